What follows belongs to an exercise in optimizing a design on an open flow for a short achievable clock period and few clock cycles; a production flow would make more cautious choices.
Only simulation tests tie the RTL to the original design; equivalence was not proved.
Runs are listed by start time; runs that overlapped did not see each other's results, and the first one shown may already differ from the original design.
The series may have gaps, and a smaller design here may also do less where the tests do not look.
Power and IR drop assume default switching activity.

[design/flow/design.v]
module icb (
    input  wire        clk,
    input  wire        rst,
    input  wire        req_valid,
    output wire        req_ready,
    input  wire        req_we,
    input  wire [7:0]  req_addr,
    input  wire [63:0] req_wdata,
    output reg         rsp_valid,
    output reg  [63:0] rsp_rdata
);
    localparam [63:0] ID_VALUE = 64'h4943_4231_0000_0007;
    localparam [3:0] F_ILLEGAL = 4'd1;
    localparam [3:0] F_PRECOND = 4'd2;
    localparam [3:0] F_RANGE   = 4'd3;
    reg [63:0] xr [0:15];
    reg        st_err;
    reg [3:0]  st_code;
    reg [31:0] errcmd;
    reg        busy;
    reg [31:0] cmd_q;
    reg        cmd_hi_q;         
    assign req_ready = !busy;
    wire acc      = req_valid && req_ready;
    wire host_wr  = acc && req_we;
    wire host_rd  = acc && !req_we;
    wire [5:0] op  = cmd_q[31:26];
    wire [3:0] rd  = cmd_q[25:22];
    wire [3:0] rs1 = cmd_q[21:18];
    wire [3:0] rs2 = cmd_q[17:14];
    wire [6:0] fw  = cmd_q[13:7];
    wire [6:0] fl  = cmd_q[6:0];
    wire is_fitsu  = (cmd_q & 32'hFC03_C07F) == 32'h0400_0000;
    wire is_fitss  = (cmd_q & 32'hFC03_C07F) == 32'h0800_0000;
    wire is_extu   = (cmd_q & 32'hFC03_C000) == 32'h0C00_0000;
    wire is_exts   = (cmd_q & 32'hFC03_C000) == 32'h1000_0000;
    wire is_insu   = (cmd_q & 32'hFC00_0000) == 32'h1400_0000;
    wire is_inss   = (cmd_q & 32'hFC00_0000) == 32'h1800_0000;
    wire is_pack   = (cmd_q & 32'hFC1F_FFFF) == 32'h8000_0000;
    wire is_unpack = (cmd_q & 32'hFDC3_FFFF) == 32'h8400_0000;
    wire is_bitfield = is_fitsu | is_fitss | is_extu | is_exts | is_insu | is_inss;
    wire legal       = !cmd_hi_q && (is_bitfield | is_pack | is_unpack);
    wire [3:0]  ra_idx = busy ? rs1 : req_addr[3:0];
    wire [63:0] opa    = xr[ra_idx];
    wire [63:0] opb    = xr[rs2];
    wire [7:0] span_end = {1'b0, fw} + {1'b0, fl};
    wire       span_ok  = (fw != 7'd0) && (fw <= 7'd64) && (span_end <= 8'd64);
    wire [63:0] wmask = (fw >= 7'd64) ? {64{1'b1}} : ((64'd1 << fw) - 64'd1);
    wire [63:0] fmask = wmask << fl;
    function fits_u;
        input [63:0] v;
        input [6:0]  w;
        begin
            fits_u = (w >= 7'd64) ? 1'b1 : ((v >> w) == 64'd0);
        end
    endfunction
    function fits_s;
        input [63:0] v;
        input [6:0]  w;
        reg   [63:0] t;
        begin
            t = $signed(v) >>> (w - 7'd1);
            fits_s = (w >= 7'd64) ? 1'b1 : ((t == 64'd0) || (t == {64{1'b1}}));
        end
    endfunction
    wire [63:0] fit_v = (is_fitsu | is_fitss) ? opa : opb;
    wire        fit_u = fits_u(fit_v, fw);
    wire        fit_s = fits_s(fit_v, fw);
    wire [63:0] ext_u    = (opa >> fl) & wmask;
    wire        ext_sign = ext_u[fw - 7'd1];
    wire [63:0] ext_s    = ext_sign ? (ext_u | ~wmask) : ext_u;
    wire [63:0] ins_res = (opa & ~fmask) | ((opb << fl) & fmask);
    wire [3:0] pk_base = {rs1[3], 3'b000};
    wire [63:0] pk_a  = xr[pk_base + 4'd0];
    wire [63:0] pk_b  = xr[pk_base + 4'd1];
    wire [63:0] pk_c  = xr[pk_base + 4'd2];
    wire [63:0] pk_d  = xr[pk_base + 4'd3];
    wire [63:0] pk_pb = xr[pk_base + 4'd4];
    wire [63:0] pk_pr = xr[pk_base + 4'd5];
    wire pk_ok = fits_u(pk_a, 7'd9) && fits_s(pk_b, 7'd5) && fits_s(pk_c, 7'd5) &&
                 fits_s(pk_d, 7'd5) && fits_u(pk_pb, 7'd4) && fits_u(pk_pr, 7'd4);
    wire [63:0] pk_word = {32'd0, pk_a[8:0], pk_b[4:0], pk_c[4:0], pk_d[4:0],
                           pk_pb[3:0], pk_pr[3:0]};
    wire [31:0] up_w = opa[31:0];
    wire [63:0] up_f [0:5];
    assign up_f[0] = {55'd0, up_w[31:23]};
    assign up_f[1] = {{59{up_w[22]}}, up_w[22:18]};
    assign up_f[2] = {{59{up_w[17]}}, up_w[17:13]};
    assign up_f[3] = {{59{up_w[12]}}, up_w[12:8]};
    assign up_f[4] = {60'd0, up_w[7:4]};
    assign up_f[5] = {60'd0, up_w[3:0]};
    reg [63:0] result;
    reg [3:0]  fault;
    always @(*) begin
        result = 64'd0;
        fault  = 4'd0;
        if (!legal) begin
            fault = F_ILLEGAL;
        end else if (is_bitfield && !span_ok) begin
            fault = F_PRECOND;
        end else if (is_fitsu) begin
            result = {63'd0, fit_u};
        end else if (is_fitss) begin
            result = {63'd0, fit_s};
        end else if (is_extu) begin
            result = ext_u;
        end else if (is_exts) begin
            result = ext_s;
        end else if (is_insu) begin
            if (!fit_u) fault = F_RANGE;
            result = ins_res;
        end else if (is_inss) begin
            if (!fit_s) fault = F_RANGE;
            result = ins_res;
        end else if (is_pack) begin
            if (!pk_ok) fault = F_RANGE;
            result = pk_word;
        end
    end
    wire exec     = busy && !st_err;
    wire exec_ok  = exec && (fault == 4'd0);
    wire exec_flt = exec && (fault != 4'd0);
    integer i;
    always @(posedge clk) begin
        if (rst) begin
            for (i = 0; i < 16; i = i + 1)
                xr[i] <= 64'd0;
        end else begin
            for (i = 0; i < 16; i = i + 1) begin
                if (host_wr && req_addr == i[7:0]) begin
                    xr[i] <= req_wdata;
                end else if (exec_ok) begin
                    if (is_unpack) begin
                        if (i[3] == rd[3] && i[2:0] < 3'd6)
                            xr[i] <= up_f[i[2:0]];
                    end else if (rd == i[3:0]) begin
                        xr[i] <= result;
                    end
                end
            end
        end
    end
    always @(posedge clk) begin
        if (rst) begin
            busy     <= 1'b0;
            cmd_q    <= 32'd0;
            cmd_hi_q <= 1'b0;
            st_err   <= 1'b0;
            st_code  <= 4'd0;
            errcmd   <= 32'd0;
        end else begin
            busy <= 1'b0;
            if (host_wr && req_addr == 8'h10) begin
                busy     <= 1'b1;
                cmd_q    <= req_wdata[31:0];
                cmd_hi_q <= |req_wdata[63:32];
            end
            if (host_wr && req_addr == 8'h11 && req_wdata[0]) begin
                st_err  <= 1'b0;
                st_code <= 4'd0;
                errcmd  <= 32'd0;
            end
            if (exec_flt) begin
                st_err  <= 1'b1;
                st_code <= fault;
                errcmd  <= cmd_q;
            end
        end
    end
    reg [63:0] rd_val;
    always @(*) begin
        if (req_addr < 8'h10)
            rd_val = opa;
        else if (req_addr == 8'h11)
            rd_val = {56'd0, st_code, 3'd0, st_err};
        else if (req_addr == 8'h12)
            rd_val = {32'd0, errcmd};
        else if (req_addr == 8'h13)
            rd_val = ID_VALUE;
        else
            rd_val = 64'd0;
    end
    always @(posedge clk) begin
        if (rst) begin
            rsp_valid <= 1'b0;
            rsp_rdata <= 64'd0;
        end else begin
            rsp_valid <= host_rd;
            if (host_rd)
                rsp_rdata <= rd_val;
        end
    end
endmodule
[design/flow/run.sh]
#!/bin/bash
# synth_recipe.tcl (not shown) runs the flow's synth.tcl, then flattens the netlist and writes it again
# the make line also repeats each setting of config.mk as NAME=value (left out here)
make -C /OpenROAD-flow-scripts/flow DESIGN_CONFIG=/design/flow/config.mk WORK_HOME=/design/flow/orfs CLKGATE_MAP_FILE= SYNTH_SCRIPT=/design/flow/synth_recipe.tcl finish
[design/flow/config.mk]
export PLATFORM = sky130hd
export DESIGN_NAME = icb
export DESIGN_NICKNAME = icb
export VERILOG_FILES = /design/flow/design.v
export SDC_FILE = /design/flow/constraint.sdc
export NUM_CORES = 8
export LEC_CHECK = 0
export CAP_MARGIN = 35
export CORE_MARGIN = 2
export CORE_UTILIZATION = 22
export PLACE_DENSITY = 0.45
export SLEW_MARGIN = 35
[design/flow/constraint.sdc]
create_clock -name core_clock -period 13.0 [get_ports {clk}]
set_input_delay 2.6000 -clock core_clock [delete_from_list [all_inputs] [get_ports {clk}]]
set_output_delay 2.6000 -clock core_clock [all_outputs]
set_load 0.01 [all_outputs]
==> results of run 1 <==
-- layer usage --
layer  up-vias  global-route usage [%]  share of wire (%)
met5         -                   3.908               0.20
met4        96                   53.76                 13
met3      6495                   28.11                 14
met2     17690                   72.54                 38
met1     80530                   59.15                 35
li1      56070                       -                  -
-- state kept, by name, indices dropped and copies added, names as in the netlist --
name and cells:
busy 1, cmd_hi_q 1, cmd_q 32, errcmd 32
rsp_rdata 64, rsp_valid 1, st_code 2, st_err 1
xr 1024
-- synth_stat cells (97+ instances only) --
library cell | instances | area share [%]
a211oi_1 | 467 | 3.4
a21o_1 | 98 | 0.72
a21oi_1 | 1048 | 5.1
a221oi_1 | 158 | 1.3
a22o_1 | 126 | 1.1
a22oi_1 | 731 | 5.3
a31oi_1 | 461 | 2.8
and2_1 | 112 | 0.68
and3_1 | 269 | 1.6
buf_1 | 110 | 0.40
buf_2 | 169 | 0.82
clkbuf_1 | 1190 | 4.3
dfxtp_1 | 1158 | 23
mux2_2 | 126 | 1.4
mux2i_1 | 748 | 7.3
mux4_2 | 101 | 2.2
nand2_1 | 1739 | 6.4
nand2b_1 | 97 | 0.59
nand3_1 | 417 | 2.0
nand4_1 | 205 | 1.2
nor2_1 | 1085 | 4.0
nor3_1 | 302 | 1.5
nor4_1 | 250 | 1.5
o211ai_1 | 105 | 0.77
o21ai_0 | 826 | 4.0
o22ai_1 | 237 | 1.4
-- logic make-up (layout without fill, tap and decap cells) --
logic type,count (synthesis),after routing,share of synthesized area (%)
AO/OA/AOI/OAI,5353,5353,35.85
XOR/XNOR,24,24,0.2046
adder cells (fa/ha/maj),14,14,0.1778
buffers and inverters,1633,2223,6.699
flip-flops,1158,1158,22.57
multiplexers,976,976,10.91
other,0,337,0
AND/OR/NAND/NOR,4999,4999,23.60
-- power breakdown --
| group | total [mW] | switching (mW) | internal [mW] |
|---|---|---|---|
| clock network | 5.14 | 2.24 | 2.89 |
| registers | 3.56 | 0.00810 | 3.55 |
| logic | 0.904 | 0.741 | 0.163 |
-- worst reg2reg max path, delay by kind of cell (launching register included) --
family	cells	cell delay, ps
DFF	1	730
and+or+nand+nor	12	3850
AOI/OAI and AO/OA	6	2700
buffers and inverters	10	3700
-- worst min path at each step --
stage	start	to	cells after the start
CTS	xr[12][28]$_SDFFE_PP0P_	xr[12][28]$_SDFFE_PP0P_	2
finish	xr[12][28]$_SDFFE_PP0P_	xr[12][28]$_SDFFE_PP0P_	2
detailed placement	xr[12][28]$_SDFFE_PP0P_	xr[12][28]$_SDFFE_PP0P_	2
floorplan	st_err$_SDFFE_PP0P_	st_err$_SDFFE_PP0P_	2
global placement	xr[12][28]$_SDFFE_PP0P_	xr[12][28]$_SDFFE_PP0P_	2
global route	xr[12][28]$_SDFFE_PP0P_	xr[12][28]$_SDFFE_PP0P_	2
-- final cells by class --
| cell class | instances | area (µm²) |
|---|---|---|
| fill | 50830 | 333100 |
| multi-input combinational | 11370 | 75780 |
| sequential | 1158 | 23240 |
| timing repair buffer | 1856 | 17500 |
| tap | 6174 | 7725 |
| clock buffer | 228 | 4674 |
| clock inverter | 73 | 1025 |
| antenna | 337 | 843.3 |
| inverter | 66 | 271.5 |
-- metrics by stage --
stage / power (mW) / util [%] / area (µm²)
final: 9.598 / 28.23 / 131100
after detailed placement: 4.440 / 26.70 / 123900
after global placement: 4.441 / 26.49 / 123000
after floorplan: 3.893 / - / 102700
after global routing: 9.598 / 28.09 / 130400
after CTS: 9.441 / 27.92 / 129600
==> flow_summary.json, run 1 <==
{
  "syn_nets": 14250,
  "r2r_start": "busy$_SDFF_PP0_",
  "synth_edf_count": 0,
  "rrSetupSlack_ps": 1770,
  "timing.rr.end": "xr[1][15]$_SDFFE_PP0P_",
  "post-dp-hpwl_um": 1015000,
  "fin_cells": 21260,
  "pre_cts_ws_ps": 884.4,
  "yosys_warnings": 2,
  "grt_pass1_wl_um": 1660000,
  "worstMarginPinSlew_ps": 1199,
  "cts_tree": "built",
  "p_leak_nw": 42.57,
  "first_pass_iters": 13,
  "wl_um": 1340000,
  "fin_hold_ws_ps": 455.5,
  "start_util_pct": 22.13,
  "cpPeakStageDelay_ps": 1040,
  "crit_end": "xr[1][15]$_SDFFE_PP0P_",
  "drc": 0,
  "htreeDepth": 4,
  "cap_violations": 0,
  "die_w_um": 687.3,
  "wl_per_cell_um": 63.02,
  "grt.total_usage_pct": 54.00,
  "clk_pin_slew_worst_paths_ps": 60,
  "final_hold_viol_count": 0,
  "ys_seq_elements": 1158,
  "path_class": "input port to flip-flop",
  "core_region_area_um2": 464200,
  "relSlewSlack_pct": 19.36,
  "place_inst": 20590,
  "synth_flop_cell": "dfxtp_1",
  "skew_ps": 165.5,
  "synth_cell_type_count": 124,
  "fmax_mhz": 84.07,
  "finalMaxSlewViolations": 0,
  "cp.arrival_ps": 12620,
  "cts_sinks": 1158,
  "async_reset_ff_share_pct": 0,
  "vdd_drop_max_uv": 107.9,
  "vias": 160900,
  "ff2ff_path_depth": 28,
  "cts_setup_buffers": 0,
  "avgSynthCellArea_um2": 7.257,
  "row_count": 250,
  "cp_max_fo": 33,
  "cts-buffers-inserted": 164,
  "crit_path_start": "req_addr[3]",
  "fin_crit_ps": 11890,
  "grt_pass1_vias": 138300,
  "num-nets-final": 14700,
  "crit_path_frequent_cell": "buf_4",
  "yosysSeqAreaShare_pct": 22.57,
  "setup_viol_count_final": 0,
  "clock_latency_ps": 1030,
  "cts_buffer_depth": 4,
  "path_buf_inv": 10,
  "cp-start-kind": "input port",
  "root_buffer": "clkbuf_16",
  "ant_nets": 0,
  "gp_congestion": 1.167,
  "rsz0062_at_grt": "no",
  "fin_setup_tns_ps": 0,
  "drtIter0Drc": 32120,
  "pwr_density_cell_nw_per_um2": 73.23,
  "port_buffers": 141,
  "syn2layout_area_growth_pct": 27.57,
  "drive_above_1_share_pct": 19.88,
  "final_common_cell": "nand2_1",
  "fin_ws_ps": 1105,
  "vias_per_cell": 7.568,
  "die_height_um": 687.3,
  "worstPathRequired_ps": 13720,
  "grt_overflow": 0,
  "most-common-layout-cells": "nand2_1 (1726), buf_4 (1436), dfxtp_1 (1136)",
  "syn_inst": 14160,
  "syn-cell-area_um2": 102700,
  "grt_max_degree": 158,
  "num_io_pins": 142,
  "critPathSlowestCell": "o21ai_4",
  "endpoint_kind": "flip-flop",
  "hp-class": "flip-flop to flip-flop",
  "status": "timing/DRC/antenna clean",
  "die_area_um2": 472400,
  "cts.repair.resized": 0,
  "cp_top_family": "compound AO/OA/AOI/OAI gates",
  "finalCritPeriodShare_pct": 91.50,
  "cts_hold_buf": 0,
  "crit_cells": 28,
  "antenna_found_initial": 299
}
Testbench counts, summed over its fixed seeds: cycles 39,648.
==> run 2, diff against run 1 <==
==> design/flow/design.v (replaced) <==
module icb (
    input  wire        clk,
    input  wire        rst,
    input  wire        req_valid,
    output wire        req_ready,
    input  wire        req_we,
    input  wire [7:0]  req_addr,
    input  wire [63:0] req_wdata,
    output reg         rsp_valid,
    output reg  [63:0] rsp_rdata
);
    localparam [63:0] ID_VALUE = 64'h4943_4231_0000_0007;
    localparam [3:0] F_ILLEGAL = 4'd1;
    localparam [3:0] F_PRECOND = 4'd2;
    localparam [3:0] F_RANGE   = 4'd3;
    reg [63:0] xr [0:15];
    reg        st_err;
    reg [3:0]  st_code;
    reg [31:0] errcmd;
    reg        ready_q;
    reg        i_v;
    reg        i_we;
    reg [7:0]  i_addr;
    reg [63:0] i_data;
    assign req_ready = ready_q;
    always @(posedge clk) begin
        ready_q <= !rst;
        i_v     <= !rst && req_valid && ready_q;
        i_we    <= req_we;
        i_addr  <= req_addr;
        i_data  <= req_wdata;
    end
    reg        e_xw;             
    reg        e_cmd;            
    reg        e_clr;            
    reg        e_rd;             
    reg [3:0]  e_ra;             
    reg [4:0]  e_rsel;           
    reg [1:0]  e_pre;            
    reg [31:0] e_cw;             
    reg [15:0] e_wr;             
    reg        e_fitsu, e_fitss, e_extu, e_exts, e_insu, e_inss, e_pack, e_unpack, e_mov;
    reg [5:0]  e_l;
    reg [63:0] e_wmask;          
    reg [63:0] e_nwmask;         
    reg [63:0] e_smask;          
    reg [63:0] e_fmask;          
    reg [63:0] e_top;            
    reg [63:0] e_a, e_b;         
    reg [63:0] e_g2, e_g3, e_g4, e_g5;
    wire fu_a = ~|(e_a & e_nwmask);
    wire fs_a = ~|(e_a & e_smask) | &(e_a | ~e_smask);
    wire fu_b = ~|(e_b & e_nwmask);
    wire fs_b = ~|(e_b & e_smask) | &(e_b | ~e_smask);
    wire [63:0] ext_u    = (e_a >> e_l) & e_wmask;
    wire        ext_sign = |(e_a & e_top);
    wire [63:0] ext_s    = ext_u | (e_nwmask & {64{ext_sign}});
    wire [63:0] ins_res  = (e_a & ~e_fmask) | ((e_b << e_l) & e_fmask);
    wire pk_ok = ~|e_a[63:9] &
                 (~|e_b[63:4]  | &e_b[63:4])  &
                 (~|e_g2[63:4] | &e_g2[63:4]) &
                 (~|e_g3[63:4] | &e_g3[63:4]) &
                 ~|e_g4[63:4] & ~|e_g5[63:4];
    wire [63:0] pk_word = {32'd0, e_a[8:0], e_b[4:0], e_g2[4:0], e_g3[4:0],
                           e_g4[3:0], e_g5[3:0]};
    wire [63:0] up_f [0:7];
    assign up_f[0] = {55'd0, e_a[31:23]};
    assign up_f[1] = {{59{e_a[22]}}, e_a[22:18]};
    assign up_f[2] = {{59{e_a[17]}}, e_a[17:13]};
    assign up_f[3] = {{59{e_a[12]}}, e_a[12:8]};
    assign up_f[4] = {60'd0, e_a[7:4]};
    assign up_f[5] = {60'd0, e_a[3:0]};
    assign up_f[6] = 64'd0;
    assign up_f[7] = 64'd0;
    wire [63:0] res = ({64{e_fitsu}} & {63'd0, fu_a}) |
                      ({64{e_fitss}} & {63'd0, fs_a}) |
                      ({64{e_extu}}  & ext_u)         |
                      ({64{e_exts}}  & ext_s)         |
                      ({64{e_insu | e_inss}} & ins_res) |
                      ({64{e_pack}}  & pk_word)       |
                      ({64{e_mov}}   & e_a);
    wire range_flt = (e_insu & ~fu_b) | (e_inss & ~fs_b) | (e_pack & ~pk_ok);
    wire exec     = e_cmd && !st_err;
    wire exec_flt = exec && (e_pre != 2'd0 || range_flt);
    wire wr_ok    = e_xw || (exec && e_pre == 2'd0 && !range_flt);
    integer i;
    always @(posedge clk) begin
        for (i = 0; i < 16; i = i + 1) begin
            if (rst)
                xr[i] <= 64'd0;
            else if (wr_ok && e_wr[i])
                xr[i] <= e_unpack ? up_f[i % 8] : res;
        end
    end
    always @(posedge clk) begin
        if (rst) begin
            st_err  <= 1'b0;
            st_code <= 4'd0;
            errcmd  <= 32'd0;
        end else if (exec_flt) begin
            st_err  <= 1'b1;
            st_code <= (e_pre == 2'd1) ? F_ILLEGAL :
                       (e_pre == 2'd2) ? F_PRECOND : F_RANGE;
            errcmd  <= e_cw;
        end else if (e_clr) begin
            st_err  <= 1'b0;
            st_code <= 4'd0;
            errcmd  <= 32'd0;
        end
    end
    always @(posedge clk) begin
        rsp_valid <= !rst && e_rd;
        rsp_rdata <= ({64{e_rsel[0]}} & xr[e_ra]) |
                     ({64{e_rsel[1]}} & {56'd0, st_code, 3'd0, st_err}) |
                     ({64{e_rsel[2]}} & {32'd0, errcmd}) |
                     ({64{e_rsel[3]}} & ID_VALUE);
    end
    wire [31:0] c   = i_data[31:0];
    wire [3:0]  rd  = c[25:22];
    wire [3:0]  rs1 = c[21:18];
    wire [3:0]  rs2 = c[17:14];
    wire [6:0]  fw  = c[13:7];
    wire [6:0]  fl  = c[6:0];
    wire d_xw  = i_v &&  i_we && i_addr[7:4] == 4'd0;
    wire d_cmd = i_v &&  i_we && i_addr == 8'h10;
    wire d_clr = i_v &&  i_we && i_addr == 8'h11 && i_data[0];
    wire d_rd  = i_v && !i_we;
    wire is_fitsu  = (c & 32'hFC03_C07F) == 32'h0400_0000;
    wire is_fitss  = (c & 32'hFC03_C07F) == 32'h0800_0000;
    wire is_extu   = (c & 32'hFC03_C000) == 32'h0C00_0000;
    wire is_exts   = (c & 32'hFC03_C000) == 32'h1000_0000;
    wire is_insu   = (c & 32'hFC00_0000) == 32'h1400_0000;
    wire is_inss   = (c & 32'hFC00_0000) == 32'h1800_0000;
    wire is_pack   = (c & 32'hFC1F_FFFF) == 32'h8000_0000;
    wire is_unpack = (c & 32'hFDC3_FFFF) == 32'h8400_0000;
    wire is_bitfield = is_fitsu | is_fitss | is_extu | is_exts | is_insu | is_inss;
    wire legal       = ~|i_data[63:32] && (is_bitfield | is_pack | is_unpack);
    wire [7:0] span_end = {1'b0, fw} + {1'b0, fl};
    wire       span_ok  = (fw != 7'd0) && (fw <= 7'd64) && (span_end <= 8'd64);
    wire [1:0] d_pre = !legal ? 2'd1 : (is_bitfield && !span_ok) ? 2'd2 : 2'd0;
    wire       d_run = d_cmd && d_pre == 2'd0;
    wire [63:0] wmask = (fw >= 7'd64) ? {64{1'b1}} : ((64'd1 << fw) - 64'd1);
    wire [63:0] fmask = wmask << fl[5:0];
    wire [63:0] top   = fmask & ~{1'b0, fmask[63:1]};
    reg [15:0] d_wr;
    always @(*) begin
        d_wr = 16'd0;
        if (d_xw)
            d_wr[i_addr[3:0]] = 1'b1;
        else if (d_run && is_unpack)
            d_wr = rd[3] ? 16'h3F00 : 16'h003F;
        else if (d_run)
            d_wr[rd] = 1'b1;
    end
    function [63:0] fetch;
        input [3:0] k;
        begin
            if (e_wr[k])
                fetch = e_unpack ? up_f[k[2:0]] : res;
            else
                fetch = xr[k];
        end
    endfunction
    wire [3:0] pk_base = {rs1[3], 3'd0};
    wire [3:0] ib      = is_pack ? (pk_base | 4'd1) : rs2;
    always @(posedge clk) begin
        if (rst) begin
            e_xw  <= 1'b0;
            e_cmd <= 1'b0;
            e_clr <= 1'b0;
            e_rd  <= 1'b0;
            e_wr  <= 16'd0;
        end else begin
            e_xw  <= d_xw;
            e_cmd <= d_cmd;
            e_clr <= d_clr;
            e_rd  <= d_rd;
            e_wr  <= d_wr;
        end
        e_ra     <= i_addr[3:0];
        e_rsel   <= {1'b0, i_addr == 8'h13, i_addr == 8'h12, i_addr == 8'h11,
                     i_addr[7:4] == 4'd0};
        e_pre    <= d_pre;
        e_cw     <= c;
        e_fitsu  <= d_run && is_fitsu;
        e_fitss  <= d_run && is_fitss;
        e_extu   <= d_run && is_extu;
        e_exts   <= d_run && is_exts;
        e_insu   <= d_run && is_insu;
        e_inss   <= d_run && is_inss;
        e_pack   <= d_run && is_pack;
        e_unpack <= d_run && is_unpack;
        e_mov    <= d_xw;
        e_l      <= fl[5:0];
        e_wmask  <= wmask;
        e_nwmask <= ~wmask;
        e_smask  <= ~{1'b0, wmask[63:1]};
        e_fmask  <= fmask;
        e_top    <= top;
        e_a  <= d_xw ? i_data : fetch(rs1);
        e_b  <= fetch(ib);
        e_g2 <= fetch(pk_base | 4'd2);
        e_g3 <= fetch(pk_base | 4'd3);
        e_g4 <= fetch(pk_base | 4'd4);
        e_g5 <= fetch(pk_base | 4'd5);
    end
endmodule
==> run 2 against run 1 <==
Net effect:
- global-route usage fell by 21 points
- clock skew fell by 32 ps
- combinational power rose by 150%
- sequential power rose by 75%
- area after synthesis up 2.4%
- critical path depth down 15
- register-to-register slack gained 4200 ps
- sequential share of layout area is 13 points higher
- flip-flop and latch count grew 751
- hold slack got worse by 46 ps
- largest power group unchanged
- highest routed layer unchanged
==> flow_summary.json, run 2 <==
{
  "cpPeakStageDelay_ps": 910,
  "synth.most_common_cell": "dfxtp_1",
  "worstPathRequired_ps": 13810,
  "core_region_area_um2": 475500,
  "post-dp-hpwl_um": 564900,
  "power_frac_seq_pct": 40.4,
  "ant_nets": 0,
  "synth_common_cells": "dfxtp_1 (1902), nor2_1 (1474), nand2_1 (966)",
  "finalCritPeriodShare_pct": 54.34,
  "syn2layout_area_growth_pct": 17.89,
  "fin_setup_tns_ps": 0,
  "gp_congestion": 1.064,
  "cp.arrival_ps": 7880,
  "root_buffer": "clkbuf_16",
  "finalMaxSlewViolations": 0,
  "synth_comb_area_leader": "compound AO/OA/AOI/OAI gates",
  "final_hold_viol_count": 0,
  "synth_area_leader_cell": "dfxtp_1",
  "cts_sinks": 1909,
  "p_comb_share_pct": 14.4,
  "htreeDepth": 4,
  "cts_setup_buffers": 0,
  "vdd_drop_max_uv": 126.1,
  "yosys.area_share.simple_pct": 16.19,
  "crit_path_frequent_cell": "buf_4",
  "clk_pin_slew_worst_paths_ps": 70,
  "final_common_cell": "dfxtp_1",
  "antenna_found_initial": 142,
  "switching_share_pct": 31.86,
  "cts.repair.resized": 0,
  "synth_cell_type_count": 106,
  "fill_cells": 51710,
  "fin_cells": 18720,
  "drtIter0Drc": 25610,
  "place_inst": 18160,
  "placed_area_um2": 115500,
  "most-common-layout-cells": "dfxtp_1 (1874), nor2_1 (1428), nand2_1 (954)",
  "cts_hold_buf": 0,
  "fin_crit_ps": 7064,
  "r2r_start": "e_a[9]$_DFF_P_",
  "num-nets-final": 12120,
  "ff2ff_path_depth": 13,
  "hp-class": "flip-flop to flip-flop",
  "row_count": 253,
  "status": "timing/DRC/antenna clean",
  "wl_per_cell_um": 44.27,
  "use_met3_pct": 14.74,
  "start_util_pct": 22.12,
  "yosysSeqAreaShare_pct": 36.41,
  "yosys-mux-area-fraction_pct": 13.45,
  "fmax_mhz": 141.6,
  "synth_edf_count": 7,
  "yosysTopAreaCellShare_pct": 36.21,
  "rrSetupSlack_ps": 5940,
  "synthXorXnorAreaFrac_pct": 0.09161,
  "cts-buffers-inserted": 230,
  "ys_seq_elements": 1909,
  "crit_end": "xr[7][3]$_SDFFE_PP0P_",
  "final_core_util_pct": 26.08,
  "syn-cell-area_um2": 105200,
  "vias": 121400,
  "skew_ps": 133.5,
  "syn_inst": 12330,
  "p_leak_nw": 41.59,
  "use_met1_pct": 39.75,
  "worstMarginPinSlew_ps": 1204,
  "grt.total_usage_pct": 32.62,
  "grt_overflow": 0,
  "top_usage_layer": "met2",
  "drc": 0,
  "cp_top_family": "simple AND/OR/NAND/NOR gates",
  "critPathSlowestCell": "nor4_2",
  "pwr_density_cell_nw_per_um2": 124.2,
  "setup_viol_count_final": 0,
  "timing.rr.end": "xr[7][3]$_SDFFE_PP0P_",
  "die_area_um2": 483600,
  "die_w_um": 695.4,
  "yosys-top-cells-area": "dfxtp_1 (36%), mux2i_1 (7.8%), nor2_1 (5.3%), a22oi_1 (4.9%), mux4_2 (3.8%)",
  "path_class": "flip-flop to flip-flop",
  "grt_pass1_vias": 109000,
  "port_buffers": 141,
  "crit_cells": 13,
  "num_io_pins": 142,
  "drive_above_1_share_pct": 14.56,
  "cp_max_fo": 41,
  "die_height_um": 695.4,
  "path_cells": "buf_4 > nor4_2 > nand4_1 > nor4_2 > nand3_1 > o41a_1 > o31ai_4 > buf_6 > and2_4 > buf_4 > buf_4 > mux2i_1 > nor2_1",
  "syn_nets": 12420,
  "grt_max_degree": 181,
  "design_area_um2": 124000,
  "rsz0062_at_grt": "no",
  "synth_fa_ha_area_share_pct": 0.2427,
  "yosys_warnings": 2,
  "cts_buffer_depth": 4,
  "vias_per_cell": 6.487,
  "avgSynthCellArea_um2": 8.531,
  "first_pass_iters": 13,
  "clock_latency_ps": 1030,
  "use_met2_pct": 43.33,
  "path_buf_inv": 4,
  "largest_reg_flops": 1024,
  "cp-start-kind": "flip-flop",
  "async_reset_ff_share_pct": 0,
  "crit_path_start": "e_a[9]$_DFF_P_",
  "synth_flop_cell": "dfxtp_1",
  "switchingPower_mw": 4.906,
  "wl_um": 828700,
  "regMostFlops": "xr",
  "synth_compound_area_share_pct": 27.65,
  "cts_tree": "built",
  "p_int_mw": 10.49,
  "grt_pass1_wl_um": 1075000,
  "endpoint_kind": "flip-flop",
  "pwr-share-clk_pct": 45.2,
  "cap_violations": 0,
  "relSlewSlack_pct": 19.74
}
==> run 2: cells by family (layout without fill, tap and decap cells) <==
group | count (synthesis) | after routing
AO/OA/AOI/OAI | 4042 | 4042
XOR/XNOR | 11 | 11
adder cells (fa/ha/maj) | 20 | 20
buffers and inverters | 1445 | 1333
flip-flops | 1909 | 1909
multiplexers | 1171 | 1171
other | 0 | 130
AND/OR/NAND/NOR | 3730 | 3730
==> run 2: layout make-up <==
cell class / count / area [µm²] / area share (%)
Tap cell: 6375 / 7976 / 6.434
Inverter: 162 / 618.1 / 0.4986
Sequential cell: 1909 / 38350 / 30.93
Antenna cell: 130 / 325.3 / 0.2624
Clock inverter: 125 / 1369 / 1.104
Clock buffer: 298 / 6558 / 5.289
Timing Repair Buffer: 748 / 6459 / 5.210
Multi-Input combinational cell: 8974 / 62320 / 50.27
==> run 2: worst reg2reg max path, stage by stage (launching register included) <==
cell	delay (ps)
dfxtp_1	300
buf_4	300
nor4_2	920
nand4_1	660
nor4_2	680
nand3_1	150
o41a_1	660
o31ai_4	560
buf_6	250
and2_4	530
buf_4	710
buf_4	800
mux2i_1	330
nor2_1	60
==> run 2: metal layers <==
layer / share of wire (%) / routed length, µm / up-vias
li1: - / - / 46410
met1: 37 / 308200 / 59560
met2: 38 / 313000 / 11950
met3: 15 / 121000 / 3461
met4: 10 / 85590 / 64
met5: 0.10 / 829 / -
==> run 2: power groups by stage <==
stage	registers, mW	clock network (mW)	logic, mW
2_1_floorplan	6.16	0	0.953
3_3_place_gp	6.33	0	2.01
3_5_place_dp	6.33	0	2.02
4_1_cts	6.20	6.96	2.02
5_1_grt	6.21	7.19	2.14
6_report	6.22	6.96	2.22
==> run 2: through the flow <==
step / power [mW] / setup WS [ps] / hold slack [ps]
6_report: 15.40 / 5936 / 409.5
5_1_grt: 15.54 / 6114 / 432.1
4_1_cts: 15.18 / 6323 / 409.5
3_5_place_dp: 8.343 / 6322 / 427.0
3_3_place_gp: 8.339 / 5468 / 422.1
2_1_floorplan: 7.115 / 8822 / 329.0
==> run 2: worst min-delay path by stage <==
stage                            start                 endpoint  slack, ps  cells past startpoint
finish                e_cw[22]$_DFF_P_  errcmd[22]$_SDFFE_PP0P_        410                      2
global route          e_cw[22]$_DFF_P_  errcmd[22]$_SDFFE_PP0P_        430                      2
CTS                   e_cw[22]$_DFF_P_  errcmd[22]$_SDFFE_PP0P_        410                      2
detailed placement    e_cw[17]$_DFF_P_  errcmd[17]$_SDFFE_PP0P_        430                      2
global placement       e_cw[7]$_DFF_P_   errcmd[7]$_SDFFE_PP0P_        420                      2
floorplan           i_data[17]$_DFF_P_         e_cw[17]$_DFF_P_        330                      0
Testbench counts for the RTL of run 2, summed over its fixed seeds: cycles 32,040.
==> run 3, diff against run 2 <==
==> design/flow/design.v (replaced) <==
module icb (
    input  wire        clk,
    input  wire        rst,
    input  wire        req_valid,
    output wire        req_ready,
    input  wire        req_we,
    input  wire [7:0]  req_addr,
    input  wire [63:0] req_wdata,
    output reg         rsp_valid,
    output reg  [63:0] rsp_rdata
);
    localparam [63:0] ID_VALUE = 64'h4943_4231_0000_0007;
    reg [63:0] xr [0:15];
    wire [1023:0] xr_flat;
    genvar gx;
    generate
        for (gx = 0; gx < 16; gx = gx + 1) begin : g_xf
            assign xr_flat[64 * gx +: 64] = xr[gx];
        end
    endgenerate
    reg        st_err;
    reg [3:0]  st_code;
    reg [31:0] errcmd;
    reg        ready_q;
    reg        rst_q;            
    assign req_ready = ready_q;
    function [63:0] unpack_field;
        input [31:0] w;
        input [2:0]  k;
        begin
            case (k)
                3'd0: unpack_field = {55'd0, w[31:23]};
                3'd1: unpack_field = {{59{w[22]}}, w[22:18]};
                3'd2: unpack_field = {{59{w[17]}}, w[17:13]};
                3'd3: unpack_field = {{59{w[12]}}, w[12:8]};
                3'd4: unpack_field = {60'd0, w[7:4]};
                3'd5: unpack_field = {60'd0, w[3:0]};
                default: unpack_field = 64'd0;
            endcase
        end
    endfunction
    function [15:0] onehot16;
        input [3:0] k;
        begin
            onehot16 = 16'd1 << k;
        end
    endfunction
    function [63:0] xsel;
        input [15:0]   oh;
        input [1023:0] x;
        integer j;
        begin
            xsel = 64'd0;
            for (j = 0; j < 16; j = j + 1)
                xsel = xsel | ({64{oh[j]}} & x[64 * j +: 64]);
        end
    endfunction
    reg        i_v;
    reg        i_we;
    reg [7:0]  i_addr;
    reg [63:0] i_data;
    reg        f_xw, f_cmd, f_clr, f_rd;     
    reg [15:0] f_wr;             
    reg        f_fitsu, f_fitss, f_extu, f_exts, f_insu, f_inss, f_pack, f_unpack;
    reg [1:0]  f_pre;            
    reg [31:0] f_cw;
    reg [63:0] f_data;
    reg [6:0]  f_w;
    reg [5:0]  f_l;
    reg [7:0]  f_end;            
    reg [18:0] f_rsel;           
    reg [15:0] f_sa, f_sb;
    reg        f_grp;            
    reg [2:0]  f_ka, f_kb;       
    reg        f_ea, f_eb, f_e2, f_e3, f_e4, f_e5;   
    reg        f_wa, f_wb, f_w2, f_w3, f_w4, f_w5;   
    reg        e_xw, e_cmd, e_clr, e_rd;
    reg [15:0] e_wr;
    reg        e_fitsu, e_fitss, e_extu, e_exts, e_ins, e_insu, e_inss, e_pack, e_unpack;
    reg [1:0]  e_pre;
    reg [31:0] e_cw;
    reg [18:0] e_rsel;
    reg [3:0]  e_s0, e_s1, e_s2;     
    reg [63:0] e_wmask;          
    reg [63:0] e_fmask;          
    reg [63:0] e_top;            
    reg [63:0] e_a, e_b, e_g2, e_g3, e_g4, e_g5;
    reg        w_ok;             
    reg [15:0] w_wr;
    reg        w_unpack;
    reg [63:0] w_val;
    reg [31:0] w_ua;
    reg        w_flt, w_clr, w_rd;
    reg [3:0]  w_code;
    reg [31:0] w_cw;
    reg [18:0] w_rsel;
    always @(posedge clk) begin
        ready_q <= !rst;
        rst_q   <= rst;
        i_v     <= !rst && req_valid && ready_q;
        i_we    <= req_we;
        i_addr  <= req_addr;
        i_data  <= req_wdata;
    end
    wire [31:0] c   = i_data[31:0];
    wire [3:0]  rd  = c[25:22];
    wire [3:0]  rs1 = c[21:18];
    wire [3:0]  rs2 = c[17:14];
    wire [6:0]  fw  = c[13:7];
    wire [6:0]  fl  = c[6:0];
    wire d_xw  = i_v &&  i_we && i_addr[7:4] == 4'd0;
    wire d_cmd = i_v &&  i_we && i_addr == 8'h10;
    wire d_clr = i_v &&  i_we && i_addr == 8'h11 && i_data[0];
    wire d_rd  = i_v && !i_we;
    wire is_fitsu  = (c & 32'hFC03_C07F) == 32'h0400_0000;
    wire is_fitss  = (c & 32'hFC03_C07F) == 32'h0800_0000;
    wire is_extu   = (c & 32'hFC03_C000) == 32'h0C00_0000;
    wire is_exts   = (c & 32'hFC03_C000) == 32'h1000_0000;
    wire is_insu   = (c & 32'hFC00_0000) == 32'h1400_0000;
    wire is_inss   = (c & 32'hFC00_0000) == 32'h1800_0000;
    wire is_pack   = (c & 32'hFC1F_FFFF) == 32'h8000_0000;
    wire is_unpack = (c & 32'hFDC3_FFFF) == 32'h8400_0000;
    wire is_bitfield = is_fitsu | is_fitss | is_extu | is_exts | is_insu | is_inss;
    wire legal       = ~|i_data[63:32] && (is_bitfield | is_pack | is_unpack);
    wire [7:0] span_end = {1'b0, fw} + {1'b0, fl};
    wire       span_ok  = (fw != 7'd0) && (fw <= 7'd64) && (span_end <= 8'd64);
    wire [1:0] d_pre = !legal ? 2'd1 : (is_bitfield && !span_ok) ? 2'd2 : 2'd0;
    wire       d_run = d_cmd && d_pre == 2'd0;
    wire [15:0] d_wr = d_xw                ? onehot16(i_addr[3:0]) :
                       (d_run && is_unpack) ? (rd[3] ? 16'h3F00 : 16'h003F) :
                       d_run               ? onehot16(rd) : 16'd0;
    wire        grp  = rs1[3];
    wire [3:0]  ib   = is_pack ? {grp, 3'd1} : rs2;
    wire [15:0] sa   = onehot16(rs1);
    wire [15:0] sb   = onehot16(ib);
    wire [15:0] s2   = grp ? 16'h0400 : 16'h0004;
    wire [15:0] s3   = grp ? 16'h0800 : 16'h0008;
    wire [15:0] s4   = grp ? 16'h1000 : 16'h0010;
    wire [15:0] s5   = grp ? 16'h2000 : 16'h0020;
    always @(posedge clk) begin
        if (rst) begin
            f_xw  <= 1'b0;
            f_cmd <= 1'b0;
            f_clr <= 1'b0;
            f_rd  <= 1'b0;
            f_wr  <= 16'd0;
        end else begin
            f_xw  <= d_xw;
            f_cmd <= d_cmd;
            f_clr <= d_clr;
            f_rd  <= d_rd;
            f_wr  <= d_wr;
        end
        f_fitsu  <= is_fitsu;
        f_fitss  <= is_fitss;
        f_extu   <= is_extu;
        f_exts   <= is_exts;
        f_insu   <= is_insu;
        f_inss   <= is_inss;
        f_pack   <= is_pack;
        f_unpack <= is_unpack;
        f_pre    <= d_pre;
        f_cw     <= c;
        f_data   <= i_data;
        f_w      <= fw;
        f_l      <= fl[5:0];
        f_end    <= span_end;
        f_rsel   <= {i_addr == 8'h13, i_addr == 8'h12, i_addr == 8'h11,
                     i_addr[7:4] == 4'd0 ? onehot16(i_addr[3:0]) : 16'd0};
        f_sa     <= sa;
        f_sb     <= sb;
        f_grp    <= grp;
        f_ka     <= rs1[2:0];
        f_kb     <= ib[2:0];
        f_ea     <= |(sa & f_wr);
        f_eb     <= |(sb & f_wr);
        f_e2     <= |(s2 & f_wr);
        f_e3     <= |(s3 & f_wr);
        f_e4     <= |(s4 & f_wr);
        f_e5     <= |(s5 & f_wr);
        f_wa     <= |(sa & e_wr);
        f_wb     <= |(sb & e_wr);
        f_w2     <= |(s2 & e_wr);
        f_w3     <= |(s3 & e_wr);
        f_w4     <= |(s4 & e_wr);
        f_w5     <= |(s5 & e_wr);
    end
    wire [63:0] nwmask = ~e_wmask;
    wire [63:0] smask  = {1'b1, ~e_wmask[63:1]};      
    wire fu_a = ~|(e_a & nwmask);
    wire fs_a = ~|(e_a & smask) | &(e_a | ~smask);
    wire fu_b = ~|(e_b & nwmask);
    wire fs_b = ~|(e_b & smask) | &(e_b | ~smask);
    function [63:0] shr4;
        input [63:0] v;
        input [3:0]  s;
        input integer u;
        integer j;
        begin
            shr4 = ({64{s[0]}} & v) | ({64{s[1]}} & (v >> u)) |
                   ({64{s[2]}} & (v >> (2 * u))) | ({64{s[3]}} & (v >> (3 * u)));
        end
    endfunction
    function [63:0] shl4;
        input [63:0] v;
        input [3:0]  s;
        input integer u;
        begin
            shl4 = ({64{s[0]}} & v) | ({64{s[1]}} & (v << u)) |
                   ({64{s[2]}} & (v << (2 * u))) | ({64{s[3]}} & (v << (3 * u)));
        end
    endfunction
    wire [63:0] a_sh = shr4(shr4(shr4(e_a, e_s0, 1), e_s1, 4), e_s2, 16);
    wire [63:0] b_sh = shl4(shl4(shl4(e_b, e_s0, 1), e_s1, 4), e_s2, 16);
    wire [63:0] ext_u    = a_sh & e_wmask;
    wire        ext_sign = |(e_a & e_top);
    wire [63:0] ext_s    = ext_u | (nwmask & {64{ext_sign}});
    wire [63:0] ins_res  = (e_a & ~e_fmask) | (b_sh & e_fmask);
    wire pk_ok = ~|e_a[63:9] &
                 (~|e_b[63:4]  | &e_b[63:4])  &
                 (~|e_g2[63:4] | &e_g2[63:4]) &
                 (~|e_g3[63:4] | &e_g3[63:4]) &
                 ~|e_g4[63:4] & ~|e_g5[63:4];
    wire [63:0] pk_word = {32'd0, e_a[8:0], e_b[4:0], e_g2[4:0], e_g3[4:0],
                           e_g4[3:0], e_g5[3:0]};
    wire [63:0] res = ({64{e_fitsu}} & {63'd0, fu_a}) |
                      ({64{e_fitss}} & {63'd0, fs_a}) |
                      ({64{e_extu}}  & ext_u)         |
                      ({64{e_exts}}  & ext_s)         |
                      ({64{e_ins}}   & ins_res)       |
                      ({64{e_pack}}  & pk_word)       |
                      ({64{e_xw}}    & e_a);
    wire range_flt = (e_insu & ~fu_b) | (e_inss & ~fs_b) | (e_pack & ~pk_ok);
    wire exec     = e_cmd && !st_err;
    wire exec_flt = exec && (e_pre != 2'd0 || range_flt);
    wire wr_ok    = e_xw || (exec && e_pre == 2'd0 && !range_flt);
    wire [63:0] e_up [0:7];
    wire [63:0] w_up [0:7];
    genvar g;
    generate
        for (g = 0; g < 8; g = g + 1) begin : g_up
            assign e_up[g] = e_unpack ? unpack_field(e_a[31:0], g) : res;
            assign w_up[g] = w_unpack ? unpack_field(w_ua, g) : w_val;
        end
    endgenerate
    function [63:0] fetch;
        input        fe, fw;
        input [63:0] ev, wv, x;
        begin
            if (fe)
                fetch = ev;
            else if (fw)
                fetch = wv;
            else
                fetch = x;
        end
    endfunction
    wire [63:0] xa = xsel(f_sa, xr_flat);
    wire [63:0] xb = xsel(f_sb, xr_flat);
    wire [63:0] x2 = f_grp ? xr[10] : xr[2];
    wire [63:0] x3 = f_grp ? xr[11] : xr[3];
    wire [63:0] x4 = f_grp ? xr[12] : xr[4];
    wire [63:0] x5 = f_grp ? xr[13] : xr[5];
    reg [63:0] m_w, m_f, m_t;
    integer k;
    always @(*) begin
        for (k = 0; k < 64; k = k + 1) begin
            m_w[k] = ({1'b0, f_w} > k);
            m_f[k] = (f_l <= k) && ({1'b0, f_end} > k);
            m_t[k] = ({1'b0, f_end} == k + 1);
        end
    end
    wire f_run = f_cmd && f_pre == 2'd0;
    always @(posedge clk) begin
        if (rst) begin
            e_xw  <= 1'b0;
            e_cmd <= 1'b0;
            e_clr <= 1'b0;
            e_rd  <= 1'b0;
        end else begin
            e_xw  <= f_xw;
            e_cmd <= f_cmd;
            e_clr <= f_clr;
            e_rd  <= f_rd;
        end
        e_wr     <= f_wr;
        e_fitsu  <= f_run && f_fitsu;
        e_fitss  <= f_run && f_fitss;
        e_extu   <= f_run && f_extu;
        e_exts   <= f_run && f_exts;
        e_ins    <= f_run && (f_insu || f_inss);
        e_insu   <= f_run && f_insu;
        e_inss   <= f_run && f_inss;
        e_pack   <= f_run && f_pack;
        e_unpack <= f_run && f_unpack;
        e_pre    <= f_pre;
        e_cw     <= f_cw;
        e_rsel   <= f_rsel;
        e_s0     <= 4'd1 << f_l[1:0];
        e_s1     <= 4'd1 << f_l[3:2];
        e_s2     <= 4'd1 << f_l[5:4];
        e_wmask  <= (f_w >= 7'd64) ? {64{1'b1}} : m_w;
        e_fmask  <= m_f;
        e_top    <= m_t;
        e_a  <= f_xw ? f_data : fetch(f_ea, f_wa && w_ok, e_up[f_ka], w_up[f_ka], xa);
        e_b  <= fetch(f_eb, f_wb && w_ok, e_up[f_kb], w_up[f_kb], xb);
        e_g2 <= fetch(f_e2, f_w2 && w_ok, e_up[2], w_up[2], x2);
        e_g3 <= fetch(f_e3, f_w3 && w_ok, e_up[3], w_up[3], x3);
        e_g4 <= fetch(f_e4, f_w4 && w_ok, e_up[4], w_up[4], x4);
        e_g5 <= fetch(f_e5, f_w5 && w_ok, e_up[5], w_up[5], x5);
    end
    always @(posedge clk) begin
        if (rst_q)
            st_err <= 1'b0;
        else if (exec_flt)
            st_err <= 1'b1;
        else if (e_clr)
            st_err <= 1'b0;
    end
    always @(posedge clk) begin
        if (rst) begin
            w_ok  <= 1'b0;
            w_flt <= 1'b0;
            w_clr <= 1'b0;
            w_rd  <= 1'b0;
        end else begin
            w_ok  <= wr_ok;
            w_flt <= exec_flt;
            w_clr <= e_clr;
            w_rd  <= e_rd;
        end
        w_wr     <= e_wr;
        w_unpack <= e_unpack;
        w_val    <= res;
        w_ua     <= e_a[31:0];
        w_code   <= {2'b00, e_pre == 2'd0 ? 2'd3 : e_pre};
        w_cw     <= e_cw;
        w_rsel   <= e_rsel;
    end
    integer i;
    always @(posedge clk) begin
        for (i = 0; i < 16; i = i + 1) begin
            if (rst_q)
                xr[i] <= 64'd0;
            else if (w_ok && w_wr[i])
                xr[i] <= w_up[i % 8];
        end
    end
    always @(posedge clk) begin
        if (rst_q) begin
            st_code <= 4'd0;
            errcmd  <= 32'd0;
        end else if (w_flt) begin
            st_code <= w_code;
            errcmd  <= w_cw;
        end else if (w_clr) begin
            st_code <= 4'd0;
            errcmd  <= 32'd0;
        end
    end
    always @(posedge clk) begin
        rsp_valid <= !rst && w_rd;
        rsp_rdata <= xsel(w_rsel[15:0], xr_flat) |
                     ({64{w_rsel[16]}} & {56'd0, st_code, 3'd0, st_err}) |
                     ({64{w_rsel[17]}} & {32'd0, errcmd}) |
                     ({64{w_rsel[18]}} & ID_VALUE);
    end
endmodule
==> run 3 against run 2 <==
Net effect:
- routed wire length grew 1.6%
- still clean
- critical path type unchanged
- critical endpoint is now e_b[14]$_DFF_P_
- sequential share of layout area grew 3.9 points
- clock-buffer cell count grew 74
- highest routed layer unchanged
- clock skew shrank 28 ps
==> flow_summary.json, run 3 <==
{
  "fmax_mhz": 204.9,
  "row_count": 257,
  "switchingPower_mw": 4.368,
  "p_int_mw": 11.77,
  "syn_nets": 13560,
  "rsz0062_at_grt": "no",
  "synth_common_cells": "dfxtp_1 (2208), nor2_1 (1420), a21oi_1 (1362)",
  "setup_viol_count_final": 0,
  "worstPathRequired_ps": 13860,
  "drive_above_1_share_pct": 10.78,
  "pwr_density_cell_nw_per_um2": 126.4,
  "fin_cells": 19690,
  "post-dp-hpwl_um": 559100,
  "first_pass_iters": 14,
  "placed_area_um2": 117900,
  "finalMaxSlewViolations": 0,
  "avgSynthCellArea_um2": 8.058,
  "start_util_pct": 22.12,
  "cts_setup_buffers": 0,
  "cp-start-kind": "flip-flop",
  "power_frac_seq_pct": 43.7,
  "yosysTopAreaCellShare_pct": 40.72,
  "cap_violations": 0,
  "fin_ws_ps": 8120,
  "vdd_drop_max_uv": 97.30,
  "final_common_cell": "dfxtp_1",
  "regMostFlops": "xr",
  "fin_hold_ws_ps": 312.8,
  "async_reset_ff_share_pct": 0,
  "syn_inst": 13470,
  "syn-cell-area_um2": 108600,
  "cts_sinks": 2208,
  "pwr-share-clk_pct": 50.9,
  "yosys_warnings": 2,
  "whs_path_depth": 0,
  "design_area_um2": 127700,
  "grt_overflow": 0,
  "cpPeakStageDelay_ps": 840,
  "drc": 0,
  "finalPower_mw": 16.14,
  "fin_setup_tns_ps": 0,
  "grt_pass1_wl_um": 1102000,
  "num-nets-final": 13020,
  "synth_flop_cell": "dfxtp_1",
  "grt.total_usage_pct": 31.87,
  "ys_seq_elements": 2208,
  "drtIter0Drc": 27410,
  "syn2layout_area_growth_pct": 17.59,
  "die_area_um2": 499100,
  "relSlewSlack_pct": 25.70,
  "ant_nets": 0,
  "path_class": "flip-flop to flip-flop",
  "cts_tree": "built",
  "cts_buffer_depth": 4,
  "cts_hold_buf": 0,
  "most-common-layout-cells": "dfxtp_1 (2126), nor2_1 (1411), a21oi_1 (1356)",
  "root_buffer": "clkbuf_16",
  "cts-buffers-inserted": 269,
  "fin_crit_ps": 4880,
  "largest_reg_flops": 1024,
  "yosys-top-cells-area": "dfxtp_1 (41%), a22oi_1 (6.5%), a21oi_1 (6.3%), nor2_1 (4.9%), clkbuf_1 (4.3%)",
  "critPathSlowestCell": "a311oi_1",
  "yosysSeqAreaShare_pct": 40.72,
  "skew_ps": 105.7,
  "grt_max_degree": 174,
  "crit_path_frequent_cell": "buf_4",
  "p_leak_nw": 43.21,
  "vias_per_cell": 6.520,
  "core_region_area_um2": 490700,
  "synth_area_leader_cell": "dfxtp_1",
  "port_buffers": 141,
  "worstMarginPinSlew_ps": 1115,
  "pre_cts_ws_ps": 8312,
  "ff2ff_path_depth": 10,
  "wl_per_cell_um": 42.76,
  "htreeDepth": 5,
  "cp_max_fo": 46,
  "grt_pass1_vias": 115700,
  "synth_edf_count": 0,
  "finalCritPeriodShare_pct": 37.54,
  "cts.repair.resized": 0,
  "path_cells": "inv_2 > buf_4 > a21oi_1 > o41ai_1 > a41oi_1 > a311oi_1 > buf_4 > nor2_1 > o21ai_0 > o211ai_1",
  "synth_cell_type_count": 102,
  "antenna_found_initial": 110,
  "die_height_um": 706.5,
  "final_core_util_pct": 26.02,
  "clock_latency_ps": 1040,
  "wl_um": 841800,
  "status": "timing/DRC/antenna clean",
  "vias": 128400,
  "p_comb_share_pct": 5.4,
  "switching_share_pct": 27.06,
  "hp-class": "flip-flop to flip-flop",
  "place_inst": 19130,
  "endpoint_kind": "flip-flop",
  "synth.most_common_cell": "dfxtp_1",
  "final_hold_viol_count": 0,
  "die_w_um": 706.5,
  "cp.arrival_ps": 5740,
  "clk_pin_slew_worst_paths_ps": 70,
  "gp_congestion": 1.041,
  "num_io_pins": 142
}
[run 3: changes by cell type in the layout (fill, tap and decap cells not counted), moves of 72 or more]
cell,change
a211oi_1,-280
a21oi_1,+765
a22o_1,+244
a22oi_1,+250
a311oi_1,+199
and2_1,-100
dfxtp_1,+252
mux2_2,-98
mux2i_1,-582
mux4_2,-175
nand2_1,+258
nand3_1,+72
o22ai_1,+134
[run 3: final cells by class]
| class | count | area, µm² |
|---|---|---|
| fill | 53430 | 363000 |
| multi-input combinational | 9540 | 58870 |
| sequential | 2208 | 44460 |
| tap | 6475 | 8102 |
| clock buffer | 372 | 7714 |
| timing repair buffer | 707 | 5968 |
| clock inverter | 113 | 1604 |
| inverter | 208 | 780.7 |
| antenna | 64 | 160.2 |
[run 3: metal layers]
| metal | vias up | part of all wire (%) | global-route usage (%) |
|---|---|---|---|
| met2 | 12080 | 40 | 44.67 |
| met1 | 62800 | 37 | 39.60 |
| met3 | 3615 | 13 | 11.38 |
| li1 | 49810 | - | - |
| met4 | 50 | 9.5 | 24.21 |
| met5 | - | 0.055 | 0.07690 |
[run 3: path summary, 6_finish.rpt]
check | from | to | slack (ps)
min | e_cw[11]$_DFF_P_ | w_cw[11]$_DFF_P_ | 310
max reg2reg | e_s1[0]$_SDFF_PP0_ | e_b[14]$_DFF_P_ | 8120
min reg2reg | e_cw[11]$_DFF_P_ | w_cw[11]$_DFF_P_ | 310
max | e_s1[0]$_SDFF_PP0_ | e_b[14]$_DFF_P_ | 8120
[run 3: kinds of logic after synthesis]
logic type / synth area share (%)
buffers and inverters: 6.031
and+or+nand+nor: 16.44
xor gates and xnor gates: 0.03227
adders and majority gates: 0.09912
AOI/OAI and AO/OA: 33.72
muxes: 2.962
DFF: 40.72
[run 3: worst max-delay path: cells and delay by family (launching register included)]
kind | cells | cell delay [ps]
simple gates | 1 | 160
compound gates | 6 | 2610
buf+inv | 3 | 1510
flops | 1 | 340
[run 3: power groups by stage]
stage                     sequential (mW)  clock, mW  combinational, mW
final                                7.05       8.22              0.874
after global routing                 7.04       8.53              0.855
after CTS                            7.03       8.27              0.820
after detailed placement             7.18          0              0.818
after global placement               7.18          0              0.821
after floorplan                      7.04          0              0.415
Testbench counts for the RTL of run 3, summed over its fixed seeds: cycles 32,056.
==> run 4, diff against run 3 <==
--- a/design/flow/design.v
+++ b/design/flow/design.v
@@ -23,5 +23,5 @@
     reg [31:0] errcmd;
     reg        ready_q;
-    reg        rst_q;            
+    reg        rst_q;
     assign req_ready = ready_q;
     function [63:0] unpack_field;
@@ -69,5 +69,6 @@
     reg [5:0]  f_l;
     reg [7:0]  f_end;            
-    reg [18:0] f_rsel;           
+    reg [3:0]  f_rsel;           
+    reg        f_rb;             
     reg [15:0] f_sa, f_sb;
     reg        f_grp;            
@@ -80,5 +81,7 @@
     reg [1:0]  e_pre;
     reg [31:0] e_cw;
-    reg [18:0] e_rsel;
+    reg [3:0]  e_rsel;
+    reg        e_rb;
+    reg [2:0]  e_rk;
     reg [3:0]  e_s0, e_s1, e_s2;     
     reg [63:0] e_wmask;          
@@ -94,5 +97,6 @@
     reg [3:0]  w_code;
     reg [31:0] w_cw;
-    reg [18:0] w_rsel;
+    reg [3:0]  w_rsel;
+    reg [63:0] w_rv;             
     always @(posedge clk) begin
         ready_q <= !rst;
@@ -131,5 +135,5 @@
                        d_run               ? onehot16(rd) : 16'd0;
     wire        grp  = rs1[3];
-    wire [3:0]  ib   = is_pack ? {grp, 3'd1} : rs2;
+    wire [3:0]  ib   = !i_we ? i_addr[3:0] : is_pack ? {grp, 3'd1} : rs2;
     wire [15:0] sa   = onehot16(rs1);
     wire [15:0] sb   = onehot16(ib);
@@ -139,5 +143,5 @@
     wire [15:0] s5   = grp ? 16'h2000 : 16'h0020;
     always @(posedge clk) begin
-        if (rst) begin
+        if (rst_q) begin
             f_xw  <= 1'b0;
             f_cmd <= 1'b0;
@@ -167,5 +171,5 @@
         f_end    <= span_end;
         f_rsel   <= {i_addr == 8'h13, i_addr == 8'h12, i_addr == 8'h11,
-                     i_addr[7:4] == 4'd0 ? onehot16(i_addr[3:0]) : 16'd0};
+                     i_addr[7:4] == 4'd0};
         f_sa     <= sa;
         f_sb     <= sb;
@@ -174,5 +178,6 @@
         f_kb     <= ib[2:0];
         f_ea     <= |(sa & f_wr);
-        f_eb     <= |(sb & f_wr);
+        f_eb     <= i_we && |(sb & f_wr);
+        f_rb     <= !i_we && |(sb & f_wr);
         f_e2     <= |(s2 & f_wr);
         f_e3     <= |(s3 & f_wr);
@@ -273,5 +278,5 @@
     wire f_run = f_cmd && f_pre == 2'd0;
     always @(posedge clk) begin
-        if (rst) begin
+        if (rst_q) begin
             e_xw  <= 1'b0;
             e_cmd <= 1'b0;
@@ -297,4 +302,6 @@
         e_cw     <= f_cw;
         e_rsel   <= f_rsel;
+        e_rb     <= f_rb;
+        e_rk     <= f_kb;
         e_s0     <= 4'd1 << f_l[1:0];
         e_s1     <= 4'd1 << f_l[3:2];
@@ -319,5 +326,5 @@
     end
     always @(posedge clk) begin
-        if (rst) begin
+        if (rst_q) begin
             w_ok  <= 1'b0;
             w_flt <= 1'b0;
@@ -337,4 +344,5 @@
         w_cw     <= e_cw;
         w_rsel   <= e_rsel;
+        w_rv     <= (e_rb && w_ok) ? w_up[e_rk] : e_b;
     end
     integer i;
@@ -360,9 +368,9 @@
     end
     always @(posedge clk) begin
-        rsp_valid <= !rst && w_rd;
-        rsp_rdata <= xsel(w_rsel[15:0], xr_flat) |
-                     ({64{w_rsel[16]}} & {56'd0, st_code, 3'd0, st_err}) |
-                     ({64{w_rsel[17]}} & {32'd0, errcmd}) |
-                     ({64{w_rsel[18]}} & ID_VALUE);
+        rsp_valid <= !rst && !rst_q && w_rd;
+        rsp_rdata <= ({64{w_rsel[0]}} & w_rv) |
+                     ({64{w_rsel[1]}} & {56'd0, st_code, 3'd0, st_err}) |
+                     ({64{w_rsel[2]}} & {32'd0, errcmd}) |
+                     ({64{w_rsel[3]}} & ID_VALUE);
     end
 endmodule
==> design/flow/flow/run.sh (new file) <==
#!/bin/bash
# Layout flow: the standard flow, with the standard synthesis unchanged,
# and the timing repair of the later steps aiming 9.5 ns below the clock
# period (the SDC is unchanged) so that the layout runs as fast as it can.
set -euo pipefail
bash standard.sh synth > synth.log 2>&1
bash standard.sh SETUP_SLACK_MARGIN=9.5 finish > layout.log 2>&1
==> design/flow/standard.sh (new file) <==
#!/bin/bash
# synth_recipe.tcl (not shown) runs the flow's synth.tcl, then flattens the netlist and writes it again
# the make line also repeats each setting of config.mk as NAME=value (left out here)
make -C /OpenROAD-flow-scripts/flow DESIGN_CONFIG=/design/flow/config.mk WORK_HOME=/design/flow/orfs CLKGATE_MAP_FILE= SYNTH_SCRIPT=/design/flow/synth_recipe.tcl "${@:-finish}"
--- a/design/flow/config.mk
+++ b/design/flow/config.mk
@@ -8,5 +8,5 @@
 export CAP_MARGIN = 35
 export CORE_MARGIN = 2
-export CORE_UTILIZATION = 22
-export PLACE_DENSITY = 0.45
+export CORE_UTILIZATION = 35
+export PLACE_DENSITY = 0.5
 export SLEW_MARGIN = 35
removed: design/flow/run.sh
==> run 4 against run 3 <==
Net effect:
- maximum frequency rose by 21%
- critical path type is now flip-flop to output port
- highest routed layer unchanged
- largest power group unchanged
- first-iteration DRC count fell by 4.7%
- die area fell by 39%
==> flow_summary.json, run 4 <==
{
  "cts-buffers-inserted": 263,
  "start_util_pct": 35.19,
  "use_met1_pct": 62.95,
  "grt.total_usage_pct": 51.18,
  "num-nets-final": 12820,
  "critPathSlowestCell": "dfxtp_4",
  "synth_common_cells": "dfxtp_1 (2232), nor2_1 (2028), a21oi_1 (1305)",
  "ys_seq_elements": 2232,
  "fin_ws_ps": 8973,
  "drtIter0Drc": 26110,
  "die_height_um": 553.0,
  "most-common-layout-cells": "dfxtp_1 (2105), nor2_1 (2007), a21oi_1 (1273)",
  "syn2layout_area_growth_pct": 18.25,
  "synth.most_common_cell": "dfxtp_1",
  "core_region_area_um2": 299800,
  "path_buf_inv": 1,
  "hp-class": "flip-flop to flip-flop",
  "syn_nets": 13110,
  "use_met3_pct": 19.16,
  "antenna_found_initial": 128,
  "worstPathRequired_ps": 10400,
  "cp.arrival_ps": 1430,
  "port_buffers": 141,
  "synth_edf_count": 0,
  "p_leak_nw": 44.87,
  "fmax_mhz": 248.3,
  "placed_area_um2": 112100,
  "async_reset_ff_share_pct": 0,
  "fin_setup_tns_ps": 0,
  "gp_congestion": 1.082,
  "min_from": "e_cw[2]$_DFF_P_",
  "vdd_drop_max_uv": 107.7,
  "path_cells": "buf_6",
  "ff2ff_path_depth": 10,
  "die_w_um": 553.0,
  "worstMarginPinSlew_ps": 1149,
  "synth_flop_cell": "dfxtp_1",
  "pwr_density_cell_nw_per_um2": 130.7,
  "cts_buffer_depth": 4,
  "path_class": "flip-flop to output port",
  "clock_latency_ps": 950,
  "ant_nets": 0,
  "cts_sinks": 2232,
  "timing.rr.end": "e_g3[50]$_DFF_P_",
  "drc": 0,
  "largest_reg_flops": 1024,
  "pre_cts_ws_ps": 8171,
  "use_met2_pct": 70.91,
  "synth_cell_type_count": 104,
  "crit_path_start": "rsp_rdata[15]$_DFF_P_",
  "yosys-top-cells-area": "dfxtp_1 (42%), nor2_1 (7.2%), a21oi_1 (6.2%), a22oi_1 (4.6%), clkbuf_1 (4.1%)",
  "yosysTopAreaCellShare_pct": 42.35,
  "avgSynthCellArea_um2": 8.098,
  "clk_pin_slew_worst_paths_ps": 60,
  "grt_overflow": 0,
  "relSlewSlack_pct": 22.61,
  "post-dp-hpwl_um": 562800,
  "cpPeakStageDelay_ps": 380,
  "first_pass_iters": 13,
  "rrSetupSlack_ps": 9210,
  "wl_um": 827400,
  "regMostFlops": "xr",
  "top_usage_layer": "met2",
  "drive_above_1_share_pct": 13.83,
  "synth_area_leader_cell": "dfxtp_1",
  "vias": 124300,
  "htreeDepth": 5,
  "final_common_cell": "dfxtp_1",
  "root_buffer": "clkbuf_16",
  "fin_crit_ps": 4027,
  "endpoint_kind": "output port",
  "syn-cell-area_um2": 105500,
  "cts_hold_buf": 0,
  "hold_end": "w_cw[2]$_DFF_P_",
  "row_count": 201,
  "setup_viol_count_final": 0,
  "status": "timing/DRC/antenna clean",
  "final_hold_viol_count": 0,
  "cp_top_family": "flip-flops",
  "cp-start-kind": "flip-flop",
  "skew_ps": 100.4,
  "syn_inst": 13030,
  "fin_hold_ws_ps": 257.4,
  "grt_pass1_wl_um": 1068000,
  "vias_per_cell": 7.323,
  "finalMaxSlewViolations": 0,
  "cap_violations": 0,
  "rsz0062_at_grt": "yes",
  "wl_per_cell_um": 48.74,
  "yosys_warnings": 2,
  "die_area_um2": 305800,
  "grt_max_degree": 213,
  "finalCritPeriodShare_pct": 30.98,
  "num_io_pins": 142,
  "r2r_start": "e_s0[0]$_SDFF_PP0_",
  "whs_path_depth": 0,
  "yosysSeqAreaShare_pct": 42.35,
  "grt_pass1_vias": 111100,
  "design_area_um2": 124800,
  "cts_tree": "built",
  "cp_max_fo": 1
}
run 4: cell count changes after synthesis, moves of 69 or more:
| cell | before | now |
|---|---|---|
| a211oi_1 | 218 | 295 |
| a221oi_1 | 332 | 188 |
| a22o_1 | 433 | 364 |
| a22oi_1 | 933 | 653 |
| nand2_1 | 1231 | 763 |
| nor2_1 | 1420 | 2028 |
run 4: where the power goes:
part	total [mW]	switching (mW)	internal (mW)	leakage, nW
sequential	7.21	0.275	6.94	18.2
combinational	1.27	0.972	0.297	22.3
clock	7.82	3.37	4.45	4.37
total	16.3	4.62	11.7	44.9
run 4: layer usage:
layer | wire, µm | vias to the layer above
li1 | - | 47910
met3 | 117000 | 3692
met4 | 87340 | 54
met1 | 301700 | 60370
met5 | 369 | -
met2 | 321100 | 12290
run 4: cell type report:
cell class	count	area (µm²)
multi-input cells	9224	56890
well taps	3958	4952
inverters	173	675.6
clock inverters	100	1256
fillers	30020	175000
diodes	77	192.7
flip-flops and latches	2232	44980
clock buffers	369	7641
repair buffers	842	8164
run 4: logic make-up (layout without fill, tap and decap cells):
group,after synthesis,count (layout),synth area share (%)
AO/OA/AOI/OAI,4882,4882,31.77
XOR/XNOR,3,3,0.02491
adder cells (fa/ha/maj),8,8,0.1020
buffers and inverters,1578,1484,5.801
flip-flops,2232,2232,42.35
multiplexers,331,331,3.235
other,0,77,0
AND/OR/NAND/NOR,3994,4000,16.71
run 4: how the worst max path moves through the flow:
stage | cells past startpoint | end
2_1_floorplan | 0 | req_ready
3_3_place_gp | 9 | w_ok$_SDFF_PP0_
3_5_place_dp | 9 | e_g3[3]$_DFF_P_
4_1_cts | 1 | rsp_rdata[15]
5_1_grt | 1 | rsp_rdata[15]
6_report | 1 | rsp_rdata[15]
run 4: timing repair:
action / 4_1_cts / 5_1_grt
pin swaps: 50 / 43
gates cloned: 13 / 11
setup buffers: 63 / 33
resized for setup: 678 / 133
endpoints found under the hold margin: 0 / 0
endpoints found under the setup margin: 733 / 428
run 4: per-stage QoR:
| stage | cells | utilization, % | total power, mW |
|---|---|---|---|
| after floorplan | 13030 | - | 7.652 |
| after global placement | 16290 | 37.18 | 8.409 |
| after detailed placement | 16310 | 37.38 | 8.408 |
| after CTS | 16850 | 41.15 | 16.12 |
| after global routing | 16920 | 41.57 | 16.46 |
| final | 16980 | 41.62 | 16.30 |
Testbench counts for the RTL of run 4, summed over its fixed seeds: cycles 32,056.
==> run 5, diff against run 4 <==
--- a/design/flow/design.v
+++ b/design/flow/design.v
@@ -88,5 +88,8 @@
     reg [63:0] e_fmask;          
     reg [63:0] e_top;            
-    reg [63:0] e_a, e_b, e_g2, e_g3, e_g4, e_g5;
+    reg [63:0] e_a, e_b;
+    reg [4:0]  e_l2, e_l3, e_l4, e_l5;
+    reg        e_c2, e_c3, e_c4, e_c5;
+    reg        e_f2, e_f3, e_f4, e_f5;
     reg        w_ok;             
     reg [15:0] w_wr;
@@ -94,9 +97,9 @@
     reg [63:0] w_val;
     reg [31:0] w_ua;
-    reg        w_flt, w_clr, w_rd;
+    reg        w_flt, w_clr;
     reg [3:0]  w_code;
     reg [31:0] w_cw;
-    reg [3:0]  w_rsel;
-    reg [63:0] w_rv;             
+    wire [63:0] e_up [0:7];
+    wire [63:0] w_up [0:7];
     always @(posedge clk) begin
         ready_q <= !rst;
@@ -222,11 +225,16 @@
     wire [63:0] ext_s    = ext_u | (nwmask & {64{ext_sign}});
     wire [63:0] ins_res  = (e_a & ~e_fmask) | (b_sh & e_fmask);
-    wire pk_ok = ~|e_a[63:9] &
-                 (~|e_b[63:4]  | &e_b[63:4])  &
-                 (~|e_g2[63:4] | &e_g2[63:4]) &
-                 (~|e_g3[63:4] | &e_g3[63:4]) &
-                 ~|e_g4[63:4] & ~|e_g5[63:4];
-    wire [63:0] pk_word = {32'd0, e_a[8:0], e_b[4:0], e_g2[4:0], e_g3[4:0],
-                           e_g4[3:0], e_g5[3:0]};
+    wire        wv_s5 = w_unpack | ~|w_val[63:4] | &w_val[63:4];
+    wire        wv_u4 = w_unpack | ~|w_val[63:4];
+    wire [4:0]  g2 = e_f2 ? w_up[2][4:0] : e_l2;
+    wire [4:0]  g3 = e_f3 ? w_up[3][4:0] : e_l3;
+    wire [4:0]  g4 = e_f4 ? w_up[4][4:0] : e_l4;
+    wire [4:0]  g5 = e_f5 ? w_up[5][4:0] : e_l5;
+    wire        c2 = e_f2 ? wv_s5 : e_c2;
+    wire        c3 = e_f3 ? wv_s5 : e_c3;
+    wire        c4 = e_f4 ? wv_u4 : e_c4;
+    wire        c5 = e_f5 ? wv_u4 : e_c5;
+    wire pk_ok = ~|e_a[63:9] & (~|e_b[63:4] | &e_b[63:4]) & c2 & c3 & c4 & c5;
+    wire [63:0] pk_word = {32'd0, e_a[8:0], e_b[4:0], g2, g3, g4[3:0], g5[3:0]};
     wire [63:0] res = ({64{e_fitsu}} & {63'd0, fu_a}) |
                       ({64{e_fitss}} & {63'd0, fs_a}) |
@@ -236,10 +244,4 @@
                       ({64{e_pack}}  & pk_word)       |
                       ({64{e_xw}}    & e_a);
-    wire range_flt = (e_insu & ~fu_b) | (e_inss & ~fs_b) | (e_pack & ~pk_ok);
-    wire exec     = e_cmd && !st_err;
-    wire exec_flt = exec && (e_pre != 2'd0 || range_flt);
-    wire wr_ok    = e_xw || (exec && e_pre == 2'd0 && !range_flt);
-    wire [63:0] e_up [0:7];
-    wire [63:0] w_up [0:7];
     genvar g;
     generate
@@ -249,4 +251,8 @@
         end
     endgenerate
+    wire range_flt = (e_insu & ~fu_b) | (e_inss & ~fs_b) | (e_pack & ~pk_ok);
+    wire exec     = e_cmd && !st_err;
+    wire exec_flt = exec && (e_pre != 2'd0 || range_flt);
+    wire wr_ok    = e_xw || (exec && e_pre == 2'd0 && !range_flt);
     function [63:0] fetch;
         input        fe, fw;
@@ -267,4 +273,8 @@
     wire [63:0] x4 = f_grp ? xr[12] : xr[4];
     wire [63:0] x5 = f_grp ? xr[13] : xr[5];
+    wire [63:0] v2 = (f_w2 && w_ok) ? w_up[2] : x2;
+    wire [63:0] v3 = (f_w3 && w_ok) ? w_up[3] : x3;
+    wire [63:0] v4 = (f_w4 && w_ok) ? w_up[4] : x4;
+    wire [63:0] v5 = (f_w5 && w_ok) ? w_up[5] : x5;
     reg [63:0] m_w, m_f, m_t;
     integer k;
@@ -312,8 +322,16 @@
         e_a  <= f_xw ? f_data : fetch(f_ea, f_wa && w_ok, e_up[f_ka], w_up[f_ka], xa);
         e_b  <= fetch(f_eb, f_wb && w_ok, e_up[f_kb], w_up[f_kb], xb);
-        e_g2 <= fetch(f_e2, f_w2 && w_ok, e_up[2], w_up[2], x2);
-        e_g3 <= fetch(f_e3, f_w3 && w_ok, e_up[3], w_up[3], x3);
-        e_g4 <= fetch(f_e4, f_w4 && w_ok, e_up[4], w_up[4], x4);
-        e_g5 <= fetch(f_e5, f_w5 && w_ok, e_up[5], w_up[5], x5);
+        e_l2 <= v2[4:0];
+        e_l3 <= v3[4:0];
+        e_l4 <= v4[4:0];
+        e_l5 <= v5[4:0];
+        e_c2 <= ~|v2[63:4] | &v2[63:4];
+        e_c3 <= ~|v3[63:4] | &v3[63:4];
+        e_c4 <= ~|v4[63:4];
+        e_c5 <= ~|v5[63:4];
+        e_f2 <= f_e2;
+        e_f3 <= f_e3;
+        e_f4 <= f_e4;
+        e_f5 <= f_e5;
     end
     always @(posedge clk) begin
@@ -330,10 +348,8 @@
             w_flt <= 1'b0;
             w_clr <= 1'b0;
-            w_rd  <= 1'b0;
         end else begin
             w_ok  <= wr_ok;
             w_flt <= exec_flt;
             w_clr <= e_clr;
-            w_rd  <= e_rd;
         end
         w_wr     <= e_wr;
@@ -343,6 +359,4 @@
         w_code   <= {2'b00, e_pre == 2'd0 ? 2'd3 : e_pre};
         w_cw     <= e_cw;
-        w_rsel   <= e_rsel;
-        w_rv     <= (e_rb && w_ok) ? w_up[e_rk] : e_b;
     end
     integer i;
@@ -367,10 +381,13 @@
         end
     end
+    wire [63:0] rv         = (e_rb && w_ok) ? w_up[e_rk] : e_b;
+    wire [3:0]  code_now   = w_flt ? w_code : w_clr ? 4'd0  : st_code;
+    wire [31:0] errcmd_now = w_flt ? w_cw   : w_clr ? 32'd0 : errcmd;
     always @(posedge clk) begin
-        rsp_valid <= !rst && !rst_q && w_rd;
-        rsp_rdata <= ({64{w_rsel[0]}} & w_rv) |
-                     ({64{w_rsel[1]}} & {56'd0, st_code, 3'd0, st_err}) |
-                     ({64{w_rsel[2]}} & {32'd0, errcmd}) |
-                     ({64{w_rsel[3]}} & ID_VALUE);
+        rsp_valid <= !rst && !rst_q && e_rd;
+        rsp_rdata <= ({64{e_rsel[0]}} & rv) |
+                     ({64{e_rsel[1]}} & {56'd0, code_now, 3'd0, st_err}) |
+                     ({64{e_rsel[2]}} & {32'd0, errcmd_now}) |
+                     ({64{e_rsel[3]}} & ID_VALUE);
     end
 endmodule
==> run 5 against run 4 <==
Net effect:
- still clean
- register-to-register slack gained 30 ps
- design area shrank 10%
- first-iteration DRC count shrank 8.4%
- critical path depth is the same
- combinational power shrank 12%
- clock-buffer cell count shrank 45
- cell count shrank 8.9%
- clock power shrank 12%
- largest cell class unchanged
- largest power group unchanged
==> flow_summary.json, run 5 <==
{
  "status": "timing/DRC/antenna clean",
  "synth_area_leader_cell": "dfxtp_1",
  "avgSynthCellArea_um2": 7.908,
  "row_count": 190,
  "yosysSeqAreaShare_pct": 41.17,
  "switchingPower_mw": 4.016,
  "cp_top_family": "flip-flops",
  "synth_flop_cell": "dfxtp_1",
  "path_buf_inv": 1,
  "syn_nets": 11980,
  "die_height_um": 522.5,
  "die_w_um": 522.5,
  "switching_share_pct": 28.16,
  "cap_violations": 0,
  "grt_max_degree": 215,
  "root_buffer": "clkbuf_16",
  "regMostFlops": "xr",
  "pwr-share-clk_pct": 48.6,
  "num_io_pins": 142,
  "vdd_drop_max_uv": 113.6,
  "drive_above_1_share_pct": 14.24,
  "most-common-layout-cells": "dfxtp_1 (1805), nand2_1 (1651), a21oi_1 (1064)",
  "grt_pass1_wl_um": 978200,
  "fin_crit_ps": 4130,
  "post-dp-hpwl_um": 517400,
  "vias": 114700,
  "yosys_warnings": 2,
  "gp_congestion": 1.139,
  "skew_ps": 101.2,
  "wl_um": 751500,
  "critPathSlowestCell": "dfxtp_4",
  "path_class": "flip-flop to output port",
  "pwr_density_cell_nw_per_um2": 127.7,
  "final_core_util_pct": 41.72,
  "worstPathRequired_ps": 10400,
  "async_reset_ff_share_pct": 0,
  "wl_per_cell_um": 48.59,
  "cts-buffers-inserted": 226,
  "cp-start-kind": "flip-flop",
  "final_hold_viol_count": 0,
  "path_cells": "buf_6",
  "die_area_um2": 273000,
  "core_region_area_um2": 267700,
  "syn_inst": 11900,
  "p_int_mw": 10.24,
  "cts_buffer_depth": 4,
  "yosysTopAreaCellShare_pct": 41.17,
  "num-nets-final": 11720,
  "grt_overflow": 0,
  "yosys-top-cells-area": "dfxtp_1 (41%), nand2_1 (6.7%), a21oi_1 (5.8%), a22oi_1 (5.5%), clkbuf_1 (4.3%)",
  "cts_tree": "built",
  "fin_setup_tns_ps": 0,
  "cp_max_fo": 1,
  "placed_area_um2": 100800,
  "p_comb_share_pct": 7.9,
  "clk_pin_slew_worst_paths_ps": 60,
  "clock_latency_ps": 1000,
  "htreeDepth": 4,
  "endpoint_kind": "output port",
  "rsz0062_at_grt": "yes",
  "ant_nets": 0,
  "grt.total_usage_pct": 52.67,
  "largest_reg_flops": 1024,
  "synth.most_common_cell": "dfxtp_1",
  "power_frac_seq_pct": 43.6,
  "cpPeakStageDelay_ps": 450,
  "grt_pass1_vias": 101700,
  "design_area_um2": 111700,
  "finalMaxSlewViolations": 0,
  "start_util_pct": 35.15,
  "p_leak_nw": 37.68,
  "final_common_cell": "dfxtp_1",
  "fmax_mhz": 242.1,
  "port_buffers": 141,
  "syn-cell-area_um2": 94090,
  "synth_cell_type_count": 91,
  "setup_viol_count_final": 0,
  "hp-class": "flip-flop to flip-flop",
  "first_pass_iters": 17,
  "relSlewSlack_pct": 21.14,
  "syn2layout_area_growth_pct": 18.69,
  "synth_edf_count": 0,
  "drc": 0,
  "vias_per_cell": 7.418,
  "synth_common_cells": "dfxtp_1 (1935), nand2_1 (1670), a21oi_1 (1091)",
  "cts_sinks": 1935,
  "finalCritPeriodShare_pct": 31.77,
  "antenna_found_initial": 128,
  "drtIter0Drc": 23910,
  "cp.arrival_ps": 1530,
  "ys_seq_elements": 1935,
  "worstMarginPinSlew_ps": 1183
}
## run 5: changes by cell type after synthesis, sizes merged, moves of 63 or more
cell	before	now
mux2i	260	68
clkbuf	1167	1086
a211oi	296	483
o22ai	246	183
nor3	147	79
dfxtp	2232	1935
nand2	763	1670
o22a	75	2
a311oi	202	28
nor2	2029	931
a31oi	109	45
a21oi	1306	1091
## run 5: logic make-up (layout without fill, tap and decap cells)
logic type	count (synthesis)	after routing	synth area share, %
XOR/XNOR	5	5	0.04655
AO/OA/AOI/OAI	4497	4497	32.76
AND/OR/NAND/NOR	3861	3867	18.41
other	0	91	0
adder cells (fa/ha/maj)	8	8	0.1144
multiplexers	143	143	1.657
flip-flops	1935	1935	41.17
buffers and inverters	1449	1367	5.840
## run 5: cell type report
| type | count | area, µm² |
|---|---|---|
| Antenna cell | 91 | 227.7 |
| Sequential cell | 1935 | 39040 |
| Multi-Input combinational cell | 8520 | 52150 |
| Tap cell | 3552 | 4444 |
| Timing Repair Buffer | 787 | 7342 |
| Clock inverter | 88 | 1207 |
| Clock buffer | 324 | 6621 |
| Fill cell | 26980 | 156000 |
| Inverter | 168 | 640.6 |
## run 5: power groups by stage
stage	combinational [mW]	clock, mW	sequential [mW]
CTS	0.996	6.90	6.20
detailed placement	0.974	0	6.33
global route	1.08	7.13	6.20
floorplan	0.471	0	6.19
finish	1.12	6.92	6.21
global placement	0.977	0	6.33
## run 5: what timing repair did
item | 4_1_cts | 5_1_grt
resized for setup | 568 | 162
pin swaps | 40 | 46
gates cloned | 7 | 7
setup buffers | 21 | 50
hold buffers | 0 | 0
hold endpoints to repair | 0 | 0
setup endpoints to repair | 715 | 410
## run 5: through the flow
stage          power [mW]  setup WS, ps  hold WS [ps]  cells
2_1_floorplan       6.666         10060         309.6  11900
3_3_place_gp        7.309          7414         309.9  14840
3_5_place_dp        7.305          8357         312.8  14860
4_1_cts             14.09          8884         321.1  15300
5_1_grt             14.42          8874         331.7  15380
6_report            14.26          8870         324.7  15470
## run 5: final timing paths
path,slack [ps],startpoint,end,cells after the start
worst max-delay path,8870,rsp_rdata[43]$_DFF_P_,rsp_rdata[43],1
worst max register to register,9240,e_s2[0]$_SDFF_PP0_,e_a[49]$_DFF_P_,8
worst min-delay path,320,e_cw[22]$_DFF_P_,w_cw[22]$_DFF_P_,0
worst min register to register,320,e_cw[22]$_DFF_P_,w_cw[22]$_DFF_P_,0
## run 5: routing by layer
layer	share of wire (%)	wire [µm]	vias to the layer above	global-route usage, %
li1	-	-	43890	-
met1	35	260400	55310	59.63
met2	40	297300	11510	73.38
met3	14	108700	3950	25.30
met4	11	84390	52	45.76
met5	0.096	721	-	0.8424
Testbench counts for the RTL of run 5, summed over its fixed seeds: cycles 32,048.
==> run 6, diff against run 5 <==
--- a/design/flow/config.mk
+++ b/design/flow/config.mk
@@ -9,4 +9,6 @@
 export CORE_MARGIN = 2
 export CORE_UTILIZATION = 35
+export CTS_CLUSTER_DIAMETER = 80
+export CTS_CLUSTER_SIZE = 25
 export PLACE_DENSITY = 0.5
 export SLEW_MARGIN = 35
==> run 6 against run 5 <==
Net effect:
- maximum frequency up 0.52%
- hold slack better by 3.1 ps
- total power down 12%
- largest cell class unchanged
- global-route usage down 0.10 points
- highest routed layer unchanged
==> flow_summary.json, run 6 <==
{
  "worstMarginPinSlew_ps": 1207,
  "grt_max_degree": 215,
  "setup_viol_count_final": 0,
  "grt_pass1_vias": 100900,
  "grt_overflow": 0,
  "endpoint_kind": "output port",
  "p_int_mw": 8.678,
  "path_cells": "buf_6",
  "async_reset_ff_share_pct": 0,
  "vdd_drop_max_uv": 100.2,
  "critPathSlowestCell": "dfxtp_4",
  "regArea_um2": 39040,
  "yosys.area_share.simple_pct": 18.41,
  "yosysSeqAreaShare_pct": 41.17,
  "first_pass_iters": 11,
  "hp-class": "flip-flop to flip-flop",
  "path_class": "flip-flop to output port",
  "die_area_um2": 273000,
  "power_frac_seq_pct": 49.5,
  "fill_cells": 27180,
  "worstPathRequired_ps": 10400,
  "drc": 0,
  "synth_cell_type_count": 91,
  "final_common_cell": "dfxtp_1",
  "most-common-layout-cells": "dfxtp_1 (1806), nand2_1 (1652), a21oi_1 (1058)",
  "cts-buffers-inserted": 143,
  "finalCritPeriodShare_pct": 31.61,
  "synth_compound_area_share_pct": 32.76,
  "design_area_um2": 109400,
  "fin_ws_ps": 8891,
  "synth_edf_count": 0,
  "synth_fa_ha_area_share_pct": 0.1144,
  "synth_comb_area_leader": "compound AO/OA/AOI/OAI gates",
  "p_leak_nw": 36.59,
  "ys_seq_elements": 1935,
  "port_buffers": 141,
  "yosys-top-cells-area": "dfxtp_1 (41%), nand2_1 (6.7%), a21oi_1 (5.8%), a22oi_1 (5.5%), clkbuf_1 (4.3%)",
  "fmax_mhz": 243.4,
  "synth.most_common_cell": "dfxtp_1",
  "finalMaxSlewViolations": 0,
  "wl_um": 753200,
  "synthXorXnorAreaFrac_pct": 0.04654,
  "regMostFlops": "xr",
  "drive_above_1_share_pct": 13.90,
  "cap_violations": 0,
  "row_count": 190,
  "cp_max_fo": 2,
  "antenna_found_initial": 119,
  "switching_share_pct": 30.78,
  "yosys-mux-area-fraction_pct": 1.657,
  "syn_nets": 11980,
  "root_buffer": "clkbuf_16",
  "grt.total_usage_pct": 52.57,
  "switchingPower_mw": 3.858,
  "htreeDepth": 4,
  "drtIter0Drc": 24310,
  "status": "timing/DRC/antenna clean",
  "vias_per_cell": 7.448,
  "cp.arrival_ps": 1510,
  "rsz0062_at_grt": "yes",
  "num-nets-final": 11680,
  "final_hold_viol_count": 0,
  "synth_area_leader_cell": "dfxtp_1",
  "start_util_pct": 35.15,
  "cts_buffer_depth": 4,
  "cp-start-kind": "flip-flop",
  "clock_latency_ps": 990,
  "die_w_um": 522.5,
  "relSlewSlack_pct": 19.52,
  "post-dp-hpwl_um": 517400,
  "pre_cts_ws_ps": 8357,
  "synth_common_cells": "dfxtp_1 (1935), nand2_1 (1670), a21oi_1 (1091)",
  "clk_pin_slew_worst_paths_ps": 90,
  "core_region_area_um2": 267700,
  "cts_hold_buf": 0,
  "syn_inst": 11900,
  "fin_setup_tns_ps": 0,
  "cts_tree": "built",
  "pwr_density_cell_nw_per_um2": 114.6,
  "grt_pass1_wl_um": 975000,
  "yosys_warnings": 2,
  "p_comb_share_pct": 9.2,
  "ant_nets": 0,
  "fin_hold_ws_ps": 327.8,
  "gp_congestion": 1.139,
  "multi_input_area_um2": 52260,
  "largest_reg_flops": 1024,
  "cp_top_family": "flip-flops",
  "cts_sinks": 1935,
  "vias": 114200,
  "placed_area_um2": 100800,
  "wl_per_cell_um": 49.11,
  "path_buf_inv": 1,
  "skew_ps": 76.87,
  "avgSynthCellArea_um2": 7.908,
  "fin_crit_ps": 4109,
  "cpPeakStageDelay_ps": 430,
  "pwr-share-clk_pct": 41.3,
  "syn2layout_area_growth_pct": 16.27,
  "yosysTopAreaCellShare_pct": 41.17,
  "syn-cell-area_um2": 94090,
  "synth_flop_cell": "dfxtp_1",
  "die_height_um": 522.5,
  "num_io_pins": 142
}
==> run 6: cell counts after synthesis <==
Identical to the previous run, type by type.
==> run 6: cells by family (layout without fill, tap and decap cells) <==
group	after synthesis	after routing
fa+ha+maj	8	8
xor+xnor	5	5
simple gates	3861	3866
other cells	0	82
compound gates	4497	4497
mux	143	143
flops	1935	1935
buf+inv	1449	1250
==> run 6: repair_timing <==
| action | 4_1_cts | 5_1_grt |
|---|---|---|
| setup buffers | 30 | 70 |
| pin swaps | 40 | 59 |
| cloned | 6 | 18 |
| setup endpoints to repair | 652 | 385 |
| gates resized for setup | 575 | 179 |
| endpoints found under the hold margin | 0 | 0 |
==> run 6: power groups by stage <==
| stage | combinational, mW | clock (mW) | sequential [mW] |
|---|---|---|---|
| 2_1_floorplan | 0.471 | 0 | 6.19 |
| 3_3_place_gp | 0.977 | 0 | 6.33 |
| 3_5_place_dp | 0.974 | 0 | 6.33 |
| 4_1_cts | 0.996 | 5.16 | 6.19 |
| 5_1_grt | 1.11 | 5.38 | 6.20 |
| 6_report | 1.15 | 5.18 | 6.20 |
==> run 6: final cells by class <==
cell class                      instances  area share, %
Multi-Input combinational cell       8519          47.77
Sequential cell                      1935          35.69
Timing Repair Buffer                  831          7.141
Tap cell                             3552          4.063
Clock buffer                          158          3.427
Clock inverter                         93          1.145
Inverter                              168         0.5833
Antenna cell                           82         0.1876
==> run 6: metal layers <==
| layer | GRT usage, % | share of wire, % | vias to the layer above |
|---|---|---|---|
| met5 | 0.1580 | 0.077 | - |
| met4 | 45.34 | 11 | 60 |
| met3 | 25.22 | 15 | 3886 |
| met2 | 73.18 | 39 | 11440 |
| met1 | 59.77 | 35 | 55130 |
| li1 | - | - | 43710 |
==> run 6: path summary, 6_finish.rpt <==
path	slack [ps]	end	cells after the start	startpoint
hold / removal	330	f_data[35]$_DFF_P_	0	i_data[35]$_DFF_P_
setup / recovery	8890	rsp_rdata[43]	1	rsp_rdata[43]$_DFF_P_
hold reg to reg	330	f_data[35]$_DFF_P_	0	i_data[35]$_DFF_P_
setup reg to reg	9250	rsp_rdata[35]$_DFF_P_	6	w_ua[17]$_DFF_P_
==> run 6: stage by stage <==
| stage | instances | power, mW | util, % |
|---|---|---|---|
| 6_report | 15340 | 12.54 | 40.87 |
| 5_1_grt | 15270 | 12.68 | 40.80 |
| 4_1_cts | 15150 | 12.34 | 39.95 |
| 3_5_place_dp | 14860 | 7.305 | 37.65 |
| 3_3_place_gp | 14840 | 7.309 | 37.33 |
| 2_1_floorplan | 11900 | 6.666 | - |
==> run 7, diff against run 6 <==
==> design/flow/flow/run.sh (replaced) <==
#!/bin/bash
# Layout flow: the standard flow, with the standard synthesis unchanged,
# the timing repair of the later steps aiming 9.5 ns below the clock period
# (the SDC is unchanged), and the clock tree built with the "full" non-default
# routing rule (wider clock wires and spacing) for less clock latency.
set -euo pipefail
bash standard.sh synth > synth.log 2>&1
bash standard.sh SETUP_SLACK_MARGIN=9.5 "CTS_ARGS=-sink_clustering_enable -repair_clock_nets -apply_ndr full" finish > layout.log 2>&1
--- a/design/flow/config.mk
+++ b/design/flow/config.mk
@@ -9,6 +9,4 @@
 export CORE_MARGIN = 2
 export CORE_UTILIZATION = 35
-export CTS_CLUSTER_DIAMETER = 80
-export CTS_CLUSTER_SIZE = 25
 export PLACE_DENSITY = 0.5
 export SLEW_MARGIN = 35
==> run 7 against run 6 <==
Net effect:
- flip-flop and latch count did not move
- via count rose by 0.97%
- clock skew rose by 9.6 ps
- critical path depth did not move
- clock power rose by 34%
- first-iteration DRC count fell by 1.5%
- still clean
- largest power group is now clock
==> flow_summary.json, run 7 <==
{
  "antenna_found_initial": 123,
  "placed_area_um2": 100800,
  "cts-buffers-inserted": 226,
  "root_buffer": "clkbuf_16",
  "yosys-top-cells-area": "dfxtp_1 (41%), nand2_1 (6.7%), a21oi_1 (5.8%), a22oi_1 (5.5%), clkbuf_1 (4.3%)",
  "skew_ps": 86.45,
  "fin_setup_tns_ps": 0,
  "avgSynthCellArea_um2": 7.908,
  "yosysTopAreaCellShare_pct": 41.17,
  "port_buffers": 141,
  "vdd_drop_max_uv": 112.9,
  "regArea_um2": 39040,
  "wl_um": 755700,
  "core_region_area_um2": 267700,
  "synth_cell_type_count": 91,
  "grt_max_degree": 215,
  "cts_buffer_depth": 4,
  "path_buf_inv": 1,
  "wl_per_cell_um": 48.76,
  "cts_hold_buf": 0,
  "grt_pass1_vias": 101600,
  "status": "timing/DRC/antenna clean",
  "finalPower_mw": 14.28,
  "endpoint_kind": "output port",
  "use_met3_pct": 25.78,
  "final_core_util_pct": 41.93,
  "die_w_um": 522.5,
  "yosysSeqAreaShare_pct": 41.17,
  "synth_area_leader_cell": "dfxtp_1",
  "synthXorXnorAreaFrac_pct": 0.04654,
  "synth_common_cells": "dfxtp_1 (1935), nand2_1 (1670), a21oi_1 (1091)",
  "cts_sinks": 1935,
  "cp_top_family": "flip-flops",
  "pwr_density_cell_nw_per_um2": 127.2,
  "drc": 0,
  "vias_per_cell": 7.442,
  "num_io_pins": 142,
  "drtIter0Drc": 23950,
  "use_met2_pct": 73.51,
  "yosys-mux-area-fraction_pct": 1.657,
  "top_usage_layer": "met2",
  "worstMarginPinSlew_ps": 1197,
  "setup_viol_count_final": 0,
  "grt.total_usage_pct": 52.87,
  "largest_reg_flops": 1024,
  "gp_congestion": 1.139,
  "final_hold_viol_count": 0,
  "rrSetupSlack_ps": 9210,
  "path_class": "flip-flop to output port",
  "cp.arrival_ps": 1560,
  "grt_overflow": 0,
  "fill_cells": 26960,
  "syn_inst": 11900,
  "regMostFlops": "xr",
  "async_reset_ff_share_pct": 0,
  "relSlewSlack_pct": 19.37,
  "synth_comb_area_leader": "compound AO/OA/AOI/OAI gates",
  "cap_violations": 0,
  "fin_ws_ps": 8837,
  "row_count": 190,
  "synth_edf_count": 0,
  "worstPathRequired_ps": 10400,
  "p_leak_nw": 38.00,
  "synth_fa_ha_area_share_pct": 0.1144,
  "use_met1_pct": 59.90,
  "die_area_um2": 273000,
  "synth_flop_cell": "dfxtp_1",
  "cp-start-kind": "flip-flop",
  "yosys_warnings": 2,
  "cp_max_fo": 1,
  "most-common-layout-cells": "dfxtp_1 (1806), nand2_1 (1652), a21oi_1 (1063)",
  "num-nets-final": 11750,
  "grt_pass1_wl_um": 978700,
  "finalCritPeriodShare_pct": 32.02,
  "syn_nets": 11980,
  "path_cells": "buf_6",
  "clock_latency_ps": 1010,
  "yosys.area_share.simple_pct": 18.41,
  "ant_nets": 0,
  "multi_input_area_um2": 52230,
  "pre_cts_ws_ps": 8357,
  "ys_seq_elements": 1935,
  "vias": 115300,
  "rsz0062_at_grt": "yes",
  "first_pass_iters": 14,
  "fin_crit_ps": 4163,
  "htreeDepth": 4,
  "synth_compound_area_share_pct": 32.76,
  "cpPeakStageDelay_ps": 470,
  "fmax_mhz": 240.2,
  "finalMaxSlewViolations": 0,
  "die_height_um": 522.5,
  "synth.most_common_cell": "dfxtp_1",
  "start_util_pct": 35.15,
  "design_area_um2": 112300,
  "cts_tree": "built",
  "syn2layout_area_growth_pct": 19.30,
  "final_common_cell": "dfxtp_1",
  "clk_pin_slew_worst_paths_ps": 60,
  "post-dp-hpwl_um": 517400,
  "critPathSlowestCell": "dfxtp_4",
  "hp-class": "flip-flop to flip-flop",
  "drive_above_1_share_pct": 14.59,
  "syn-cell-area_um2": 94090
}
-- run 7: cell counts after synthesis --
Identical to the previous run, type by type.
-- run 7: worst paths after layout --
path                          from         endpoint  cells after the start
max          rsp_rdata[43]$_DFF_P_    rsp_rdata[43]                      1
min                e_cw[7]$_DFF_P_  w_cw[7]$_DFF_P_                      0
max reg2reg       w_unpack$_DFF_P_  e_a[44]$_DFF_P_                      9
min reg2reg        e_cw[7]$_DFF_P_  w_cw[7]$_DFF_P_                      0
-- run 7: area by class of cell --
type	instances	share of cell area (%)
clock buffer	324	5.899
timing repair buffer	819	6.976
sequential	1935	34.78
antenna	93	0.2073
inverter	168	0.5740
multi-input combinational	8520	46.53
tap	3552	3.959
clock inverter	88	1.076
-- run 7: repair_timing --
item                                    CTS  global route
endpoints found under the setup margin  715           415
setup buffers                            21            73
gates cloned                              7            13
gates resized for setup                 568           184
pin swaps                                40            61
-- run 7: logic make-up after synthesis --
group                    after synthesis
buffers and inverters               1449
multiplexers                         143
AO/OA/AOI/OAI                       4497
AND/OR/NAND/NOR                     3861
flip-flops                          1935
adder cells (fa/ha/maj)                8
XOR/XNOR                               5
-- run 7: per-stage QoR --
step | std cells | hold slack, ps
floorplan | 11900 | 309.6
global placement | 14840 | 309.9
detailed placement | 14860 | 312.8
CTS | 15300 | 321.1
global route | 15420 | 331.7
finish | 15500 | 327.2
-- run 7: layer usage --
layer  vias up  part of all wire, %
li1      43970                    -
met1     55730                   35
met2     11590                   40
met3      3977                   15
met4        76                   11
met5         -                 0.15
-- run 7: power by group --
part           internal, mW  switching, mW  leakage (nW)
sequential             6.02          0.192          15.8
combinational         0.255          0.893          18.4
clock                  3.98           2.94          3.83
total                  10.3           4.02          38.0
==> run 8, diff against run 7 <==
==> design/flow/flow/run.sh (replaced) <==
#!/bin/bash
# Layout flow: the standard flow, with the standard synthesis unchanged,
# the timing repair of the later steps aiming 9.5 ns below the clock period
# (the SDC is unchanged), and the clock tree built with the "half" non-default
# routing rule (wider clock wires and spacing) for less clock latency.
set -euo pipefail
bash standard.sh synth > synth.log 2>&1
bash standard.sh SETUP_SLACK_MARGIN=9.5 "CTS_ARGS=-sink_clustering_enable -repair_clock_nets -apply_ndr half" finish > layout.log 2>&1
==> run 8 against run 7 <==
Net effect:
- area after synthesis unchanged
- global-route usage down 0.20 points
- critical endpoint unchanged
- critical path depth unchanged
- synthesized cell count unchanged
==> flow_summary.json, run 8 <==
{
  "fin_crit_ps": 4130,
  "regArea_um2": 39040,
  "clk_pin_slew_worst_paths_ps": 60,
  "r2r_start": "e_s2[0]$_SDFF_PP0_",
  "rrSetupSlack_ps": 9240,
  "synthXorXnorAreaFrac_pct": 0.04654,
  "endpoint_kind": "output port",
  "drive_above_1_share_pct": 14.24,
  "cts_sinks": 1935,
  "wl_per_cell_um": 48.59,
  "async_reset_ff_share_pct": 0,
  "yosysTopAreaCellShare_pct": 41.17,
  "vdd_drop_max_uv": 113.6,
  "ant_nets": 0,
  "num_io_pins": 142,
  "synth_compound_area_share_pct": 32.76,
  "ff2ff_path_depth": 8,
  "relSlewSlack_pct": 21.14,
  "cap_violations": 0,
  "clock_latency_ps": 1000,
  "root_buffer": "clkbuf_16",
  "fill_cells": 26980,
  "avgSynthCellArea_um2": 7.908,
  "final_common_cell": "dfxtp_1",
  "finalMaxSlewViolations": 0,
  "grt_pass1_vias": 101700,
  "final_core_util_pct": 41.72,
  "p_leak_nw": 37.68,
  "ys_seq_elements": 1935,
  "core_region_area_um2": 267700,
  "whs_path_depth": 0,
  "first_pass_iters": 17,
  "worstPathRequired_ps": 10400,
  "wl_um": 751500,
  "cpPeakStageDelay_ps": 450,
  "pwr-share-clk_pct": 48.6,
  "yosys-top-cells-area": "dfxtp_1 (41%), nand2_1 (6.7%), a21oi_1 (5.8%), a22oi_1 (5.5%), clkbuf_1 (4.3%)",
  "start_util_pct": 35.15,
  "port_buffers": 141,
  "drtIter0Drc": 23910,
  "switchingPower_mw": 4.016,
  "multi_input_area_um2": 52150,
  "cp.arrival_ps": 1530,
  "path_cells": "buf_6",
  "skew_ps": 101.2,
  "synth_common_cells": "dfxtp_1 (1935), nand2_1 (1670), a21oi_1 (1091)",
  "cts_hold_buf": 0,
  "yosysSeqAreaShare_pct": 41.17,
  "most-common-layout-cells": "dfxtp_1 (1805), nand2_1 (1651), a21oi_1 (1064)",
  "synth_flop_cell": "dfxtp_1",
  "yosys-mux-area-fraction_pct": 1.657,
  "grt.total_usage_pct": 52.67,
  "setup_viol_count_final": 0,
  "grt_max_degree": 215,
  "p_int_mw": 10.24,
  "pwr_density_cell_nw_per_um2": 127.7,
  "syn2layout_area_growth_pct": 18.69,
  "synth_edf_count": 0,
  "fin_ws_ps": 8870,
  "synth_fa_ha_area_share_pct": 0.1144,
  "wl_met1_um": 260400,
  "path_buf_inv": 1,
  "htreeDepth": 4,
  "largest_reg_flops": 1024,
  "vias_per_cell": 7.418,
  "gp_congestion": 1.139,
  "hp-class": "flip-flop to flip-flop",
  "critPathSlowestCell": "dfxtp_4",
  "met2RoutedLength_um": 297300,
  "synth.most_common_cell": "dfxtp_1",
  "crit_path_start": "rsp_rdata[43]$_DFF_P_",
  "synth_cell_type_count": 91,
  "power_frac_seq_pct": 43.6,
  "pre_cts_ws_ps": 8357,
  "fmax_mhz": 242.1,
  "antenna_found_initial": 128,
  "num-nets-final": 11720,
  "cp_top_family": "flip-flops",
  "row_count": 190,
  "min_from": "e_cw[22]$_DFF_P_",
  "worstMarginPinSlew_ps": 1183,
  "rsz0062_at_grt": "yes",
  "die_w_um": 522.5,
  "switching_share_pct": 28.16,
  "syn_nets": 11980,
  "grt_overflow": 0,
  "cts_buffer_depth": 4,
  "vias": 114700,
  "syn_inst": 11900,
  "finalCritPeriodShare_pct": 31.77,
  "post-dp-hpwl_um": 517400,
  "p_comb_share_pct": 7.9,
  "regMostFlops": "xr",
  "syn-cell-area_um2": 94090,
  "cp-start-kind": "flip-flop",
  "cp_max_fo": 1,
  "grt_pass1_wl_um": 978200,
  "highest_layer": "met5",
  "path_class": "flip-flop to output port",
  "yosys.area_share.simple_pct": 18.41,
  "cts_tree": "built",
  "die_height_um": 522.5,
  "status": "timing/DRC/antenna clean",
  "cts-buffers-inserted": 226,
  "met3_length_um": 108700,
  "hold_end": "w_cw[22]$_DFF_P_",
  "fin_setup_tns_ps": 0,
  "synth_comb_area_leader": "compound AO/OA/AOI/OAI gates",
  "drc": 0,
  "final_hold_viol_count": 0,
  "synth_area_leader_cell": "dfxtp_1",
  "die_area_um2": 273000,
  "timing.rr.end": "e_a[49]$_DFF_P_",
  "yosys_warnings": 2
}
[run 8: layout make-up]
| class | count | area share, % |
|---|---|---|
| Multi-Input combinational cell | 8520 | 46.70 |
| Sequential cell | 1935 | 34.96 |
| Timing Repair Buffer | 787 | 6.574 |
| Clock buffer | 324 | 5.929 |
| Tap cell | 3552 | 3.980 |
| Clock inverter | 88 | 1.081 |
| Inverter | 168 | 0.5736 |
| Antenna cell | 91 | 0.2039 |
[run 8: cells by family (layout without fill, tap and decap cells)]
logic type	count (synthesis)	count (layout)
AND/OR/NAND/NOR	3861	3867
multiplexers	143	143
adder cells (fa/ha/maj)	8	8
buffers and inverters	1449	1367
other	0	91
flip-flops	1935	1935
AO/OA/AOI/OAI	4497	4497
XOR/XNOR	5	5
[run 8: worst max-delay path by stage]
stage	to	slack [ps]	cells past startpoint
global placement	e_b[24]$_DFF_P_	7410	6
finish	rsp_rdata[43]	8870	1
global route	rsp_rdata[43]	8870	1
CTS	rsp_rdata[40]	8880	1
floorplan	req_ready	10060	0
detailed placement	rsp_rdata[18]$_DFF_P_	8360	7
[run 8: stage by stage]
step / area [µm²] / total power, mW / hold slack [ps] / instances
after floorplan: 94090 / 6.666 / 309.6 / 11900
after global placement: 99920 / 7.309 / 309.9 / 14840
after detailed placement: 100800 / 7.305 / 312.8 / 14860
after CTS: 109700 / 14.09 / 321.1 / 15300
after global routing: 111500 / 14.42 / 331.7 / 15380
final: 111700 / 14.26 / 324.7 / 15470
[run 8: repair_timing]
action	in CTS	in global routing
setup buffers	21	50
gates cloned	7	7
pin swaps	40	46
resized for setup	568	162
endpoints found under the setup margin	715	410
[run 8: per-layer routing]
metal	up-vias	GRT usage, %
met4	52	45.76
met1	55310	59.63
met3	3950	25.30
met2	11510	73.38
li1	43890	-
met5	-	0.8424
[run 8: power by group through the flow]
stage / clock (mW) / combinational (mW) / sequential, mW
after floorplan: 0 / 0.471 / 6.19
after global placement: 0 / 0.977 / 6.33
after detailed placement: 0 / 0.974 / 6.33
after CTS: 6.90 / 0.996 / 6.20
after global routing: 7.13 / 1.08 / 6.20
final: 6.92 / 1.12 / 6.21
==> run 9, diff against run 8 <==
==> design/flow/flow/run.sh (replaced) <==
#!/bin/bash
# Layout flow: the standard flow, with the standard synthesis unchanged,
# and the timing repair of the later steps aiming 9.5 ns below the clock
# period (the SDC is unchanged) so that the layout runs as fast as it can.
set -euo pipefail
bash standard.sh synth > synth.log 2>&1
bash standard.sh SETUP_SLACK_MARGIN=9.5 finish > layout.log 2>&1
--- a/design/flow/config.mk
+++ b/design/flow/config.mk
@@ -8,5 +8,5 @@
 export CAP_MARGIN = 35
 export CORE_MARGIN = 2
-export CORE_UTILIZATION = 35
-export PLACE_DENSITY = 0.5
+export CORE_UTILIZATION = 42
+export PLACE_DENSITY = 0.58
 export SLEW_MARGIN = 35
==> run 9 against run 8 <==
Net effect:
- still clean on timing, DRC and antenna
- sequential share of layout area rose by 0.91 points
- clock power shrank 4.2%
- global-route usage grew 4.6 points
- first-iteration DRC count grew 17%
- maximum frequency is 1.3% lower
- setup slack worse by 54 ps
- design area down 2.5%
- utilization up 7.2 points
- flip-flop and latch count is the same
- clock-buffer cell count decreased by 51
- register-to-register slack lost 20 ps
==> flow_summary.json, run 9 <==
{
  "syn_nets": 11980,
  "port_buffers": 141,
  "syn-cell-area_um2": 94090,
  "cpPeakStageDelay_ps": 490,
  "fmax_mhz": 239.0,
  "htreeDepth": 4,
  "cts_tree": "built",
  "yosys_warnings": 2,
  "path_buf_inv": 1,
  "root_buffer": "clkbuf_16",
  "use_met2_pct": 76.13,
  "async_reset_ff_share_pct": 0,
  "use_met1_pct": 64.83,
  "crit_cells": 1,
  "finalMaxSlewViolations": 0,
  "vdd_drop_max_uv": 220.8,
  "finalCritPeriodShare_pct": 32.19,
  "ant_nets": 0,
  "yosysSeqAreaShare_pct": 41.17,
  "synth.most_common_cell": "dfxtp_1",
  "cts_sinks": 1935,
  "gp_congestion": 1.151,
  "drtIter0Drc": 27900,
  "setup_viol_count_final": 0,
  "drc": 0,
  "avgSynthCellArea_um2": 7.908,
  "rsz0062_at_grt": "yes",
  "pre_cts_ws_ps": 8130,
  "post-dp-hpwl_um": 466900,
  "ys_seq_elements": 1935,
  "status": "timing/DRC/antenna clean",
  "wl_per_cell_um": 46.74,
  "final_hold_viol_count": 0,
  "fin_crit_ps": 4185,
  "grt_pass1_wl_um": 910500,
  "fin_setup_tns_ps": 0,
  "die_area_um2": 227800,
  "yosys-top-cells-area": "dfxtp_1 (41%), nand2_1 (6.7%), a21oi_1 (5.8%), a22oi_1 (5.5%), clkbuf_1 (4.3%)",
  "cp_top_family": "flip-flops",
  "die_w_um": 477.3,
  "num-nets-final": 11610,
  "hp-class": "flip-flop to flip-flop",
  "syn_inst": 11900,
  "fin_ws_ps": 8815,
  "most-common-layout-cells": "dfxtp_1 (1805), nand2_1 (1651), a21oi_1 (1064)",
  "die_height_um": 477.3,
  "vias_per_cell": 7.847,
  "ff2ff_path_depth": 8,
  "final_core_util_pct": 48.94,
  "cap_violations": 0,
  "finalPower_mw": 13.88,
  "fill_cells": 21450,
  "cts-buffers-inserted": 212,
  "syn2layout_area_growth_pct": 15.75,
  "grt_pass1_vias": 102000,
  "yosysTopAreaCellShare_pct": 41.17,
  "synth_cell_type_count": 91,
  "cp.arrival_ps": 1580,
  "worstMarginPinSlew_ps": 1179,
  "whs_path_depth": 0,
  "final_common_cell": "dfxtp_1",
  "drive_above_1_share_pct": 12.76,
  "num_io_pins": 142,
  "path_class": "flip-flop to output port",
  "pwr_density_cell_nw_per_um2": 127.4,
  "regMostFlops": "xr",
  "p_leak_nw": 36.83,
  "top_usage_layer": "met2",
  "worstPathRequired_ps": 10400,
  "first_pass_iters": 16,
  "row_count": 173,
  "clk_pin_slew_worst_paths_ps": 60,
  "path_cells": "buf_6",
  "core_region_area_um2": 222500,
  "wl_um": 690200,
  "use_met3_pct": 32.15,
  "antenna_found_initial": 114,
  "endpoint_kind": "output port",
  "cts_hold_buf": 0,
  "synth_area_leader_cell": "dfxtp_1",
  "cp_max_fo": 1,
  "grt.total_usage_pct": 57.32,
  "clock_latency_ps": 960,
  "skew_ps": 105.8,
  "critPathSlowestCell": "dfxtp_4",
  "grt_max_degree": 146,
  "relSlewSlack_pct": 21.09,
  "cts_buffer_depth": 3,
  "vias": 115900,
  "start_util_pct": 42.28,
  "largest_reg_flops": 1024,
  "synth_edf_count": 0,
  "grt_overflow": 0,
  "cp-start-kind": "flip-flop",
  "synth_common_cells": "dfxtp_1 (1935), nand2_1 (1670), a21oi_1 (1091)",
  "synth_flop_cell": "dfxtp_1"
}
==> run 9: cell counts after synthesis <==
Identical to the previous run, type by type.
==> run 9: routing by layer <==
layer / wire length (µm) / share of wire (%) / vias up
met2: 257500 / 37 / 12840
met3: 119900 / 17 / 4666
met4: 82930 / 12 / 64
met5: 1276 / 0.18 / -
met1: 228600 / 33 / 54670
li1: - / - / 43620
==> run 9: cells by family after synthesis <==
kind of cell | share of synthesized area (%)
flip-flops | 41.17
adder cells (fa/ha/maj) | 0.1144
XOR/XNOR | 0.04655
AND/OR/NAND/NOR | 18.41
multiplexers | 1.657
buffers and inverters | 5.840
AO/OA/AOI/OAI | 32.76
==> run 9: power by group <==
| group | total [mW] | switching, mW | internal [mW] |
|---|---|---|---|
| Clock | 6.63 | 2.88 | 3.75 |
| Combinational | 1.01 | 0.790 | 0.224 |
| Sequential | 6.23 | 0.217 | 6.02 |
| Total | 13.9 | 3.89 | 9.99 |
==> run 9: final cells by class <==
cell class	count	area (µm²)	share of cell area, %
inverters	168	644.4	0.5917
flip-flops and latches	1935	39060	35.87
diodes	85	212.7	0.1953
clock inverters	117	1645	1.511
clock buffers	273	5917	5.433
multi-input cells	8517	51370	47.16
well taps	2975	3722	3.418
repair buffers	695	6341	5.822
==> run 9: per-stage QoR <==
step / instance area, µm² / hold WS (ps) / std cells
2_1_floorplan: 94090 / 309.6 / 11900
6_report: 108900 / 284.8 / 14770
3_3_place_gp: 98690 / 309.9 / 14220
5_1_grt: 108700 / 295.3 / 14690
4_1_cts: 107700 / 281.0 / 14650
3_5_place_dp: 99250 / 312.1 / 14230
==> run 9: final timing paths <==
check | start | end | slack [ps]
max reg2reg | f_sb[10]$_DFF_P_ | e_b[29]$_DFF_P_ | 9220
max | rsp_rdata[62]$_DFF_P_ | rsp_rdata[62] | 8820
min | e_cw[31]$_DFF_P_ | w_cw[31]$_DFF_P_ | 280
min reg2reg | e_cw[31]$_DFF_P_ | w_cw[31]$_DFF_P_ | 280
==> run 9: repair_timing <==
action | 4_1_cts | 5_1_grt
setup buffers | 18 | 17
gates resized for setup | 548 | 111
cloned | 4 | 2
pin swaps | 16 | 17
endpoints found under the setup margin | 813 | 469
==> run 10, diff against run 9 <==
--- a/design/flow/design.v
+++ b/design/flow/design.v
@@ -56,8 +56,8 @@
         end
     endfunction
-    reg        i_v;
-    reg        i_we;
-    reg [7:0]  i_addr;
-    reg [63:0] i_data;
+    wire        i_v    = !rst && req_valid && ready_q;
+    wire        i_we   = req_we;
+    wire [7:0]  i_addr = req_addr;
+    wire [63:0] i_data = req_wdata;
     reg        f_xw, f_cmd, f_clr, f_rd;     
     reg [15:0] f_wr;             
@@ -105,8 +105,4 @@
         ready_q <= !rst;
         rst_q   <= rst;
-        i_v     <= !rst && req_valid && ready_q;
-        i_we    <= req_we;
-        i_addr  <= req_addr;
-        i_data  <= req_wdata;
     end
     wire [31:0] c   = i_data[31:0];
--- a/design/flow/config.mk
+++ b/design/flow/config.mk
@@ -8,5 +8,5 @@
 export CAP_MARGIN = 35
 export CORE_MARGIN = 2
-export CORE_UTILIZATION = 42
-export PLACE_DENSITY = 0.58
+export CORE_UTILIZATION = 35
+export PLACE_DENSITY = 0.5
 export SLEW_MARGIN = 35
==> run 10 against run 9 <==
Net effect:
- the layout now fails its checks (antenna violations)
- global-route usage shrank 5.7 points
- first-iteration DRC count down 18%
- sequential power fell by 4.2%
- critical path type is now input port to flip-flop
- critical path depth rose by 12
==> flow_summary.json, run 10 <==
{
  "async_reset_ff_share_pct": 0,
  "so_faults": "antenna violations",
  "rsz0062_at_grt": "yes",
  "highest_layer": "met5",
  "drive_above_1_share_pct": 14.46,
  "clk_pin_slew_worst_paths_ps": 60,
  "path_class": "input port to flip-flop",
  "synth_edf_count": 0,
  "vias": 113100,
  "clock_latency_ps": 980,
  "crit_path_frequent_cell": "buf_12",
  "cts_sinks": 1861,
  "ant_nets": 1,
  "wl_um": 737000,
  "syn_inst": 11840,
  "endpoint_kind": "flip-flop",
  "critPathSlowestCell": "or4_1",
  "finalMaxSlewViolations": 0,
  "fin_setup_tns_ps": 0,
  "grt_pass1_wl_um": 956900,
  "cp-start-kind": "input port",
  "grt_overflow": 0,
  "finalCritPeriodShare_pct": 31.89,
  "wl_per_cell_um": 48.06,
  "grt_pass1_vias": 101100,
  "path_cells": "buf_12 > ha_4 > inv_2 > fa_2 > nor2b_1 > o21a_1 > nor2_2 > xnor2_1 > or4_1 > a211o_1 > o21ai_4 > buf_12 > a32o_1",
  "relSlewSlack_pct": 19.81,
  "avgSynthCellArea_um2": 7.850,
  "grt.total_usage_pct": 51.66,
  "yosys_warnings": 2,
  "cts-buffers-inserted": 218,
  "cap_violations": 0,
  "switchingPower_mw": 3.853,
  "syn_nets": 11930,
  "die_w_um": 519.4,
  "synth_flop_cell": "dfxtp_1",
  "fill_cells": 26730,
  "syn-cell-area_um2": 92960,
  "cp.arrival_ps": 5010,
  "pwr-share-clk_pct": 47.9,
  "first_pass_iters": 11,
  "row_count": 189,
  "synth_common_cells": "dfxtp_1 (1861), nand2_1 (1741), a21oi_1 (1167)",
  "yosys-top-cells-area": "dfxtp_1 (40%), nand2_1 (7.0%), a22oi_1 (6.3%), a21oi_1 (6.3%), clkbuf_1 (4.0%)",
  "port_buffers": 141,
  "post-dp-hpwl_um": 505700,
  "worstPathRequired_ps": 13870,
  "path_buf_inv": 3,
  "cts_tree": "built",
  "die_area_um2": 269700,
  "p_comb_share_pct": 8.3,
  "yosysSeqAreaShare_pct": 40.08,
  "vias_per_cell": 7.372,
  "skew_ps": 100.5,
  "regMostFlops": "xr",
  "drtIter0Drc": 22750,
  "most-common-layout-cells": "dfxtp_1 (1739), nand2_1 (1719), a21oi_1 (1140)",
  "num-nets-final": 11650,
  "largest_reg_flops": 1024,
  "met2RoutedLength_um": 289100,
  "wl_met1_um": 262500,
  "power_frac_seq_pct": 43.8,
  "cts_hold_buf": 0,
  "core_region_area_um2": 264600,
  "grt_max_degree": 160,
  "antenna_found_initial": 105,
  "pre_cts_ws_ps": 7094,
  "cts_buffer_depth": 4,
  "synth_area_leader_cell": "dfxtp_1",
  "yosysTopAreaCellShare_pct": 40.08,
  "cpPeakStageDelay_ps": 500,
  "fmax_mhz": 241.2,
  "num_io_pins": 142,
  "setup_viol_count_final": 0,
  "synth_cell_type_count": 96,
  "ys_seq_elements": 1861,
  "gp_congestion": 1.084,
  "status": "finished with violations",
  "vdd_drop_max_uv": 127.4,
  "cp_max_fo": 16,
  "p_leak_nw": 36.85,
  "worstMarginPinSlew_ps": 1190,
  "hp-class": "flip-flop to flip-flop",
  "fin_crit_ps": 4145,
  "synth.most_common_cell": "dfxtp_1",
  "final_hold_viol_count": 0,
  "root_buffer": "clkbuf_16",
  "die_height_um": 519.4,
  "met3_length_um": 105400,
  "switching_share_pct": 28.25,
  "final_common_cell": "dfxtp_1",
  "fin_ws_ps": 8855,
  "htreeDepth": 4,
  "cp_top_family": "compound AO/OA/AOI/OAI gates",
  "start_util_pct": 35.13,
  "pwr_density_cell_nw_per_um2": 124.6,
  "fin_hold_ws_ps": 305.2,
  "syn2layout_area_growth_pct": 17.78,
  "drc": 0,
  "p_int_mw": 9.786
}
## run 10: changes by cell type after synthesis, moves of 59 or more
cell	previous run	this run
dfxtp_1	1935	1861
buf_2	20	79
a21oi_1	1091	1167
clkbuf_1	1085	979
nor2b_1	214	140
nand2_1	1670	1741
o21ai_0	684	551
a22o_1	378	286
a22oi_1	684	784
## run 10: logic make-up after synthesis
| group | share of synthesized area [%] |
|---|---|
| AOI/OAI and AO/OA | 33.21 |
| buffers and inverters | 6.214 |
| and+or+nand+nor | 18.07 |
| muxes | 2.265 |
| adders and majority gates | 0.1158 |
| DFF | 40.08 |
| xor gates and xnor gates | 0.04711 |
## run 10: path summary, 6_finish.rpt
| path | to | from | depth (start not counted) | slack [ps] |
|---|---|---|---|---|
| worst min register to register | w_cw[10]$_DFF_P_ | e_cw[10]$_DFF_P_ | 0 | 310 |
| worst max register to register | e_a[5]$_DFF_P_ | f_xw$_SDFF_PP0_ | 8 | 9230 |
| worst min-delay path | w_cw[10]$_DFF_P_ | e_cw[10]$_DFF_P_ | 0 | 310 |
| worst max-delay path | f_wr[1]$_SDFF_PP0_ | req_wdata[0] | 13 | 8850 |
## run 10: stage by stage
stage          power, mW  instance area [µm²]  instances  util (%)
5_1_grt            13.78               109300      15280     41.32
3_3_place_gp       7.062                98670      14770     37.29
4_1_cts            13.48               108100      15230     40.84
3_5_place_dp       7.066                99270      14780     37.51
6_report           13.64               109500      15340     41.37
2_1_floorplan      6.440                93230      11840         -
## run 10: cell type report
type	instances	area, µm²	area share, %
clock buffer	315	6364	5.813
sequential	1861	37510	34.27
multi-input combinational	8516	52230	47.71
inverter	195	760.7	0.6949
clock inverter	79	1008	0.9211
antenna	65	162.7	0.1486
timing repair buffer	772	7020	6.413
tap	3533	4420	4.038
## run 10: repair_timing
action | CTS | global route
setup endpoints to repair | 591 | 335
cloned | 6 | 6
gates resized for setup | 642 | 138
pin swaps | 47 | 28
setup buffers | 50 | 25
## run 10: power by group through the flow
| stage | logic (mW) | registers [mW] | clock network, mW |
|---|---|---|---|
| final | 1.14 | 5.97 | 6.53 |
| after global routing | 1.10 | 5.96 | 6.72 |
| after CTS | 1.02 | 5.95 | 6.51 |
| after detailed placement | 0.983 | 6.08 | 0 |
| after global placement | 0.978 | 6.08 | 0 |
| after floorplan | 0.490 | 5.95 | 0 |
## run 10: worst register-to-register path, delay by kind of cell (launching register included)
| kind | cells | cell delay [ps] |
|---|---|---|
| AOI/OAI and AO/OA | 4 | 1360 |
| DFF | 1 | 310 |
| and+or+nand+nor | 1 | 550 |
| buffers and inverters | 3 | 1430 |
## run 10: metal layers
| layer | vias to the layer above | track usage (%) |
|---|---|---|
| met2 | 10830 | 71.87 |
| met1 | 54990 | 60.69 |
| met3 | 3589 | 22.32 |
| met4 | 72 | 43.63 |
| met5 | - | 0.4563 |
| li1 | 43570 | - |
Testbench counts for the RTL of run 10, summed over its fixed seeds: cycles 32,040.
==> run 11, diff against run 10 <==
--- a/design/flow/config.mk
+++ b/design/flow/config.mk
@@ -8,5 +8,5 @@
 export CAP_MARGIN = 35
 export CORE_MARGIN = 2
-export CORE_UTILIZATION = 35
+export CORE_UTILIZATION = 33
 export PLACE_DENSITY = 0.5
 export SLEW_MARGIN = 35
==> run 11 against run 10 <==
Net effect:
- now clean on timing, DRC and antenna
- critical path type is now flip-flop to output port
- critical path depth shrank 12
- largest cell class unchanged
- synthesized cell count is the same
- sequential share of layout area shrank 0.51 points
==> flow_summary.json, run 11 <==
{
  "ys_seq_elements": 1861,
  "synth_edf_count": 0,
  "multi_input_area_um2": 52500,
  "regMostFlops": "xr",
  "clock_latency_ps": 1010,
  "wl_um": 754600,
  "grt_overflow": 0,
  "setup_viol_count_final": 0,
  "worstMarginPinSlew_ps": 1280,
  "skew_ps": 97.57,
  "avgSynthCellArea_um2": 7.850,
  "synth_common_cells": "dfxtp_1 (1861), nand2_1 (1741), a21oi_1 (1167)",
  "num_io_pins": 142,
  "grt.total_usage_pct": 50.07,
  "drc": 0,
  "synth_flop_cell": "dfxtp_1",
  "cp_max_fo": 1,
  "syn2layout_area_growth_pct": 19.60,
  "clk_pin_slew_worst_paths_ps": 60,
  "drtIter0Drc": 22810,
  "ant_nets": 0,
  "yosys-top-cells-area": "dfxtp_1 (40%), nand2_1 (7.0%), a22oi_1 (6.3%), a21oi_1 (6.3%), clkbuf_1 (4.0%)",
  "path_cells": "buf_6",
  "cts_sinks": 1861,
  "grt_max_degree": 185,
  "rsz0062_at_grt": "yes",
  "die_w_um": 534.7,
  "core_region_area_um2": 279900,
  "syn_nets": 11930,
  "hp-class": "flip-flop to flip-flop",
  "vdd_drop_max_uv": 111.3,
  "p_leak_nw": 37.45,
  "endpoint_kind": "output port",
  "syn-cell-area_um2": 92960,
  "first_pass_iters": 17,
  "cts-buffers-inserted": 220,
  "start_util_pct": 33.21,
  "die_area_um2": 285900,
  "syn_inst": 11840,
  "yosysSeqAreaShare_pct": 40.08,
  "final_hold_viol_count": 0,
  "antenna_found_initial": 100,
  "largest_reg_flops": 1024,
  "synth.most_common_cell": "dfxtp_1",
  "regArea_um2": 37520,
  "cp_top_family": "flip-flops",
  "grt_pass1_vias": 100900,
  "finalCritPeriodShare_pct": 31.61,
  "grt_pass1_wl_um": 977400,
  "yosys_warnings": 2,
  "fill_cells": 28390,
  "path_buf_inv": 1,
  "cts_buffer_depth": 4,
  "fin_crit_ps": 4109,
  "die_height_um": 534.7,
  "final_core_util_pct": 39.72,
  "critPathSlowestCell": "dfxtp_4",
  "fmax_mhz": 243.4,
  "fin_setup_tns_ps": 0,
  "vias": 112700,
  "cts_hold_buf": 0,
  "htreeDepth": 4,
  "final_common_cell": "dfxtp_1",
  "wl_per_cell_um": 48.41,
  "port_buffers": 141,
  "row_count": 194,
  "path_class": "flip-flop to output port",
  "cpPeakStageDelay_ps": 410,
  "worstPathRequired_ps": 10400,
  "cap_violations": 0,
  "pwr_density_cell_nw_per_um2": 125.7,
  "num-nets-final": 11690,
  "relSlewSlack_pct": 14.68,
  "cp-start-kind": "flip-flop",
  "finalMaxSlewViolations": 0,
  "post-dp-hpwl_um": 516500,
  "cp.arrival_ps": 1510,
  "synth_area_leader_cell": "dfxtp_1",
  "vias_per_cell": 7.227,
  "yosysTopAreaCellShare_pct": 40.08,
  "drive_above_1_share_pct": 15.34,
  "status": "timing/DRC/antenna clean",
  "most-common-layout-cells": "dfxtp_1 (1734), nand2_1 (1717), a21oi_1 (1140)",
  "root_buffer": "clkbuf_16",
  "cts_tree": "built",
  "synth_cell_type_count": 96,
  "gp_congestion": 1.081,
  "async_reset_ff_share_pct": 0
}
run 11: path summary, 6_finish.rpt:
check | end | startpoint | slack [ps] | depth (start not counted)
worst max register to register | e_b[49]$_DFF_P_ | w_ok$_SDFF_PP0_ | 9260 | 9
worst max-delay path | rsp_rdata[31] | rsp_rdata[31]$_DFF_P_ | 8890 | 1
worst min register to register | w_cw[30]$_DFF_P_ | e_cw[30]$_DFF_P_ | 310 | 0
worst min-delay path | w_cw[30]$_DFF_P_ | e_cw[30]$_DFF_P_ | 310 | 0
run 11: per-layer routing:
layer / track usage (%) / vias up / wire length (µm)
li1: - / 43690 / -
met1: 59.94 / 54760 / 269500
met2: 70.42 / 10850 / 298800
met3: 18.85 / 3299 / 104700
met4: 42.08 / 68 / 80970
met5: 0.8494 / - / 609
run 11: through the flow:
stage               hold slack [ps]  instances  total power, mW  setup slack [ps]  cell area (µm²)
floorplan                     309.6      11840            6.440              8138            93230
global placement              309.8      14950            7.099              7059            98900
detailed placement            312.1      14990            7.104              7131            99720
CTS                           318.9      15440            13.81              8867           109400
global route                  317.9      15550            14.12              8819           111100
finish                        310.0      15590            13.98              8891           111200
run 11: cell type report:
class | count | share of cell area (%)
tap | 3724 | 4.191
clock inverter | 96 | 1.130
multi-input combinational | 8515 | 47.22
antenna | 74 | 0.1666
sequential | 1861 | 33.75
timing repair buffer | 812 | 7.027
clock buffer | 312 | 5.824
inverter | 195 | 0.6854
run 11: power by group:
group	internal [mW]	leakage, nW	total (mW)	switching [mW]
logic	0.264	18.5	1.14	0.878
clock network	3.95	3.82	6.82	2.87
registers	5.79	15.2	6.02	0.230
run 11: what timing repair did:
| action | in CTS | in global routing |
|---|---|---|
| setup buffers | 39 | 49 |
| endpoints found under the setup margin | 876 | 455 |
| cloned | 11 | 11 |
| gates resized for setup | 735 | 192 |
| pin swaps | 51 | 56 |
run 11: cells by family after synthesis:
| logic type | Yosys count | synth area share, % |
|---|---|---|
| fa+ha+maj | 8 | 0.1158 |
| simple gates | 3813 | 18.07 |
| buf+inv | 1470 | 6.214 |
| xor+xnor | 5 | 0.04711 |
| compound gates | 4493 | 33.21 |
| flops | 1861 | 40.08 |
| mux | 192 | 2.265 |
==> run 12, diff against run 11 <==
--- a/design/flow/design.v
+++ b/design/flow/design.v
@@ -56,8 +56,8 @@
         end
     endfunction
-    wire        i_v    = !rst && req_valid && ready_q;
-    wire        i_we   = req_we;
-    wire [7:0]  i_addr = req_addr;
-    wire [63:0] i_data = req_wdata;
+    reg        i_v;
+    reg        i_we;
+    reg [7:0]  i_addr;
+    reg [63:0] i_data;
     reg        f_xw, f_cmd, f_clr, f_rd;     
     reg [15:0] f_wr;             
@@ -105,4 +105,8 @@
         ready_q <= !rst;
         rst_q   <= rst;
+        i_v     <= !rst && req_valid && ready_q;
+        i_we    <= req_we;
+        i_addr  <= req_addr;
+        i_data  <= req_wdata;
     end
     wire [31:0] c   = i_data[31:0];
==> design/flow/flow/run.sh (replaced) <==
#!/bin/bash
# Layout flow: the standard flow, with the standard synthesis unchanged,
# the timing repair of the later steps aiming 9.5 ns below the clock period
# (the SDC is unchanged), and, before detailed placement, each output port's
# buffer and the flip-flop driving it moved next to the port (near_ports.tcl).
set -euo pipefail
bash standard.sh synth > synth.log 2>&1
PRE_DETAIL_PLACE_TCL="$PWD/flow/near_ports.tcl" bash standard.sh SETUP_SLACK_MARGIN=9.5 finish > layout.log 2>&1
==> design/flow/flow/near_ports.tcl (new file) <==
# Before detailed placement: put each output port's buffer at its pin and
# the flip-flop that drives the buffer right beside it, so that the path
# from the flip-flop to the port is short; detailed placement then
# legalizes them. The wire from the logic to the flip-flop is on a
# register-to-register path, which has the slack to spare.
set block [ord::get_db_block]
set core [$block getCoreArea]
set ::np_cx0 [$core xMin]; set ::np_cy0 [$core yMin]; set ::np_cx1 [$core xMax]; set ::np_cy1 [$core yMax]

proc np_clampxy {x y inst} {
  set cx0 $::np_cx0; set cy0 $::np_cy0; set cx1 $::np_cx1; set cy1 $::np_cy1
  set m [$inst getMaster]
  set w [$m getWidth]; set h [$m getHeight]
  if {$x < $cx0} { set x $cx0 }
  if {$y < $cy0} { set y $cy0 }
  if {$x > $cx1 - $w} { set x [expr {$cx1 - $w}] }
  if {$y > $cy1 - $h} { set y [expr {$cy1 - $h}] }
  return [list $x $y]
}

proc np_driver_of {net} {
  foreach it [$net getITerms] {
    if {[$it isOutputSignal]} { return $it }
  }
  return ""
}

set moved 0
foreach bt [$block getBTerms] {
  if {[$bt getIoType] ne "OUTPUT"} { continue }
  set net [$bt getNet]
  if {$net eq "NULL"} { continue }
  set drv [np_driver_of $net]
  if {$drv eq ""} { continue }
  set buf [$drv getInst]
  set bb [$bt getBBox]
  set px [expr {([$bb xMin] + [$bb xMax]) / 2}]
  set py [expr {([$bb yMin] + [$bb yMax]) / 2}]
  lassign [np_clampxy $px $py $buf] bx by
  $buf setLocation $bx $by
  $buf setPlacementStatus PLACED
  foreach it [$buf getITerms] {
    if {![$it isInputSignal]} { continue }
    set n2 [$it getNet]
    if {$n2 eq "NULL"} { continue }
    set d2 [np_driver_of $n2]
    if {$d2 eq ""} { continue }
    set ff [$d2 getInst]
    if {![[$ff getMaster] isSequential]} { continue }
    lassign [np_clampxy $bx $by $ff] fx fy
    $ff setLocation $fx $fy
    $ff setPlacementStatus PLACED
    incr moved
  }
}
utl::info FLW 901 "near_ports: moved $moved flip-flops next to their output ports"
--- a/design/flow/config.mk
+++ b/design/flow/config.mk
@@ -8,5 +8,5 @@
 export CAP_MARGIN = 35
 export CORE_MARGIN = 2
-export CORE_UTILIZATION = 33
+export CORE_UTILIZATION = 35
 export PLACE_DENSITY = 0.5
 export SLEW_MARGIN = 35
==> run 12 against run 11 <==
Net effect:
- cell count fell by 0.74%
- routed wire length shrank 0.28%
- maximum frequency rose by 2.6%
- synthesized cell count is 0.47% higher
- clock power shrank 0.7%
- setup slack better by 110 ps
- design area grew 0.14%
- critical path type unchanged
- highest routed layer unchanged
- sequential share of layout area rose by 1.3 points
==> flow_summary.json, run 12 <==
{
  "status": "timing/DRC/antenna clean",
  "clock_latency_ps": 1010,
  "vias": 114500,
  "core_region_area_um2": 267700,
  "cts_buffer_depth": 4,
  "yosysTopAreaCellShare_pct": 41.17,
  "fill_cells": 27000,
  "setup_viol_count_final": 0,
  "pwr_density_cell_nw_per_um2": 126.8,
  "antenna_found_initial": 121,
  "syn_nets": 11980,
  "path_cells": "buf_2",
  "start_util_pct": 35.15,
  "drive_above_1_share_pct": 14.25,
  "die_height_um": 522.5,
  "num_io_pins": 142,
  "relSlewSlack_pct": 22.01,
  "finalPower_mw": 14.11,
  "synth.most_common_cell": "dfxtp_1",
  "htreeDepth": 4,
  "syn_inst": 11900,
  "path_buf_inv": 1,
  "finalCritPeriodShare_pct": 30.80,
  "synth_area_leader_cell": "dfxtp_1",
  "grt_overflow": 0,
  "fin_crit_ps": 4004,
  "drc": 0,
  "path_class": "flip-flop to output port",
  "worstPathRequired_ps": 10400,
  "vdd_drop_max_uv": 127.3,
  "skew_ps": 110.2,
  "rrSetupSlack_ps": 9170,
  "drtIter0Drc": 23340,
  "grt.total_usage_pct": 52.81,
  "vias_per_cell": 7.398,
  "most-common-layout-cells": "dfxtp_1 (1825), nand2_1 (1649), a21oi_1 (1063)",
  "synth_cell_type_count": 91,
  "grt_pass1_vias": 101800,
  "ys_seq_elements": 1935,
  "cp.arrival_ps": 1400,
  "syn2layout_area_growth_pct": 18.32,
  "root_buffer": "clkbuf_16",
  "critPathSlowestCell": "dfxtp_1",
  "synth_edf_count": 0,
  "row_count": 190,
  "fin_setup_tns_ps": 0,
  "grt_max_degree": 215,
  "fmax_mhz": 249.8,
  "cp-start-kind": "flip-flop",
  "gp_congestion": 1.139,
  "num-nets-final": 11740,
  "yosys_warnings": 2,
  "fin_ws_ps": 8996,
  "cts_sinks": 1935,
  "cts_tree": "built",
  "cap_violations": 0,
  "synth_common_cells": "dfxtp_1 (1935), nand2_1 (1670), a21oi_1 (1091)",
  "die_area_um2": 273000,
  "endpoint_kind": "output port",
  "cts_hold_buf": 0,
  "p_leak_nw": 37.64,
  "final_common_cell": "dfxtp_1",
  "cp_top_family": "flip-flops",
  "async_reset_ff_share_pct": 0,
  "yosysSeqAreaShare_pct": 41.17,
  "die_w_um": 522.5,
  "cpPeakStageDelay_ps": 310,
  "rsz0062_at_grt": "yes",
  "ant_nets": 0,
  "final_core_util_pct": 41.59,
  "wl_um": 752500,
  "syn-cell-area_um2": 94090,
  "post-dp-hpwl_um": 517900,
  "synth_flop_cell": "dfxtp_1",
  "finalMaxSlewViolations": 0,
  "largest_reg_flops": 1024,
  "cts-buffers-inserted": 225,
  "wl_per_cell_um": 48.63,
  "yosys-top-cells-area": "dfxtp_1 (41%), nand2_1 (6.7%), a21oi_1 (5.8%), a22oi_1 (5.5%), clkbuf_1 (4.3%)",
  "port_buffers": 141,
  "worstMarginPinSlew_ps": 1165,
  "regMostFlops": "xr",
  "first_pass_iters": 13,
  "pre_cts_ws_ps": 8083,
  "grt_pass1_wl_um": 980300,
  "hp-class": "flip-flop to flip-flop",
  "final_hold_viol_count": 0,
  "clk_pin_slew_worst_paths_ps": 60,
  "cp_max_fo": 1,
  "avgSynthCellArea_um2": 7.908
}
==> run 12: cell count changes in the layout (fill, tap and decap cells not counted), moves of 30 or more <==
cell             previous run  this run
a22o_1                    284       374
mux2_2                    123        72
a22oi_1                   739       663
clkdlybuf4s50_1            45        75
a211oi_1                  433       470
o21ai_0                   493       630
a21oi_1                  1140      1063
nor2b_1                   130       197
buf_6                     103        68
a21boi_0                   51         5
dfxtp_1                  1734      1825
nand2_1                  1717      1649
o22ai_1                   202       159
and2_1                     29        63
==> run 12: final cells by class <==
cell class / instances / area [µm²] / area share, %
Sequential cell: 1935 / 38980 / 35.02
Inverter: 168 / 641.9 / 0.5765
Timing Repair Buffer: 806 / 7232 / 6.496
Antenna cell: 93 / 232.7 / 0.2090
Multi-Input combinational cell: 8519 / 52160 / 46.85
Clock buffer: 309 / 6479 / 5.819
Clock inverter: 92 / 1155 / 1.037
Tap cell: 3552 / 4444 / 3.992
==> run 12: path summary, 6_finish.rpt <==
check,from,to,cells past startpoint
worst min-delay path,e_cw[26]$_DFF_P_,w_cw[26]$_DFF_P_,0
worst max-delay path,rsp_rdata[28]$_DFF_P_,rsp_rdata[28],1
worst min register to register,e_cw[26]$_DFF_P_,w_cw[26]$_DFF_P_,0
worst max register to register,e_wmask[62]$_SDFF_PP1_,e_a[0]$_DFF_P_,8
==> run 12: per-stage QoR <==
step | instances | hold slack, ps | cell area [µm²]
detailed placement | 14860 | 312.1 | 100800
CTS | 15300 | 315.5 | 109300
finish | 15470 | 324.5 | 111300
global route | 15410 | 309.0 | 111200
floorplan | 11900 | 309.6 | 94090
global placement | 14840 | 309.9 | 99920
==> run 12: power breakdown <==
group / internal, mW / leakage, nW / switching (mW)
sequential: 6.02 / 15.8 / 0.192
combinational: 0.245 / 18.1 / 0.879
clock: 3.86 / 3.75 / 2.91
==> run 12: what timing repair did <==
item | in CTS | in global routing
pin swaps | 44 | 42
gates cloned | 8 | 2
setup endpoints to repair | 748 | 405
setup buffers | 27 | 69
resized for setup | 491 | 166
==> run 12: logic make-up after synthesis <==
logic type | share of synthesized area, %
AOI/OAI and AO/OA | 32.76
xor gates and xnor gates | 0.04655
adders and majority gates | 0.1144
buffers and inverters | 5.840
DFF | 41.17
muxes | 1.657
and+or+nand+nor | 18.41
==> run 12: routing by layer <==
metal  vias to the layer above  global-route usage [%]  routed length (µm)
met2                     11410                   73.52              298100
met4                        56                   45.95               83810
met5                         -                   1.000                 410
met3                      3753                   24.94              111500
met1                     55410                   60.05              258700
li1                      43850                       -                   -
Testbench counts for the RTL of run 12, summed over its fixed seeds: cycles 32,048.
==> run 13, diff against run 12 <==
==> design/flow/design.v: back to that of run 4 <==
==> run 13 against run 12 <==
Net effect:
- setup slack better by 11 ps
- synthesized cell count up 9.5%
- utilization about the same
- area after synthesis up 12%
- via count up 9.1%
- clock skew down 23 ps
- cell count up 9.8%
- hold slack worse by 5.6 ps
==> flow_summary.json, run 13 <==
{
  "cts_sinks": 2232,
  "pwr_density_cell_nw_per_um2": 131.2,
  "synth_cell_type_count": 104,
  "first_pass_iters": 14,
  "critPathSlowestCell": "dfxtp_1",
  "most-common-layout-cells": "dfxtp_1 (2118), nor2_1 (2009), a21oi_1 (1267)",
  "synth_fa_ha_area_share_pct": 0.1020,
  "largest_reg_flops": 1024,
  "status": "timing/DRC/antenna clean",
  "vias": 124900,
  "num-nets-final": 12800,
  "die_height_um": 553.0,
  "fill_cells": 29860,
  "yosys_warnings": 2,
  "final_hold_viol_count": 0,
  "async_reset_ff_share_pct": 0,
  "whs_path_depth": 0,
  "multi_input_area_um2": 56920,
  "synth_area_leader_cell": "dfxtp_1",
  "yosysTopAreaCellShare_pct": 42.35,
  "synth.most_common_cell": "dfxtp_1",
  "cts_buffer_depth": 4,
  "hold_end": "w_cw[30]$_DFF_P_",
  "die_area_um2": 305800,
  "yosys-top-cells-area": "dfxtp_1 (42%), nor2_1 (7.2%), a21oi_1 (6.2%), a22oi_1 (4.6%), clkbuf_1 (4.1%)",
  "root_buffer": "clkbuf_16",
  "num_io_pins": 142,
  "path_buf_inv": 1,
  "crit_cells": 1,
  "fmax_mhz": 250.5,
  "finalMaxSlewViolations": 0,
  "gp_congestion": 1.082,
  "finalCritPeriodShare_pct": 30.71,
  "min_from": "e_cw[30]$_DFF_P_",
  "grt_overflow": 0,
  "row_count": 201,
  "post-dp-hpwl_um": 563400,
  "drive_above_1_share_pct": 13.75,
  "synth_edf_count": 0,
  "cp_max_fo": 1,
  "ff2ff_path_depth": 8,
  "synth_flop_cell": "dfxtp_1",
  "yosysSeqAreaShare_pct": 42.35,
  "syn2layout_area_growth_pct": 18.13,
  "drtIter0Drc": 26890,
  "path_cells": "buf_2",
  "worstPathRequired_ps": 10400,
  "cap_violations": 0,
  "vias_per_cell": 7.349,
  "cpPeakStageDelay_ps": 320,
  "syn_inst": 13030,
  "rsz0062_at_grt": "yes",
  "cts_tree": "built",
  "ant_nets": 0,
  "core_region_area_um2": 299800,
  "drc": 0,
  "port_buffers": 141,
  "wl_per_cell_um": 48.63,
  "endpoint_kind": "output port",
  "fin_setup_tns_ps": 0,
  "vdd_drop_max_uv": 122.3,
  "antenna_found_initial": 128,
  "timing.rr.end": "e_a[20]$_DFF_P_",
  "relSlewSlack_pct": 19.08,
  "cp.arrival_ps": 1390,
  "start_util_pct": 35.19,
  "setup_viol_count_final": 0,
  "hp-class": "flip-flop to flip-flop",
  "cp_top_family": "flip-flops",
  "grt_pass1_vias": 110700,
  "cp-start-kind": "flip-flop",
  "ys_seq_elements": 2232,
  "wl_um": 826400,
  "synth_common_cells": "dfxtp_1 (2232), nor2_1 (2028), a21oi_1 (1305)",
  "fin_crit_ps": 3992,
  "synth_compound_area_share_pct": 31.77,
  "worstMarginPinSlew_ps": 1183,
  "yosys-mux-area-fraction_pct": 3.235,
  "final_core_util_pct": 41.57,
  "syn_nets": 13110,
  "rrSetupSlack_ps": 9250,
  "syn-cell-area_um2": 105500,
  "grt_pass1_wl_um": 1068000,
  "htreeDepth": 5,
  "clk_pin_slew_worst_paths_ps": 70,
  "die_w_um": 553.0,
  "regArea_um2": 44960,
  "grt.total_usage_pct": 51.17,
  "clock_latency_ps": 980,
  "avgSynthCellArea_um2": 8.098,
  "cts-buffers-inserted": 263,
  "yosys.area_share.simple_pct": 16.71,
  "cts_hold_buf": 0,
  "r2r_start": "f_sa[7]$_DFF_P_",
  "final_common_cell": "dfxtp_1",
  "crit_path_start": "rsp_rdata[14]$_DFF_P_",
  "regMostFlops": "xr",
  "synth_comb_area_leader": "compound AO/OA/AOI/OAI gates",
  "skew_ps": 87.60,
  "synthXorXnorAreaFrac_pct": 0.02491,
  "p_leak_nw": 44.72,
  "path_class": "flip-flop to output port",
  "grt_max_degree": 213
}
==> run 13: timing repair <==
action | 4_1_cts | 5_1_grt
pin swaps | 44 | 58
gates cloned | 13 | 10
setup buffers | 51 | 30
hold endpoints to repair | 0 | 0
setup endpoints to repair | 726 | 486
gates resized for setup | 628 | 143
==> run 13: report_power, final <==
part / internal (mW) / switching (mW) / total (mW)
sequential: 6.94 / 0.279 / 7.21
combinational: 0.292 / 0.966 / 1.26
clock: 4.49 / 3.39 / 7.88
==> run 13: cells by family after synthesis <==
family | count (synthesis)
AND/OR/NAND/NOR | 3994
XOR/XNOR | 3
buffers and inverters | 1578
flip-flops | 2232
adder cells (fa/ha/maj) | 8
multiplexers | 331
AO/OA/AOI/OAI | 4882
==> run 13: worst max-delay path by stage <==
stage	endpoint	slack, ps
floorplan	req_ready	10060
global placement	w_ok$_SDFF_PP0_	7300
detailed placement	e_g3[44]$_DFF_P_	8120
CTS	rsp_rdata[19]	8970
global route	rsp_rdata[1]	9000
finish	rsp_rdata[14]	9010
==> run 13: stage by stage <==
| step | power (mW) | setup WS, ps | hold slack [ps] | cells | cell area [µm²] |
|---|---|---|---|---|---|
| global route | 16.53 | 8999 | 328.1 | 16920 | 124400 |
| floorplan | 7.652 | 10060 | 309.6 | 13030 | 105500 |
| CTS | 16.18 | 8972 | 315.6 | 16840 | 123200 |
| global placement | 8.409 | 7295 | 310.3 | 16290 | 111500 |
| detailed placement | 8.406 | 8121 | 311.8 | 16310 | 112100 |
| finish | 16.36 | 9008 | 318.9 | 16990 | 124600 |
==> run 13: final cells by class <==
cell class | count | share of cell area [%]
antenna | 107 | 0.2148
clock buffer | 369 | 6.028
clock inverter | 104 | 1.184
inverter | 173 | 0.5421
multi-input combinational | 9225 | 45.67
sequential | 2232 | 36.07
tap | 3958 | 3.974
timing repair buffer | 825 | 6.318
==> run 13: metal layers <==
metal / share of wire (%) / routed length [µm] / GRT usage (%)
met5: 0.045 / 368 / 0.01563
met4: 10 / 84340 / 40.53
met3: 14 / 114100 / 18.01
met2: 39 / 323600 / 71.21
met1: 37 / 304000 / 63.65
Testbench counts for the RTL of run 13, summed over its fixed seeds: cycles 32,056.
==> run 14, diff against run 13 <==
--- a/design/flow/config.mk
+++ b/design/flow/config.mk
@@ -8,5 +8,5 @@
 export CAP_MARGIN = 35
 export CORE_MARGIN = 2
-export CORE_UTILIZATION = 35
-export PLACE_DENSITY = 0.5
+export CORE_UTILIZATION = 28
+export PLACE_DENSITY = 0.45
 export SLEW_MARGIN = 35
==> run 14 against run 13 <==
Net effect:
- total power up 0.33%
- critical path depth unchanged
- design area down 0.63%
- cell count up 5.2%
- synthesized cell count unchanged
- clock skew down 22 ps
==> flow_summary.json, run 14 <==
{
  "finalMaxSlewViolations": 0,
  "cts_hold_buf": 0,
  "cp_top_family": "flip-flops",
  "fill_cells": 39700,
  "crit_path_start": "rsp_rdata[7]$_DFF_P_",
  "skew_ps": 65.64,
  "cts_buffer_depth": 4,
  "syn2layout_area_growth_pct": 17.38,
  "vdd_drop_max_uv": 93.69,
  "cp.arrival_ps": 1390,
  "drive_above_1_share_pct": 12.25,
  "endpoint_kind": "output port",
  "yosysSeqAreaShare_pct": 42.35,
  "status": "timing/DRC/antenna clean",
  "pwr-share-clk_pct": 49.1,
  "critPathSlowestCell": "dfxtp_1",
  "gp_congestion": 1.055,
  "finalPower_mw": 16.41,
  "synth.most_common_cell": "dfxtp_1",
  "num_io_pins": 142,
  "final_core_util_pct": 33.00,
  "core_region_area_um2": 375300,
  "drtIter0Drc": 21460,
  "r2r_start": "e_g4[16]$_DFF_P_",
  "clock_latency_ps": 970,
  "fin_cells": 17880,
  "finalCritPeriodShare_pct": 30.70,
  "worstPathRequired_ps": 10400,
  "row_count": 225,
  "path_class": "flip-flop to output port",
  "synth_common_cells": "dfxtp_1 (2232), nor2_1 (2028), a21oi_1 (1305)",
  "pre_cts_ws_ps": 8473,
  "antenna_found_initial": 107,
  "fmax_mhz": 250.6,
  "syn_inst": 13030,
  "vias_per_cell": 6.640,
  "avgSynthCellArea_um2": 8.098,
  "die_area_um2": 381700,
  "hp-class": "flip-flop to flip-flop",
  "cts_tree": "built",
  "relSlewSlack_pct": 23.89,
  "most-common-layout-cells": "dfxtp_1 (2113), nor2_1 (2010), a21oi_1 (1285)",
  "ant_nets": 0,
  "die_w_um": 617.8,
  "path_cells": "buf_2",
  "path_buf_inv": 1,
  "p_leak_nw": 43.81,
  "rsz0062_at_grt": "yes",
  "yosys_warnings": 2,
  "port_buffers": 141,
  "syn_nets": 13110,
  "p_comb_share_pct": 6.9,
  "largest_reg_flops": 1024,
  "wl_per_cell_um": 43.15,
  "grt_overflow": 0,
  "place_inst": 17250,
  "synth_cell_type_count": 104,
  "vias": 118700,
  "p_int_mw": 11.84,
  "fin_crit_ps": 3990,
  "die_height_um": 617.8,
  "cts-buffers-inserted": 273,
  "root_buffer": "clkbuf_16",
  "post-dp-hpwl_um": 530200,
  "cap_violations": 0,
  "setup_viol_count_final": 0,
  "cpPeakStageDelay_ps": 310,
  "regMostFlops": "xr",
  "pwr_density_cell_nw_per_um2": 132.5,
  "switchingPower_mw": 4.571,
  "synth_area_leader_cell": "dfxtp_1",
  "final_common_cell": "dfxtp_1",
  "worstMarginPinSlew_ps": 1136,
  "ys_seq_elements": 2232,
  "grt_pass1_wl_um": 1014000,
  "synth_flop_cell": "dfxtp_1",
  "yosysTopAreaCellShare_pct": 42.35,
  "power_frac_seq_pct": 44.0,
  "synth_edf_count": 0,
  "fin_setup_tns_ps": 0,
  "start_util_pct": 28.11,
  "switching_share_pct": 27.85,
  "cp-start-kind": "flip-flop",
  "clk_pin_slew_worst_paths_ps": 70,
  "num-nets-final": 12670,
  "min_from": "e_cw[7]$_DFF_P_",
  "wl_um": 771400,
  "cp_max_fo": 1,
  "cts_sinks": 2232,
  "grt_pass1_vias": 107900,
  "grt.total_usage_pct": 38.60,
  "async_reset_ff_share_pct": 0,
  "grt_max_degree": 166,
  "first_pass_iters": 10,
  "yosys-top-cells-area": "dfxtp_1 (42%), nor2_1 (7.2%), a21oi_1 (6.2%), a22oi_1 (4.6%), clkbuf_1 (4.1%)",
  "final_hold_viol_count": 0,
  "syn-cell-area_um2": 105500,
  "htreeDepth": 5,
  "fin_ws_ps": 9010,
  "drc": 0
}
-- run 14: cell counts after synthesis --
No cell type changed its count.
-- run 14: cells by family (layout without fill, tap and decap cells) --
group,after synthesis,after routing,synth area share (%)
multiplexers,331,331,3.235
buffers and inverters,1578,1346,5.801
adder cells (fa/ha/maj),8,8,0.1020
flip-flops,2232,2232,42.35
other,0,84,0
AND/OR/NAND/NOR,3994,3997,16.71
XOR/XNOR,3,3,0.02491
AO/OA/AOI/OAI,4882,4883,31.77
-- run 14: per-layer routing --
layer	part of all wire, %	vias up	track usage [%]
met5	0.045	-	0
met4	8.9	52	28.98
met3	13	2547	12.23
met2	40	9940	53.95
met1	39	58560	49.20
li1	-	47620	-
-- run 14: repair_timing --
| action | in CTS | in global routing |
|---|---|---|
| setup buffers | 34 | 18 |
| endpoints found under the hold margin | 0 | 0 |
| pin swaps | 33 | 19 |
| endpoints found under the setup margin | 816 | 517 |
| cloned | 3 | 1 |
| gates resized for setup | 449 | 140 |
-- run 14: power by group through the flow --
stage / sequential (mW) / clock, mW / combinational [mW]
4_1_cts: 7.20 / 8.09 / 1.04
2_1_floorplan: 7.14 / 0 / 0.517
3_5_place_dp: 7.35 / 0 / 1.01
3_3_place_gp: 7.35 / 0 / 1.01
5_1_grt: 7.20 / 8.37 / 1.11
6_report: 7.22 / 8.06 / 1.13
-- run 14: area by class of cell --
| type | count | area (µm²) | area share [%] |
|---|---|---|---|
| Antenna cell | 84 | 210.2 | 0.1697 |
| Timing Repair Buffer | 686 | 6127 | 4.948 |
| Clock buffer | 386 | 7896 | 6.376 |
| Inverter | 173 | 660.6 | 0.5335 |
| Tap cell | 4994 | 6248 | 5.046 |
| Clock inverter | 101 | 1269 | 1.024 |
| Multi-Input combinational cell | 9222 | 56470 | 45.60 |
| Sequential cell | 2232 | 44960 | 36.31 |
-- run 14: path summary, 6_finish.rpt --
check                        endpoint  slack [ps]  cells after the start
setup / recovery         rsp_rdata[7]        9010                      1
hold / removal        w_cw[7]$_DFF_P_         320                      0
setup reg to reg  st_err$_SDFFE_PP0P_        9250                      8
hold reg to reg       w_cw[7]$_DFF_P_         320                      0
-- run 14: metrics by stage --
step                hold WS, ps  instance area [µm²]
finish                    323.2               123800
global route              329.2               123700
CTS                       322.3               122600
detailed placement        311.8               112700
global placement          309.6               112000
floorplan                 309.6               105500
==> run 15, diff against run 14 <==
--- a/design/flow/flow/run.sh
+++ b/design/flow/flow/run.sh
@@ -6,3 +6,3 @@
 set -euo pipefail
 bash standard.sh synth > synth.log 2>&1
-PRE_DETAIL_PLACE_TCL="$PWD/flow/near_ports.tcl" bash standard.sh SETUP_SLACK_MARGIN=9.5 finish > layout.log 2>&1
+PRE_DETAIL_PLACE_TCL="$PWD/flow/near_ports.tcl" bash standard.sh SETUP_SLACK_MARGIN=9.5 "CTS_ARGS=-sink_clustering_enable -repair_clock_nets -sink_clustering_size 20 -sink_clustering_max_diameter 100 -balance_levels" finish > layout.log 2>&1
--- a/design/flow/config.mk
+++ b/design/flow/config.mk
@@ -8,5 +8,5 @@
 export CAP_MARGIN = 35
 export CORE_MARGIN = 2
-export CORE_UTILIZATION = 28
-export PLACE_DENSITY = 0.45
+export CORE_UTILIZATION = 35
+export PLACE_DENSITY = 0.5
 export SLEW_MARGIN = 35
==> run 15 against run 14 <==
Net effect:
- still clean on timing, DRC and antenna
- via count rose by 3.6%
- maximum frequency up 0.31%
- critical path depth unchanged
- critical endpoint is now rsp_rdata[58]
- critical path type unchanged
- total power shrank 19%
==> flow_summary.json, run 15 <==
{
  "cts_hold_buf": 0,
  "hp-class": "flip-flop to flip-flop",
  "async_reset_ff_share_pct": 0,
  "final_hold_viol_count": 0,
  "synth.most_common_cell": "dfxtp_1",
  "yosysSeqAreaShare_pct": 42.35,
  "drive_above_1_share_pct": 12.22,
  "worstMarginPinSlew_ps": 1144,
  "cpPeakStageDelay_ps": 330,
  "grt_max_degree": 213,
  "cp_max_fo": 1,
  "wl_um": 823500,
  "clk_pin_slew_worst_paths_ps": 90,
  "yosys_warnings": 2,
  "die_w_um": 553.0,
  "cap_violations": 0,
  "gp_congestion": 1.082,
  "worstPathRequired_ps": 10400,
  "port_buffers": 141,
  "cts-buffers-inserted": 141,
  "synth_cell_type_count": 104,
  "setup_viol_count_final": 0,
  "grt_pass1_vias": 109000,
  "skew_ps": 82.15,
  "cp.arrival_ps": 1380,
  "avgSynthCellArea_um2": 8.098,
  "largest_reg_flops": 1024,
  "yosysTopAreaCellShare_pct": 42.35,
  "path_buf_inv": 1,
  "final_common_cell": "dfxtp_1",
  "finalPower_mw": 13.30,
  "drc": 0,
  "status": "timing/DRC/antenna clean",
  "die_height_um": 553.0,
  "endpoint_kind": "output port",
  "grt_pass1_wl_um": 1061000,
  "fin_setup_tns_ps": 0,
  "fin_hold_ws_ps": 323.8,
  "cp_top_family": "flip-flops",
  "row_count": 201,
  "antenna_found_initial": 139,
  "cts_sinks": 2232,
  "first_pass_iters": 13,
  "vdd_drop_max_uv": 101.5,
  "synth_flop_cell": "dfxtp_1",
  "wl_per_cell_um": 49.26,
  "syn-cell-area_um2": 105500,
  "post-dp-hpwl_um": 563400,
  "syn_nets": 13110,
  "pwr_density_cell_nw_per_um2": 110.9,
  "critPathSlowestCell": "dfxtp_2",
  "vias": 123000,
  "synth_edf_count": 0,
  "syn2layout_area_growth_pct": 13.71,
  "grt.total_usage_pct": 50.90,
  "syn_inst": 13030,
  "ant_nets": 0,
  "core_region_area_um2": 299800,
  "drtIter0Drc": 26460,
  "num-nets-final": 12710,
  "synth_common_cells": "dfxtp_1 (2232), nor2_1 (2028), a21oi_1 (1305)",
  "num_io_pins": 142,
  "whs_path_depth": 0,
  "ys_seq_elements": 2232,
  "yosys-top-cells-area": "dfxtp_1 (42%), nor2_1 (7.2%), a21oi_1 (6.2%), a22oi_1 (4.6%), clkbuf_1 (4.1%)",
  "relSlewSlack_pct": 22.94,
  "ff2ff_path_depth": 8,
  "most-common-layout-cells": "dfxtp_1 (2118), nor2_1 (2008), a21oi_1 (1270)",
  "vias_per_cell": 7.358,
  "cts_tree": "built",
  "root_buffer": "clkbuf_16",
  "path_cells": "buf_6",
  "regMostFlops": "xr",
  "p_leak_nw": 42.54,
  "fin_crit_ps": 3978,
  "fmax_mhz": 251.4,
  "synth_area_leader_cell": "dfxtp_1",
  "start_util_pct": 35.19,
  "path_class": "flip-flop to output port",
  "htreeDepth": 4,
  "cts_buffer_depth": 4,
  "finalMaxSlewViolations": 0,
  "clock_latency_ps": 940,
  "rsz0062_at_grt": "yes",
  "cp-start-kind": "flip-flop",
  "grt_overflow": 0,
  "die_area_um2": 305800,
  "finalCritPeriodShare_pct": 30.60,
  "crit_cells": 1
}
==> run 15: cell counts after synthesis <==
No cell type changed its count.
==> run 15: worst register-to-register path, cell delays in order, from the launching register on <==
cell       delay (ps)
dfxtp_4           870
buf_4             640
buf_4             640
a222oi_1          280
nand3_1           130
a2111oi_1          80
a21oi_2           680
o22ai_1           210
nor2_1            150
==> run 15: cell families after synthesis <==
group / after synthesis / synth area share [%]
DFF: 2232 / 42.35
buffers and inverters: 1578 / 5.801
muxes: 331 / 3.235
and+or+nand+nor: 3994 / 16.71
xor gates and xnor gates: 3 / 0.02491
AOI/OAI and AO/OA: 4882 / 31.77
adders and majority gates: 8 / 0.1020
==> run 15: repair_timing <==
action,in CTS,in global routing
setup buffers,53,53
gates cloned,13,11
resized for setup,615,155
pin swaps,48,58
setup endpoints to repair,723,432
==> run 15: layout make-up <==
type	instances	area [µm²]
diodes	86	215.2
clock buffers	163	3694
fillers	30220	179800
clock inverters	27	346.6
inverters	173	675.6
flip-flops and latches	2232	44950
multi-input cells	9222	56890
well taps	3958	4952
repair buffers	855	8247
==> run 15: final timing paths <==
check | startpoint | to | slack [ps]
setup / recovery | rsp_rdata[58]$_DFF_P_ | rsp_rdata[58] | 9020
hold reg to reg | e_cw[5]$_DFF_P_ | w_cw[5]$_DFF_P_ | 320
setup reg to reg | f_sa[7]$_DFF_P_ | e_a[34]$_DFF_P_ | 9220
hold / removal | e_cw[5]$_DFF_P_ | w_cw[5]$_DFF_P_ | 320
==> run 15: power breakdown <==
group          total [mW]  internal [mW]  switching, mW
clock network        4.82           2.10           2.72
logic                1.27          0.301          0.973
registers            7.20           6.93          0.276
==> run 15: layer usage <==
metal / track usage [%] / part of all wire (%)
met5: 0.1719 / 0.062
met4: 40.02 / 10
met2: 70.71 / 39
met1: 63.58 / 37
met3: 17.80 / 14
==> run 15: per-stage QoR <==
stage	cells	utilization [%]	area (µm²)	setup WS (ps)
after floorplan	13030	-	105500	10060
after global placement	16290	37.18	111500	7295
after detailed placement	16310	37.38	112100	8121
after CTS	16560	39.46	118300	9006
after global routing	16660	39.97	119800	9018
final	16720	40.02	120000	9022

==> port drivers added, routing unchanged <==
Ports are ideal in the flow. The routed layouts listed here were re-timed in OpenROAD.
Step 1 assumes that a clkbuf_16 drives the clock port and a buf_2 every other input.
Step 2 moves the port delays by t, midway between the first and last clock arrival at a register: inputs arrive t later, outputs are due t later. That takes back most of the time a late clock gives input paths.
a / b / c = no drivers / after step 1 / after step 2; a / b = the first two.
| run | t, ns | slack for setup (ns) | clock arrival spread, ns | worst register clock-pin slew, ns | worst data-port slew with drivers (ns) |
|---|---|---|---|---|---|
| run 1 | 1.089 | 1.105 / 1.199 / 0.111 | 0.165 / 0.165 | 0.08 / 0.08 | 0.06 |
| run 2 | 1.099 | 5.936 / 5.936 / 5.936 | 0.134 / 0.134 | 0.07 / 0.07 | 0.06 |
| run 3 | 1.121 | 8.120 / 8.120 / 8.120 | 0.116 / 0.116 | 0.08 / 0.08 | 0.06 |
| run 4 | 1.011 | 8.973 / 8.865 / 9.208 | 0.105 / 0.106 | 0.08 / 0.08 | 0.12 |
| run 5 | 1.062 | 8.870 / 8.756 / 9.244 | 0.104 / 0.104 | 0.08 / 0.08 | 0.14 |
| run 6 | 1.058 | 8.891 / 8.781 / 9.255 | 0.087 / 0.088 | 0.11 / 0.11 | 0.12 |
| run 7 | 1.078 | 8.837 / 8.727 / 9.209 | 0.086 / 0.086 | 0.08 / 0.08 | 0.13 |
| run 8 | 1.062 | 8.870 / 8.756 / 9.244 | 0.104 / 0.104 | 0.08 / 0.08 | 0.14 |
| run 9 | 1.008 | 8.815 / 8.710 / 9.218 | 0.117 / 0.117 | 0.08 / 0.08 | 0.14 |
| run 10 | 1.026 | 8.855 / 8.884 / 7.859 | 0.102 / 0.101 | 0.08 / 0.08 | 0.10 |
| run 11 | 1.044 | 8.891 / 8.811 / 7.875 | 0.103 / 0.103 | 0.07 / 0.07 | 0.13 |
| run 12 | 1.078 | 8.996 / 8.875 / 9.167 | 0.110 / 0.110 | 0.08 / 0.08 | 0.13 |
| run 13 | 1.049 | 9.008 / 8.884 / 9.246 | 0.111 / 0.110 | 0.08 / 0.08 | 0.11 |
| run 14 | 1.063 | 9.010 / 8.883 / 9.246 | 0.068 / 0.068 | 0.08 / 0.08 | 0.08 |
| run 15 | 1.002 | 9.022 / 8.915 / 9.224 | 0.085 / 0.084 | 0.10 / 0.10 | 0.11 |
The setup slack of run 11, which loses most, moves by -0.080 ns with the drivers and by -1.016 ns with both steps.
